Background: an optimization exercise with open tools, aiming at small area, a short achievable clock period and few clock cycles. Do not read the settings as production practice. RTL that was checked went through simulation tests only; none was proved equivalent to the original. The runs stand in the order in which they began. Some may have run side by side, so a run need not build on the results above it, and the first need not be the original design. Some runs may be left out. An edit can pass the tests and still lose a function that they never use. No functional check of the RTL was part of runs 2 to 9, 12 to 14 and 18. Power figures rest on the tool's default switching activity, not on a simulated workload.

### design/flow/design.v
module ircodec_muldiv (
    input  wire        clk,
    input  wire        rst,
    input  wire        start,
    input  wire [31:0] a,
    input  wire [31:0] b,
    output reg         done,
    output reg  [63:0] q
);
    localparam [19:0] REF_RATE = 20'd1000000;
    localparam [1:0] S_IDLE = 2'd0, S_MUL = 2'd1, S_DIV = 2'd2;
    reg [1:0]  state;
    reg [6:0]  cnt;
    reg [31:0] mcand;    
    reg [63:0] addend;   
    reg [63:0] prod;     
    reg [20:0] rem;
    wire [20:0] rem_sh  = {rem[19:0], prod[63]};
    wire        rem_ge  = rem_sh >= {1'b0, REF_RATE};
    always @(posedge clk) begin
        if (rst) begin
            state <= S_IDLE;
            done  <= 1'b0;
            cnt   <= 7'd0;
            mcand <= 32'd0;
            addend <= 64'd0;
            prod  <= 64'd0;
            rem   <= 21'd0;
            q     <= 64'd0;
        end else begin
            done <= 1'b0;
            case (state)
                S_IDLE: begin
                    if (start) begin
                        mcand  <= a;
                        addend <= {32'd0, b};
                        prod   <= 64'd0;
                        cnt    <= 7'd0;
                        state  <= S_MUL;
                    end
                end
                S_MUL: begin
                    if (mcand[0])
                        prod <= prod + addend;
                    mcand  <= mcand >> 1;
                    addend <= addend << 1;
                    cnt    <= cnt + 7'd1;
                    if (cnt == 7'd31) begin
                        cnt   <= 7'd0;
                        rem   <= 21'd0;
                        state <= S_DIV;
                    end
                end
                S_DIV: begin
                    rem  <= rem_ge ? (rem_sh - {1'b0, REF_RATE}) : rem_sh;
                    q    <= {q[62:0], rem_ge};
                    prod <= prod << 1;
                    cnt  <= cnt + 7'd1;
                    if (cnt == 7'd63) begin
                        done  <= 1'b1;
                        state <= S_IDLE;
                    end
                end
                default: state <= S_IDLE;
            endcase
        end
    end
endmodule
module ircodec_match (
    input  wire [15:0] d,
    input  wire [15:0] n,
    input  wire [15:0] m,
    output wire        hit
);
    wire [17:0] lo = {2'b00, n} - {2'b00, m};    
    wire [17:0] hi = {2'b00, n} + {2'b00, m};
    wire [17:0] dd = {2'b00, d};
    assign hit = ($signed(lo) < $signed(dd)) && (dd < hi);
endmodule
module ircodec (
    input  wire        clk,
    input  wire        rst,
    input  wire        cmd_valid,
    output wire        cmd_ready,
    input  wire [31:0] cmd_word,
    input  wire [31:0] cmd_arg0,
    input  wire [31:0] cmd_arg1,
    output wire [31:0] res0,
    output wire [31:0] res1,
    output wire [31:0] status,
    output wire [31:0] cfg_state,
    output wire [31:0] cfg_res,
    output wire [31:0] cfg_margin,
    output wire [31:0] tt_leader,
    output wire [31:0] tt_bit0,
    output wire [31:0] tt_bit1,
    output wire [31:0] tt_ending,
    output wire [31:0] tt_margin,
    output wire [31:0] enc_state,
    output wire [31:0] seq_tx,
    output wire [31:0] seq_next,
    output wire [31:0] dec_result,
    output wire [7:0]  pl_rd_addr,
    input  wire [7:0]  pl_rd_data,
    output reg         pl_we,
    output reg  [7:0]  pl_wr_addr,
    output reg  [7:0]  pl_wr_data,
    output reg         tx_we,
    output reg  [6:0]  tx_addr,
    output reg  [31:0] tx_wdata,
    output wire [6:0]  rx_rd_addr,
    input  wire [31:0] rx_rd_data,
    output reg         dst_we,
    output reg  [7:0]  dst_wr_addr,
    output reg  [7:0]  dst_wr_data,
    output wire [7:0]  dst_rd_addr,
    input  wire [7:0]  dst_rd_data
);
    localparam [3:0] C_OK        = 4'h0, C_STARVED   = 4'h1, C_EMPTY     = 4'h2,
                     C_TIMING    = 4'h3, C_LEADER    = 4'h4, C_ENDING    = 4'h5,
                     C_SHORT     = 4'h6, C_LENGTH    = 4'h7, C_DESTSMALL = 4'h8,
                     C_CFGINV    = 4'h9, C_NOTINIT   = 4'hA, C_ALREADY   = 4'hB,
                     C_ILLEGAL   = 4'hC, C_ARGRANGE  = 4'hD;
    localparam [1:0] PH_LEADER = 2'd0, PH_DATA = 2'd1, PH_ENDING = 2'd2;
    localparam [15:0] ENDING_IDLE = 16'hFFFF;
    localparam [4:0] S_IDLE      = 5'd0,
                     S_DISPATCH  = 5'd1,
                     S_INIT_RUN  = 5'd2,
                     S_INIT_WAIT = 5'd3,
                     S_INIT_CHK  = 5'd4,
                     S_ENC_LEAD  = 5'd5,
                     S_ENC_DCHK  = 5'd6,
                     S_ENC_FETCH = 5'd7,
                     S_ENC_BITS  = 5'd8,
                     S_ENC_END   = 5'd9,
                     S_DEC_LADDR = 5'd10,
                     S_DEC_LCHK  = 5'd11,
                     S_DEC_LOOP  = 5'd12,
                     S_DEC_BADDR = 5'd13,
                     S_DEC_BCHK  = 5'd14,
                     S_DEC_EADDR = 5'd15,
                     S_DEC_ECHK  = 5'd16,
                     S_DEC_COMMIT= 5'd17,
                     S_SB_WRITE  = 5'd18,
                     S_SC_ADDR   = 5'd19,
                     S_SC_DATA   = 5'd20,
                     S_SC_DONE   = 5'd21;
    reg [4:0] state;
    reg [31:0] r_res0, r_res1;
    reg [3:0]  st_code;
    reg [7:0]  st_lastop;
    reg        tt_valid;
    reg [31:0] r_cfg_res, r_cfg_margin;
    reg [15:0] t_la, t_li, t_ba, t_b1i;      
    reg [15:0] t_m;
    reg [1:0]  phase;
    reg [8:0]  pcur;
    reg [2:0]  bcur;
    reg [31:0] r_seq_tx, r_seq_next;
    reg [3:0]  dec_count;
    reg [3:0]  dec_code;
    reg        dec_fresh;
    reg [7:0]  op;
    reg        illegal;
    reg [31:0] a0, a1;
    reg [2:0]  init_idx;
    reg [25:0] q9000, q4500, q1690, q560;
    reg [44:0] qm;
    reg        md_start;
    wire       md_done;
    wire [63:0] md_q;
    reg [31:0] md_a;
    always @(*) begin
        case (init_idx)
            3'd0:    md_a = 32'd9000;
            3'd1:    md_a = 32'd4500;
            3'd2:    md_a = 32'd1690;
            3'd3:    md_a = 32'd560;
            default: md_a = a1;
        endcase
    end
    ircodec_muldiv u_muldiv (
        .clk   (clk),
        .rst   (rst),
        .start (md_start),
        .a     (md_a),
        .b     (a0),
        .done  (md_done),
        .q     (md_q)
    );
    wire [25:0] gap0 = q1690 - q560;
    wire [25:0] gap1 = q4500 - q1690;
    wire [25:0] gap2 = q9000 - q4500;
    wire [25:0] gap01 = (gap0 < gap1) ? gap0 : gap1;
    wire [25:0] gmin  = (gap01 < gap2) ? gap01 : gap2;
    wire        cfg_ok = (a0 != 32'd0) && (qm != 45'd0) && (q9000 <= 26'd65535) &&
                         ({qm, 1'b0} < {20'd0, gmin});
    reg [8:0] enc_len;    
    reg [7:0] enc_cap;    
    reg [7:0] w;          
    reg [7:0] byte_r;
    reg [7:0]  dec_n;     
    reg [8:0]  dec_cap;   
    reg [7:0]  idx;       
    reg [2:0]  bitn;
    reg [3:0]  k;
    reg [7:0]  acc;
    reg [7:0]  dbuf [0:14];
    reg [3:0]  cj;
    wire [15:0] rx_act  = rx_rd_data[15:0];
    wire [15:0] rx_idle = rx_rd_data[31:16];
    wire m_la, m_li, m_b0a, m_b0i, m_b1i;
    ircodec_match u_m_la  (.d(rx_act),  .n(t_la),  .m(t_m), .hit(m_la));
    ircodec_match u_m_li  (.d(rx_idle), .n(t_li),  .m(t_m), .hit(m_li));
    ircodec_match u_m_b0a (.d(rx_act),  .n(t_ba),  .m(t_m), .hit(m_b0a));
    ircodec_match u_m_b0i (.d(rx_idle), .n(t_ba),  .m(t_m), .hit(m_b0i));
    ircodec_match u_m_b1i (.d(rx_idle), .n(t_b1i), .m(t_m), .hit(m_b1i));
    wire is_leader = m_la && m_li;
    wire is_bit0   = m_b0a && m_b0i;
    wire is_bit1   = m_b0a && m_b1i;      
    wire is_end    = m_b0a;               
    wire [7:0] remain = dec_n - idx;      
    reg [2:0]  sc_j;
    reg        sc_hdr_ok;
    reg [31:0] sc_seq;
    assign cmd_ready  = (state == S_IDLE) && !pl_we && !tx_we && !dst_we;
    assign res0       = r_res0;
    assign res1       = r_res1;
    assign status     = {16'd0, st_lastop, 4'd0, st_code};
    assign cfg_state  = {31'd0, tt_valid};
    assign cfg_res    = r_cfg_res;
    assign cfg_margin = r_cfg_margin;
    assign tt_leader  = {t_li, t_la};
    assign tt_bit0    = {t_ba, t_ba};
    assign tt_bit1    = {t_b1i, t_ba};
    assign tt_ending  = tt_valid ? {ENDING_IDLE, t_ba} : 32'd0;
    assign tt_margin  = {16'd0, t_m};
    assign enc_state  = {7'd0, pcur, 9'd0, bcur, 2'd0, phase};
    assign seq_tx     = r_seq_tx;
    assign seq_next   = r_seq_next;
    assign dec_result = {7'd0, dec_fresh, 4'd0, dec_code, 12'd0, dec_count};
    assign pl_rd_addr  = pcur[7:0];
    assign rx_rd_addr  = idx[6:0];
    assign dst_rd_addr = {5'd0, sc_j};
    wire [31:0] sym_leader = {t_li, t_la};
    wire [31:0] sym_bit0   = {t_ba, t_ba};
    wire [31:0] sym_bit1   = {t_b1i, t_ba};
    wire [31:0] sym_ending = {ENDING_IDLE, t_ba};
    reg [7:0] shot_byte;
    always @(*) begin
        case (cj[2:0])
            3'd0:    shot_byte = 8'h4C;
            3'd1:    shot_byte = 8'h54;
            3'd2:    shot_byte = 8'h00;
            3'd3:    shot_byte = r_seq_tx[31:24];
            3'd4:    shot_byte = r_seq_tx[23:16];
            3'd5:    shot_byte = r_seq_tx[15:8];
            default: shot_byte = r_seq_tx[7:0];
        endcase
    end
    integer bi;
    task finish_ok(input [31:0] v0, input [31:0] v1, input [3:0] code);
        begin
            r_res0    <= v0;
            r_res1    <= v1;
            st_code   <= code;
            st_lastop <= op;
            state     <= S_IDLE;
        end
    endtask
    task finish_err(input [3:0] code);
        begin
            r_res0    <= 32'd0;
            r_res1    <= 32'd0;
            st_code   <= code;
            st_lastop <= op;
            state     <= S_IDLE;
        end
    endtask
    task dec_fail(input [3:0] code);
        begin
            dec_count <= 4'd0;
            dec_code  <= code;
            dec_fresh <= 1'b0;
            finish_err(code);
        end
    endtask
    always @(posedge clk) begin
        if (rst) begin
            state        <= S_IDLE;
            r_res0       <= 32'd0;
            r_res1       <= 32'd0;
            st_code      <= C_OK;
            st_lastop    <= 8'd0;
            tt_valid     <= 1'b0;
            r_cfg_res    <= 32'd0;
            r_cfg_margin <= 32'd0;
            t_la         <= 16'd0;
            t_li         <= 16'd0;
            t_ba         <= 16'd0;
            t_b1i        <= 16'd0;
            t_m          <= 16'd0;
            phase        <= PH_LEADER;
            pcur         <= 9'd0;
            bcur         <= 3'd0;
            r_seq_tx     <= 32'd1;
            r_seq_next   <= 32'd1;
            dec_count    <= 4'd0;
            dec_code     <= C_OK;
            dec_fresh    <= 1'b0;
            op           <= 8'd0;
            illegal      <= 1'b0;
            a0           <= 32'd0;
            a1           <= 32'd0;
            init_idx     <= 3'd0;
            q9000        <= 26'd0;
            q4500        <= 26'd0;
            q1690        <= 26'd0;
            q560         <= 26'd0;
            qm           <= 45'd0;
            md_start     <= 1'b0;
            enc_len      <= 9'd0;
            enc_cap      <= 8'd0;
            w            <= 8'd0;
            byte_r       <= 8'd0;
            dec_n        <= 8'd0;
            dec_cap      <= 9'd0;
            idx          <= 8'd0;
            bitn         <= 3'd0;
            k            <= 4'd0;
            acc          <= 8'd0;
            cj           <= 4'd0;
            sc_j         <= 3'd0;
            sc_hdr_ok    <= 1'b0;
            sc_seq       <= 32'd0;
            pl_we        <= 1'b0;
            pl_wr_addr   <= 8'd0;
            pl_wr_data   <= 8'd0;
            tx_we        <= 1'b0;
            tx_addr      <= 7'd0;
            tx_wdata     <= 32'd0;
            dst_we       <= 1'b0;
            dst_wr_addr  <= 8'd0;
            dst_wr_data  <= 8'd0;
            for (bi = 0; bi < 15; bi = bi + 1)
                dbuf[bi] <= 8'd0;
        end else begin
            pl_we    <= 1'b0;
            tx_we    <= 1'b0;
            dst_we   <= 1'b0;
            md_start <= 1'b0;
            case (state)
                S_IDLE: begin
                    if (cmd_valid && cmd_ready) begin
                        op    <= cmd_word[7:0];
                        a0    <= cmd_arg0;
                        a1    <= cmd_arg1;
                        state <= S_DISPATCH;
                        illegal <= (cmd_word[31:8] != 24'd0) ||
                                   (cmd_word[7:0] == 8'd0) || (cmd_word[7:0] > 8'd5);
                    end
                end
                S_DISPATCH: begin
                    if (illegal) begin
                        finish_err(C_ILLEGAL);
                    end else begin
                        case (op)
                            8'd1: begin  
                                if (tt_valid) begin
                                    finish_err(C_ALREADY);
                                end else begin
                                    init_idx <= 3'd0;
                                    state    <= S_INIT_RUN;
                                end
                            end
                            8'd2: begin  
                                if (!tt_valid)
                                    finish_err(C_NOTINIT);
                                else if (a0 > 32'd256 || a1 > 32'd128)
                                    finish_err(C_ARGRANGE);
                                else if (a1 == 32'd0)
                                    finish_ok(32'd0, 32'd0, C_STARVED);
                                else begin
                                    enc_len <= a0[8:0];
                                    enc_cap <= a1[7:0];
                                    w       <= 8'd0;
                                    state   <= S_ENC_LEAD;
                                end
                            end
                            8'd3: begin  
                                if (!tt_valid)
                                    dec_fail(C_NOTINIT);
                                else if (a0 > 32'd128 || a1 > 32'd256)
                                    dec_fail(C_ARGRANGE);
                                else if (a0 < 32'd2)
                                    dec_fail(C_SHORT);
                                else begin
                                    dec_n   <= a0[7:0];
                                    dec_cap <= a1[8:0];
                                    idx     <= 8'd0;
                                    k       <= 4'd0;
                                    state   <= S_DEC_LADDR;
                                end
                            end
                            8'd4: begin  
                                cj    <= 4'd0;
                                state <= S_SB_WRITE;
                            end
                            default: begin  
                                sc_j      <= 3'd0;
                                sc_hdr_ok <= 1'b1;
                                sc_seq    <= 32'd0;
                                if (dec_fresh && dec_count == 4'd7)
                                    state <= S_SC_ADDR;
                                else begin
                                    dec_fresh <= 1'b0;
                                    finish_ok(32'd0, 32'd0, C_OK);  
                                end
                            end
                        endcase
                    end
                end
                S_INIT_RUN: begin
                    md_start <= 1'b1;
                    state    <= S_INIT_WAIT;
                end
                S_INIT_WAIT: begin
                    if (md_done) begin
                        case (init_idx)
                            3'd0:    q9000 <= md_q[25:0];
                            3'd1:    q4500 <= md_q[25:0];
                            3'd2:    q1690 <= md_q[25:0];
                            3'd3:    q560  <= md_q[25:0];
                            default: qm    <= md_q[44:0];
                        endcase
                        if (init_idx == 3'd4)
                            state <= S_INIT_CHK;
                        else begin
                            init_idx <= init_idx + 3'd1;
                            state    <= S_INIT_RUN;
                        end
                    end
                end
                S_INIT_CHK: begin
                    if (cfg_ok) begin
                        t_la         <= q9000[15:0];
                        t_li         <= q4500[15:0];
                        t_ba         <= q560[15:0];
                        t_b1i        <= q1690[15:0];
                        t_m          <= qm[15:0];
                        r_cfg_res    <= a0;
                        r_cfg_margin <= a1;
                        tt_valid     <= 1'b1;
                        phase        <= PH_LEADER;
                        pcur         <= 9'd0;
                        bcur         <= 3'd0;
                        finish_ok(32'd0, 32'd0, C_OK);
                    end else begin
                        finish_err(C_CFGINV);
                    end
                end
                S_ENC_LEAD: begin
                    if (phase == PH_LEADER) begin
                        tx_we    <= 1'b1;
                        tx_addr  <= 7'd0;
                        tx_wdata <= sym_leader;
                        w        <= 8'd1;
                        phase    <= PH_DATA;
                    end
                    state <= S_ENC_DCHK;
                end
                S_ENC_DCHK: begin
                    if (phase == PH_DATA) begin
                        if (w < enc_cap && pcur < enc_len) begin
                            state <= S_ENC_FETCH;
                        end else begin
                            if (pcur >= enc_len)
                                phase <= PH_ENDING;
                            state <= S_ENC_END;
                        end
                    end else begin
                        state <= S_ENC_END;
                    end
                end
                S_ENC_FETCH: begin
                    byte_r <= pl_rd_data;
                    state  <= S_ENC_BITS;
                end
                S_ENC_BITS: begin
                    tx_we    <= 1'b1;
                    tx_addr  <= w[6:0];
                    tx_wdata <= byte_r[bcur] ? sym_bit1 : sym_bit0;
                    w        <= w + 8'd1;
                    if (bcur == 3'd7) begin
                        bcur  <= 3'd0;
                        pcur  <= pcur + 9'd1;
                        state <= S_ENC_DCHK;
                    end else begin
                        bcur <= bcur + 3'd1;
                        if (w + 8'd1 >= enc_cap)
                            state <= S_ENC_DCHK;
                    end
                end
                S_ENC_END: begin
                    if (phase == PH_ENDING && w < enc_cap) begin
                        tx_we    <= 1'b1;
                        tx_addr  <= w[6:0];
                        tx_wdata <= sym_ending;
                        phase    <= PH_LEADER;
                        pcur     <= 9'd0;
                        bcur     <= 3'd0;
                        finish_ok({24'd0, w + 8'd1}, 32'd1, C_OK);
                    end else begin
                        finish_ok({24'd0, w}, 32'd0, C_OK);
                    end
                end
                S_DEC_LADDR: begin
                    state <= S_DEC_LCHK;     
                end
                S_DEC_LCHK: begin
                    if (!is_leader)
                        dec_fail(C_LEADER);
                    else begin
                        idx   <= 8'd1;
                        state <= S_DEC_LOOP;
                    end
                end
                S_DEC_LOOP: begin
                    if ({5'd0, k} < dec_cap && remain >= 8'd9) begin
                        bitn  <= 3'd0;
                        acc   <= 8'd0;
                        state <= S_DEC_BADDR;
                    end else if (remain >= 8'd9) begin
                        dec_fail(C_DESTSMALL);
                    end else if (remain != 8'd1) begin
                        dec_fail(C_LENGTH);
                    end else begin
                        state <= S_DEC_EADDR;
                    end
                end
                S_DEC_BADDR: begin
                    state <= S_DEC_BCHK;
                end
                S_DEC_BCHK: begin
                    if (!is_bit0 && !is_bit1) begin
                        dec_fail(C_TIMING);
                    end else begin
                        idx  <= idx + 8'd1;
                        bitn <= bitn + 3'd1;
                        acc[bitn] <= !is_bit0;
                        if (bitn == 3'd7) begin
                            dbuf[k] <= {!is_bit0, acc[6:0]};
                            k       <= k + 4'd1;
                            state   <= S_DEC_LOOP;
                        end else begin
                            state <= S_DEC_BADDR;
                        end
                    end
                end
                S_DEC_EADDR: begin
                    state <= S_DEC_ECHK;
                end
                S_DEC_ECHK: begin
                    if (!is_end)
                        dec_fail(C_ENDING);
                    else begin
                        cj    <= 4'd0;
                        state <= S_DEC_COMMIT;
                    end
                end
                S_DEC_COMMIT: begin
                    if (cj == k) begin
                        dec_count <= k;
                        dec_code  <= (k == 4'd0) ? C_EMPTY : C_OK;
                        dec_fresh <= (k != 4'd0);
                        finish_ok({28'd0, k}, 32'd0, (k == 4'd0) ? C_EMPTY : C_OK);
                    end else begin
                        dst_we      <= 1'b1;
                        dst_wr_addr <= {4'd0, cj};
                        dst_wr_data <= dbuf[cj];
                        cj          <= cj + 4'd1;
                    end
                end
                S_SB_WRITE: begin
                    pl_we      <= 1'b1;
                    pl_wr_addr <= {4'd0, cj};
                    pl_wr_data <= shot_byte;
                    cj         <= cj + 4'd1;
                    if (cj == 4'd6) begin
                        r_seq_tx <= r_seq_tx + 32'd1;
                        finish_ok(r_seq_tx, 32'd0, C_OK);
                    end
                end
                S_SC_ADDR: begin
                    state <= S_SC_DATA;      
                end
                S_SC_DATA: begin
                    case (sc_j)
                        3'd0: if (dst_rd_data != 8'h4C) sc_hdr_ok <= 1'b0;
                        3'd1: if (dst_rd_data != 8'h54) sc_hdr_ok <= 1'b0;
                        3'd2: if (dst_rd_data != 8'h00) sc_hdr_ok <= 1'b0;
                        default: sc_seq <= {sc_seq[23:0], dst_rd_data};
                    endcase
                    if (sc_j == 3'd6)
                        state <= S_SC_DONE;
                    else begin
                        sc_j  <= sc_j + 3'd1;
                        state <= S_SC_ADDR;
                    end
                end
                S_SC_DONE: begin
                    dec_fresh <= 1'b0;
                    if (!sc_hdr_ok) begin
                        finish_ok(32'd0, 32'd0, C_OK);           
                    end else if (sc_seq == r_seq_next) begin
                        r_seq_next <= r_seq_next + 32'd1;
                        finish_ok(32'd1, sc_seq, C_OK);          
                    end else begin
                        finish_ok(32'd2, sc_seq, C_OK);          
                    end
                end
                default: state <= S_IDLE;
            endcase
        end
    end
endmodule
### design/flow/run.sh
#!/bin/bash
# synth_recipe.tcl (not shown) runs the flow's synth.tcl, then flattens the netlist and writes it again
# the make line also repeats each setting of config.mk as NAME=value (left out here)
make -C /OpenROAD-flow-scripts/flow DESIGN_CONFIG=/design/flow/config.mk WORK_HOME=/design/flow/orfs CLKGATE_MAP_FILE= SYNTH_SCRIPT=/design/flow/synth_recipe.tcl finish
### design/flow/config.mk
export PLATFORM = sky130hd
export DESIGN_NAME = ircodec
export DESIGN_NICKNAME = ircodec
export VERILOG_FILES = /design/flow/design.v
export SDC_FILE = /design/flow/constraint.sdc
export NUM_CORES = 4
export LEC_CHECK = 0
export CAP_MARGIN = 20
export CORE_MARGIN = 2
export CORE_UTILIZATION = 40
export SLEW_MARGIN = 20
### design/flow/constraint.sdc
create_clock -name core_clock -period 12.0 [get_ports {clk}]
set_input_delay 2.4000 -clock core_clock [delete_from_list [all_inputs] [get_ports {clk}]]
set_output_delay 2.4000 -clock core_clock [all_outputs]
set_load 0.01 [all_outputs]
==> run summary, run 1 <==
- Pre-CTS WS: 793.2 ps
- I/O pin cnt: 725
- Fmax: 90.59 MHz
- Horiz. Die Dim: 407.2 µm
- Switching power total: 2.532 mW
- Worst Setup Path Type: reg2reg
- Most frequent cells after synthesis: 952 x dfxtp_1, 930 x nand2_1, 884 x nor2_1
- Clock latency on the worst-skew pair: 790 ps
- Post-route setup slack: 960.8 ps
- DR vias/cell: 5.618
- Nets@finish: 8901
- CP Capture Type: flip-flop
- Peak VDD IR: 0.1263 mV
- Lkg Pwr: 30.47 nW
- Min-Delay Path Class: reg2reg
- EDFF count, synth: 128
- Drt pass-1 iters: 6
- Drt wl/cell: 22.41 µm
- Die ar.: 0.1658 mm²
- Die height: 407.2 µm
- Post-DP HPWL: 174100 µm
- Primary FF master, synth: dfxtp_1
- H-tree Lvls: 3
- Post-synthesis average cell area: 8.313 µm²
- Port Buffers: 603
- Mapped Area: 0.06502 mm²
- Hold Slack: 452.1 ps
- Yosys warnings: 2
- WL final: 234100 µm
- Internal: 6.364 mW
- Area Growth Syn to Fin: 17.99%
- Grt ovf: 0
- Post-route minimum period: 11040 ps
- DRC: 0
- Power share of the combinational group: 12.5%
- Max-Cap Viols: 0
- Setup TNS: 0 ps
- Flops & latches, synth: 1080
- Worst relative slew slack: 18.98%
- Leading area contributor after synthesis: dfxtp_1
- TritonCTS Buffers: 118
- Synth Instances: 7821
- RSZ-0062 raised after global routing: false
- Area of the core: 0.1609 mm²
- Layout cell share with drive strength beyond 1: 5.870%
- Reg clk slew, reported paths: 60 ps
- Worst path slowest cell: or4_1
- Worst Setup Start Kind: flip-flop
- Worst slew pin tran: 1215 ps
- First-pass GRT wire length: 349200 µm
- Seq/Total Area, Yosys: 35.22%
- Clk root buf: clkbuf_16
- Largest net degree at the start of global routing: 214
- Largest cells by area after synthesis: dfxtp_1 29%, ha_1 11%, edfxtp_1 5.9%, a21oi_1 5.6%, nand2_1 5.4%
- Fin. max-slew vios: 0
- Number of fill cells: 15610
- Pwr Density: 116.0 mW/mm²
- Clock Power Share: 43.9%
- Top-count cell post-synth: dfxtp_1
- Distinct cell type count after synthesis: 89
- WP data arrival: 11610 ps
- Top-area cell type share of the netlist area: 29.31%
- Clock sinks: 1080
- Part of the power in registers: 43.6%
- Num rows: 147
- Antenna violations before repair: 13
- Vias: 58685
- Antenna viol nets, final: 0
- CTS tree: built
- Required time of the critical path: 12570 ps
- Final Hold Viols: 0
- All-layer global routing usage: 27.00%
- CP max FO: 25
- Post-CTS setup buffers: 0
- 1st-iter DRT viols: 4886
- Vias in the first global route: 55289
- Max incr delay on CP: 600 ps
- Initial core utilization: 40.40%
- Sw frac: 28.47%
- Async S/R FF share, synth: 0%
- CTS Buffer Depth: 3
- Status: complete, no violations
- Period Utilization, post-route: 91.99%
- Clock skew: 78.64 ps
- Setup violators final: 0
- Placer Congestion: 0.9560
per-layer routing:
metal | GRT usage (%) | routed length (µm)
met3 | 5.432 | 18220
met1 | 35.07 | 99760
met2 | 44.87 | 108700
met4 | 8.422 | 7447
met5 | 0 | 0
state kept, by name, indices dropped and copies added (netlist names), 45 cells and up:
signal	flops
dbuf	128
u_muldiv.addend	64
u_muldiv.prod	64
qm	45
u_muldiv.q	45
power by group through the flow:
stage,Clock (mW),Combinational [mW],Sequential (mW)
after floorplan,0,0.719,3.90
after CTS,3.98,1.11,3.87
after detailed placement,0,1.10,3.95
final,3.91,1.11,3.87
after global routing,4.12,1.20,3.88
after global placement,0,1.09,3.95
per-stage QoR:
stage | instances | instance area, µm² | power (mW) | utilization, %
global placement | 10218 | 72470 | 5.042 | 45.03
global route | 10442 | 76700 | 9.206 | 47.66
detailed placement | 10218 | 72470 | 5.053 | 45.03
finish | 10446 | 76710 | 8.897 | 47.67
CTS | 10439 | 76670 | 8.956 | 47.64
floorplan | 7941 | 65470 | 4.618 | -
cell type report:
class	count	area [µm²]	area share, %
diodes	7	17.52	0.02283
repair buffers	739	7149	9.319
well taps	2160	2703	3.523
flip-flops and latches	1080	22900	29.86
inverters	329	1235	1.610
clock buffers	161	3395	4.425
multi-input cells	5910	38500	50.19
clock inverters	60	809.5	1.055
placed cells by master (no fill, tap or decap), types with 30 or more instances in the layout:
cell             Yosys  routed
nor2b_1             53      53
dfxtp_1            952     950
and3_1              67      67
nand4_1             79      79
clkbuf_16            0     118
xnor2_1            174     174
a221oi_1            35      35
nor4_1             128     126
a22oi_1            120     120
o21ai_0            247     246
a21o_1             123     122
and2_1              62      60
o211ai_1            40      40
nand2b_1            49      49
xor2_1             161     161
clkdlybuf4s50_1      0     602
nand2_1            930     928
nor2_1             884     877
mux4_2              42      42
or3_1               33      33
o21bai_1            40      40
ha_1               563     561
edfxtp_1           128     128
conb_1               1     121
o31ai_1             30      30
a21oi_1            725     723
nand3_1            188     187
a211oi_1           109     106
inv_1              328     328
o21a_1              63      61
buf_4              187     129
o22ai_1             33      33
a31oi_1             56      56
mux2i_1            279     278
nor3_1             153     147
kinds of logic after synthesis:
logic type      count (synthesis)  synth area share (%)
other cells                     1              0.005768
xor+xnor                      335                 4.513
simple gates                 2717                 18.75
compound gates               1822                 17.59
flops                        1080                 35.22
fa+ha+maj                     576                 11.23
buf+inv                       951                 6.614
mux                           339                 6.062
critical path: cells and delay by family, from the launching register on:
kind / cells / cell delay [ps]
mux: 2 / 520
fa+ha+maj: 5 / 1480
simple gates: 12 / 2750
flops: 1 / 340
buf+inv: 7 / 1270
compound gates: 20 / 4460
repair_timing:
item	in CTS	in global routing
hold buffers	0	0
hold endpoints to repair	0	0
resized for setup	0	2
setup endpoints to repair	0	118
path summary, 6_finish.rpt:
| check | endpoint | cells past startpoint | slack (ps) | from |
|---|---|---|---|---|
| worst max-delay path | r_cfg_margin[24]$_SDFFE_PP0P_ | 46 | 960 | q1690[0]$_SDFFE_PP0P_ |
| worst min-delay path | qm[27]$_SDFFE_PP0P_ | 2 | 450 | qm[27]$_SDFFE_PP0P_ |
| worst max register to register | r_cfg_margin[24]$_SDFFE_PP0P_ | 46 | 960 | q1690[0]$_SDFFE_PP0P_ |
| worst min register to register | qm[27]$_SDFFE_PP0P_ | 2 | 450 | qm[27]$_SDFFE_PP0P_ |
Testbench counts, summed over its fixed seeds: cycles 51,821.
==> inputs of run 2 (changes only) <==
==> design/flow/design.v (replaced) <==
module ircodec_muldiv (
    input  wire        div,      
    input  wire        bit_r,    
    input  wire [31:0] v,
    input  wire [36:0] x,
    output wire [36:0] x_next,
    output wire        ovf       
);
    localparam [20:0] REF_RATE = 21'd1000000;
    wire [37:0] mul = {x, 1'b0} + (bit_r ? {6'd0, v} : 38'd0);
    wire [20:0] sh  = {x[36:17], x[16]};
    wire        ge  = sh >= REF_RATE;
    wire [20:0] sub = sh - REF_RATE;
    wire [19:0] rem = ge ? sub[19:0] : sh[19:0];
    assign x_next = div ? {rem, x[15:0], ge} : mul[36:0];
    assign ovf    = mul[37] | mul[36];
endmodule
module ircodec_match (
    input  wire [15:0] d,
    input  wire [15:0] n,
    input  wire [15:0] m,
    output wire        hit
);
    wire [17:0] lo = {2'b00, n} - {2'b00, m};    
    wire [17:0] hi = {2'b00, n} + {2'b00, m};
    wire [17:0] dd = {2'b00, d};
    assign hit = ($signed(lo) < $signed(dd)) && (dd < hi);
endmodule
module ircodec (
    input  wire        clk,
    input  wire        rst,
    input  wire        cmd_valid,
    output wire        cmd_ready,
    input  wire [31:0] cmd_word,
    input  wire [31:0] cmd_arg0,
    input  wire [31:0] cmd_arg1,
    output wire [31:0] res0,
    output wire [31:0] res1,
    output wire [31:0] status,
    output wire [31:0] cfg_state,
    output wire [31:0] cfg_res,
    output wire [31:0] cfg_margin,
    output wire [31:0] tt_leader,
    output wire [31:0] tt_bit0,
    output wire [31:0] tt_bit1,
    output wire [31:0] tt_ending,
    output wire [31:0] tt_margin,
    output wire [31:0] enc_state,
    output wire [31:0] seq_tx,
    output wire [31:0] seq_next,
    output wire [31:0] dec_result,
    output wire [7:0]  pl_rd_addr,
    input  wire [7:0]  pl_rd_data,
    output reg         pl_we,
    output wire [7:0]  pl_wr_addr,
    output wire [7:0]  pl_wr_data,
    output reg         tx_we,
    output wire [6:0]  tx_addr,
    output wire [31:0] tx_wdata,
    output wire [6:0]  rx_rd_addr,
    input  wire [31:0] rx_rd_data,
    output reg         dst_we,
    output wire [7:0]  dst_wr_addr,
    output wire [7:0]  dst_wr_data,
    output wire [7:0]  dst_rd_addr,
    input  wire [7:0]  dst_rd_data
);
    localparam [3:0] C_OK        = 4'h0, C_STARVED   = 4'h1, C_EMPTY     = 4'h2,
                     C_TIMING    = 4'h3, C_LEADER    = 4'h4, C_ENDING    = 4'h5,
                     C_SHORT     = 4'h6, C_LENGTH    = 4'h7, C_DESTSMALL = 4'h8,
                     C_CFGINV    = 4'h9, C_NOTINIT   = 4'hA, C_ALREADY   = 4'hB,
                     C_ILLEGAL   = 4'hC, C_ARGRANGE  = 4'hD;
    localparam [1:0] PH_LEADER = 2'd0, PH_DATA = 2'd1, PH_ENDING = 2'd2;
    localparam [3:0] S_IDLE  = 4'd0,
                     S_DISP  = 4'd1,
                     S_IMUL  = 4'd2,
                     S_IDIV  = 4'd3,
                     S_ICHK1 = 4'd4,
                     S_ICHK2 = 4'd5,
                     S_ENC   = 4'd6,
                     S_DLEAD = 4'd7,
                     S_DDATA = 4'd8,
                     S_DEND  = 4'd9,
                     S_DCOM  = 4'd10,
                     S_SB    = 4'd11,
                     S_SC    = 4'd12,
                     S_SC2   = 4'd13;
    reg [3:0] state;
    reg       rdy;
    reg [31:0] r_res0, r_res1;
    reg [3:0]  st_code;
    reg [7:0]  st_lastop;
    reg        tt_valid;
    reg [31:0] r_cfg_res, r_cfg_margin;
    reg [15:0] t_la, t_ba, t_b1i, t_m;    
    reg [1:0]  phase;
    reg [8:0]  pcur;
    reg [2:0]  bcur;
    reg [31:0] r_seq_tx, r_seq_next;
    reg [3:0]  dec_count;
    reg [3:0]  dec_code;
    reg        dec_fresh;
    wire [15:0] t_li = {1'b0, t_la[15:1]};
    reg        illegal;
    reg [8:0]  a0l, a1l;      
    reg        a0h, a1h;      
    reg [7:0]  w;             
    reg [7:0]  wa;            
    reg [31:0] wd;            
    reg [7:0]  ra;            
    reg [6:0]  ri;            
    reg [7:0]  byte_r;        
    reg        done;
    reg        flag;          
    reg [3:0]  ksel;          
    reg [3:0]  post_err;      
    reg [31:0] rx_q;          
    reg [120:0] dbuf;         
    reg [36:0] x;             
    reg [4:0]  ctr;
    reg [1:0]  vsel;
    reg        ovf;
    assign cmd_ready  = rdy;
    assign res0       = r_res0;
    assign res1       = r_res1;
    assign status     = {16'd0, st_lastop, 4'd0, st_code};
    assign cfg_state  = {31'd0, tt_valid};
    assign cfg_res    = r_cfg_res;
    assign cfg_margin = r_cfg_margin;
    assign tt_leader  = {t_li, t_la};
    assign tt_bit0    = {t_ba, t_ba};
    assign tt_bit1    = {t_b1i, t_ba};
    assign tt_ending  = {{16{tt_valid}}, t_ba};
    assign tt_margin  = {16'd0, t_m};
    assign enc_state  = {7'd0, pcur, 9'd0, bcur, 2'd0, phase};
    assign seq_tx     = r_seq_tx;
    assign seq_next   = r_seq_next;
    assign dec_result = {7'd0, dec_fresh, 4'd0, dec_code, 12'd0, dec_count};
    assign pl_rd_addr  = ra;
    assign rx_rd_addr  = ri;
    assign dst_rd_addr = {1'b0, ri};
    assign pl_wr_addr  = wa;
    assign tx_addr     = wa[6:0];
    assign dst_wr_addr = wa;
    assign pl_wr_data  = wd[7:0];
    assign tx_wdata    = wd;
    assign dst_wr_data = {dbuf[1], dbuf[2], dbuf[3], dbuf[4],
                          dbuf[5], dbuf[6], dbuf[7], dbuf[8]};
    wire [31:0] sym_leader = {t_li, t_la};
    wire [31:0] sym_bit0   = {t_ba, t_ba};
    wire [31:0] sym_bit1   = {t_b1i, t_ba};
    wire [31:0] sym_ending = {16'hFFFF, t_ba};
    wire arg0_gt256 = a0h | (a0l[8] & (|a0l[7:0]));
    wire arg1_gt256 = a1h | (a1l[8] & (|a1l[7:0]));
    wire arg0_gt128 = a0h | a0l[8] | (a0l[7] & (|a0l[6:0]));
    wire arg1_gt128 = a1h | a1l[8] | (a1l[7] & (|a1l[6:0]));
    wire [7:0] n_m2 = a0l[7:0] - 8'd2;
    wire [3:0] kmax = n_m2[6:3];
    wire       cap_lt = !a1l[8] && (a1l[7:4] == 4'd0) && (a1l[3:0] < kmax);
    reg [31:0] sc_v;
    always @(*) begin
        case (vsel)
            2'd0:    sc_v = 32'd9000;
            2'd1:    sc_v = 32'd560;
            2'd2:    sc_v = 32'd1690;
            default: sc_v = r_cfg_margin;
        endcase
    end
    wire [36:0] x_next;
    wire        x_ovf;
    ircodec_muldiv u_scale (
        .div    (state == S_IDIV),
        .bit_r  (r_cfg_res[ctr]),
        .v      (sc_v),
        .x      (x),
        .x_next (x_next),
        .ovf    (x_ovf)
    );
    wire res_bad = (r_cfg_res == 32'd0) || (r_cfg_res > 32'd7281777);
    wire [17:0] m2  = {1'b0, t_m, 1'b0};
    wire        g01 = ({2'b0, t_ba} + m2) < {2'b0, t_b1i};
    wire        g12 = ({2'b0, t_b1i} + m2) < {2'b0, t_li};
    wire        g23 = ({2'b0, t_li} + m2) < {2'b0, t_la};
    wire [15:0] rx_act  = rx_q[15:0];
    wire [15:0] rx_idle = rx_q[31:16];
    wire m_la, m_li, m_b0a, m_b0i, m_b1i;
    ircodec_match u_m_la  (.d(rx_act),  .n(t_la),  .m(t_m), .hit(m_la));
    ircodec_match u_m_li  (.d(rx_idle), .n(t_li),  .m(t_m), .hit(m_li));
    ircodec_match u_m_b0a (.d(rx_act),  .n(t_ba),  .m(t_m), .hit(m_b0a));
    ircodec_match u_m_b0i (.d(rx_idle), .n(t_ba),  .m(t_m), .hit(m_b0i));
    ircodec_match u_m_b1i (.d(rx_idle), .n(t_b1i), .m(t_m), .hit(m_b1i));
    wire is_leader = m_la && m_li;
    wire sym_ok    = m_b0a && (m_b0i || m_b1i);
    wire sym_bit   = !m_b0i;
    reg [7:0] shot_byte;
    always @(*) begin
        case (w[2:0])
            3'd0:    shot_byte = 8'h4C;
            3'd1:    shot_byte = 8'h54;
            3'd2:    shot_byte = 8'h00;
            3'd3:    shot_byte = r_seq_tx[31:24];
            3'd4:    shot_byte = r_seq_tx[23:16];
            3'd5:    shot_byte = r_seq_tx[15:8];
            default: shot_byte = r_seq_tx[7:0];
        endcase
    end
    wire [31:0] sc_seq = {dbuf[96:89], dbuf[104:97], dbuf[112:105], dbuf[120:113]};
    wire e_data  = (phase == PH_DATA);
    wire e_wok   = (w < a1l[7:0]);
    wire e_pclt  = (pcur < a0l);
    wire e_bit   = e_data && e_wok && e_pclt;
    wire e_end   = ((phase == PH_ENDING) || (e_data && !e_pclt)) && e_wok;
    task finish(input [31:0] v0, input [31:0] v1, input [3:0] code);
        begin
            r_res0  <= v0;
            r_res1  <= v1;
            st_code <= code;
            state   <= S_IDLE;
            rdy     <= 1'b1;
            ri      <= 7'd0;
            ra      <= pcur[7:0];
        end
    endtask
    task dec_fail(input [3:0] code);
        begin
            dec_count <= 4'd0;
            dec_code  <= code;
            dec_fresh <= 1'b0;
            finish(32'd0, 32'd0, code);
        end
    endtask
    task init_clear;
        begin
            r_cfg_res    <= 32'd0;
            r_cfg_margin <= 32'd0;
            t_la         <= 16'd0;
            t_ba         <= 16'd0;
            t_b1i        <= 16'd0;
            t_m          <= 16'd0;
        end
    endtask
    always @(posedge clk) begin
        rx_q <= rx_rd_data;
        if (state == S_DCOM || state == S_SC)
            dbuf <= {dst_rd_data, dbuf[120:8]};
        else
            dbuf <= {dbuf[119:0], sym_bit};
        if (rst) begin
            state        <= S_IDLE;
            rdy          <= 1'b1;
            r_res0       <= 32'd0;
            r_res1       <= 32'd0;
            st_code      <= C_OK;
            st_lastop    <= 8'd0;
            tt_valid     <= 1'b0;
            r_cfg_res    <= 32'd0;
            r_cfg_margin <= 32'd0;
            t_la         <= 16'd0;
            t_ba         <= 16'd0;
            t_b1i        <= 16'd0;
            t_m          <= 16'd0;
            phase        <= PH_LEADER;
            pcur         <= 9'd0;
            bcur         <= 3'd0;
            r_seq_tx     <= 32'd1;
            r_seq_next   <= 32'd1;
            dec_count    <= 4'd0;
            dec_code     <= C_OK;
            dec_fresh    <= 1'b0;
            pl_we        <= 1'b0;
            tx_we        <= 1'b0;
            dst_we       <= 1'b0;
            ra           <= 8'd0;
            ri           <= 7'd0;
        end else begin
            ri <= ri + 7'd1;
            case (state)
                S_IDLE: begin
                    if (cmd_valid) begin
                        rdy       <= 1'b0;
                        state     <= S_DISP;
                        st_lastop <= cmd_word[7:0];
                        illegal   <= (cmd_word[31:8] != 24'd0) ||
                                     (cmd_word[7:0] == 8'd0) || (cmd_word[7:0] > 8'd5);
                        a0l <= cmd_arg0[8:0];
                        a1l <= cmd_arg1[8:0];
                        a0h <= |cmd_arg0[31:9];
                        a1h <= |cmd_arg1[31:9];
                        ra  <= pcur[7:0] + 8'd1;
                        if (!tt_valid) begin
                            r_cfg_res    <= cmd_arg0;
                            r_cfg_margin <= cmd_arg1;
                        end
                    end else begin
                        ri <= 7'd0;
                    end
                end
                S_DISP: begin
                    byte_r <= pl_rd_data;
                    done   <= 1'b0;
                    if (illegal) begin
                        if (!tt_valid) init_clear;
                        finish(32'd0, 32'd0, C_ILLEGAL);
                    end else begin
                        case (st_lastop[2:0])
                            3'd1: begin  
                                if (tt_valid) begin
                                    finish(32'd0, 32'd0, C_ALREADY);
                                end else if (res_bad) begin
                                    init_clear;
                                    finish(32'd0, 32'd0, C_CFGINV);
                                end else begin
                                    x     <= 37'd0;
                                    ctr   <= 5'd22;
                                    vsel  <= 2'd0;
                                    ovf   <= 1'b0;
                                    state <= S_IMUL;
                                end
                            end
                            3'd2: begin  
                                if (!tt_valid) begin
                                    init_clear;
                                    finish(32'd0, 32'd0, C_NOTINIT);
                                end else if (arg0_gt256 || arg1_gt128)
                                    finish(32'd0, 32'd0, C_ARGRANGE);
                                else if (a1l[7:0] == 8'd0)
                                    finish(32'd0, 32'd0, C_STARVED);
                                else begin
                                    state <= S_ENC;
                                    if (phase == PH_LEADER) begin
                                        tx_we <= 1'b1;
                                        wa    <= 8'd0;
                                        wd    <= sym_leader;
                                        w     <= 8'd1;
                                        phase <= PH_DATA;
                                    end else begin
                                        w <= 8'd0;
                                    end
                                end
                            end
                            3'd3: begin  
                                if (!tt_valid) begin
                                    init_clear;
                                    dec_fail(C_NOTINIT);
                                end else if (arg0_gt128 || arg1_gt256)
                                    dec_fail(C_ARGRANGE);
                                else if (a0l[7:1] == 7'd0)
                                    dec_fail(C_SHORT);
                                else begin
                                    ksel     <= cap_lt ? a1l[3:0] : kmax;
                                    post_err <= cap_lt ? C_DESTSMALL :
                                                (n_m2[2:0] != 3'd0) ? C_LENGTH : C_OK;
                                    state    <= S_DLEAD;
                                end
                            end
                            3'd4: begin  
                                if (!tt_valid) init_clear;
                                pl_we <= 1'b1;
                                wa    <= 8'd0;
                                wd    <= {24'd0, 8'h4C};
                                w     <= 8'd1;
                                state <= S_SB;
                            end
                            default: begin  
                                if (!tt_valid) init_clear;
                                flag <= (dst_rd_data == 8'h4C);
                                w    <= 8'd1;
                                if (dec_fresh && dec_count == 4'd7)
                                    state <= S_SC;
                                else begin
                                    dec_fresh <= 1'b0;
                                    finish(32'd0, 32'd0, C_OK);  
                                end
                            end
                        endcase
                    end
                end
                S_IMUL: begin
                    x   <= x_next;
                    ovf <= ovf | x_ovf;
                    ctr <= ctr - 5'd1;
                    if (ctr == 5'd0) begin
                        ctr   <= 5'd16;
                        state <= S_IDIV;
                    end
                end
                S_IDIV: begin
                    x   <= x_next;
                    ctr <= ctr - 5'd1;
                    if (ctr == 5'd0) begin
                        case (vsel)
                            2'd0:    t_la  <= x_next[15:0];
                            2'd1:    t_ba  <= x_next[15:0];
                            2'd2:    t_b1i <= x_next[15:0];
                            default: begin
                                t_m <= x_next[15:0];
                                ovf <= ovf | x_next[16];
                            end
                        endcase
                        vsel <= vsel + 2'd1;
                        x    <= 37'd0;
                        ctr  <= 5'd22;
                        state <= (vsel == 2'd3) ? S_ICHK1 : S_IMUL;
                    end
                end
                S_ICHK1: begin
                    flag  <= !ovf && (t_m != 16'd0) && g01 && g12 && g23;
                    state <= S_ICHK2;
                end
                S_ICHK2: begin
                    if (flag) begin
                        tt_valid <= 1'b1;
                        finish(32'd0, 32'd0, C_OK);
                    end else begin
                        init_clear;
                        finish(32'd0, 32'd0, C_CFGINV);
                    end
                end
                S_ENC: begin
                    tx_we <= 1'b0;
                    if (e_bit) begin
                        tx_we <= 1'b1;
                        wa    <= w;
                        wd    <= byte_r[bcur] ? sym_bit1 : sym_bit0;
                        w     <= w + 8'd1;
                        bcur  <= bcur + 3'd1;
                        if (bcur == 3'd7) begin
                            pcur   <= pcur + 9'd1;
                            byte_r <= pl_rd_data;
                            ra     <= ra + 8'd1;
                        end
                    end else if (e_end) begin
                        tx_we <= 1'b1;
                        wa    <= w;
                        wd    <= sym_ending;
                        w     <= w + 8'd1;
                        phase <= PH_LEADER;
                        pcur  <= 9'd0;
                        bcur  <= 3'd0;
                        done  <= 1'b1;
                    end else begin
                        if (e_data && !e_pclt)
                            phase <= PH_ENDING;
                        finish({24'd0, w}, {31'd0, done}, C_OK);
                    end
                end
                S_DLEAD: begin
                    w <= {1'b0, ksel, 3'd0};
                    if (!is_leader)
                        dec_fail(C_LEADER);
                    else if (ksel != 4'd0)
                        state <= S_DDATA;
                    else if (post_err != C_OK)
                        dec_fail(post_err);
                    else
                        state <= S_DEND;
                end
                S_DDATA: begin
                    w <= w - 8'd1;
                    if (!sym_ok)
                        dec_fail(C_TIMING);
                    else if (w == 8'd1) begin
                        if (post_err != C_OK)
                            dec_fail(post_err);
                        else
                            state <= S_DEND;
                    end
                end
                S_DEND: begin
                    if (!m_b0a)
                        dec_fail(C_ENDING);
                    else if (ksel == 4'd0) begin
                        dec_count <= 4'd0;
                        dec_code  <= C_EMPTY;
                        dec_fresh <= 1'b0;
                        finish(32'd0, 32'd0, C_EMPTY);
                    end else begin
                        dst_we <= 1'b1;
                        wa     <= {4'd0, ksel - 4'd1};
                        state  <= S_DCOM;
                    end
                end
                S_DCOM: begin
                    wa <= wa - 8'd1;
                    if (wa == 8'd0) begin
                        dst_we    <= 1'b0;
                        dec_count <= ksel;
                        dec_code  <= C_OK;
                        dec_fresh <= 1'b1;
                        finish({28'd0, ksel}, 32'd0, C_OK);
                    end
                end
                S_SB: begin
                    w  <= w + 8'd1;
                    wa <= w;
                    wd <= {24'd0, shot_byte};
                    if (w == 8'd7) begin
                        pl_we    <= 1'b0;
                        r_seq_tx <= r_seq_tx + 32'd1;
                        finish(r_seq_tx, 32'd0, C_OK);
                    end
                end
                S_SC: begin
                    w <= w + 8'd1;
                    if (w == 8'd1 && dst_rd_data != 8'h54) flag <= 1'b0;
                    if (w == 8'd2 && dst_rd_data != 8'h00) flag <= 1'b0;
                    if (w == 8'd6) state <= S_SC2;
                end
                S_SC2: begin
                    dec_fresh <= 1'b0;
                    if (!flag)
                        finish(32'd0, 32'd0, C_OK);           
                    else if (sc_seq == r_seq_next) begin
                        r_seq_next <= r_seq_next + 32'd1;
                        finish(32'd1, sc_seq, C_OK);          
                    end else
                        finish(32'd2, sc_seq, C_OK);          
                end
                default: begin
                    state <= S_IDLE;
                    rdy   <= 1'b1;
                end
            endcase
        end
    end
endmodule
==> run 2 against run 1 <==
Against the previous run: routed wire length decreased by 35%; non-clock buffer count decreased by 70; sequential power decreased by 32%; clock-buffer cell count decreased by 54; combinational power increased by 110%; global-route usage increased by 1.0 points; flip-flop and latch count decreased by 482; worst hold slack improved by 4.2 ps; critical path type unchanged.
==> run summary, run 2 <==
- Status: complete, no violations
- Num rows: 117 (-20%)
- DP Cell Count: 6354 (-38%)
- Area Growth Syn to Fin: 21.98%
- Delay-heaviest family, CP: compound AO/OA/AOI/OAI gates
- WL final: 151200 µm (-35%)
- CTS Buffer Depth: 3 (unchanged)
- H-tree Lvls: 3 (unchanged)
- Distinct cell type count after synthesis: 92 (+3.4%)
- Largest cells by area after synthesis: dfxtp_1 23%, ha_1 13%, edfxtp_1 9.6%, nor2_1 4.4%, buf_4 4.2%
- Antenna viol nets, final: 0 (unchanged)
- Drt wl/cell: 23.29 µm (+3.9%)
- Clock latency on the worst-skew pair: 680 ps (-110 ps)
- Async S/R FF share, synth: 0% (unchanged)
- Initial core utilization: 40.16% (-0.24 points)
- CP dominant cell by count: o21ai_0
- Required time of the critical path: 12600 ps (+30 ps)
- 1st-iter DRT viols: 2890 (-41%)
- All-layer global routing usage: 28.00% (+1.0 points)
- Layout cell share with drive strength beyond 1: 6.794% (+0.92 points)
- Vias: 36831 (-37%)
- Final std cells w/o fill: 6491 (-38%)
- Top reg by flops: dbuf
- Top-count cell post-synth: nor2_1
- Fmax: 136.4 MHz (+51%)
- Reg2reg start: t_m[2]$_SDFFE_PP0P_
- EDFF count, synth: 130 (+1.6%)
- CP max FO: 24 (-4.0%)
- Most frequent cells after synthesis: 473 x nor2_1, 468 x dfxtp_1, 437 x ha_1
- Fin. max-slew vios: 0 (unchanged)
- Vias in the first global route: 34782 (-37%)
- Antenna violations before repair: 5 (-8)
- Worst Setup Start Kind: flip-flop
- Primary FF master, synth: dfxtp_1
- Area of the core: 0.1014 mm² (-37%)
- Reg clk slew, reported paths: 60 ps (about the same)
- Worst relative slew slack: 29.17% (+10 points)
- WP data arrival: 7930 ps (-3680 ps)
- Setup violators final: 0 (unchanged)
- Mapped Area: 0.04075 mm² (-37%)
- Nets@finish: 5660 (-36%)
- TritonCTS Buffers: 73 (-38%)
- Number of fill cells: 9693 (-38%)
- CP Capture Type: flip-flop
- Post-DP HPWL: 118300 µm (-32%)
- Hold path startpoint: r_res0[0]$_SDFFE_PP0P_
- First-pass GRT wire length: 221400 µm (-37%)
- Post-CTS setup buffers: 0 (unchanged)
- Worst Setup Path Type: reg2reg
- Min-Delay Path Class: reg2reg
- Post-DP Area: 0.04705 mm² (-35%)
- Hold Slack: 456.3 ps (+4.230 ps)
- Worst path slowest cell: nor2_2
- Lkg Pwr: 20.44 nW (-33%)
- Pre-CTS WS: 4946 ps (+4153 ps)
- Peak VDD IR: 0.1104 mV (-13%)
- Post-CTS sizing: 0 (unchanged)
- Pwr Density: 147.3 mW/mm² (+27%)
- DR vias/cell: 5.674 (+1.0%)
- Most frequent cells in the layout: 613 x clkdlybuf4s50_1, 468 x dfxtp_1, 464 x nor2_1, 437 x ha_1, 320 x a21oi_1
- Worst slew pin tran: 1061 ps (-154.0 ps)
- DRC: 0 (unchanged)
- Max reg flops: 121 (-5.5%)
- Period Utilization, post-route: 61.10% (-31 points)
- Buf/Inv on CP: 1 (-6)
- Max-Cap Viols: 0 (unchanged)
- Seq/Total Area, Yosys: 32.57% (-2.6 points)
- Max incr delay on CP: 890 ps (+290 ps)
- Largest net degree at the start of global routing: 113 (-47%)
- I/O pin cnt: 725 (unchanged)
- Top-area cell type share of the netlist area: 22.99% (-6.3 points)
- Synth Instances: 4614 (-41%)
- Setup TNS: 0 ps (unchanged)
- Grt ovf: 0 (unchanged)
- Post-synthesis average cell area: 8.831 µm² (+6.2%)
- Critical Path, Cell by Cell: inv_1 -> ha_1 -> o21ai_0 -> a21boi_0 -> o21ai_0 -> a21boi_0 -> o21ai_0 -> a21oi_1 -> o41ai_1 -> o21bai_1 -> a21oi_1 -> xnor2_1 -> ha_1 -> nand4_1 -> nor2_1 -> nand3_1 -> a31oi_1 -> a221oi_1 -> a22oi_1 -> o211a_2 -> nand2b_1 -> nor2_2 -> a22o_1
- Cell area after layout: 0.04970 mm² (-35%)
- Post-route setup slack: 4668 ps (+3707 ps)
- Yosys warnings: 1 (-1)
- Largest regs: dbuf (121), x (37)
- Die height: 323.2 µm (-21%)
- Die ar.: 0.1044 mm² (-37%)
- RSZ-0062 raised after global routing: false
- Placer Congestion: 0.9527 (-0.35%)
- Clock sinks: 598 (-45%)
- Leading area contributor after synthesis: dfxtp_1
- Commonest non-fill, non-tap cell in the layout: clkdlybuf4s50_1
- Final Hold Viols: 0 (unchanged)
- Clock skew: 43.90 ps (-34.74 ps)
- Critical path startpoint: t_m[2]$_SDFFE_PP0P_
- Horiz. Die Dim: 323.2 µm (-21%)
- Cts hold-fix bufs: 0 (unchanged)
- Port Buffers: 614 (+1.8%)
- Post-route minimum period: 7332 ps (-3707 ps)
- Flops & latches, synth: 598 (-45%)
- Drt pass-1 iters: 6 (unchanged)
- CTS tree: built
- Clk root buf: clkbuf_16
## run 2: changes by cell type in the layout (fill, tap and decap cells not counted), moves of 86 or more
cell,before,now
a21oi_1,723,320
dfxtp_1,950,468
ha_1,561,437
inv_1,328,219
mux2_2,18,121
mux2i_1,278,12
nand2_1,928,292
nand3_1,187,101
nor2_1,877,464
## run 2: routing by layer
metal / vias up / wire (µm) / global-route usage [%]
li1: 17360 / - / -
met1: 17756 / 66200 / 38.11
met2: 1476 / 68510 / 45.07
met3: 235 / 10840 / 4.051
met4: 4 / 5589 / 10.08
met5: - / 27 / 0
## run 2: cells by family (layout without fill, tap and decap cells)
family	count (synthesis)	in the layout	synth area share [%]
AO/OA/AOI/OAI	1196	1196	19.87
XOR/XNOR	282	282	6.062
adder cells (fa/ha/maj)	450	450	14.03
buffers and inverters	626	1025	7.993
flip-flops	598	598	32.57
multiplexers	146	146	4.327
other	1	111	0.009204
AND/OR/NAND/NOR	1315	1315	15.13
## run 2: path summary, 6_finish.rpt
check	slack [ps]	end	cells after the start
hold reg to reg	460	r_res0[0]$_SDFFE_PP0P_	1
setup / recovery	4670	r_res0[19]$_SDFFE_PP0P_	23
hold / removal	460	r_res0[0]$_SDFFE_PP0P_	1
setup reg to reg	4670	r_res0[19]$_SDFFE_PP0P_	23
## run 2: cell type report
class | count | area, µm² | area share (%)
clock inverters | 26 | 419.2 | 0.8434
diodes | 1 | 2.502 | 0.005035
repair buffers | 669 | 6596 | 13.27
well taps | 1368 | 1712 | 3.444
inverters | 223 | 837.1 | 1.684
multi-input cells | 3499 | 24700 | 49.70
clock buffers | 107 | 2158 | 4.343
flip-flops and latches | 598 | 13270 | 26.71
## run 2: report_power, final
group | leakage (nW) | switching, mW | internal, mW
Combinational | 14.2 | 1.42 | 0.906
Sequential | 5.00 | 0.305 | 2.34
Clock | 1.25 | 0.975 | 1.38
## run 2: metrics by stage
| stage | util [%] | power, mW |
|---|---|---|
| 2_1_floorplan | - | 4.079 |
| 3_3_place_gp | 46.38 | 4.962 |
| 3_5_place_dp | 46.38 | 4.976 |
| 4_1_cts | 48.92 | 7.358 |
| 5_1_grt | 48.99 | 7.695 |
| 6_report | 48.99 | 7.322 |
==> inputs of run 3 (changes only) <==
--- a/design/flow/design.v
+++ b/design/flow/design.v
@@ -7,11 +7,11 @@
     output wire        ovf       
 );
-    localparam [20:0] REF_RATE = 21'd1000000;
+    localparam [14:0] DIVISOR = 15'd15625;
     wire [37:0] mul = {x, 1'b0} + (bit_r ? {6'd0, v} : 38'd0);
-    wire [20:0] sh  = {x[36:17], x[16]};
-    wire        ge  = sh >= REF_RATE;
-    wire [20:0] sub = sh - REF_RATE;
-    wire [19:0] rem = ge ? sub[19:0] : sh[19:0];
-    assign x_next = div ? {rem, x[15:0], ge} : mul[36:0];
+    wire [14:0] sh  = {x[36:23], x[22]};
+    wire        ge  = sh >= DIVISOR;
+    wire [14:0] sub = sh - DIVISOR;
+    wire [13:0] rem = ge ? sub[13:0] : sh[13:0];
+    assign x_next = div ? {rem, x[21:6], ge, 6'd0} : mul[36:0];
     assign ovf    = mul[37] | mul[36];
 endmodule
@@ -19,11 +19,9 @@
     input  wire [15:0] d,
     input  wire [15:0] n,
-    input  wire [15:0] m,
+    input  wire [16:0] m,
     output wire        hit
 );
-    wire [17:0] lo = {2'b00, n} - {2'b00, m};    
-    wire [17:0] hi = {2'b00, n} + {2'b00, m};
-    wire [17:0] dd = {2'b00, d};
-    assign hit = ($signed(lo) < $signed(dd)) && (dd < hi);
+    wire [17:0] t = {2'b00, d} + {1'b0, m} - {2'b00, n};
+    assign hit = (t != 18'd0) && (t < {m, 1'b0});
 endmodule
 module ircodec (
@@ -85,5 +83,7 @@
                      S_SB    = 4'd11,
                      S_SC    = 4'd12,
-                     S_SC2   = 4'd13;
+                     S_SC2   = 4'd13,
+                     S_DWAIT = 4'd14,
+                     S_ICHK3 = 4'd15;
     reg [3:0] state;
     reg       rdy;
@@ -178,19 +178,18 @@
     );
     wire res_bad = (r_cfg_res == 32'd0) || (r_cfg_res > 32'd7281777);
-    wire [17:0] m2  = {1'b0, t_m, 1'b0};
-    wire        g01 = ({2'b0, t_ba} + m2) < {2'b0, t_b1i};
-    wire        g12 = ({2'b0, t_b1i} + m2) < {2'b0, t_li};
-    wire        g23 = ({2'b0, t_li} + m2) < {2'b0, t_la};
+    wire        chk     = (state == S_ICHK1) || (state == S_ICHK2);
     wire [15:0] rx_act  = rx_q[15:0];
     wire [15:0] rx_idle = rx_q[31:16];
-    wire m_la, m_li, m_b0a, m_b0i, m_b1i;
-    ircodec_match u_m_la  (.d(rx_act),  .n(t_la),  .m(t_m), .hit(m_la));
-    ircodec_match u_m_li  (.d(rx_idle), .n(t_li),  .m(t_m), .hit(m_li));
-    ircodec_match u_m_b0a (.d(rx_act),  .n(t_ba),  .m(t_m), .hit(m_b0a));
-    ircodec_match u_m_b0i (.d(rx_idle), .n(t_ba),  .m(t_m), .hit(m_b0i));
-    ircodec_match u_m_b1i (.d(rx_idle), .n(t_b1i), .m(t_m), .hit(m_b1i));
-    wire is_leader = m_la && m_li;
-    wire sym_ok    = m_b0a && (m_b0i || m_b1i);
-    wire sym_bit   = !m_b0i;
+    wire [16:0] mm      = chk ? {t_m, 1'b1} : {1'b0, t_m};
+    wire        lead_a  = (state == S_DWAIT);
+    wire        lead_i  = (state == S_DWAIT) || (state == S_ICHK2);
+    wire u_act, u_i0, u_i1;
+    ircodec_match u_m_act (.d(rx_act),  .n(lead_a ? t_la : t_ba), .m(mm), .hit(u_act));
+    ircodec_match u_m_i0  (.d(rx_idle), .n(lead_i ? t_li : t_ba), .m(mm), .hit(u_i0));
+    ircodec_match u_m_i1  (.d(rx_idle), .n(t_b1i),                .m(mm), .hit(u_i1));
+    reg h_act, h_i0, h_i1;
+    wire is_leader = h_act && h_i0;
+    wire sym_ok    = h_act && (h_i0 || h_i1);
+    wire sym_bit   = !h_i0;
     reg [7:0] shot_byte;
     always @(*) begin
@@ -241,5 +240,13 @@
     endtask
     always @(posedge clk) begin
-        rx_q <= rx_rd_data;
+        if (state == S_IDIV)
+            rx_q <= {t_li, t_b1i};
+        else if (state == S_ICHK1)
+            rx_q <= {t_la, rx_q[15:0]};
+        else
+            rx_q <= rx_rd_data;
+        h_act <= u_act;
+        h_i0  <= u_i0;
+        h_i1  <= u_i1;
         if (state == S_DCOM || state == S_SC)
             dbuf <= {dst_rd_data, dbuf[120:8]};
@@ -351,5 +358,5 @@
                                     post_err <= cap_lt ? C_DESTSMALL :
                                                 (n_m2[2:0] != 3'd0) ? C_LENGTH : C_OK;
-                                    state    <= S_DLEAD;
+                                    state    <= S_DWAIT;
                                 end
                             end
@@ -390,10 +397,10 @@
                     if (ctr == 5'd0) begin
                         case (vsel)
-                            2'd0:    t_la  <= x_next[15:0];
-                            2'd1:    t_ba  <= x_next[15:0];
-                            2'd2:    t_b1i <= x_next[15:0];
+                            2'd0:    t_la  <= x_next[21:6];
+                            2'd1:    t_ba  <= x_next[21:6];
+                            2'd2:    t_b1i <= x_next[21:6];
                             default: begin
-                                t_m <= x_next[15:0];
-                                ovf <= ovf | x_next[16];
+                                t_m <= x_next[21:6];
+                                ovf <= ovf | x_next[22];
                             end
                         endcase
@@ -405,9 +412,12 @@
                 end
                 S_ICHK1: begin
-                    flag  <= !ovf && (t_m != 16'd0) && g01 && g12 && g23;
                     state <= S_ICHK2;
                 end
                 S_ICHK2: begin
-                    if (flag) begin
+                    flag  <= !ovf && (t_m != 16'd0) && !h_act && !h_i1;
+                    state <= S_ICHK3;
+                end
+                S_ICHK3: begin
+                    if (flag && !h_i0) begin
                         tt_valid <= 1'b1;
                         finish(32'd0, 32'd0, C_OK);
@@ -445,4 +455,7 @@
                     end
                 end
+                S_DWAIT: begin
+                    state <= S_DLEAD;
+                end
                 S_DLEAD: begin
                     w <= {1'b0, ksel, 3'd0};
@@ -468,5 +481,5 @@
                 end
                 S_DEND: begin
-                    if (!m_b0a)
+                    if (!h_act)
                         dec_fail(C_ENDING);
                     else if (ksel == 4'd0) begin
==> run 3 against run 2 <==
Against the previous run: power rose by 19%; worst setup slack better by 690 ps; worst hold slack worse by 1.8 ps; die area down 13%; sequential share of layout area grew 4.0 points; critical path type unchanged; non-clock buffer count is 15 higher; via count is 14% lower; sequential power increased by 4%.
==> run summary, run 3 <==
- Min-Delay Path Class: reg2reg
- Clock Power Share: 25.1% (-7.0 points)
- Pwr Density: 198.1 mW/mm² (+34%)
- Post-synthesis average cell area: 9.103 µm² (+3.1%)
- Period Utilization, post-route: 55.32% (-5.8 points)
- Reg clk slew, reported paths: 60 ps (about the same)
- Final Hold Viols: 0 (unchanged)
- CTS Buffer Depth: 3 (unchanged)
- Post-route minimum period: 6638 ps (-693.8 ps)
- Seq/Total Area, Yosys: 38.28% (+5.7 points)
- Hold Slack: 454.5 ps (-1.763 ps)
- Clk root buf: clkbuf_16
- Drt wl/cell: 23.62 µm (+1.4%)
- CP max FO: 22 (-8.3%)
- Worst Setup Path Type: reg2reg
- Worst slew pin tran: 1012 ps (-49.50 ps)
- I/O pin cnt: 725 (unchanged)
- Setup TNS: 0 ps (unchanged)
- Post-CTS setup buffers: 0 (unchanged)
- Die height: 300.9 µm (-6.9%)
- DRC: 0 (unchanged)
- Primary FF master, synth: dfxtp_1
- N_diodes: 0 (-1)
- First-pass GRT wire length: 190200 µm (-14%)
- Initial core utilization: 40.50% (+0.34 points)
- Critical Path, Cell by Cell: nor3b_2 -> buf_4 -> mux2_2 -> fa_1 -> a211oi_1 -> o21bai_1 -> a21oi_1 -> xnor2_1 -> ha_1 -> or4_1 -> o211a_1 -> a221o_2 -> a21oi_1 -> xnor2_1 -> ha_1 -> a21o_1 -> a21o_1 -> a21oi_1 -> o21ai_0 -> a2111oi_0 -> o21ai_0 -> a221oi_1 -> o31a_1
- Pre-CTS WS: 5447 ps (+500.6 ps)
- Setup violators final: 0 (unchanged)
- Delay-heaviest family, CP: compound AO/OA/AOI/OAI gates
- Placer Congestion: 0.9877 (+3.7%)
- Antenna viol nets, final: 0 (unchanged)
- Nets@finish: 4686 (-17%)
- Area Growth Syn to Fin: 24.51%
- DP Cell Count: 5412 (-15%)
- Post-CTS sizing: 0 (unchanged)
- Max incr delay on CP: 760 ps (-130 ps)
- Buf/Inv on CP: 1 (unchanged)
- Yosys warnings: 1 (unchanged)
- Layout cell share with drive strength beyond 1: 9.023% (+2.2 points)
- Peak VDD IR: 0.1135 mV (+2.8%)
- Distinct cell type count after synthesis: 92 (unchanged)
- CTS tree: built
- Clock skew: 30.95 ps (-12.95 ps)
- Post-DP HPWL: 99160 µm (-16%)
- Clock latency on the worst-skew pair: 630 ps (-50 ps)
- Grt ovf: 0 (unchanged)
- Cts hold-fix bufs: 0 (unchanged)
- TritonCTS Buffers: 70 (-4.1%)
- Worst relative slew slack: 32.02% (+2.9 points)
- Final std cells w/o fill: 5544 (-15%)
- Post-route setup slack: 5362 ps (+693.8 ps)
- Horiz. Die Dim: 300.9 µm (-6.9%)
- Most frequent cells after synthesis: 455 x dfxtp_1, 394 x nor2_1, 252 x nand2_1
- Mapped Area: 0.03525 mm² (-13%)
- Die ar.: 0.09051 mm² (-13%)
- Fin. max-slew vios: 0 (unchanged)
- H-tree Lvls: 3 (unchanged)
- Worst Setup Start Kind: flip-flop
- CP dominant cell by count: a21oi_1
- Top reg by flops: dbuf
- Vias: 31816 (-14%)
- Largest cells by area after synthesis: dfxtp_1 26%, edfxtp_1 12%, ha_1 6.6%, buf_4 4.9%, mux2_2 4.9%
- 1st-iter DRT viols: 2871 (-0.66%)
- Area of the core: 0.08702 mm² (-14%)
- Status: complete, no violations
- Part of the power in registers: 31.5% (-4.6 points)
- RSZ-0062 raised after global routing: false
- Antenna violations before repair: 1 (-4)
- Post-DP Area: 0.04144 mm² (-12%)
- Required time of the critical path: 12560 ps (-40 ps)
- Drt pass-1 iters: 6 (unchanged)
- Synth Instances: 3872 (-16%)
- Flops & latches, synth: 601 (+0.50%)
- Max-Cap Viols: 0 (unchanged)
- Switching power total: 3.465 mW (+29%)
- Most frequent cells in the layout: 613 x clkdlybuf4s50_1, 454 x dfxtp_1, 386 x nor2_1, 251 x nand2_1, 244 x a21oi_1
- Fmax: 150.6 MHz (+10%)
- CP Capture Type: flip-flop
- Internal: 5.230 mW (+13%)
- Top-count cell post-synth: dfxtp_1
- WP data arrival: 7200 ps (-730 ps)
- Clock sinks: 601 (+0.50%)
- Largest regs: dbuf (121), x (37)
- Power share of the combinational group: 43.4% (+12 points)
- Lkg Pwr: 17.13 nW (-16%)
- Largest net degree at the start of global routing: 170 (+50%)
- EDFF count, synth: 146 (+12%)
- Async S/R FF share, synth: 0% (unchanged)
- Vias in the first global route: 29785 (-14%)
- Num rows: 108 (-7.7%)
- Worst path slowest cell: dfxtp_1
- Port Buffers: 614 (unchanged)
- Leading area contributor after synthesis: dfxtp_1
- All-layer global routing usage: 27.53% (-0.48 points)
- Sw frac: 39.85% (+3.0 points)
- WL final: 130900 µm (-13%)
- DR vias/cell: 5.739 (+1.1%)
- Top-area cell type share of the netlist area: 25.84% (+2.8 points)
- Cell area after layout: 0.04389 mm² (-12%)
- Commonest non-fill, non-tap cell in the layout: clkdlybuf4s50_1
- Max reg flops: 121 (unchanged)
run 3: cell types whose count changed after synthesis, sizes merged, moves of 59 or more:
cell,delta
ha,-250
nor2,-79
a21oi,-77
xnor2,-69
a22oi,+65
a32oi,-59
inv,-59
run 3: power by group through the flow:
stage | combinational, mW | sequential, mW | clock, mW
after floorplan | 2.58 | 2.67 | 0
after global placement | 3.68 | 2.77 | 0
after detailed placement | 3.68 | 2.77 | 0
after CTS | 3.71 | 2.73 | 2.23
after global routing | 4.13 | 2.77 | 2.30
final | 3.78 | 2.74 | 2.18
run 3: final timing paths:
| path | start | end | slack, ps | cells past startpoint |
|---|---|---|---|---|
| worst min-delay path | st_lastop[6]$_SDFFE_PP0P_ | st_lastop[6]$_SDFFE_PP0P_ | 450 | 2 |
| worst max register to register | state[2]$_SDFFE_PP0P_ | h_i1$_DFF_P_ | 5360 | 23 |
| worst max-delay path | state[2]$_SDFFE_PP0P_ | h_i1$_DFF_P_ | 5360 | 23 |
| worst min register to register | st_lastop[6]$_SDFFE_PP0P_ | st_lastop[6]$_SDFFE_PP0P_ | 450 | 2 |
run 3: logic make-up (layout without fill, tap and decap cells):
logic type | Yosys count | in the layout | share of synthesized area (%)
buf+inv | 568 | 976 | 8.541
other cells | 1 | 110 | 0.01064
fa+ha+maj | 207 | 207 | 7.774
xor+xnor | 196 | 196 | 4.870
simple gates | 1143 | 1143 | 15.44
compound gates | 965 | 965 | 18.69
mux | 191 | 191 | 6.390
flops | 601 | 601 | 38.28
run 3: final cells by class:
cell class | count | area (µm²)
Clock buffer | 100 | 2086
Inverter | 163 | 611.8
Multi-Input combinational cell | 2812 | 19240
Sequential cell | 601 | 13490
Tap cell | 1155 | 1445
Clock inverter | 29 | 276.5
Timing Repair Buffer | 684 | 6735
Fill cell | 8217 | 43140
run 3: stage by stage:
| step | util (%) | power (mW) |
|---|---|---|
| 2_1_floorplan | - | 5.250 |
| 3_3_place_gp | 47.62 | 6.455 |
| 3_5_place_dp | 47.62 | 6.460 |
| 4_1_cts | 50.34 | 8.670 |
| 5_1_grt | 50.43 | 9.198 |
| 6_report | 50.43 | 8.694 |
run 3: worst min-delay path: stages, from the launching register on:
cell,delay (ps)
dfxtp_1,310
nand2_1,50
a21oi_1,50
run 3: layer usage:
| layer | track usage [%] | routed length, µm |
|---|---|---|
| met1 | 38.09 | 57160 |
| met4 | 9.050 | 4196 |
| met5 | 0 | 0 |
| met3 | 4.221 | 9758 |
| met2 | 43.85 | 59820 |
==> inputs of run 4 (changes only) <==
--- a/design/flow/design.v
+++ b/design/flow/design.v
@@ -1,6 +1,6 @@
 module ircodec_muldiv (
     input  wire        div,      
-    input  wire        bit_r,    
-    input  wire [31:0] v,
+    input  wire        bit_v,    
+    input  wire [22:0] r,
     input  wire [36:0] x,
     output wire [36:0] x_next,
@@ -8,5 +8,5 @@
 );
     localparam [14:0] DIVISOR = 15'd15625;
-    wire [37:0] mul = {x, 1'b0} + (bit_r ? {6'd0, v} : 38'd0);
+    wire [37:0] mul = {x, 1'b0} + (bit_v ? {15'd0, r} : 38'd0);
     wire [14:0] sh  = {x[36:23], x[22]};
     wire        ge  = sh >= DIVISOR;
@@ -117,5 +117,5 @@
     reg [31:0] rx_q;          
     reg [120:0] dbuf;         
-    reg [36:0] x;             
+    reg        x_clr;         
     reg [4:0]  ctr;
     reg [1:0]  vsel;
@@ -158,23 +158,27 @@
     wire [3:0] kmax = n_m2[6:3];
     wire       cap_lt = !a1l[8] && (a1l[7:4] == 4'd0) && (a1l[3:0] < kmax);
-    reg [31:0] sc_v;
+    reg bit_v;
     always @(*) begin
         case (vsel)
-            2'd0:    sc_v = 32'd9000;
-            2'd1:    sc_v = 32'd560;
-            2'd2:    sc_v = 32'd1690;
-            default: sc_v = r_cfg_margin;
+            2'd0:    bit_v = ctr[3:0] == 4'd13 || ctr[3:0] == 4'd9 || ctr[3:0] == 4'd8 ||
+                             ctr[3:0] == 4'd5  || ctr[3:0] == 4'd3;
+            2'd1:    bit_v = ctr[3:0] == 4'd9 || ctr[3:0] == 4'd5 || ctr[3:0] == 4'd4;
+            2'd2:    bit_v = ctr[3:0] == 4'd10 || ctr[3:0] == 4'd9 || ctr[3:0] == 4'd7 ||
+                             ctr[3:0] == 4'd4  || ctr[3:0] == 4'd3 || ctr[3:0] == 4'd1;
+            default: bit_v = r_cfg_margin[ctr];
         endcase
     end
+    wire [36:0] x = x_clr ? 37'd0 : dbuf[36:0];
     wire [36:0] x_next;
     wire        x_ovf;
     ircodec_muldiv u_scale (
         .div    (state == S_IDIV),
-        .bit_r  (r_cfg_res[ctr]),
-        .v      (sc_v),
+        .bit_v  (bit_v),
+        .r      (r_cfg_res[22:0]),
         .x      (x),
         .x_next (x_next),
         .ovf    (x_ovf)
     );
+    wire [4:0] v_top_next = (vsel == 2'd0) ? 5'd9 : (vsel == 2'd1) ? 5'd10 : 5'd31;
     wire res_bad = (r_cfg_res == 32'd0) || (r_cfg_res > 32'd7281777);
     wire        chk     = (state == S_ICHK1) || (state == S_ICHK2);
@@ -253,4 +257,6 @@
         else
             dbuf <= {dbuf[119:0], sym_bit};
+        if (state == S_IMUL || state == S_IDIV)
+            dbuf[36:0] <= x_next;
         if (rst) begin
             state        <= S_IDLE;
@@ -318,6 +324,6 @@
                                     finish(32'd0, 32'd0, C_CFGINV);
                                 end else begin
-                                    x     <= 37'd0;
-                                    ctr   <= 5'd22;
+                                    x_clr <= 1'b1;
+                                    ctr   <= 5'd13;
                                     vsel  <= 2'd0;
                                     ovf   <= 1'b0;
@@ -384,5 +390,5 @@
                 end
                 S_IMUL: begin
-                    x   <= x_next;
+                    x_clr <= 1'b0;
                     ovf <= ovf | x_ovf;
                     ctr <= ctr - 5'd1;
@@ -393,5 +399,4 @@
                 end
                 S_IDIV: begin
-                    x   <= x_next;
                     ctr <= ctr - 5'd1;
                     if (ctr == 5'd0) begin
@@ -405,7 +410,7 @@
                             end
                         endcase
-                        vsel <= vsel + 2'd1;
-                        x    <= 37'd0;
-                        ctr  <= 5'd22;
+                        vsel  <= vsel + 2'd1;
+                        x_clr <= 1'b1;
+                        ctr   <= v_top_next;
                         state <= (vsel == 2'd3) ? S_ICHK1 : S_IMUL;
                     end
--- a/design/flow/config.mk
+++ b/design/flow/config.mk
@@ -6,6 +6,8 @@
 export NUM_CORES = 4
 export LEC_CHECK = 0
+export ABC_CLOCK_PERIOD_IN_PS = 3000
 export CAP_MARGIN = 20
 export CORE_MARGIN = 2
 export CORE_UTILIZATION = 40
+export SETUP_SLACK_MARGIN = 5
 export SLEW_MARGIN = 20
==> run 4 against run 3 <==
Against the previous run: still clean; combinational power shrank 21%; global-route usage grew 1.2 points; non-clock buffer count shrank 12; synthesized cell count grew 1.7%; synthesized area shrank 4.1%; critical endpoint is now h_i0$_DFF_P_.
==> run summary, run 4 <==
- Leading area contributor after synthesis: dfxtp_1
- WL final: 129600 µm (-1.0%)
- Commonest non-fill, non-tap cell in the layout: clkdlybuf4s50_1
- Die height: 294.7 µm (-2.0%)
- Die ar.: 0.08685 mm² (-4.0%)
- Reg clk slew, reported paths: 60 ps (about the same)
- Lkg Pwr: 16.59 nW (-3.2%)
- Clk root buf: clkbuf_16
- Synth Instances: 3937 (+1.7%)
- Top Metal Used: met4
- Post-synthesis average cell area: 8.586 µm² (-5.7%)
- Cts hold-fix bufs: 0 (unchanged)
- Post-CTS sizing: 0 (unchanged)
- Vias in the first global route: 29437 (-1.2%)
- Fmax: 159.4 MHz (+5.8%)
- I/O pin cnt: 725 (unchanged)
- R2R Setup Slk: 5730 ps (+370 ps)
- Post-route setup slack: 5727 ps (+365.7 ps)
- Multiplexer share of the synthesized area: 3.591% (-2.8 points)
- Met3 WL post-DR: 9592 µm (-1.7%)
- CP max FO: 36 (+64%)
- Horiz. Die Dim: 294.7 µm (-2.0%)
- Post-Route Utilization: 50.55% (+0.12 points)
- DRC: 0 (unchanged)
- Distinct cell type count after synthesis: 87 (-5.4%)
- Layout cell share with drive strength beyond 1: 5.999% (-3.0 points)
- Antenna violations before repair: 3 (+2)
- Async S/R FF share, synth: 0% (unchanged)
- Pwr Total: 7.749 mW (-11%)
- Drt wl/cell: 23.26 µm (-1.5%)
- Top-count cell post-synth: nand2_1
- Adder-Cell Fraction of Synth Area: 7.988% (+0.21 points)
- Compound-cell area share of the yosys netlist: 20.06% (+1.4 points)
- Post-DP HPWL: 97030 µm (-2.1%)
- Pwr Density: 183.2 mW/mm² (-7.5%)
- Most frequent cells after synthesis: 498 x nand2_1, 455 x dfxtp_1, 344 x nor2_1
- TritonCTS Buffers: 69 (-1.4%)
- Clock skew: 32.64 ps (+1.693 ps)
- RSZ-0062 raised after global routing: false
- Critical Path, Cell by Cell: buf_4 -> nor3b_2 -> buf_4 -> mux2_2 -> ha_1 -> a21oi_1 -> o211ai_1 -> or4_1 -> a31o_2 -> a21oi_1 -> xnor2_1 -> ha_1 -> a21oi_1 -> nor2b_1 -> a311o_1 -> a311o_1 -> a21o_1 -> a21oi_1 -> xor2_1 -> ha_1 -> a21oi_1 -> o211ai_1 -> a31oi_1 -> o41a_1
- Worst relative slew slack: 33.27% (+1.2 points)
- Antenna viol nets, final: 0 (unchanged)
- Setup violators final: 0 (unchanged)
- Area of the core: 0.08369 mm² (-3.8%)
- Top-area cell type share of the netlist area: 26.95% (+1.1 points)
- Fin. max-slew vios: 0 (unchanged)
- Status: complete, no violations
- Met1 wire length: 58260 µm (+1.9%)
- Port Buffers: 614 (unchanged)
- EDFF count, synth: 110 (-25%)
- WL met2: 58380 µm (-2.4%)
- Seq/Total Area, Yosys: 36.72% (-1.6 points)
- Max incr delay on CP: 440 ps (-320 ps)
- Grt ovf: 0 (unchanged)
- Worst Setup Path Type: reg2reg
- CP dominant cell by count: a21oi_1
- Area share of and/or/nand/nor cells after synthesis: 17.64% (+2.2 points)
- Required time of the critical path: 12560 ps (about the same)
- Num rows: 106 (-1.9%)
- First-pass GRT wire length: 190100 µm (about the same)
- Clock latency on the worst-skew pair: 640 ps (about the same)
- Pre-CTS WS: 5815 ps (+368.4 ps)
- Vias: 31243 (-1.8%)
- Top reg by flops: dbuf
- Setup TNS: 0 ps (unchanged)
- Area Growth Syn to Fin: 25.15%
- Max reg flops: 121 (unchanged)
- Worst path slowest cell: or4_1
- Initial core utilization: 40.39% (-0.11 points)
- Worst slew pin tran: 998.2 ps (-13.66 ps)
- Post-CTS setup buffers: 0 (unchanged)
- CTS tree: built
- Final Hold Viols: 0 (unchanged)
- Mapped Area: 0.03380 mm² (-4.1%)
- DR vias/cell: 5.608 (-2.3%)
- Flops & latches, synth: 565 (-6.0%)
- 1st-iter DRT viols: 2573 (-10%)
- Clock sinks: 565 (-6.0%)
- Main combinational cell family by area after synthesis: compound AO/OA/AOI/OAI gates
- Nets@finish: 4729 (+0.92%)
- Largest cells by area after synthesis: dfxtp_1 27%, edfxtp_1 9.8%, ha_1 6.8%, nand2_1 5.5%, buf_4 5.1%
- CP Capture Type: flip-flop
- H-tree Lvls: 3 (unchanged)
- Most frequent cells in the layout: 613 x clkdlybuf4s50_1, 496 x nand2_1, 455 x dfxtp_1, 337 x nor2_1, 235 x a21oi_1
- Largest net degree at the start of global routing: 76 (-55%)
- Primary FF master, synth: dfxtp_1
- Peak VDD IR: 0.1219 mV (+7.4%)
- Placer Congestion: 0.9465 (-4.2%)
- Post-route minimum period: 6273 ps (-365.7 ps)
- Worst Setup Start Kind: flip-flop
- All-layer global routing usage: 28.74% (+1.2 points)
- Min-Delay Path Class: reg2reg
- Yosys warnings: 1 (unchanged)
- Max-Cap Viols: 0 (unchanged)
- WP data arrival: 6830 ps (-370 ps)
- CTS Buffer Depth: 3 (unchanged)
- Period Utilization, post-route: 52.27% (-3.0 points)
- Number of fill cells: 8022 (-2.4%)
- XOR/XNOR Fraction of Synth Area: 4.871% (about the same)
- Drt pass-1 iters: 6 (unchanged)
==> run 4: cell count changes in the layout (fill, tap and decap cells not counted), moves of 16 or more <==
cell	change
edfxtp_1	-36
a32o_1	+17
nor2_1	-49
nor2b_1	+25
nand2_1	+245
a22o_1	+36
nand3_1	-35
mux2i_1	+29
a22oi_1	-44
a21o_1	-16
inv_1	+16
mux2_2	-118
o21ai_0	+31
==> run 4: cell families after synthesis <==
logic type	count (synthesis)
other	1
muxes	102
and+or+nand+nor	1299
AOI/OAI and AO/OA	988
xor gates and xnor gates	188
buffers and inverters	590
adders and majority gates	204
DFF	565
==> run 4: power breakdown <==
group	total (mW)	switching (mW)	internal (mW)
combinational	3.00	1.83	1.17
clock	2.18	0.912	1.26
sequential	2.58	0.349	2.23
==> run 4: per-layer routing <==
metal / track usage, % / vias to the layer above
met5: 0 / -
met4: 8.624 / 0
met3: 4.623 / 174
met2: 45.05 / 1325
met1: 40.48 / 15084
li1: - / 14660
==> run 4: critical path, delay by kind of cell, from the launching register on <==
family / cells / cell delay (ps)
and+or+nand+nor: 3 / 730
DFF: 1 / 300
muxes: 1 / 410
adders and majority gates: 3 / 890
AOI/OAI and AO/OA: 13 / 2880
xor gates and xnor gates: 2 / 430
buffers and inverters: 2 / 530
==> run 4: through the flow <==
stage	hold slack (ps)	instances	cell area, µm²
6_report	417.8	5571	42300
3_5_place_dp	427.6	5441	39910
4_1_cts	425.9	5567	42270
3_3_place_gp	425.9	5441	39900
5_1_grt	452.5	5571	42300
2_1_floorplan	415.4	4046	34210
==> run 4: layout make-up <==
| cell class | count | area (µm²) | area share [%] |
|---|---|---|---|
| flip-flops and latches | 565 | 12410 | 29.34 |
| clock inverters | 27 | 369.1 | 0.8726 |
| diodes | 3 | 7.507 | 0.01775 |
| inverters | 180 | 675.6 | 1.597 |
| repair buffers | 672 | 6603 | 15.61 |
| well taps | 1134 | 1419 | 3.354 |
| clock buffers | 99 | 1991 | 4.706 |
| multi-input cells | 2891 | 18820 | 44.50 |
==> run 4: worst paths after layout <==
kind	end	startpoint	depth (start not counted)
setup / recovery	h_i0$_DFF_P_	state[3]$_SDFFE_PP0P_	24
hold / removal	dbuf[60]$_DFF_P_	dbuf[59]$_DFF_P_	2
setup reg to reg	h_i0$_DFF_P_	state[3]$_SDFFE_PP0P_	24
hold reg to reg	dbuf[60]$_DFF_P_	dbuf[59]$_DFF_P_	2
==> inputs of run 5 (changes only) <==
==> design/flow/flow/run.sh (new file) <==
#!/bin/bash
# Standard layout, with repair_timing aiming well below the clock period
# and plain buffers on the ports. Each tool's output goes to its own log.
set -euo pipefail
export SETUP_SLACK_MARGIN=8.5
export BUFFER_PORTS_ARGS="-buffer_cell sky130_fd_sc_hd__buf_1"
bash standard.sh > standard_make.log 2>&1
==> design/flow/standard.sh (new file) <==
#!/bin/bash
# synth_recipe.tcl (not shown) runs the flow's synth.tcl, then flattens the netlist and writes it again
# the make line also repeats each setting of config.mk as NAME=value (left out here)
make -C /OpenROAD-flow-scripts/flow DESIGN_CONFIG=/design/flow/config.mk WORK_HOME=/design/flow/orfs CLKGATE_MAP_FILE= SYNTH_SCRIPT=/design/flow/synth_recipe.tcl "${@:-finish}"
--- a/design/flow/config.mk
+++ b/design/flow/config.mk
@@ -10,4 +10,3 @@
 export CORE_MARGIN = 2
 export CORE_UTILIZATION = 40
-export SETUP_SLACK_MARGIN = 5
 export SLEW_MARGIN = 20
removed: design/flow/run.sh
==> run 5 against run 4 <==
Against the previous run: critical path type unchanged; clock power rose by 3%; first-iteration DRC count up 20%; sequential power fell by 2%; still clean.
==> run summary, run 5 <==
- Status: complete, no violations
- Worst relative slew slack: 28.73% (-4.5 points)
- Clock Power Share: 27.3% (-0.8 points)
- DP Cell Count: 5449 (+0.15%)
- First-pass GRT wire length: 197000 µm (+3.6%)
- Distinct cell type count after synthesis: 87 (unchanged)
- Horiz. Die Dim: 294.7 µm (unchanged)
- Drt wl/cell: 23.28 µm (+0.10%)
- Nets@finish: 5046 (+6.7%)
- RSZ-0062 raised after global routing: true
- Die ar.: 0.08685 mm² (unchanged)
- Post-DP HPWL: 95570 µm (-1.5%)
- Required time of the critical path: 12590 ps (+30 ps)
- Fmax: 185.3 MHz (+16%)
- R2R cell count: 24 (unchanged)
- Worst Setup Start Kind: flip-flop
- CTS tree: built
- All-layer global routing usage: 29.83% (+1.1 points)
- Part of the power in registers: 30.9% (-2.3 points)
- Leading area contributor after synthesis: dfxtp_1
- I/O pin cnt: 725 (unchanged)
- WL final: 137100 µm (+5.8%)
- Setup TNS: 0 ps (unchanged)
- Synth Instances: 3937 (unchanged)
- Area of the core: 0.08369 mm² (unchanged)
- Power share of the combinational group: 41.8% (+3.1 points)
- Vias in the first global route: 30976 (+5.2%)
- Top reg by flops: dbuf
- H-tree Lvls: 3 (unchanged)
- Cell area after layout: 0.04607 mm² (+8.9%)
- Commonest non-fill, non-tap cell in the layout: nand2_1
- R2R Setup Slk: 6600 ps (+870 ps)
- Clock latency on the worst-skew pair: 650 ps (about the same)
- Layout cell share with drive strength beyond 1: 32.41% (+26 points)
- Most frequent cells after synthesis: 498 x nand2_1, 455 x dfxtp_1, 344 x nor2_1
- EDFF count, synth: 110 (unchanged)
- Initial core utilization: 40.39% (unchanged)
- Main combinational cell family by area after synthesis: compound AO/OA/AOI/OAI gates
- Drt pass-1 iters: 7 (+1)
- Async S/R FF share, synth: 0% (unchanged)
- Setup violators final: 0 (unchanged)
- Clk root buf: clkbuf_16
- Port Buffers: 614 (unchanged)
- Post-Route Utilization: 55.05% (+4.5 points)
- WP data arrival: 5990 ps (-840 ps)
- Antenna violations before repair: 10 (+7)
- Num rows: 106 (unchanged)
- Lkg Pwr: 19.42 nW (+17%)
- Worst Setup Path Type: reg2reg
- Hold Slack: 419.1 ps (+1.312 ps)
- Number of fill cells: 7482 (-6.7%)
- Largest net degree at the start of global routing: 86 (+13%)
- Adder-Cell Fraction of Synth Area: 7.988% (unchanged)
- Internal: 4.919 mW (+5.5%)
- Pwr Total: 8.206 mW (+5.9%)
- CP dominant cell by count: a21o_1
- Grt ovf: 0 (unchanged)
- XOR/XNOR Fraction of Synth Area: 4.871% (unchanged)
- Max reg flops: 121 (unchanged)
- Final Hold Viols: 0 (unchanged)
- Multiplexer share of the synthesized area: 3.591% (unchanged)
- CTS Buffer Depth: 3 (unchanged)
- CP Capture Type: flip-flop
- Mapped Area: 0.03380 mm² (unchanged)
- TritonCTS Buffers: 68 (-1.4%)
- Reg clk slew, reported paths: 60 ps (about the same)
- Reg2reg end: h_i1$_DFF_P_
- Post-route minimum period: 5398 ps (-874.6 ps)
- Top-count cell post-synth: nand2_1
- Pre-CTS WS: 5774 ps (-41.60 ps)
- Antenna viol nets, final: 0 (unchanged)
- Sw frac: 40.06% (+0.20 points)
- Die height: 294.7 µm (unchanged)
- Switching power total: 3.288 mW (+6.4%)
- Worst path slowest cell: mux2_2
- Seq/Total Area, Yosys: 36.72% (unchanged)
- CP max FO: 6 (-83%)
- Placer Congestion: 0.9597 (+1.4%)
- Cts hold-fix bufs: 0 (unchanged)
- Clock sinks: 565 (unchanged)
- Primary FF master, synth: dfxtp_1
- Final std cells w/o fill: 5890 (+5.7%)
- Post-DP Area: 0.03652 mm² (-8.5%)
- Critical Path, Cell by Cell: buf_12 -> nor3b_4 -> buf_6 -> buf_4 -> mux2_2 -> ha_4 -> nand3_1 -> o2111ai_1 -> xor2_1 -> ha_1 -> or3_1 -> o311a_1 -> a21o_1 -> a211oi_2 -> buf_4 -> xnor2_1 -> ha_1 -> a21o_1 -> a21o_1 -> a21oi_1 -> o21ai_0 -> or3_1 -> a21oi_2 -> o31a_1
- Critical path startpoint: state[1]$_SDFFE_PP0P_
- Post-synthesis average cell area: 8.586 µm² (unchanged)
- Most frequent cells in the layout: 492 x nand2_1, 350 x buf_6, 325 x nor2_1, 315 x buf_4, 206 x a21oi_1
- Fin. max-slew vios: 0 (unchanged)
- Peak VDD IR: 0.1356 mV (+11%)
- Yosys warnings: 1 (unchanged)
- Post-route setup slack: 6602 ps (+874.6 ps)
- Pwr Density: 178.1 mW/mm² (-2.8%)
- Max-Cap Viols: 0 (unchanged)
- Period Utilization, post-route: 44.98% (-7.3 points)
- DR vias/cell: 5.702 (+1.7%)
- Clock skew: 53.19 ps (+20.55 ps)
- Max incr delay on CP: 380 ps (-60 ps)
- 1st-iter DRT viols: 3083 (+20%)
- Largest cells by area after synthesis: dfxtp_1 27%, edfxtp_1 9.8%, ha_1 6.8%, nand2_1 5.5%, buf_4 5.1%
- Min-Delay Path Class: reg2reg
- Reg2reg start: state[1]$_SDFFE_PP0P_
- Area Growth Syn to Fin: 36.30%
- Area share of and/or/nand/nor cells after synthesis: 17.64% (unchanged)
- Worst slew pin tran: 1061 ps (+62.73 ps)
- Top-area cell type share of the netlist area: 26.95% (unchanged)
- Flops & latches, synth: 565 (unchanged)
- Vias: 33582 (+7.5%)
- Compound-cell area share of the yosys netlist: 20.06% (unchanged)
- DRC: 0 (unchanged)
- Worst setup path endpoint: h_i1$_DFF_P_
run 5: cell counts after synthesis:
Identical to the previous run, type by type.
run 5: power by group through the flow:
stage	combinational [mW]	clock [mW]	sequential (mW)
6_report	3.43	2.24	2.54
5_1_grt	3.72	2.35	2.56
4_1_cts	3.22	2.27	2.53
3_5_place_dp	2.82	0	2.61
3_3_place_gp	2.80	0	2.61
2_1_floorplan	2.16	0	2.45
run 5: cells by family (layout without fill, tap and decap cells):
kind of cell	count (synthesis)	in the layout
fa+ha+maj	204	204
compound gates	988	988
simple gates	1299	1300
buf+inv	590	1294
other cells	1	115
xor+xnor	188	188
flops	565	565
mux	102	102
run 5: repair_timing:
item	4_1_cts	5_1_grt
cloned	6	2
gates resized for setup	1398	195
setup endpoints to repair	841	643
pin swaps	65	70
setup buffers	240	62
run 5: worst min-delay path by stage:
stage	cells after the start	start	to
detailed placement	2	dbuf[80]$_DFF_P_	dbuf[81]$_DFF_P_
finish	2	dbuf[47]$_DFF_P_	dbuf[48]$_DFF_P_
global route	2	dbuf[69]$_DFF_P_	dbuf[70]$_DFF_P_
floorplan	2	dbuf[45]$_DFF_P_	dbuf[46]$_DFF_P_
global placement	2	dbuf[68]$_DFF_P_	dbuf[69]$_DFF_P_
CTS	2	dbuf[47]$_DFF_P_	dbuf[48]$_DFF_P_
run 5: cell type report:
| class | count | area (µm²) | area share (%) |
|---|---|---|---|
| repair buffers | 988 | 8200 | 17.80 |
| inverters | 180 | 703.2 | 1.526 |
| flip-flops and latches | 565 | 13220 | 28.69 |
| multi-input cells | 2892 | 20040 | 43.49 |
| clock inverters | 33 | 452.9 | 0.9831 |
| well taps | 1134 | 1419 | 3.080 |
| clock buffers | 92 | 2018 | 4.381 |
| diodes | 5 | 12.51 | 0.02716 |
| repair inverters | 1 | 7.507 | 0.01630 |
run 5: worst max-delay path: cells and delay by family (launching register included):
family / cells / cell delay [ps]
xor gates and xnor gates: 2 / 280
and+or+nand+nor: 4 / 1000
muxes: 1 / 380
buffers and inverters: 4 / 610
AOI/OAI and AO/OA: 10 / 1930
DFF: 1 / 330
adders and majority gates: 3 / 820
run 5: metal layers:
metal,wire [µm],up-vias,part of all wire (%),track usage [%]
met5,37,-,0.027,0
met4,5760,6,4.2,11.68
met3,11590,284,8.5,5.490
met2,62050,1626,45,47.23
met1,57700,16335,42,40.15
li1,-,15331,-,-
==> inputs of run 6 (changes only) <==
--- a/design/flow/design.v
+++ b/design/flow/design.v
@@ -17,11 +17,13 @@
 endmodule
 module ircodec_match (
-    input  wire [15:0] d,
-    input  wire [15:0] n,
+    input  wire [16:0] dif,
     input  wire [16:0] m,
     output wire        hit
 );
-    wire [17:0] t = {2'b00, d} + {1'b0, m} - {2'b00, n};
-    assign hit = (t != 18'd0) && (t < {m, 1'b0});
+    wire [18:0] ds = {{2{dif[16]}}, dif};
+    wire [18:0] mz = {2'b00, m};
+    wire [18:0] lo = ds + mz;    
+    wire [18:0] hi = ds - mz;    
+    assign hit = !lo[18] && (lo != 19'd0) && hi[18];
 endmodule
 module ircodec (
@@ -70,13 +72,13 @@
                      C_ILLEGAL   = 4'hC, C_ARGRANGE  = 4'hD;
     localparam [1:0] PH_LEADER = 2'd0, PH_DATA = 2'd1, PH_ENDING = 2'd2;
-    localparam [3:0] S_IDLE  = 4'd0,
+    localparam [4:0] S_IDLE  = 5'd0,
                      S_DISP  = 4'd1,
                      S_IMUL  = 4'd2,
                      S_IDIV  = 4'd3,
-                     S_ICHK1 = 4'd4,
-                     S_ICHK2 = 4'd5,
+                     S_ICHK1 = 5'd4,
+                     S_ICHK2 = 5'd5,
                      S_ENC   = 4'd6,
-                     S_DLEAD = 4'd7,
-                     S_DDATA = 4'd8,
+                     S_DLEAD = 5'd7,
+                     S_DDATA = 5'd8,
                      S_DEND  = 4'd9,
                      S_DCOM  = 4'd10,
@@ -84,7 +86,9 @@
                      S_SC    = 4'd12,
                      S_SC2   = 4'd13,
-                     S_DWAIT = 4'd14,
-                     S_ICHK3 = 4'd15;
-    reg [3:0] state;
+                     S_DWAIT = 5'd14,
+                     S_ICHK3 = 5'd15,
+                     S_RST   = 5'd16,
+                     S_ICHK4 = 5'd17;
+    reg [4:0] state;
     reg       rdy;
     reg [31:0] r_res0, r_res1;
@@ -115,5 +119,5 @@
     reg [3:0]  ksel;          
     reg [3:0]  post_err;      
-    reg [31:0] rx_q;          
+    reg [16:0] dif_a, dif_i0, dif_i1;    
     reg [120:0] dbuf;         
     reg        x_clr;         
@@ -139,8 +143,8 @@
     assign pl_rd_addr  = ra;
     assign rx_rd_addr  = ri;
-    assign dst_rd_addr = {1'b0, ri};
-    assign pl_wr_addr  = wa;
+    assign dst_rd_addr = {5'd0, ri[2:0]};
+    assign pl_wr_addr  = {5'd0, wa[2:0]};
     assign tx_addr     = wa[6:0];
-    assign dst_wr_addr = wa;
+    assign dst_wr_addr = {4'd0, wa[3:0]};
     assign pl_wr_data  = wd[7:0];
     assign tx_wdata    = wd;
@@ -158,15 +162,14 @@
     wire [3:0] kmax = n_m2[6:3];
     wire       cap_lt = !a1l[8] && (a1l[7:4] == 4'd0) && (a1l[3:0] < kmax);
-    reg bit_v;
-    always @(*) begin
-        case (vsel)
-            2'd0:    bit_v = ctr[3:0] == 4'd13 || ctr[3:0] == 4'd9 || ctr[3:0] == 4'd8 ||
-                             ctr[3:0] == 4'd5  || ctr[3:0] == 4'd3;
-            2'd1:    bit_v = ctr[3:0] == 4'd9 || ctr[3:0] == 4'd5 || ctr[3:0] == 4'd4;
-            2'd2:    bit_v = ctr[3:0] == 4'd10 || ctr[3:0] == 4'd9 || ctr[3:0] == 4'd7 ||
-                             ctr[3:0] == 4'd4  || ctr[3:0] == 4'd3 || ctr[3:0] == 4'd1;
-            default: bit_v = r_cfg_margin[ctr];
+    function vbit(input [1:0] vs, input [4:0] c);
+        case (vs)
+            2'd0:    vbit = c == 5'd13 || c == 5'd9 || c == 5'd8 || c == 5'd5 || c == 5'd3;
+            2'd1:    vbit = c == 5'd9 || c == 5'd5 || c == 5'd4;
+            2'd2:    vbit = c == 5'd10 || c == 5'd9 || c == 5'd7 || c == 5'd4 ||
+                            c == 5'd3 || c == 5'd1;
+            default: vbit = r_cfg_margin[c];
         endcase
-    end
+    endfunction
+    reg bit_v;                
     wire [36:0] x = x_clr ? 37'd0 : dbuf[36:0];
     wire [36:0] x_next;
@@ -182,14 +185,18 @@
     wire [4:0] v_top_next = (vsel == 2'd0) ? 5'd9 : (vsel == 2'd1) ? 5'd10 : 5'd31;
     wire res_bad = (r_cfg_res == 32'd0) || (r_cfg_res > 32'd7281777);
-    wire        chk     = (state == S_ICHK1) || (state == S_ICHK2);
-    wire [15:0] rx_act  = rx_q[15:0];
-    wire [15:0] rx_idle = rx_q[31:16];
-    wire [16:0] mm      = chk ? {t_m, 1'b1} : {1'b0, t_m};
-    wire        lead_a  = (state == S_DWAIT);
-    wire        lead_i  = (state == S_DWAIT) || (state == S_ICHK2);
+    wire        chk_a   = (state == S_ICHK1);
+    wire        chk_b   = (state == S_ICHK2);
+    wire        chk_h   = (state == S_ICHK2) || (state == S_ICHK3);
+    wire        lead_a  = (state == S_DISP);
+    wire        lead_i  = (state == S_DISP) || chk_b;
+    wire [15:0] d_act   = chk_a ? t_b1i : rx_rd_data[15:0];
+    wire [15:0] d_idle  = chk_a ? t_li : chk_b ? t_la : rx_rd_data[31:16];
+    wire [15:0] n_act   = lead_a ? t_la : t_ba;
+    wire [15:0] n_i0    = lead_i ? t_li : t_ba;
+    wire [16:0] mm      = chk_h ? {t_m, 1'b1} : {1'b0, t_m};
     wire u_act, u_i0, u_i1;
-    ircodec_match u_m_act (.d(rx_act),  .n(lead_a ? t_la : t_ba), .m(mm), .hit(u_act));
-    ircodec_match u_m_i0  (.d(rx_idle), .n(lead_i ? t_li : t_ba), .m(mm), .hit(u_i0));
-    ircodec_match u_m_i1  (.d(rx_idle), .n(t_b1i),                .m(mm), .hit(u_i1));
+    ircodec_match u_m_act (.dif(dif_a),  .m(mm), .hit(u_act));
+    ircodec_match u_m_i0  (.dif(dif_i0), .m(mm), .hit(u_i0));
+    ircodec_match u_m_i1  (.dif(dif_i1), .m(mm), .hit(u_i1));
     reg h_act, h_i0, h_i1;
     wire is_leader = h_act && h_i0;
@@ -244,10 +251,7 @@
     endtask
     always @(posedge clk) begin
-        if (state == S_IDIV)
-            rx_q <= {t_li, t_b1i};
-        else if (state == S_ICHK1)
-            rx_q <= {t_la, rx_q[15:0]};
-        else
-            rx_q <= rx_rd_data;
+        dif_a  <= {1'b0, d_act}  - {1'b0, n_act};
+        dif_i0 <= {1'b0, d_idle} - {1'b0, n_i0};
+        dif_i1 <= {1'b0, d_idle} - {1'b0, t_b1i};
         h_act <= u_act;
         h_i0  <= u_i0;
@@ -259,34 +263,11 @@
         if (state == S_IMUL || state == S_IDIV)
             dbuf[36:0] <= x_next;
-        if (rst) begin
-            state        <= S_IDLE;
-            rdy          <= 1'b1;
-            r_res0       <= 32'd0;
-            r_res1       <= 32'd0;
-            st_code      <= C_OK;
-            st_lastop    <= 8'd0;
-            tt_valid     <= 1'b0;
-            r_cfg_res    <= 32'd0;
-            r_cfg_margin <= 32'd0;
-            t_la         <= 16'd0;
-            t_ba         <= 16'd0;
-            t_b1i        <= 16'd0;
-            t_m          <= 16'd0;
-            phase        <= PH_LEADER;
-            pcur         <= 9'd0;
-            bcur         <= 3'd0;
-            r_seq_tx     <= 32'd1;
-            r_seq_next   <= 32'd1;
-            dec_count    <= 4'd0;
-            dec_code     <= C_OK;
-            dec_fresh    <= 1'b0;
-            pl_we        <= 1'b0;
-            tx_we        <= 1'b0;
-            dst_we       <= 1'b0;
-            ra           <= 8'd0;
-            ri           <= 7'd0;
-        end else begin
+        begin
             ri <= ri + 7'd1;
             case (state)
+                S_RST: begin
+                    state <= S_IDLE;
+                    rdy   <= 1'b1;
+                end
                 S_IDLE: begin
                     if (cmd_valid) begin
@@ -325,4 +306,5 @@
                                 end else begin
                                     x_clr <= 1'b1;
+                                    bit_v <= 1'b1;      
                                     ctr   <= 5'd13;
                                     vsel  <= 2'd0;
@@ -391,4 +373,5 @@
                 S_IMUL: begin
                     x_clr <= 1'b0;
+                    bit_v <= vbit(vsel, ctr - 5'd1);
                     ovf <= ovf | x_ovf;
                     ctr <= ctr - 5'd1;
@@ -412,4 +395,5 @@
                         vsel  <= vsel + 2'd1;
                         x_clr <= 1'b1;
+                        bit_v <= vbit(vsel + 2'd1, v_top_next);
                         ctr   <= v_top_next;
                         state <= (vsel == 2'd3) ? S_ICHK1 : S_IMUL;
@@ -420,8 +404,11 @@
                 end
                 S_ICHK2: begin
-                    flag  <= !ovf && (t_m != 16'd0) && !h_act && !h_i1;
                     state <= S_ICHK3;
                 end
                 S_ICHK3: begin
+                    flag  <= !ovf && (t_m != 16'd0) && !h_act && !h_i1;
+                    state <= S_ICHK4;
+                end
+                S_ICHK4: begin
                     if (flag && !h_i0) begin
                         tt_valid <= 1'b1;
@@ -541,4 +528,34 @@
             endcase
         end
+        if (state == S_RST) begin
+            r_res0       <= 32'd0;
+            r_res1       <= 32'd0;
+            st_code      <= C_OK;
+            st_lastop    <= 8'd0;
+            tt_valid     <= 1'b0;
+            r_cfg_res    <= 32'd0;
+            r_cfg_margin <= 32'd0;
+            t_la         <= 16'd0;
+            t_ba         <= 16'd0;
+            t_b1i        <= 16'd0;
+            t_m          <= 16'd0;
+            phase        <= PH_LEADER;
+            pcur         <= 9'd0;
+            bcur         <= 3'd0;
+            r_seq_tx     <= 32'd1;
+            r_seq_next   <= 32'd1;
+            dec_count    <= 4'd0;
+            dec_code     <= C_OK;
+            dec_fresh    <= 1'b0;
+            ra           <= 8'd0;
+            ri           <= 7'd0;
+        end
+        if (rst) begin
+            state  <= S_RST;
+            rdy    <= 1'b0;
+            pl_we  <= 1'b0;
+            tx_we  <= 1'b0;
+            dst_we <= 1'b0;
+        end
     end
 endmodule
==> design/flow/run.sh (new file) <==
#!/bin/bash
# synth_recipe.tcl (not shown) runs the flow's synth.tcl, then flattens the netlist and writes it again
# the make line also repeats each setting of config.mk as NAME=value (left out here)
make -C /OpenROAD-flow-scripts/flow DESIGN_CONFIG=/design/flow/config.mk WORK_HOME=/design/flow/orfs CLKGATE_MAP_FILE= SYNTH_SCRIPT=/design/flow/synth_recipe.tcl finish
--- a/design/flow/config.mk
+++ b/design/flow/config.mk
@@ -10,3 +10,4 @@
 export CORE_MARGIN = 2
 export CORE_UTILIZATION = 40
+export SETUP_SLACK_MARGIN = 5
 export SLEW_MARGIN = 20
removed: design/flow/flow/run.sh
removed: design/flow/standard.sh
==> run 6 against run 5 <==
Against the previous run: still clean; worst setup slack better by 170 ps; worst hold slack better by 29 ps; synthesized cell count is 0.56% higher; synthesized area is 4.9% higher; sequential share of layout area is 0.24 points higher; final cell count is 5.0% lower; die area is 4.9% higher; sequential power is 3% higher; clock-buffer cell count is 9 higher; routed wire length is 1.6% lower; maximum frequency is 3.2% higher; largest power group is now sequential cells.
==> run summary, run 6 <==
- Most frequent cells in the layout: 601 x clkdlybuf4s50_1, 491 x dfxtp_1, 313 x nor2_1, 231 x nand2_1, 227 x ha_1
- Sw frac: 34.56% (-5.5 points)
- Top reg by flops: dbuf
- Worst slew pin tran: 1143 ps (+82.05 ps)
- Layout cell share with drive strength beyond 1: 7.468% (-25 points)
- Internal: 4.273 mW (-13%)
- Clock latency on the worst-skew pair: 650 ps (about the same)
- Drt wl/cell: 24.12 µm (+3.6%)
- Vias: 32188 (-4.2%)
- Post-CTS sizing: 0 (-100%)
- Drt pass-1 iters: 6 (-1)
- Worst relative slew slack: 23.80% (-4.9 points)
- Worst Setup Start Kind: primary input
- Switching power total: 2.257 mW (-31%)
- All-layer global routing usage: 28.56% (-1.3 points)
- Pwr Density: 148.9 mW/mm² (-16%)
- DR vias/cell: 5.751 (+0.87%)
- TritonCTS Buffers: 71 (+4.4%)
- Post-synthesis average cell area: 8.958 µm² (+4.3%)
- Area of the core: 0.08810 mm² (+5.3%)
- Cts hold-fix bufs: 0 (unchanged)
- Largest net degree at the start of global routing: 88 (+2.3%)
- CTS tree: built
- Port Buffers: 601 (-2.1%)
- WL final: 135000 µm (-1.6%)
- Nets@finish: 4757 (-5.7%)
- Clock Power Share: 34.9% (+7.6 points)
- Max-Cap Viols: 0 (unchanged)
- Most frequent cells after synthesis: 491 x dfxtp_1, 320 x nor2_1, 237 x buf_4
- First-pass GRT wire length: 197400 µm (+0.19%)
- Period Utilization, post-route: 43.58% (-1.4 points)
- DP Cell Count: 5465 (+0.29%)
- Pre-CTS WS: 6170 ps (+396.8 ps)
- Top-area cell type share of the netlist area: 27.72% (+0.77 points)
- Grt ovf: 0 (unchanged)
- Max reg flops: 121 (unchanged)
- I/O pin cnt: 725 (unchanged)
- Die ar.: 0.09106 mm² (+4.9%)
- Placer Congestion: 0.9576 (-0.22%)
- Final Hold Viols: 0 (unchanged)
- Worst Setup Path Type: in2reg
- CTS Buffer Depth: 3 (unchanged)
- Lkg Pwr: 17.01 nW (-12%)
- Vias in the first global route: 30197 (-2.5%)
- Post-Route Utilization: 49.76% (-5.3 points)
- N_diodes: 0 (-5)
- Hold Slack: 448.2 ps (+29.09 ps)
- Antenna violations before repair: 0 (-10)
- Horiz. Die Dim: 301.8 µm (+2.4%)
- H-tree Lvls: 3 (unchanged)
- RSZ-0062 raised after global routing: false
- Post-CTS setup buffers: 0 (-100%)
- Distinct cell type count after synthesis: 98 (+13%)
- WP data arrival: 5780 ps (-210 ps)
- Commonest non-fill, non-tap cell in the layout: clkdlybuf4s50_1
- Yosys warnings: 1 (unchanged)
- Leading area contributor after synthesis: dfxtp_1
- Status: complete, no violations
- Number of fill cells: 8410 (+12%)
- Final std cells w/o fill: 5597 (-5.0%)
- Post-route minimum period: 5230 ps (-168.0 ps)
- Primary FF master, synth: dfxtp_1
- Required time of the critical path: 12550 ps (-40 ps)
- Antenna viol nets, final: 0 (unchanged)
- 1st-iter DRT viols: 2948 (-4.4%)
- Clock sinks: 586 (+3.7%)
- Flops & latches, synth: 586 (+3.7%)
- Post-DP HPWL: 102400 µm (+7.1%)
- DRC: 0 (unchanged)
- Fmax: 191.2 MHz (+3.2%)
- CP Capture Type: flip-flop
- Min-Delay Path Class: reg2reg
- Die height: 301.8 µm (+2.4%)
- Num rows: 109 (+2.8%)
- Peak VDD IR: 0.1040 mV (-23%)
- Setup TNS: 0 ps (unchanged)
- Synth Instances: 3959 (+0.56%)
- Initial core utilization: 40.25% (-0.14 points)
- Post-route setup slack: 6770 ps (+168.0 ps)
- Reg clk slew, reported paths: 60 ps (about the same)
- Mapped Area: 0.03546 mm² (+4.9%)
- Setup violators final: 0 (unchanged)
- Async S/R FF share, synth: 0% (unchanged)
- CP max FO: 3 (-3)
- Clk root buf: clkbuf_16
- Seq/Total Area, Yosys: 35.76% (-0.96 points)
- Top-count cell post-synth: dfxtp_1
- Fin. max-slew vios: 0 (unchanged)
- EDFF count, synth: 95 (-14%)
- Power share of the combinational group: 25.0% (-17 points)
- Clock skew: 35.95 ps (-17.24 ps)
- Largest cells by area after synthesis: dfxtp_1 28%, edfxtp_1 8.0%, ha_1 8.0%, buf_4 5.0%, nor2_1 3.4%
- Area Growth Syn to Fin: 23.61%
- Part of the power in registers: 40.1% (+9.2 points)
==> run 6: power by group through the flow <==
stage | registers, mW | logic [mW] | clock network [mW]
2_1_floorplan | 2.46 | 1.09 | 0
3_3_place_gp | 2.65 | 1.60 | 0
3_5_place_dp | 2.64 | 1.61 | 0
4_1_cts | 2.61 | 1.62 | 2.31
5_1_grt | 2.64 | 1.78 | 2.39
6_report | 2.62 | 1.63 | 2.28
==> run 6: critical path, cell delays in order <==
cell             delay, ps
clkdlybuf4s50_1        480
mux2i_1                 70
a21o_1                 250
inv_1                  150
ha_1                   250
nor2b_1                120
o21ai_0                200
a21boi_0               180
nor4_1                 330
o31ai_1                190
o41ai_1                570
o2111ai_1              240
a21oi_1                210
xnor2_1                130
==> run 6: metal layers <==
metal | routed length (µm) | share of wire (%) | global-route usage [%] | vias to the layer above
li1 | - | - | - | 15011
met1 | 58950 | 44 | 38.62 | 15633
met2 | 63310 | 47 | 47.03 | 1368
met3 | 9248 | 6.9 | 4.525 | 176
met4 | 3483 | 2.6 | 8.263 | 0
met5 | 0 | 0 | 0 | -
==> run 6: path summary, 6_finish.rpt <==
| check | slack, ps | from | depth (start not counted) | endpoint |
|---|---|---|---|---|
| worst max-delay path | 6770 | rx_rd_data[17] | 14 | dif_i1[15]$_DFF_P_ |
| worst min-delay path | 450 | r_res0[0]$_SDFFE_PN0P_ | 2 | r_res0[0]$_SDFFE_PN0P_ |
| worst max register to register | 6830 | state[2]$_SDFFE_PP0P_ | 15 | h_i0$_DFF_P_ |
| worst min register to register | 450 | r_res0[0]$_SDFFE_PN0P_ | 2 | r_res0[0]$_SDFFE_PN0P_ |
==> run 6: logic make-up (layout without fill, tap and decap cells) <==
family | Yosys count | after routing | share of synthesized area [%]
flops | 586 | 586 | 35.76
other cells | 1 | 123 | 0.01057
compound gates | 1043 | 1043 | 20.28
simple gates | 1157 | 1157 | 16.30
buf+inv | 564 | 915 | 8.570
xor+xnor | 188 | 188 | 4.643
fa+ha+maj | 235 | 235 | 8.432
mux | 185 | 185 | 6.005
==> run 6: cell type report <==
cell class                      count  area, µm²  share of cell area, %
Timing Repair Buffer              644       6369                  14.53
Tap cell                         1165       1458                  3.325
Sequential cell                   586      12680                  28.93
Clock buffer                      101       2061                  4.701
Inverter                          142      533.0                  1.216
Multi-Input combinational cell   2931      20320                  46.34
Clock inverter                     28      420.4                 0.9590
==> run 6: per-stage QoR <==
step                      power (mW)  cell area, µm²
after floorplan                3.551           35920
after global placement         4.250           41290
after detailed placement       4.247           41290
after CTS                      6.533           43780
after global routing           6.819           43840
final                          6.530           43840
==> inputs of run 7 (changes only) <==
--- a/design/flow/design.v
+++ b/design/flow/design.v
@@ -73,21 +73,18 @@
     localparam [1:0] PH_LEADER = 2'd0, PH_DATA = 2'd1, PH_ENDING = 2'd2;
     localparam [4:0] S_IDLE  = 5'd0,
-                     S_DISP  = 4'd1,
-                     S_IMUL  = 4'd2,
-                     S_IDIV  = 4'd3,
+                     S_DISP  = 5'd1,
+                     S_IMUL  = 5'd2,
+                     S_IDIV  = 5'd3,
                      S_ICHK1 = 5'd4,
                      S_ICHK2 = 5'd5,
-                     S_ENC   = 4'd6,
+                     S_ENC   = 5'd6,
                      S_DLEAD = 5'd7,
                      S_DDATA = 5'd8,
-                     S_DEND  = 4'd9,
-                     S_DCOM  = 4'd10,
-                     S_SB    = 4'd11,
-                     S_SC    = 4'd12,
-                     S_SC2   = 4'd13,
-                     S_DWAIT = 5'd14,
-                     S_ICHK3 = 5'd15,
-                     S_RST   = 5'd16,
-                     S_ICHK4 = 5'd17;
+                     S_DEND  = 5'd9,
+                     S_DCOM  = 5'd10,
+                     S_SB    = 5'd11,
+                     S_SC    = 5'd12,
+                     S_ICHK3 = 5'd13,
+                     S_RST   = 5'd14;
     reg [4:0] state;
     reg       rdy;
@@ -116,4 +113,5 @@
     reg [7:0]  byte_r;        
     reg        done;
+    reg        use_in;        
     reg        flag;          
     reg [3:0]  ksel;          
@@ -199,8 +197,7 @@
     ircodec_match u_m_i0  (.dif(dif_i0), .m(mm), .hit(u_i0));
     ircodec_match u_m_i1  (.dif(dif_i1), .m(mm), .hit(u_i1));
-    reg h_act, h_i0, h_i1;
-    wire is_leader = h_act && h_i0;
-    wire sym_ok    = h_act && (h_i0 || h_i1);
-    wire sym_bit   = !h_i0;
+    wire is_leader = u_act && u_i0;
+    wire sym_ok    = u_act && (u_i0 || u_i1);
+    wire sym_bit   = !u_i0;
     reg [7:0] shot_byte;
     always @(*) begin
@@ -215,5 +212,13 @@
         endcase
     end
-    wire [31:0] sc_seq = {dbuf[96:89], dbuf[104:97], dbuf[112:105], dbuf[120:113]};
+    wire [31:0] sc_seq = {dbuf[104:97], dbuf[112:105], dbuf[120:113], dst_rd_data};
+    wire        sc_hit = ({dbuf[104:97], dbuf[112:105], dbuf[120:113]} == r_seq_next[31:8]) &&
+                         (dst_rd_data == r_seq_next[7:0]);
+    wire acc_enc = (cmd_word == 32'd2) && tt_valid &&
+                   (cmd_arg0[31:9] == 23'd0) && !(cmd_arg0[8] && (|cmd_arg0[7:0])) &&
+                   (cmd_arg1[31:8] == 24'd0) && !(cmd_arg1[7] && (|cmd_arg1[6:0])) &&
+                   (cmd_arg1[7:0] != 8'd0);
+    wire acc_sb  = (cmd_word == 32'd4);
+    wire [7:0] cur_byte = use_in ? pl_rd_data : byte_r;
     wire e_data  = (phase == PH_DATA);
     wire e_wok   = (w < a1l[7:0]);
@@ -254,7 +259,4 @@
         dif_i0 <= {1'b0, d_idle} - {1'b0, n_i0};
         dif_i1 <= {1'b0, d_idle} - {1'b0, t_b1i};
-        h_act <= u_act;
-        h_i0  <= u_i0;
-        h_i1  <= u_i1;
         if (state == S_DCOM || state == S_SC)
             dbuf <= {dst_rd_data, dbuf[120:8]};
@@ -286,4 +288,25 @@
                             r_cfg_margin <= cmd_arg1;
                         end
+                        done   <= 1'b0;
+                        use_in <= 1'b1;
+                        if (acc_enc) begin
+                            state <= S_ENC;
+                            if (phase == PH_LEADER) begin
+                                tx_we <= 1'b1;
+                                wa    <= 8'd0;
+                                wd    <= sym_leader;
+                                w     <= 8'd1;
+                                phase <= PH_DATA;
+                            end else begin
+                                w <= 8'd0;
+                            end
+                        end
+                        if (acc_sb) begin
+                            pl_we <= 1'b1;
+                            wa    <= 8'd0;
+                            wd    <= {24'd0, 8'h4C};
+                            w     <= 8'd1;
+                            state <= S_SB;
+                        end
                     end else begin
                         ri <= 7'd0;
@@ -291,6 +314,4 @@
                 end
                 S_DISP: begin
-                    byte_r <= pl_rd_data;
-                    done   <= 1'b0;
                     if (illegal) begin
                         if (!tt_valid) init_clear;
@@ -323,13 +344,4 @@
                                 else begin
                                     state <= S_ENC;
-                                    if (phase == PH_LEADER) begin
-                                        tx_we <= 1'b1;
-                                        wa    <= 8'd0;
-                                        wd    <= sym_leader;
-                                        w     <= 8'd1;
-                                        phase <= PH_DATA;
-                                    end else begin
-                                        w <= 8'd0;
-                                    end
                                 end
                             end
@@ -346,13 +358,8 @@
                                     post_err <= cap_lt ? C_DESTSMALL :
                                                 (n_m2[2:0] != 3'd0) ? C_LENGTH : C_OK;
-                                    state    <= S_DWAIT;
+                                    state    <= S_DLEAD;
                                 end
                             end
                             3'd4: begin  
-                                if (!tt_valid) init_clear;
-                                pl_we <= 1'b1;
-                                wa    <= 8'd0;
-                                wd    <= {24'd0, 8'h4C};
-                                w     <= 8'd1;
                                 state <= S_SB;
                             end
@@ -404,12 +411,9 @@
                 end
                 S_ICHK2: begin
+                    flag  <= !ovf && (t_m != 16'd0) && !u_act && !u_i1;
                     state <= S_ICHK3;
                 end
                 S_ICHK3: begin
-                    flag  <= !ovf && (t_m != 16'd0) && !h_act && !h_i1;
-                    state <= S_ICHK4;
-                end
-                S_ICHK4: begin
-                    if (flag && !h_i0) begin
+                    if (flag && !u_i0) begin
                         tt_valid <= 1'b1;
                         finish(32'd0, 32'd0, C_OK);
@@ -420,14 +424,16 @@
                 end
                 S_ENC: begin
-                    tx_we <= 1'b0;
+                    tx_we  <= 1'b0;
+                    byte_r <= cur_byte;
+                    use_in <= 1'b0;
                     if (e_bit) begin
                         tx_we <= 1'b1;
                         wa    <= w;
-                        wd    <= byte_r[bcur] ? sym_bit1 : sym_bit0;
+                        wd    <= cur_byte[bcur] ? sym_bit1 : sym_bit0;
                         w     <= w + 8'd1;
                         bcur  <= bcur + 3'd1;
                         if (bcur == 3'd7) begin
                             pcur   <= pcur + 9'd1;
-                            byte_r <= pl_rd_data;
+                            use_in <= 1'b1;
                             ra     <= ra + 8'd1;
                         end
@@ -447,7 +453,4 @@
                     end
                 end
-                S_DWAIT: begin
-                    state <= S_DLEAD;
-                end
                 S_DLEAD: begin
                     w <= {1'b0, ksel, 3'd0};
@@ -473,5 +476,5 @@
                 end
                 S_DEND: begin
-                    if (!h_act)
+                    if (!u_act)
                         dec_fail(C_ENDING);
                     else if (ksel == 4'd0) begin
@@ -497,4 +500,5 @@
                 end
                 S_SB: begin
+                    if (!tt_valid) init_clear;
                     w  <= w + 8'd1;
                     wa <= w;
@@ -510,15 +514,14 @@
                     if (w == 8'd1 && dst_rd_data != 8'h54) flag <= 1'b0;
                     if (w == 8'd2 && dst_rd_data != 8'h00) flag <= 1'b0;
-                    if (w == 8'd6) state <= S_SC2;
-                end
-                S_SC2: begin
-                    dec_fresh <= 1'b0;
-                    if (!flag)
-                        finish(32'd0, 32'd0, C_OK);           
-                    else if (sc_seq == r_seq_next) begin
-                        r_seq_next <= r_seq_next + 32'd1;
-                        finish(32'd1, sc_seq, C_OK);          
-                    end else
-                        finish(32'd2, sc_seq, C_OK);          
+                    if (w == 8'd6) begin
+                        dec_fresh <= 1'b0;
+                        if (!flag)
+                            finish(32'd0, 32'd0, C_OK);           
+                        else if (sc_hit) begin
+                            r_seq_next <= r_seq_next + 32'd1;
+                            finish(32'd1, sc_seq, C_OK);          
+                        end else
+                            finish(32'd2, sc_seq, C_OK);          
+                    end
                 end
                 default: begin
==> design/flow/flow/run.sh (new file) <==
#!/bin/bash
# Standard layout, with repair_timing aiming well below the clock period
# and plain buffers on the ports. Each tool's output goes to its own log.
set -euo pipefail
export SETUP_SLACK_MARGIN=5
export BUFFER_PORTS_ARGS="-buffer_cell sky130_fd_sc_hd__buf_1"
bash standard.sh > standard_make.log 2>&1
==> design/flow/standard.sh (new file) <==
#!/bin/bash
# synth_recipe.tcl (not shown) runs the flow's synth.tcl, then flattens the netlist and writes it again
# the make line also repeats each setting of config.mk as NAME=value (left out here)
make -C /OpenROAD-flow-scripts/flow DESIGN_CONFIG=/design/flow/config.mk WORK_HOME=/design/flow/orfs CLKGATE_MAP_FILE= SYNTH_SCRIPT=/design/flow/synth_recipe.tcl "${@:-finish}"
--- a/design/flow/config.mk
+++ b/design/flow/config.mk
@@ -10,4 +10,3 @@
 export CORE_MARGIN = 2
 export CORE_UTILIZATION = 40
-export SETUP_SLACK_MARGIN = 5
 export SLEW_MARGIN = 20
removed: design/flow/run.sh
==> run 7 against run 6 <==
Against the previous run: still clean; non-clock buffer count increased by 6; synthesized cell count rose by 4.0%; global-route usage shrank 0.20 points; clock power fell by 3%; final cell count is 3.0% higher; via count grew 2.1%; maximum frequency decreased by 19%; worst hold slack worse by 17 ps; routed wire length is 0.33% lower; clock skew down 8.1 ps; combinational power rose by 120%; utilization down 4.3 points.
==> run summary, run 7 <==
- 1st-iter DRT viols: 3446 (+17%)
- Area share of and/or/nand/nor cells after synthesis: 18.01% (+1.7 points)
- First-pass GRT wire length: 196300 µm (-0.56%)
- Fin. max-slew vios: 0 (unchanged)
- Drt wl/cell: 23.34 µm (-3.2%)
- Mapped Area: 0.03550 mm² (about the same)
- Flops & latches, synth: 583 (-0.51%)
- Vias in the first global route: 30490 (+0.97%)
- Top-count cell post-synth: nand2_1
- Compound-cell area share of the yosys netlist: 20.70% (+0.41 points)
- CP Capture Type: flip-flop
- CP dominant cell by count: buf_4
- Num rows: 109 (unchanged)
- Area of the core: 0.08810 mm² (unchanged)
- Commonest non-fill, non-tap cell in the layout: buf_1
- Min-Delay Path Class: reg2reg
- GR Layer Usage met1: 37.45% (-1.2 points)
- Setup violators final: 0 (unchanged)
- Layout cell share with drive strength beyond 1: 5.894% (-1.6 points)
- Initial core utilization: 40.29% (about the same)
- Max reg flops: 121 (unchanged)
- Horiz. Die Dim: 301.9 µm (about the same)
- Clock skew: 27.84 ps (-8.109 ps)
- I/O pin cnt: 725 (unchanged)
- Setup TNS: 0 ps (unchanged)
- WL final: 134500 µm (-0.33%)
- Seq/Total Area, Yosys: 35.58% (-0.18 points)
- Buf/Inv on CP: 2 (unchanged)
- Critical Path, Cell by Cell: buf_4 -> nor2b_1 -> nand2_2 -> nand2b_1 -> ha_1 -> fa_1 -> and3_1 -> or3_1 -> a211oi_1 -> o22ai_1 -> nor4_1 -> o2111ai_1 -> o31ai_2 -> o21ai_2 -> a31o_4 -> or3_4 -> o21a_2 -> buf_4 -> a22o_1
- Max-Cap Viols: 0 (unchanged)
- Worst path slowest cell: o31ai_2
- Most frequent cells in the layout: 601 x buf_1, 521 x nand2_1, 486 x dfxtp_1, 293 x nor2_1, 231 x ha_1
- Worst Setup Start Kind: flip-flop
- Multiplexer share of the synthesized area: 3.627% (-2.4 points)
- EDFF count, synth: 96 (+1.1%)
- Distinct cell type count after synthesis: 91 (-7.1%)
- Final std cells w/o fill: 5765 (+3.0%)
- Top-area cell type share of the netlist area: 27.46% (-0.25 points)
- DRC: 0 (unchanged)
- XOR/XNOR Fraction of Synth Area: 4.614% (-0.029 points)
- GR peak layer: met2
- Antenna viol nets, final: 0 (unchanged)
- Worst slew pin tran: 1071 ps (-72.27 ps)
- H-tree Lvls: 3 (unchanged)
- WP data arrival: 6950 ps (+1170 ps)
- Worst Setup Path Type: reg2reg
- Synth Instances: 4117 (+4.0%)
- Adder-Cell Fraction of Synth Area: 8.537% (+0.10 points)
- Fmax: 155.0 MHz (-19%)
- Placer Congestion: 0.9932 (+3.7%)
- Reg clk slew, reported paths: 60 ps (about the same)
- Worst relative slew slack: 28.35% (+4.6 points)
- Hold Slack: 431.3 ps (-16.86 ps)
- GR Util met2: 45.61% (-1.4 points)
- Yosys warnings: 1 (unchanged)
- Port Buffers: 601 (unchanged)
- Post-CTS setup buffers: 0 (unchanged)
- Delay-heaviest family, CP: compound AO/OA/AOI/OAI gates
- GR Layer Usage met3: 5.049% (+0.52 points)
- TritonCTS Buffers: 68 (-4.2%)
- Most frequent cells after synthesis: 522 x nand2_1, 487 x dfxtp_1, 302 x nor2_1
- Area Growth Syn to Fin: 12.87%
- Pwr Total: 8.803 mW (+35%)
- Leading area contributor after synthesis: dfxtp_1
- Post-route minimum period: 6451 ps (+1221 ps)
- Critical Path Stages: 19 (+5)
- Clock latency on the worst-skew pair: 630 ps (-20 ps)
- Required time of the critical path: 12500 ps (-50 ps)
- Lkg Pwr: 15.96 nW (-6.2%)
- Nets@finish: 4928 (+3.6%)
- Cts hold-fix bufs: 0 (unchanged)
- DR vias/cell: 5.698 (-0.91%)
- Peak VDD IR: 0.1278 mV (+23%)
- Largest cells by area after synthesis: dfxtp_1 27%, ha_1 8.1%, edfxtp_1 8.1%, nand2_1 5.5%, buf_4 5.0%
- RSZ-0062 raised after global routing: false
- Die ar.: 0.09115 mm² (about the same)
- All-layer global routing usage: 28.37% (-0.20 points)
- Hold depth: 2 (unchanged)
- Drt pass-1 iters: 6 (unchanged)
- Post-DP HPWL: 102900 µm (+0.48%)
- DP Cell Count: 5638 (+3.2%)
- Clock sinks: 583 (-0.51%)
- Grt ovf: 0 (unchanged)
- Pwr Density: 219.7 mW/mm² (+48%)
- Clk root buf: clkbuf_16
- Top reg by flops: dbuf
- Main combinational cell family by area after synthesis: compound AO/OA/AOI/OAI gates
- CP max FO: 64 (+61)
- CTS tree: built
- R2R cell count: 19 (+4)
- Primary FF master, synth: dfxtp_1
- Final Hold Viols: 0 (unchanged)
- Die height: 301.9 µm (about the same)
- Period Utilization, post-route: 53.76% (+10 points)
- Max incr delay on CP: 640 ps (+70 ps)
- Largest net degree at the start of global routing: 95 (+8.0%)
- Async S/R FF share, synth: 0% (unchanged)
- Vias: 32851 (+2.1%)
- Post-Route Utilization: 45.48% (-4.3 points)
- Antenna violations before repair: 4 (+4)
- Status: complete, no violations
- Post-synthesis average cell area: 8.623 µm² (-3.7%)
- CTS Buffer Depth: 3 (unchanged)
-- run 7: cell type report --
class                   count  area (µm²)
multi-input cells        3065       20270
fillers                  8918       48030
flip-flops and latches    583       12630
inverters                 175       656.9
clock buffers              92        2009
clock inverters            33       414.1
diodes                      2       5.005
well taps                1165        1458
repair buffers            650        2624
-- run 7: repair_timing --
action / in CTS / in global routing
endpoints found under the setup margin: 0 / 60
resized for setup: 0 / 2
endpoints found under the hold margin: 0 / 0
-- run 7: final timing paths --
path / end / slack [ps] / from
setup / recovery: r_res0[14]$_SDFFE_PN0P_ / 5550 / state[1]$_SDFFE_PP1P_
hold / removal: dbuf[70]$_DFF_P_ / 430 / dbuf[69]$_DFF_P_
setup reg to reg: r_res0[14]$_SDFFE_PN0P_ / 5550 / state[1]$_SDFFE_PP1P_
hold reg to reg: dbuf[70]$_DFF_P_ / 430 / dbuf[69]$_DFF_P_
-- run 7: through the flow --
stage,setup WS [ps],area [µm²]
floorplan,5818,35960
global placement,5540,37610
detailed placement,5418,37620
CTS,5385,40050
global route,5237,40070
finish,5549,40070
-- run 7: routing by layer --
layer | share of wire, % | vias up
met3 | 7.7 | 268
met1 | 42 | 15785
met2 | 46 | 1450
met4 | 4.3 | 2
met5 | 0.0097 | -
li1 | - | 15346
-- run 7: logic make-up after synthesis --
logic type      Yosys count
compound gates         1039
simple gates           1369
buf+inv                 591
xor+xnor                187
flops                   583
other cells               1
mux                     109
fa+ha+maj               238
-- run 7: worst register-to-register path, stage by stage, from the launching register on --
cell,delay [ps]
dfxtp_1,310
buf_4,250
nor2b_1,130
nand2_2,340
nand2b_1,290
ha_1,290
fa_1,410
and3_1,230
or3_1,380
a211oi_1,250
o22ai_1,170
nor4_1,410
o2111ai_1,210
o31ai_2,640
o21ai_2,180
a31o_4,320
or3_4,510
o21a_2,280
buf_4,320
a22o_1,420
-- run 7: report_power, final --
part / total, mW / switching [mW] / internal [mW] / leakage [nW]
Combinational: 3.51 / 2.34 / 1.17 / 9.88
Sequential: 3.07 / 0.580 / 2.49 / 4.87
Clock: 2.22 / 0.898 / 1.32 / 1.20
Total: 8.80 / 3.82 / 4.98 / 16.0
==> inputs of run 8 (changes only) <==
==> design/flow/flow/run.sh (replaced) <==
#!/bin/bash
# Standard layout, with repair_timing aiming well below the clock period
# and plain buffers on the ports. Each tool's output goes to its own log.
set -euo pipefail
export SETUP_SLACK_MARGIN=7
export BUFFER_PORTS_ARGS="-buffer_cell sky130_fd_sc_hd__buf_1"
bash standard.sh > standard_make.log 2>&1
==> run 8 against run 7 <==
Against the previous run: first-iteration DRC count down 14%; sequential power rose by 2%; flip-flop and latch count unchanged; critical path type unchanged; largest power group unchanged; highest routed layer unchanged.
==> run summary, run 8 <==
- Status: complete, no violations
- XOR/XNOR Fraction of Synth Area: 4.614% (unchanged)
- Power share of the combinational group: 43.4% (+3.5 points)
- Num rows: 109 (unchanged)
- Antenna viol nets, final: 0 (unchanged)
- Compound-cell area share of the yosys netlist: 20.70% (unchanged)
- All-layer global routing usage: 29.98% (+1.6 points)
- Critical path startpoint: state[0]$_SDFFE_PP0P_
- Commonest non-fill, non-tap cell in the layout: buf_1
- EDFF count, synth: 96 (unchanged)
- Yosys warnings: 1 (unchanged)
- Worst Setup Path Type: reg2reg
- Buf/Inv on CP: 4 (+2)
- Worst Setup Start Kind: flip-flop
- Sw frac: 44.03% (+0.65 points)
- WP data arrival: 5670 ps (-1280 ps)
- Lkg Pwr: 16.50 nW (+3.4%)
- Met1 wire length: 60850 µm (+7.6%)
- Max incr delay on CP: 570 ps (-70 ps)
- First-pass GRT wire length: 206500 µm (+5.2%)
- I/O pin cnt: 725 (unchanged)
- Largest cells by area after synthesis: dfxtp_1 27%, ha_1 8.1%, edfxtp_1 8.1%, nand2_1 5.5%, buf_4 5.0%
- CP Capture Type: flip-flop
- Area share of and/or/nand/nor cells after synthesis: 18.01% (unchanged)
- CTS Buffer Depth: 3 (unchanged)
- Seq/Total Area, Yosys: 35.58% (unchanged)
- Switching power total: 4.160 mW (+8.9%)
- Max reg flops: 121 (unchanged)
- Largest net degree at the start of global routing: 69 (-27%)
- Setup violators final: 0 (unchanged)
- Clock skew: 61.49 ps (+33.65 ps)
- Number of fill cells: 8744 (-2.0%)
- Clock Power Share: 23.5% (-1.7 points)
- DRC: 0 (unchanged)
- Pwr Total: 9.447 mW (+7.3%)
- Placer Congestion: 0.9758 (-1.8%)
- Pwr Density: 224.9 mW/mm² (+2.4%)
- Reg clk slew, reported paths: 60 ps (about the same)
- Layout cell share with drive strength beyond 1: 10.14% (+4.2 points)
- Horiz. Die Dim: 301.9 µm (unchanged)
- R2R Setup Slk: 6880 ps (+1330 ps)
- H-tree Lvls: 3 (unchanged)
- Synth Instances: 4117 (unchanged)
- Mapped Area: 0.03550 mm² (unchanged)
- Area of the core: 0.08810 mm² (unchanged)
- Reg2reg start: state[0]$_SDFFE_PP0P_
- Clock latency on the worst-skew pair: 670 ps (+40 ps)
- Multiplexer share of the synthesized area: 3.627% (unchanged)
- Internal: 5.287 mW (+6.1%)
- DR vias/cell: 5.747 (+0.86%)
- Setup TNS: 0 ps (unchanged)
- Fmax: 195.3 MHz (+26%)
- Period Utilization, post-route: 42.67% (-11 points)
- RSZ-0062 raised after global routing: true
- Adder-Cell Fraction of Synth Area: 8.537% (unchanged)
- Min-Delay Path Class: reg2reg
- Required time of the critical path: 12550 ps (+50 ps)
- Main combinational cell family by area after synthesis: compound AO/OA/AOI/OAI gates
- Worst relative slew slack: 26.86% (-1.5 points)
- Critical Path, Cell by Cell: nand2_8 -> mux2_4 -> buf_4 -> fa_2 -> and3_4 -> or3_4 -> a211oi_2 -> o22ai_2 -> nor4_2 -> o2111ai_2 -> o31ai_4 -> buf_12 -> o21ai_4 -> a31o_4 -> or3_4 -> o21a_4 -> buf_12 -> buf_16 -> a22o_1
- Post-synthesis average cell area: 8.623 µm² (unchanged)
- Grt ovf: 0 (unchanged)
- Final Hold Viols: 0 (unchanged)
- TritonCTS Buffers: 70 (+2.9%)
- Vias in the first global route: 31010 (+1.7%)
- Vias: 33512 (+2.0%)
- Worst path slowest cell: dfxtp_4
- Top reg by flops: dbuf
- Port Buffers: 601 (unchanged)
- Multi-input logic area: 0.02138 mm² (+5.5%)
- Clock sinks: 583 (unchanged)
- CTS tree: built
- Drt wl/cell: 24.60 µm (+5.4%)
- Post-DP HPWL: 106700 µm (+3.7%)
- Primary FF master, synth: dfxtp_1
- Distinct cell type count after synthesis: 91 (unchanged)
- Max-Cap Viols: 0 (unchanged)
- Top-count cell post-synth: nand2_1
- Die ar.: 0.09115 mm² (unchanged)
- Peak VDD IR: 0.1526 mV (+19%)
- Clk root buf: clkbuf_16
- Top-area cell type share of the netlist area: 27.46% (unchanged)
- WL final: 143400 µm (+6.6%)
- Flops & latches, synth: 583 (unchanged)
- Part of the power in registers: 33.1% (-1.8 points)
- Delay-heaviest family, CP: compound AO/OA/AOI/OAI gates
- Area Growth Syn to Fin: 18.31%
- Top Metal Used: met5
- Most frequent cells in the layout: 600 x buf_1, 518 x nand2_1, 483 x dfxtp_1, 288 x nor2_1, 202 x a21oi_1
- CP max FO: 11 (-83%)
- Post-route minimum period: 5120 ps (-1331 ps)
- Most frequent cells after synthesis: 522 x nand2_1, 487 x dfxtp_1, 302 x nor2_1
- Worst slew pin tran: 1093 ps (+22.32 ps)
- Post-Route Utilization: 47.67% (+2.2 points)
- Async S/R FF share, synth: 0% (unchanged)
- Fin. max-slew vios: 0 (unchanged)
- Drt pass-1 iters: 6 (unchanged)
- Worst setup path endpoint: r_res1[31]$_SDFFE_PN0P_
- Register area: 0.01264 mm² (about the same)
- Antenna violations before repair: 5 (+1)
- WL met2: 65970 µm (+6.8%)
- Critical Path Stages: 19 (unchanged)
- Leading area contributor after synthesis: dfxtp_1
- R2R cell count: 19 (unchanged)
- 1st-iter DRT viols: 2955 (-14%)
- Nets@finish: 4995 (+1.4%)
- Reg2reg end: r_res1[31]$_SDFFE_PN0P_
- Met3 WL post-DR: 9941 µm (-4.2%)
- Initial core utilization: 40.29% (unchanged)
- N_diodes: 0 (-2)
- Die height: 301.9 µm (unchanged)
## run 8: worst min-delay path, cell delays in order, from the launching register on
cell and delay (ps):
dfxtp_1 320, nand2_1 60, nand2_1 40
## run 8: cells by family (layout without fill, tap and decap cells)
logic type / Yosys count / after routing
AO/OA/AOI/OAI: 1039 / 1039
AND/OR/NAND/NOR: 1369 / 1370
flip-flops: 583 / 583
other: 1 / 123
buffers and inverters: 591 / 1017
adder cells (fa/ha/maj): 238 / 238
XOR/XNOR: 187 / 187
multiplexers: 109 / 109
## run 8: layout make-up
class | count | area share, %
flip-flops and latches | 583 | 30.11
clock inverters | 29 | 0.9384
inverters | 175 | 1.585
well taps | 1165 | 3.471
multi-input cells | 3066 | 50.91
clock buffers | 99 | 4.772
repair buffers | 714 | 8.219
## run 8: worst min path at each step
stage | startpoint | slack, ps | depth (start not counted) | end
floorplan | dbuf[39]$_DFF_P_ | 410 | 2 | dbuf[40]$_DFF_P_
global placement | dbuf[86]$_DFF_P_ | 420 | 2 | dbuf[87]$_DFF_P_
detailed placement | dbuf[85]$_DFF_P_ | 430 | 2 | dbuf[86]$_DFF_P_
CTS | dbuf[71]$_DFF_P_ | 420 | 2 | dbuf[72]$_DFF_P_
global route | dbuf[96]$_DFF_P_ | 440 | 2 | dbuf[88]$_DFF_P_
finish | dbuf[52]$_DFF_P_ | 420 | 2 | dbuf[53]$_DFF_P_
## run 8: power by group through the flow
stage	combinational (mW)	sequential, mW	clock [mW]
final	4.10	3.13	2.22
after global routing	4.44	3.16	2.33
after CTS	3.87	3.09	2.24
after detailed placement	3.47	3.13	0
after global placement	3.48	3.14	0
after floorplan	2.54	2.86	0
## run 8: timing repair
item                                    4_1_cts  5_1_grt
resized for setup                           109      152
pin swaps                                    30       72
hold buffers                                  0        0
gates cloned                                 10        1
endpoints found under the setup margin      267      281
setup buffers                                26       26
## run 8: stage by stage
step | std cells | cell area (µm²) | setup WS, ps | hold slack (ps)
detailed placement | 5640 | 37720 | 5698 | 425.3
global placement | 5640 | 37720 | 5668 | 423.7
CTS | 5804 | 41040 | 6814 | 419.3
floorplan | 4239 | 36130 | 6840 | 407.1
finish | 5831 | 42000 | 6880 | 415.7
global route | 5831 | 42000 | 6782 | 443.6
## run 8: per-layer routing
layer / vias to the layer above / track usage (%)
met5: - / 0
met2: 1553 / 48.18
met3: 284 / 4.345
li1: 15513 / -
met1: 16156 / 40.11
met4: 6 / 13.04
==> inputs of run 9 (changes only) <==
--- a/design/flow/design.v
+++ b/design/flow/design.v
@@ -86,5 +86,6 @@
                      S_SC    = 5'd12,
                      S_ICHK3 = 5'd13,
-                     S_RST   = 5'd14;
+                     S_RST   = 5'd14,
+                     S_ICHK4 = 5'd15;
     reg [4:0] state;
     reg       rdy;
@@ -117,4 +118,6 @@
     reg [3:0]  ksel;          
     reg [3:0]  post_err;      
+    reg [3:0]  err_r;         
+    reg [16:0] mm;            
     reg [16:0] dif_a, dif_i0, dif_i1;    
     reg [120:0] dbuf;         
@@ -185,5 +188,4 @@
     wire        chk_a   = (state == S_ICHK1);
     wire        chk_b   = (state == S_ICHK2);
-    wire        chk_h   = (state == S_ICHK2) || (state == S_ICHK3);
     wire        lead_a  = (state == S_DISP);
     wire        lead_i  = (state == S_DISP) || chk_b;
@@ -192,5 +194,4 @@
     wire [15:0] n_act   = lead_a ? t_la : t_ba;
     wire [15:0] n_i0    = lead_i ? t_li : t_ba;
-    wire [16:0] mm      = chk_h ? {t_m, 1'b1} : {1'b0, t_m};
     wire u_act, u_i0, u_i1;
     ircodec_match u_m_act (.dif(dif_a),  .m(mm), .hit(u_act));
@@ -256,4 +257,5 @@
     endtask
     always @(posedge clk) begin
+        mm     <= (state == S_ICHK1 || state == S_ICHK2) ? {t_m, 1'b1} : {1'b0, t_m};
         dif_a  <= {1'b0, d_act}  - {1'b0, n_act};
         dif_i0 <= {1'b0, d_idle} - {1'b0, n_i0};
@@ -415,5 +417,9 @@
                 end
                 S_ICHK3: begin
-                    if (flag && !u_i0) begin
+                    flag  <= flag && !u_i0;
+                    state <= S_ICHK4;
+                end
+                S_ICHK4: begin
+                    if (flag) begin
                         tt_valid <= 1'b1;
                         finish(32'd0, 32'd0, C_OK);
@@ -454,35 +460,25 @@
                 end
                 S_DLEAD: begin
-                    w <= {1'b0, ksel, 3'd0};
-                    if (!is_leader)
-                        dec_fail(C_LEADER);
-                    else if (ksel != 4'd0)
-                        state <= S_DDATA;
-                    else if (post_err != C_OK)
-                        dec_fail(post_err);
-                    else
-                        state <= S_DEND;
+                    err_r <= is_leader ? C_OK : C_LEADER;
+                    w     <= {1'b0, ksel, 3'd0};
+                    state <= (ksel != 4'd0) ? S_DDATA : S_DEND;
                 end
                 S_DDATA: begin
-                    w <= w - 8'd1;
-                    if (!sym_ok)
-                        dec_fail(C_TIMING);
-                    else if (w == 8'd1) begin
-                        if (post_err != C_OK)
-                            dec_fail(post_err);
-                        else
-                            state <= S_DEND;
+                    if (err_r != C_OK)
+                        dec_fail(err_r);
+                    else begin
+                        err_r <= sym_ok ? C_OK : C_TIMING;
+                        w     <= w - 8'd1;
+                        if (w == 8'd1) state <= S_DEND;
                     end
                 end
                 S_DEND: begin
-                    if (!u_act)
-                        dec_fail(C_ENDING);
-                    else if (ksel == 4'd0) begin
-                        dec_count <= 4'd0;
-                        dec_code  <= C_EMPTY;
-                        dec_fresh <= 1'b0;
-                        finish(32'd0, 32'd0, C_EMPTY);
-                    end else begin
-                        dst_we <= 1'b1;
+                    if (err_r != C_OK)
+                        dec_fail(err_r);
+                    else if (post_err != C_OK)
+                        dec_fail(post_err);
+                    else begin
+                        done   <= u_act;
+                        dst_we <= u_act && (ksel != 4'd0);
                         wa     <= {4'd0, ksel - 4'd1};
                         state  <= S_DCOM;
@@ -491,5 +487,12 @@
                 S_DCOM: begin
                     wa <= wa - 8'd1;
-                    if (wa == 8'd0) begin
+                    if (!done)
+                        dec_fail(C_ENDING);
+                    else if (ksel == 4'd0) begin
+                        dec_count <= 4'd0;
+                        dec_code  <= C_EMPTY;
+                        dec_fresh <= 1'b0;
+                        finish(32'd0, 32'd0, C_EMPTY);
+                    end else if (wa == 8'd0) begin
                         dst_we    <= 1'b0;
                         dec_count <= ksel;
==> design/flow/flow/run.sh (replaced) <==
#!/bin/bash
# Standard layout, with repair_timing aiming well below the clock period
# and plain buffers on the ports. Each tool's output goes to its own log.
set -euo pipefail
export SETUP_SLACK_MARGIN=8.5
export BUFFER_PORTS_ARGS="-buffer_cell sky130_fd_sc_hd__buf_1"
bash standard.sh > standard_make.log 2>&1
--- a/design/flow/config.mk
+++ b/design/flow/config.mk
@@ -6,5 +6,4 @@
 export NUM_CORES = 4
 export LEC_CHECK = 0
-export ABC_CLOCK_PERIOD_IN_PS = 3000
 export CAP_MARGIN = 20
 export CORE_MARGIN = 2
==> run 9 against run 8 <==
Against the previous run: routed wire length is 9.9% higher; via count grew 12%; worst hold slack gained 12 ps; largest power group unchanged; clock power is 4% higher; critical path type is now in2reg; cell area up 21%; synthesized cell count is 5.4% higher; critical path depth decreased by 5; final cell count increased by 9.6%; maximum frequency increased by 18%.
==> run summary, run 9 <==
- Max-Cap Viols: 0 (unchanged)
- Worst path slowest cell: fa_2
- Peak VDD IR: 0.1735 mV (+14%)
- Mapped Area: 0.03682 mm² (+3.7%)
- Hold Slack: 427.3 ps (+11.67 ps)
- All-layer global routing usage: 31.42% (+1.4 points)
- Worst slew pin tran: 968.7 ps (-124.3 ps)
- Synth Instances: 4338 (+5.4%)
- Nets@finish: 5523 (+11%)
- Commonest non-fill, non-tap cell in the layout: nand2_1
- Status: complete, no violations
- Area Growth Syn to Fin: 38.44%
- Period Utilization, post-route: 36.26% (-6.4 points)
- Flops & latches, synth: 602 (+3.3%)
- Yosys warnings: 1 (unchanged)
- DR vias/cell: 5.886 (+2.4%)
- CTS Buffer Depth: 3 (unchanged)
- Port Buffers: 601 (unchanged)
- Reg clk slew, reported paths: 60 ps (about the same)
- Antenna viol nets, final: 0 (unchanged)
- Adder-Cell Fraction of Synth Area: 7.993% (-0.54 points)
- Largest net degree at the start of global routing: 102 (+48%)
- Fin. max-slew vios: 0 (unchanged)
- Area of the core: 0.09139 mm² (+3.7%)
- Multiplexer share of the synthesized area: 3.929% (+0.30 points)
- Clock latency on the worst-skew pair: 660 ps (about the same)
- 1st-iter DRT viols: 3952 (+34%)
- Critical Path, Cell by Cell: buf_1 -> mux2i_1 -> ha_2 -> inv_2 -> fa_2 -> a21o_1 -> a21oi_2 -> nor2b_2 -> o211ai_1 -> a21oi_2 -> nor3_2 -> nor3_2 -> a31o_2 -> xor2_1
- Lkg Pwr: 21.14 nW (+28%)
- Most frequent cells after synthesis: 545 x nand2_1, 504 x dfxtp_1, 289 x nor2_1
- EDFF count, synth: 98 (+2.1%)
- Fmax: 229.8 MHz (+18%)
- Delay-heaviest family, CP: compound AO/OA/AOI/OAI gates
- Clk root buf: clkbuf_16
- CTS tree: built
- Cell area after layout: 0.05097 mm² (+21%)
- Leading area contributor after synthesis: dfxtp_1
- Required time of the critical path: 12530 ps (-20 ps)
- Die height: 307.4 µm (+1.8%)
- Buf/Inv on CP: 2 (-2)
- WP data arrival: 4880 ps (-790 ps)
- Setup TNS: 0 ps (unchanged)
- Drt pass-1 iters: 6 (unchanged)
- Die ar.: 0.09448 mm² (+3.7%)
- XOR/XNOR Fraction of Synth Area: 4.449% (-0.16 points)
- Clock sinks: 602 (+3.3%)
- CP max FO: 2 (-9)
- Worst Setup Path Type: in2reg
- Num rows: 111 (+1.8%)
- Post-DP Area: 0.03934 mm² (+4.3%)
- Post-route setup slack: 7649 ps (+768.9 ps)
- Final std cells w/o fill: 6389 (+9.6%)
- Distinct cell type count after synthesis: 90 (-1.1%)
- Pwr Density: 209.5 mW/mm² (-6.9%)
- Final Hold Viols: 0 (unchanged)
- Pwr Total: 10.68 mW (+13%)
- I/O pin cnt: 725 (unchanged)
- Clock skew: 34.53 ps (-26.96 ps)
- Post-Route Utilization: 55.77% (+8.1 points)
- Worst relative slew slack: 34.74% (+7.9 points)
- H-tree Lvls: 3 (unchanged)
- Top-area cell type share of the netlist area: 27.41% (-0.057 points)
- Pre-CTS WS: 5793 ps (+95.25 ps)
- Seq/Total Area, Yosys: 35.40% (-0.18 points)
- First-pass GRT wire length: 224800 µm (+8.8%)
- Placer Congestion: 0.9654 (-1.1%)
- Grt ovf: 0 (unchanged)
- Top-count cell post-synth: nand2_1
- Vias: 37608 (+12%)
- WL final: 157700 µm (+9.9%)
- Top reg by flops: dbuf
- Layout cell share with drive strength beyond 1: 33.63% (+23 points)
- Min-Delay Path Class: reg2reg
- Largest cells by area after synthesis: dfxtp_1 27%, edfxtp_1 8.0%, ha_1 7.6%, nand2_1 5.6%, buf_4 4.9%
- RSZ-0062 raised after global routing: true
- Worst Setup Start Kind: primary input
- Primary FF master, synth: dfxtp_1
- Compound-cell area share of the yosys netlist: 19.30% (-1.4 points)
- DP Cell Count: 5837 (+3.5%)
- Max incr delay on CP: 340 ps (-230 ps)
- Setup violators final: 0 (unchanged)
- Vias in the first global route: 34629 (+12%)
- Post-route minimum period: 4351 ps (-768.9 ps)
- DRC: 0 (unchanged)
- Drt wl/cell: 24.68 µm (+0.33%)
- Post-DP HPWL: 105400 µm (-1.2%)
- Most frequent cells in the layout: 533 x nand2_1, 453 x buf_6, 388 x buf_4, 267 x nor2_1, 245 x a21oi_1
- Max reg flops: 121 (unchanged)
- TritonCTS Buffers: 73 (+4.3%)
- CP Capture Type: flip-flop
- Post-synthesis average cell area: 8.487 µm² (-1.6%)
- Area share of and/or/nand/nor cells after synthesis: 20.08% (+2.1 points)
- Async S/R FF share, synth: 0% (unchanged)
- Horiz. Die Dim: 307.4 µm (+1.8%)
- Initial core utilization: 40.29% (about the same)
- Main combinational cell family by area after synthesis: simple AND/OR/NAND/NOR gates
- Antenna violations before repair: 6 (+1)
run 9: changes by cell type after synthesis, moves of 25 or more:
cell       before  now
a32o_1         37   63
o2bb2ai_1      31    2
nor3_1         89  114
xor2_1         80   49
nand3_1        88  145
a22o_1        135   80
a21oi_1       220  279
xnor2_1       107  138
run 9: report_power, final:
group	total, mW	internal (mW)	switching, mW	leakage (nW)
registers	3.19	2.60	0.587	5.24
clock network	2.31	1.36	0.952	1.22
logic	5.18	2.08	3.10	14.7
total	10.7	6.03	4.64	21.1
run 9: timing repair:
action / 4_1_cts / 5_1_grt
hold buffers: 0 / 0
pin swaps: 77 / 92
gates resized for setup: 1606 / 218
setup buffers: 315 / 94
gates cloned: 7 / 2
setup endpoints to repair: 863 / 837
run 9: worst register-to-register path, cell delays in order (launching register included):
cell and delay [ps]:
dfxtp_1 310, buf_4 360, nor2_2 130, nand2_2 90, buf_6 360, nor2_1 150, buf_4 220, mux2i_1 240
ha_2 240, inv_2 40, fa_2 340, a21o_1 200, a21oi_2 200, nor2b_2 70, o211ai_1 260, a21oi_2 120
nor3_2 190, nor3_2 80, a31o_2 280, xor2_1 150
run 9: layout make-up:
cell class / instances / area (µm²)
Fill cell: 8022 / 40420
Multi-Input combinational cell: 3251 / 23020
Sequential cell: 602 / 13890
Timing Repair Buffer: 1057 / 9473
Clock buffer: 104 / 2168
Tap cell: 1186 / 1484
Inverter: 160 / 608.1
Clock inverter: 27 / 324.1
Antenna cell: 2 / 5.005
run 9: kinds of logic (layout without fill, tap and decap cells):
logic type	after synthesis	count (layout)
AND/OR/NAND/NOR	1539	1542
AO/OA/AOI/OAI	1042	1043
buffers and inverters	613	1348
flip-flops	602	602
adder cells (fa/ha/maj)	231	231
XOR/XNOR	187	187
multiplexers	123	125
other	1	125
run 9: final timing paths:
check / start / to / slack [ps] / depth (start not counted)
setup / recovery: rx_rd_data[0] / dif_a[14]$_DFF_P_ / 7650 / 14
hold reg to reg: dbuf[41]$_DFF_P_ / dbuf[42]$_DFF_P_ / 430 / 2
setup reg to reg: state[3]$_SDFFE_PP1P_ / dif_a[14]$_DFF_P_ / 7820 / 19
hold / removal: dbuf[41]$_DFF_P_ / dbuf[42]$_DFF_P_ / 430 / 2
run 9: routing by layer:
layer  vias up  GRT usage, %  routed length, µm  part of all wire [%]
li1      16950             -                  -                     -
met1     18197         40.00              63160                    40
met2      2023         50.83              72290                    46
met3       432         6.593              13670                   8.7
met4         6         14.74               8526                   5.4
met5         -             0                 39                 0.025
==> inputs of run 10 (changes only) <==
--- a/design/flow/design.v
+++ b/design/flow/design.v
@@ -17,13 +17,26 @@
 endmodule
 module ircodec_match (
-    input  wire [16:0] dif,
-    input  wire [16:0] m,
+    input  wire [15:0] d,
+    input  wire [17:0] lo,
+    input  wire [17:0] hi,
     output wire        hit
 );
-    wire [18:0] ds = {{2{dif[16]}}, dif};
-    wire [18:0] mz = {2'b00, m};
-    wire [18:0] lo = ds + mz;    
-    wire [18:0] hi = ds - mz;    
-    assign hit = !lo[18] && (lo != 19'd0) && hi[18];
+    function gt16(input [15:0] a, input [15:0] b);
+        reg [15:0] g, e;
+        integer w, i;
+        begin
+            g = a & ~b;
+            e = ~(a ^ b);
+            for (w = 16; w > 1; w = w / 2)
+                for (i = 0; i < w / 2; i = i + 1) begin
+                    g[i] = g[2*i+1] | (e[2*i+1] & g[2*i]);
+                    e[i] = e[2*i+1] & e[2*i];
+                end
+            gt16 = g[0];
+        end
+    endfunction
+    wire above = lo[17] || (!lo[16] && gt16(d, lo[15:0]));
+    wire below = hi[17] || hi[16] || gt16(hi[15:0], d);
+    assign hit = above && below;
 endmodule
 module ircodec (
@@ -87,5 +100,6 @@
                      S_ICHK3 = 5'd13,
                      S_RST   = 5'd14,
-                     S_ICHK4 = 5'd15;
+                     S_ICHK4 = 5'd15,
+                     S_ICHK5 = 5'd16;
     reg [4:0] state;
     reg       rdy;
@@ -119,6 +133,4 @@
     reg [3:0]  post_err;      
     reg [3:0]  err_r;         
-    reg [16:0] mm;            
-    reg [16:0] dif_a, dif_i0, dif_i1;    
     reg [120:0] dbuf;         
     reg        x_clr;         
@@ -186,19 +198,23 @@
     wire [4:0] v_top_next = (vsel == 2'd0) ? 5'd9 : (vsel == 2'd1) ? 5'd10 : 5'd31;
     wire res_bad = (r_cfg_res == 32'd0) || (r_cfg_res > 32'd7281777);
-    wire        chk_a   = (state == S_ICHK1);
-    wire        chk_b   = (state == S_ICHK2);
-    wire        lead_a  = (state == S_DISP);
-    wire        lead_i  = (state == S_DISP) || chk_b;
-    wire [15:0] d_act   = chk_a ? t_b1i : rx_rd_data[15:0];
-    wire [15:0] d_idle  = chk_a ? t_li : chk_b ? t_la : rx_rd_data[31:16];
-    wire [15:0] n_act   = lead_a ? t_la : t_ba;
-    wire [15:0] n_i0    = lead_i ? t_li : t_ba;
+    wire        lead_b  = (state == S_IDLE);
+    wire        lead_1  = (state == S_IDLE) || (state == S_ICHK2);
+    wire        chk     = (state == S_ICHK1) || (state == S_ICHK2);
+    wire        cmp_a   = (state == S_ICHK2);
+    wire        cmp_b   = (state == S_ICHK3);
+    wire [15:0] n_b     = lead_b ? t_la : t_ba;
+    wire [15:0] n_1     = lead_1 ? t_li : t_b1i;
+    wire [16:0] mmv     = chk ? {t_m, 1'b1} : {1'b0, t_m};
+    wire [15:0] d_act   = cmp_a ? t_b1i : rx_rd_data[15:0];
+    wire [15:0] d_idle  = cmp_a ? t_li : cmp_b ? t_la : rx_rd_data[31:16];
+    reg  [17:0] lo_b, hi_b, lo_1, hi_1;
     wire u_act, u_i0, u_i1;
-    ircodec_match u_m_act (.dif(dif_a),  .m(mm), .hit(u_act));
-    ircodec_match u_m_i0  (.dif(dif_i0), .m(mm), .hit(u_i0));
-    ircodec_match u_m_i1  (.dif(dif_i1), .m(mm), .hit(u_i1));
-    wire is_leader = u_act && u_i0;
-    wire sym_ok    = u_act && (u_i0 || u_i1);
-    wire sym_bit   = !u_i0;
+    ircodec_match u_m_act (.d(d_act),  .lo(lo_b), .hi(hi_b), .hit(u_act));
+    ircodec_match u_m_i0  (.d(d_idle), .lo(lo_b), .hi(hi_b), .hit(u_i0));
+    ircodec_match u_m_i1  (.d(d_idle), .lo(lo_1), .hi(hi_1), .hit(u_i1));
+    reg h_act, h_i0, h_i1;
+    wire is_leader = h_act && h_i1;
+    wire sym_ok    = h_act && (h_i0 || h_i1);
+    wire sym_bit   = !h_i0;
     reg [7:0] shot_byte;
     always @(*) begin
@@ -257,8 +273,11 @@
     endtask
     always @(posedge clk) begin
-        mm     <= (state == S_ICHK1 || state == S_ICHK2) ? {t_m, 1'b1} : {1'b0, t_m};
-        dif_a  <= {1'b0, d_act}  - {1'b0, n_act};
-        dif_i0 <= {1'b0, d_idle} - {1'b0, n_i0};
-        dif_i1 <= {1'b0, d_idle} - {1'b0, t_b1i};
+        lo_b  <= {2'b00, n_b} - {1'b0, mmv};
+        hi_b  <= {2'b00, n_b} + {1'b0, mmv};
+        lo_1  <= {2'b00, n_1} - {1'b0, mmv};
+        hi_1  <= {2'b00, n_1} + {1'b0, mmv};
+        h_act <= u_act;
+        h_i0  <= u_i0;
+        h_i1  <= u_i1;
         if (state == S_DCOM || state == S_SC)
             dbuf <= {dst_rd_data, dbuf[120:8]};
@@ -413,12 +432,15 @@
                 end
                 S_ICHK2: begin
-                    flag  <= !ovf && (t_m != 16'd0) && !u_act && !u_i1;
                     state <= S_ICHK3;
                 end
                 S_ICHK3: begin
-                    flag  <= flag && !u_i0;
+                    flag  <= !ovf && (t_m != 16'd0) && !h_act && !h_i1;
                     state <= S_ICHK4;
                 end
                 S_ICHK4: begin
+                    flag  <= flag && !h_i1;
+                    state <= S_ICHK5;
+                end
+                S_ICHK5: begin
                     if (flag) begin
                         tt_valid <= 1'b1;
@@ -479,6 +501,6 @@
                         dec_fail(post_err);
                     else begin
-                        done   <= u_act;
-                        dst_we <= u_act && (ksel != 4'd0);
+                        done   <= h_act;
+                        dst_we <= h_act && (ksel != 4'd0);
                         wa     <= {4'd0, ksel - 4'd1};
                         state  <= S_DCOM;
==> design/flow/flow/run.sh (replaced) <==
#!/bin/bash
# Standard layout, with repair_timing aiming below the clock period
# (setup margin 8.5 ns) and plain buffers on the ports. Each tool's output
# goes to its own log under orfs/logs; make's output to standard_make.log.
set -euo pipefail
export SETUP_SLACK_MARGIN=8.5
export BUFFER_PORTS_ARGS="-buffer_cell sky130_fd_sc_hd__buf_1"
bash standard.sh > standard_make.log 2>&1
--- a/design/flow/config.mk
+++ b/design/flow/config.mk
@@ -10,2 +10,3 @@
 export CORE_UTILIZATION = 40
 export SLEW_MARGIN = 20
+export TNS_END_PERCENT = 5
==> run 10 against run 9 <==
Against the previous run: still clean on timing, DRC and antenna; sequential power down 3%; critical path depth down 2; clock power down 5%; combinational power down 32%; first-iteration DRC count down 26%; critical endpoint is now w[4]$_SDFFCE_PP0P_; highest routed layer unchanged.
==> run summary, run 10 <==
- Post-DP Area: 0.03704 mm² (-5.8%)
- Fmax: 238.1 MHz (+3.6%)
- Max-Cap Viols: 0 (unchanged)
- R2R cell count: 11 (-8)
- Largest net degree at the start of global routing: 115 (+13%)
- Worst Setup Start Kind: primary input
- Distinct cell type count after synthesis: 94 (+4.4%)
- Top-count cell post-synth: nand2_1
- WP data arrival: 4550 ps (-330 ps)
- Post-DP HPWL: 95620 µm (-9.3%)
- DRC: 0 (unchanged)
- Post-route setup slack: 7799 ps (+150.8 ps)
- Lkg Pwr: 17.05 nW (-19%)
- Area of the core: 0.08702 mm² (-4.8%)
- Top-area cell type share of the netlist area: 29.02% (+1.6 points)
- DP Cell Count: 5522 (-5.4%)
- H-tree Lvls: 3 (unchanged)
- Port Buffers: 601 (unchanged)
- Reg clk slew, reported paths: 60 ps (about the same)
- Primary FF master, synth: dfxtp_1
- Fin. max-slew vios: 0 (unchanged)
- Adder-Cell Fraction of Synth Area: 8.323% (+0.33 points)
- Leading area contributor after synthesis: dfxtp_1
- Most frequent cells in the layout: 590 x buf_1, 554 x nand2_1, 504 x dfxtp_1, 277 x nor2_1, 204 x ha_1
- Reg2reg end: st_code[0]$_SDFFE_PN0P_
- Final Hold Viols: 0 (unchanged)
- XOR/XNOR Fraction of Synth Area: 5.154% (+0.71 points)
- Worst Setup Path Type: in2reg
- Cell area after layout: 0.04168 mm² (-18%)
- Pre-CTS WS: 6206 ps (+412.7 ps)
- Grt ovf: 0 (unchanged)
- Seq/Total Area, Yosys: 37.39% (+2.0 points)
- Top reg by flops: dbuf
- Vias in the first global route: 29238 (-16%)
- Hold depth: 2 (unchanged)
- Reg2reg start: r_cfg_res[0]$_SDFFE_PN0P_
- Commonest non-fill, non-tap cell in the layout: buf_1
- Vias: 32081 (-15%)
- RSZ-0062 raised after global routing: true
- Clock sinks: 608 (+1.0%)
- Async S/R FF share, synth: 0% (unchanged)
- Post-route minimum period: 4201 ps (-150.8 ps)
- CTS tree: built
- Hold Slack: 429.8 ps (+2.436 ps)
- Setup TNS: 0 ps (unchanged)
- Pwr Total: 8.798 mW (-18%)
- Hold path startpoint: dbuf[85]$_DFF_P_
- First-pass GRT wire length: 189100 µm (-16%)
- Die height: 300.5 µm (-2.2%)
- Peak VDD IR: 0.1894 mV (+9.1%)
- CP Capture Type: flip-flop
- Worst slew pin tran: 1145 ps (+176.1 ps)
- Antenna viol nets, final: 0 (unchanged)
- Pwr Density: 211.1 mW/mm² (+0.76%)
- Worst relative slew slack: 23.68% (-11 points)
- DR vias/cell: 5.571 (-5.4%)
- Multiplexer share of the synthesized area: 3.895% (-0.034 points)
- Drt wl/cell: 22.71 µm (-8.0%)
- Status: complete, no violations
- R2R Setup Slk: 7960 ps (+140 ps)
- Min-Delay Path Class: reg2reg
- Num rows: 108 (-2.7%)
- Clk root buf: clkbuf_16
- Most frequent cells after synthesis: 562 x nand2_1, 510 x dfxtp_1, 291 x nor2_1
- Hold path endpoint: dbuf[86]$_DFF_P_
- CTS Buffer Depth: 3 (unchanged)
- Clock latency on the worst-skew pair: 650 ps (about the same)
- Post-synthesis average cell area: 8.679 µm² (+2.3%)
- Drt pass-1 iters: 6 (unchanged)
- Main combinational cell family by area after synthesis: simple AND/OR/NAND/NOR gates
- Horiz. Die Dim: 300.5 µm (-2.2%)
- Area Growth Syn to Fin: 18.49%
- Required time of the critical path: 12350 ps (-180 ps)
- I/O pin cnt: 725 (unchanged)
- Setup violators final: 0 (unchanged)
- Synth Instances: 4053 (-6.6%)
- Clock skew: 36.58 ps (+2.050 ps)
- Post-Route Utilization: 47.90% (-7.9 points)
- WL final: 130800 µm (-17%)
- Die ar.: 0.09033 mm² (-4.4%)
- Area share of and/or/nand/nor cells after synthesis: 18.91% (-1.2 points)
- 1st-iter DRT viols: 2907 (-26%)
- Yosys warnings: 2 (+1)
- Layout cell share with drive strength beyond 1: 11.30% (-22 points)
- Compound-cell area share of the yosys netlist: 17.02% (-2.3 points)
- CP max FO: 8 (+6)
- TritonCTS Buffers: 71 (-2.7%)
- All-layer global routing usage: 27.39% (-4.0 points)
- Largest cells by area after synthesis: dfxtp_1 29%, edfxtp_1 8.4%, ha_1 8.0%, nand2_1 6.0%, buf_4 5.1%
- Initial core utilization: 40.42% (+0.14 points)
- Placer Congestion: 0.9601 (-0.55%)
- Period Utilization, post-route: 35.01% (-1.3 points)
- EDFF count, synth: 98 (unchanged)
- Final std cells w/o fill: 5759 (-9.9%)
- Nets@finish: 4924 (-11%)
- Flops & latches, synth: 608 (+1.0%)
- Mapped Area: 0.03518 mm² (-4.5%)
- Max reg flops: 121 (unchanged)
- Antenna violations before repair: 2 (-4)
- Cts hold-fix bufs: 0 (unchanged)
==> run 10: changes by cell type in the layout (fill, tap and decap cells not counted), moves of 73 or more <==
| cell | change |
|---|---|
| a21oi_1 | -73 |
| buf_1 | +448 |
| buf_4 | -283 |
| buf_6 | -439 |
| dfxtp_1 | +329 |
| dfxtp_2 | -148 |
| dfxtp_4 | -175 |
| xor2_1 | +73 |
==> run 10: where the power goes <==
| part | total [mW] | internal [mW] | leakage, nW | switching, mW |
|---|---|---|---|---|
| clock | 2.20 | 1.25 | 1.15 | 0.957 |
| combinational | 3.50 | 1.22 | 10.8 | 2.28 |
| sequential | 3.10 | 2.57 | 5.07 | 0.535 |
| total | 8.80 | 5.03 | 17.1 | 3.77 |
==> run 10: cell type report <==
class                      count  area, µm²
antenna                        1      2.502
sequential                   608      13170
fill                        8557      45340
inverter                     163      611.8
clock buffer                  90       1962
timing repair buffer         736       3676
multi-input combinational   2966      20410
tap                         1155       1445
clock inverter                40      404.1
==> run 10: cell families (layout without fill, tap and decap cells) <==
logic type                 Yosys count  in the layout
AOI/OAI and AO/OA                  867            867
xor gates and xnor gates           207            207
adders and majority gates          231            231
buffers and inverters              603           1029
DFF                                608            608
muxes                              118            118
other                                1            124
and+or+nand+nor                   1418           1420
==> run 10: worst max-delay path by stage <==
stage,start,end,depth (start not counted)
after global placement,cmd_arg1[12],wd[14]$_DFFE_PP_,8
final,cmd_arg0[26],w[4]$_SDFFCE_PP0P_,12
after detailed placement,cmd_arg1[12],wd[15]$_DFFE_PP_,8
after global routing,cmd_arg1[3],w[3]$_SDFFCE_PP0P_,12
after CTS,rx_rd_data[25],h_i0$_DFF_P_,14
after floorplan,cmd_arg1[3],wd[0]$_DFFE_PP_,7
==> run 10: what timing repair did <==
item / 4_1_cts / 5_1_grt
setup endpoints to repair: 879 / 870
resized for setup: 166 / 121
pin swaps: 55 / 57
setup buffers: 64 / 33
cloned: 7 / 2
==> run 10: worst max-delay path, cell delays in order <==
cell and delay [ps]:
buf_1 90, nor4_1 350, nand4_1 160, nor2_2 400, nand4_1 180, buf_6 170, nand2_2 60, o211ai_1 110
buf_4 200, buf_4 140, nor4_4 130, buf_6 170
==> run 10: routing by layer <==
layer / vias to the layer above / GRT usage [%] / wire [µm]
met5: - / 0 / 13
met4: 2 / 9.086 / 4744
met3: 251 / 4.300 / 9287
met2: 1241 / 43.45 / 59520
met1: 15601 / 37.96 / 57230
li1: 14986 / - / -
Testbench counts for the RTL of run 10, summed over its fixed seeds: cycles 29,611.
==> inputs of run 11 (changes only) <==
--- a/design/flow/config.mk
+++ b/design/flow/config.mk
@@ -8,5 +8,6 @@
 export CAP_MARGIN = 20
 export CORE_MARGIN = 2
-export CORE_UTILIZATION = 40
+export CORE_UTILIZATION = 55
+export CTS_BUF_LIST = sky130_fd_sc_hd__clkbuf_8
 export SLEW_MARGIN = 20
 export TNS_END_PERCENT = 5
==> run 11 against run 10 <==
Against the previous run: still clean on timing, DRC and antenna; non-clock buffer count is 11 lower; maximum frequency grew 5.7%; worst hold slack worse by 10 ps; combinational power is 2% lower; flip-flop and latch count did not move; sequential power about the same; worst setup slack better by 220 ps; cell area fell by 1.6%; power down 2.2%; critical path depth is 1 lower; utilization increased by 17 points; synthesized area did not move; critical endpoint is now wa[6]$_SDFFCE_PN0P_; largest power group unchanged.
==> run summary, run 11 <==
- Status: complete, no violations
- Max reg flops: 121 (unchanged)
- Final Hold Viols: 0 (unchanged)
- 1st-iter DRT viols: 3050 (+4.9%)
- CP dominant cell by count: buf_6
- Top-count cell post-synth: nand2_1
- Pwr Density: 209.9 mW/mm² (-0.59%)
- TritonCTS Buffers: 102 (+44%)
- Post-route setup slack: 8024 ps (+225.0 ps)
- Post-DP HPWL: 88060 µm (-7.9%)
- Lkg Pwr: 17.12 nW (+0.38%)
- Most frequent cells after synthesis: 562 x nand2_1, 510 x dfxtp_1, 291 x nor2_1
- Horiz. Die Dim: 256.9 µm (-15%)
- All-layer global routing usage: 34.80% (+7.4 points)
- Clock skew: 39.43 ps (+2.854 ps)
- Max-Cap Viols: 0 (unchanged)
- Grt ovf: 0 (unchanged)
- Buf/Inv on CP: 4 (-1)
- Worst path slowest cell: or4_4
- WL final: 121300 µm (-7.3%)
- Mapped Area: 0.03518 mm² (unchanged)
- Antenna viol nets, final: 0 (unchanged)
- Antenna violations before repair: 1 (-1)
- Vias in the first global route: 29388 (+0.51%)
- Top reg by flops: dbuf
- Required time of the critical path: 12430 ps (+80 ps)
- CTS Buffer Depth: 3 (unchanged)
- WP data arrival: 4400 ps (-150 ps)
- RSZ-0062 raised after global routing: true
- Async S/R FF share, synth: 0% (unchanged)
- Largest cells by area after synthesis: dfxtp_1 29%, edfxtp_1 8.4%, ha_1 8.0%, nand2_1 6.0%, buf_4 5.1%
- Primary FF master, synth: dfxtp_1
- Drt pass-1 iters: 8 (+2)
- Area Growth Syn to Fin: 16.58%
- Min-Delay Path Class: reg2reg
- Delay-heaviest family, CP: simple AND/OR/NAND/NOR gates
- Num rows: 92 (-15%)
- EDFF count, synth: 98 (unchanged)
- CP max FO: 8 (unchanged)
- First-pass GRT wire length: 178900 µm (-5.4%)
- Post-synthesis average cell area: 8.679 µm² (unchanged)
- Peak VDD IR: 0.1687 mV (-11%)
- Post-route minimum period: 3976 ps (-225.0 ps)
- Reg clk slew, reported paths: 70 ps (about the same)
- DR vias/cell: 5.837 (+4.8%)
- Cts hold-fix bufs: 0 (unchanged)
- Setup violators final: 0 (unchanged)
- Area of the core: 0.06320 mm² (-27%)
- Clock latency on the worst-skew pair: 730 ps (+80 ps)
- Setup TNS: 0 ps (unchanged)
- Drt wl/cell: 22.05 µm (-2.9%)
- Pre-CTS WS: 6395 ps (+188.9 ps)
- Commonest non-fill, non-tap cell in the layout: buf_1
- Flops & latches, synth: 608 (unchanged)
- Die height: 256.9 µm (-15%)
- DRC: 0 (unchanged)
- Yosys warnings: 2 (unchanged)
- Die ar.: 0.06600 mm² (-27%)
- Placer Congestion: 0.9593 (about the same)
- H-tree Lvls: 3 (unchanged)
- I/O pin cnt: 725 (unchanged)
- Worst Setup Start Kind: primary input
- Nets@finish: 4944 (+0.41%)
- Layout cell share with drive strength beyond 1: 12.66% (+1.4 points)
- Clk root buf: clkbuf_8
- Period Utilization, post-route: 33.13% (-1.9 points)
- CP Capture Type: flip-flop
- Worst slew pin tran: 1041 ps (-104.1 ps)
- Initial core utilization: 55.66% (+15 points)
- Distinct cell type count after synthesis: 94 (unchanged)
- Worst Setup Path Type: in2reg
- Top-area cell type share of the netlist area: 29.02% (unchanged)
- Most frequent cells in the layout: 581 x buf_1, 555 x nand2_1, 465 x dfxtp_1, 279 x nor2_1, 206 x ha_1
- Synth Instances: 4053 (unchanged)
- Clock sinks: 608 (unchanged)
- CTS tree: built
- Max incr delay on CP: 540 ps (+140 ps)
- Critical Path, Cell by Cell: buf_6 -> or4_4 -> nor4_4 -> xnor2_1 -> nand4_1 -> buf_6 -> nand2_2 -> o211ai_1 -> buf_4 -> a2111oi_4 -> buf_6
- Port Buffers: 601 (unchanged)
- Seq/Total Area, Yosys: 37.39% (unchanged)
- Fmax: 251.5 MHz (+5.7%)
- Leading area contributor after synthesis: dfxtp_1
- Fin. max-slew vios: 0 (unchanged)
- Vias: 32091 (+0.031%)
- Largest net degree at the start of global routing: 113 (-1.7%)
- Worst relative slew slack: 30.61% (+6.9 points)
run 11: cell counts after synthesis:
Identical to the previous run, type by type.
run 11: worst paths after layout:
path / startpoint / endpoint / slack (ps) / depth (start not counted)
worst min-delay path: dbuf[40]$_DFF_P_ / dbuf[41]$_DFF_P_ / 420 / 2
worst max register to register: r_cfg_res[0]$_SDFFE_PN0P_ / r_res0[0]$_SDFFE_PN0P_ / 8030 / 11
worst max-delay path: cmd_arg1[3] / wa[6]$_SDFFCE_PN0P_ / 8020 / 11
worst min register to register: dbuf[40]$_DFF_P_ / dbuf[41]$_DFF_P_ / 420 / 2
run 11: cell families after synthesis:
| logic type | count (synthesis) | share of synthesized area, % |
|---|---|---|
| AO/OA/AOI/OAI | 867 | 17.02 |
| XOR/XNOR | 207 | 5.154 |
| AND/OR/NAND/NOR | 1418 | 18.91 |
| adder cells (fa/ha/maj) | 231 | 8.323 |
| buffers and inverters | 603 | 9.298 |
| multiplexers | 118 | 3.895 |
| other | 1 | 0.01066 |
| flip-flops | 608 | 37.39 |
run 11: worst reg2reg max path: stages, from the launching register on:
cell and delay [ps]:
dfxtp_1 390, or4_1 620, nor3_1 200, a41oi_1 190, nand2_1 310, nor4b_2 130
o31a_1 340, nor3_2 360, and3_4 510, buf_12 420, and3_1 300, nor3_2 40
run 11: per-layer routing:
metal	track usage, %	share of wire (%)
met5	0	0
met4	10.63	3.1
met3	6.206	8.6
met2	56.04	46
met1	47.61	42
run 11: stage by stage:
step	power, mW	hold WS, ps	instances	instance area, µm²	util [%]
floorplan	5.251	415.3	4175	35690	-
global placement	6.171	427.0	5212	36640	57.98
detailed placement	6.185	428.4	5212	36650	57.99
CTS	8.482	414.7	5469	40330	63.83
global route	9.046	440.0	5498	41010	64.89
finish	8.606	419.8	5498	41010	64.89
run 11: repair_timing:
action,4_1_cts,5_1_grt
setup buffers,61,25
resized for setup,212,90
cloned,7,2
setup endpoints to repair,847,824
pin swaps,48,36
run 11: report_power, final:
group	switching (mW)	leakage (nW)	internal, mW
Sequential	0.522	5.09	2.57
Clock	0.913	1.27	1.17
Combinational	2.24	10.8	1.20
run 11: cell type report:
| type | instances | area (µm²) |
|---|---|---|
| well taps | 846 | 1059 |
| diodes | 1 | 2.502 |
| flip-flops and latches | 608 | 13220 |
| multi-input cells | 2966 | 20200 |
| inverters | 163 | 614.3 |
| clock buffers | 125 | 1720 |
| clock inverters | 64 | 574.3 |
| repair buffers | 725 | 3617 |
| fillers | 5519 | 22190 |
==> inputs of run 12 (changes only) <==
--- a/design/flow/design.v
+++ b/design/flow/design.v
@@ -198,23 +198,19 @@
     wire [4:0] v_top_next = (vsel == 2'd0) ? 5'd9 : (vsel == 2'd1) ? 5'd10 : 5'd31;
     wire res_bad = (r_cfg_res == 32'd0) || (r_cfg_res > 32'd7281777);
-    wire        lead_b  = (state == S_IDLE);
-    wire        lead_1  = (state == S_IDLE) || (state == S_ICHK2);
-    wire        chk     = (state == S_ICHK1) || (state == S_ICHK2);
-    wire        cmp_a   = (state == S_ICHK2);
-    wire        cmp_b   = (state == S_ICHK3);
-    wire [15:0] n_b     = lead_b ? t_la : t_ba;
-    wire [15:0] n_1     = lead_1 ? t_li : t_b1i;
-    wire [16:0] mmv     = chk ? {t_m, 1'b1} : {1'b0, t_m};
-    wire [15:0] d_act   = cmp_a ? t_b1i : rx_rd_data[15:0];
-    wire [15:0] d_idle  = cmp_a ? t_li : cmp_b ? t_la : rx_rd_data[31:16];
+    wire        mode_l  = (state == S_IDLE) || (state == S_ICHK3);    
+    wire        mode_m  = (state == S_ICHK2);                         
+    wire [15:0] n_b     = mode_l ? t_la : mode_m ? t_li : t_ba;
+    wire [15:0] n_1     = mode_l ? t_li : t_b1i;
     reg  [17:0] lo_b, hi_b, lo_1, hi_1;
     wire u_act, u_i0, u_i1;
-    ircodec_match u_m_act (.d(d_act),  .lo(lo_b), .hi(hi_b), .hit(u_act));
-    ircodec_match u_m_i0  (.d(d_idle), .lo(lo_b), .hi(hi_b), .hit(u_i0));
-    ircodec_match u_m_i1  (.d(d_idle), .lo(lo_1), .hi(hi_1), .hit(u_i1));
+    ircodec_match u_m_act (.d(rx_rd_data[15:0]),  .lo(lo_b), .hi(hi_b), .hit(u_act));
+    ircodec_match u_m_i0  (.d(rx_rd_data[31:16]), .lo(lo_b), .hi(hi_b), .hit(u_i0));
+    ircodec_match u_m_i1  (.d(rx_rd_data[31:16]), .lo(lo_1), .hi(hi_1), .hit(u_i1));
     reg h_act, h_i0, h_i1;
     wire is_leader = h_act && h_i1;
     wire sym_ok    = h_act && (h_i0 || h_i1);
     wire sym_bit   = !h_i0;
+    wire gap_b1 = $signed(lo_b) > $signed(hi_1);
+    wire gap_1b = $signed(lo_1) > $signed(hi_b);
     reg [7:0] shot_byte;
     always @(*) begin
@@ -238,9 +234,10 @@
     wire acc_sb  = (cmd_word == 32'd4);
     wire [7:0] cur_byte = use_in ? pl_rd_data : byte_r;
-    wire e_data  = (phase == PH_DATA);
+    wire [1:0] e_ph = (phase == PH_LEADER) ? PH_DATA : phase;
+    wire e_data  = (e_ph == PH_DATA);
     wire e_wok   = (w < a1l[7:0]);
     wire e_pclt  = (pcur < a0l);
     wire e_bit   = e_data && e_wok && e_pclt;
-    wire e_end   = ((phase == PH_ENDING) || (e_data && !e_pclt)) && e_wok;
+    wire e_end   = ((e_ph == PH_ENDING) || (e_data && !e_pclt)) && e_wok;
     task finish(input [31:0] v0, input [31:0] v1, input [3:0] code);
         begin
@@ -264,6 +261,4 @@
     task init_clear;
         begin
-            r_cfg_res    <= 32'd0;
-            r_cfg_margin <= 32'd0;
             t_la         <= 16'd0;
             t_ba         <= 16'd0;
@@ -272,9 +267,24 @@
         end
     endtask
+    wire is_init = (st_lastop == 8'd1) && !illegal;
+    wire cfg_clr = (state == S_RST) ||
+                   (!tt_valid && !rdy && !is_init) ||
+                   (state == S_DISP && is_init && !tt_valid && res_bad) ||
+                   (state == S_ICHK5 && !flag);
+    wire cfg_ld  = cmd_valid && rdy && !tt_valid;
+    always @(posedge clk) begin
+        if (cfg_clr) begin
+            r_cfg_res    <= 32'd0;
+            r_cfg_margin <= 32'd0;
+        end else if (cfg_ld) begin
+            r_cfg_res    <= cmd_arg0;
+            r_cfg_margin <= cmd_arg1;
+        end
+    end
     always @(posedge clk) begin
-        lo_b  <= {2'b00, n_b} - {1'b0, mmv};
-        hi_b  <= {2'b00, n_b} + {1'b0, mmv};
-        lo_1  <= {2'b00, n_1} - {1'b0, mmv};
-        hi_1  <= {2'b00, n_1} + {1'b0, mmv};
+        lo_b  <= {2'b00, n_b} - {2'b00, t_m};
+        hi_b  <= {2'b00, n_b} + {2'b00, t_m};
+        lo_1  <= {2'b00, n_1} - {2'b00, t_m};
+        hi_1  <= {2'b00, n_1} + {2'b00, t_m};
         h_act <= u_act;
         h_i0  <= u_i0;
@@ -294,7 +304,14 @@
                 end
                 S_IDLE: begin
+                    wa     <= 8'd0;
+                    wd     <= {t_li, t_la[15:8], acc_sb ? 8'h4C : t_la[7:0]};
+                    w      <= {7'd0, acc_sb || (phase == PH_LEADER)};
+                    done   <= 1'b0;
+                    use_in <= 1'b1;
                     if (cmd_valid) begin
                         rdy       <= 1'b0;
-                        state     <= S_DISP;
+                        state     <= acc_enc ? S_ENC : acc_sb ? S_SB : S_DISP;
+                        tx_we     <= acc_enc && (phase == PH_LEADER);
+                        pl_we     <= acc_sb;
                         st_lastop <= cmd_word[7:0];
                         illegal   <= (cmd_word[31:8] != 24'd0) ||
@@ -305,29 +322,4 @@
                         a1h <= |cmd_arg1[31:9];
                         ra  <= pcur[7:0] + 8'd1;
-                        if (!tt_valid) begin
-                            r_cfg_res    <= cmd_arg0;
-                            r_cfg_margin <= cmd_arg1;
-                        end
-                        done   <= 1'b0;
-                        use_in <= 1'b1;
-                        if (acc_enc) begin
-                            state <= S_ENC;
-                            if (phase == PH_LEADER) begin
-                                tx_we <= 1'b1;
-                                wa    <= 8'd0;
-                                wd    <= sym_leader;
-                                w     <= 8'd1;
-                                phase <= PH_DATA;
-                            end else begin
-                                w <= 8'd0;
-                            end
-                        end
-                        if (acc_sb) begin
-                            pl_we <= 1'b1;
-                            wa    <= 8'd0;
-                            wd    <= {24'd0, 8'h4C};
-                            w     <= 8'd1;
-                            state <= S_SB;
-                        end
                     end else begin
                         ri <= 7'd0;
@@ -336,5 +328,4 @@
                 S_DISP: begin
                     if (illegal) begin
-                        if (!tt_valid) init_clear;
                         finish(32'd0, 32'd0, C_ILLEGAL);
                     end else begin
@@ -344,5 +335,4 @@
                                     finish(32'd0, 32'd0, C_ALREADY);
                                 end else if (res_bad) begin
-                                    init_clear;
                                     finish(32'd0, 32'd0, C_CFGINV);
                                 end else begin
@@ -357,5 +347,4 @@
                             3'd2: begin  
                                 if (!tt_valid) begin
-                                    init_clear;
                                     finish(32'd0, 32'd0, C_NOTINIT);
                                 end else if (arg0_gt256 || arg1_gt128)
@@ -369,5 +358,4 @@
                             3'd3: begin  
                                 if (!tt_valid) begin
-                                    init_clear;
                                     dec_fail(C_NOTINIT);
                                 end else if (arg0_gt128 || arg1_gt256)
@@ -386,5 +374,4 @@
                             end
                             default: begin  
-                                if (!tt_valid) init_clear;
                                 flag <= (dst_rd_data == 8'h4C);
                                 w    <= 8'd1;
@@ -432,12 +419,13 @@
                 end
                 S_ICHK2: begin
+                    flag  <= !ovf && (t_m != 16'd0) && gap_1b;
                     state <= S_ICHK3;
                 end
                 S_ICHK3: begin
-                    flag  <= !ovf && (t_m != 16'd0) && !h_act && !h_i1;
+                    flag  <= flag && gap_b1;
                     state <= S_ICHK4;
                 end
                 S_ICHK4: begin
-                    flag  <= flag && !h_i1;
+                    flag  <= flag && gap_b1;
                     state <= S_ICHK5;
                 end
@@ -455,9 +443,12 @@
                     byte_r <= cur_byte;
                     use_in <= 1'b0;
-                    if (e_bit) begin
+                    if (done) begin
+                        finish({24'd0, w}, 32'd1, C_OK);
+                    end else if (e_bit) begin
                         tx_we <= 1'b1;
                         wa    <= w;
                         wd    <= cur_byte[bcur] ? sym_bit1 : sym_bit0;
                         w     <= w + 8'd1;
+                        phase <= PH_DATA;
                         bcur  <= bcur + 3'd1;
                         if (bcur == 3'd7) begin
@@ -476,7 +467,6 @@
                         done  <= 1'b1;
                     end else begin
-                        if (e_data && !e_pclt)
-                            phase <= PH_ENDING;
-                        finish({24'd0, w}, {31'd0, done}, C_OK);
+                        phase <= (e_data && !e_pclt) ? PH_ENDING : e_ph;
+                        finish({24'd0, w}, 32'd0, C_OK);
                     end
                 end
@@ -525,5 +515,4 @@
                 end
                 S_SB: begin
-                    if (!tt_valid) init_clear;
                     w  <= w + 8'd1;
                     wa <= w;
@@ -562,6 +551,4 @@
             st_lastop    <= 8'd0;
             tt_valid     <= 1'b0;
-            r_cfg_res    <= 32'd0;
-            r_cfg_margin <= 32'd0;
             t_la         <= 16'd0;
             t_ba         <= 16'd0;
--- a/design/flow/config.mk
+++ b/design/flow/config.mk
@@ -9,5 +9,4 @@
 export CORE_MARGIN = 2
 export CORE_UTILIZATION = 55
-export CTS_BUF_LIST = sky130_fd_sc_hd__clkbuf_8
 export SLEW_MARGIN = 20
 export TNS_END_PERCENT = 5
==> run 12 against run 11 <==
Against the previous run: maximum frequency up 0.32%; routed wire length grew 3.0%; sequential power fell by 3%; flip-flop and latch count decreased by 4; utilization down 1.9 points; first-iteration DRC count is 4.9% higher; largest cell class unchanged; critical path depth is the same; combinational power shrank 7.6%; clock power increased by 6%; worst setup slack improved by 13 ps; highest routed layer is now met5.
==> run summary, run 12 <==
- Worst path slowest cell: or4_4
- Most frequent cells in the layout: 737 x nand2_1, 592 x buf_1, 489 x dfxtp_1, 421 x a21oi_1, 267 x nor2_1
- WP data arrival: 4530 ps (+130 ps)
- I/O pin cnt: 725 (unchanged)
- Vias: 33434 (+4.2%)
- Leading area contributor after synthesis: dfxtp_1
- Status: complete, no violations
- DRC: 0 (unchanged)
- Horiz. Die Dim: 259.2 µm (+0.90%)
- Die ar.: 0.06719 mm² (+1.8%)
- Grt ovf: 0 (unchanged)
- Clock sinks: 604 (-0.66%)
- Cell area after layout: 0.04063 mm² (-0.93%)
- Worst Setup Path Type: in2reg
- Antenna viol nets, final: 0 (unchanged)
- Peak VDD IR: 0.1500 mV (-11%)
- Vias in the first global route: 30332 (+3.2%)
- Final Hold Viols: 0 (unchanged)
- Period Utilization, post-route: 33.02% (-0.11 points)
- RSZ-0062 raised after global routing: true
- Worst relative slew slack: 23.41% (-7.2 points)
- DR vias/cell: 5.832 (about the same)
- Mapped Area: 0.03582 mm² (+1.8%)
- CTS Buffer Depth: 3 (unchanged)
- Top-count cell post-synth: nand2_1
- Clock latency on the worst-skew pair: 630 ps (-100 ps)
- Die height: 259.2 µm (+0.90%)
- Worst slew pin tran: 1137 ps (+96.04 ps)
- Buf/Inv on CP: 2 (-2)
- CTS tree: built
- Lkg Pwr: 16.51 nW (-3.6%)
- Clock skew: 27.20 ps (-12.23 ps)
- Placer Congestion: 0.9834 (+2.5%)
- All-layer global routing usage: 35.50% (+0.70 points)
- Initial core utilization: 55.57% (-0.094 points)
- Top-area cell type share of the netlist area: 28.28% (-0.75 points)
- Setup violators final: 0 (unchanged)
- Area of the core: 0.06446 mm² (+2.0%)
- Primary FF master, synth: dfxtp_1
- WL final: 124900 µm (+3.0%)
- Antenna violations before repair: 8 (+7)
- Top reg by flops: dbuf
- Hold depth: 2 (unchanged)
- Layout cell share with drive strength beyond 1: 7.284% (-5.4 points)
- 1st-iter DRT viols: 3198 (+4.9%)
- Drt pass-1 iters: 5 (-3)
- Max reg flops: 121 (unchanged)
- Async S/R FF share, synth: 0% (unchanged)
- Drt wl/cell: 21.78 µm (-1.2%)
- Fmax: 252.3 MHz (+0.32%)
- Nets@finish: 5231 (+5.8%)
- H-tree Lvls: 3 (unchanged)
- Seq/Total Area, Yosys: 36.49% (-0.90 points)
- Max-Cap Viols: 0 (unchanged)
- Fin. max-slew vios: 0 (unchanged)
- EDFF count, synth: 98 (unchanged)
- Setup TNS: 0 ps (unchanged)
- Synth Instances: 4380 (+8.1%)
- Worst Setup Start Kind: primary input
- Post-Route Utilization: 63.02% (-1.9 points)
- CP Capture Type: flip-flop
- Pwr Density: 206.9 mW/mm² (-1.4%)
- Critical Path, Cell by Cell: buf_1 -> or4_4 -> nor4_4 -> nand3_2 -> nor2_4 -> and4bb_4 -> buf_4 -> a21o_1 -> nand2_1 -> a31oi_1 -> a211o_1
- Cts hold-fix bufs: 0 (unchanged)
- Yosys warnings: 2 (unchanged)
- Reg clk slew, reported paths: 60 ps (about the same)
- Post-DP HPWL: 92020 µm (+4.5%)
- Delay-heaviest family, CP: simple AND/OR/NAND/NOR gates
- Largest net degree at the start of global routing: 89 (-21%)
- Distinct cell type count after synthesis: 93 (-1.1%)
- Min-Delay Path Class: reg2reg
- Most frequent cells after synthesis: 741 x nand2_1, 506 x dfxtp_1, 428 x a21oi_1
- Largest cells by area after synthesis: dfxtp_1 28%, ha_1 9.1%, edfxtp_1 8.2%, nand2_1 7.8%, a21oi_1 6.0%
- Num rows: 93 (+1.1%)
- R2R cell count: 19 (+8)
- Area Growth Syn to Fin: 13.41%
- Port Buffers: 601 (unchanged)
- Flops & latches, synth: 604 (-0.66%)
- TritonCTS Buffers: 69 (-32%)
- Post-route minimum period: 3963 ps (-12.85 ps)
- Post-synthesis average cell area: 8.179 µm² (-5.8%)
- CP max FO: 3 (-5)
- Post-DP Area: 0.03730 mm² (+1.8%)
- First-pass GRT wire length: 184300 µm (+3.1%)
- Max incr delay on CP: 530 ps (about the same)
- Clk root buf: clkbuf_16
- Commonest non-fill, non-tap cell in the layout: nand2_1
- Required time of the critical path: 12570 ps (+140 ps)
- Critical Path Stages: 11 (unchanged)
==> run 12: cell types whose count changed after synthesis, sizes merged, moves of 23 or more <==
cell and delta:
a32o -61, ha +35, xor2 -29, a21oi +241, xnor2 +23, nand3 +47, nand2 +178, mux2 -27
inv +42, a22o -68
==> run 12: cell type report <==
| type | instances | area (µm²) |
|---|---|---|
| tap | 855 | 1070 |
| sequential | 604 | 13100 |
| multi-input combinational | 3248 | 20170 |
| clock inverter | 35 | 414.1 |
| inverter | 204 | 765.7 |
| antenna | 4 | 10.01 |
| timing repair buffer | 691 | 3138 |
| fill | 6061 | 23840 |
| clock buffer | 92 | 1956 |
==> run 12: cell families after synthesis <==
family | synth area share (%)
buffers and inverters | 9.577
XOR/XNOR | 4.914
adder cells (fa/ha/maj) | 9.424
AND/OR/NAND/NOR | 20.89
flip-flops | 36.49
multiplexers | 2.648
other | 0.01047
AO/OA/AOI/OAI | 16.04
==> run 12: metal layers <==
metal	vias to the layer above	track usage (%)	share of wire, %
li1	15759	-	-
met5	-	0	0.031
met4	6	14.18	4.0
met3	267	6.219	7.9
met2	1496	56.79	46
met1	15906	47.67	42
==> run 12: path summary, 6_finish.rpt <==
kind                                            start                     to  slack (ps)
worst max-delay path                     cmd_word[25]  state[3]$_SDFFE_PP1P_        8040
worst min-delay path                 dbuf[53]$_DFF_P_       dbuf[54]$_DFF_P_         430
worst min register to register       dbuf[53]$_DFF_P_       dbuf[54]$_DFF_P_         430
worst max register to register  state[0]$_SDFFE_PP0P_       lo_b[16]$_DFF_P_        8110
==> run 12: repair_timing <==
action,4_1_cts,5_1_grt
pin swaps,25,7
setup buffers,37,10
gates cloned,3,2
setup endpoints to repair,707,749
resized for setup,108,33
==> run 12: worst min-delay path, cell delays in order, from the launching register on <==
cell and delay (ps):
dfxtp_1 310, nand2_1 50, nand2_1 40
==> run 12: metrics by stage <==
step | hold WS [ps] | worst slack (ps) | power [mW] | std cells
after floorplan | 410.2 | 7686 | 5.068 | 4502
after global placement | 424.0 | 7131 | 5.963 | 5550
after detailed placement | 425.3 | 6992 | 5.973 | 5550
after CTS | 434.0 | 8050 | 8.244 | 5717
after global routing | 447.8 | 7899 | 8.824 | 5733
final | 426.0 | 8037 | 8.403 | 5733
==> run 12: power breakdown <==
part           total (mW)  internal (mW)  switching (mW)
logic                3.18           1.02            2.16
registers            3.01           2.53           0.484
clock network        2.21           1.29           0.919
==> inputs of run 13 (changes only) <==
--- a/design/flow/config.mk
+++ b/design/flow/config.mk
@@ -9,4 +9,5 @@
 export CORE_MARGIN = 2
 export CORE_UTILIZATION = 55
+export CTS_BUF_LIST = sky130_fd_sc_hd__clkbuf_8
 export SLEW_MARGIN = 20
 export TNS_END_PERCENT = 5
==> run 13 against run 12 <==
Against the previous run: via count is 0.53% higher; maximum frequency is 1.0% higher; combinational power is 2% higher; worst hold slack worse by 3.1 ps; die area stayed put; register-to-register slack better by 130 ps; non-clock buffer count is 5 higher; worst setup slack better by 40 ps; sequential share of layout area is 0.39 points higher; first-iteration DRC count is 4.1% lower; power is 4.2% lower; synthesized cell count stayed put; largest cell class unchanged; still clean on timing, DRC and antenna; largest power group unchanged.
==> run summary, run 13 <==
- Part of the power in registers: 37.2% (+1.4 points)
- Clock Power Share: 22.5% (-3.8 points)
- Die height: 259.2 µm (unchanged)
- Final std cells w/o fill: 5796 (+1.1%)
- Sw frac: 44.06% (+1.7 points)
- Fin. max-slew vios: 0 (unchanged)
- Clock skew: 29.81 ps (+2.606 ps)
- Distinct cell type count after synthesis: 93 (unchanged)
- Fmax: 254.9 MHz (+1.0%)
- Initial core utilization: 55.57% (unchanged)
- Pwr Density: 199.4 mW/mm² (-3.6%)
- Synth Instances: 4380 (unchanged)
- RSZ-0062 raised after global routing: true
- Drt wl/cell: 21.70 µm (-0.40%)
- DRC: 0 (unchanged)
- Peak VDD IR: 0.1410 mV (-6.0%)
- Post-DP Area: 0.03730 mm² (unchanged)
- Post-synthesis average cell area: 8.179 µm² (unchanged)
- Largest cells by area after synthesis: dfxtp_1 28%, ha_1 9.1%, edfxtp_1 8.2%, nand2_1 7.8%, a21oi_1 6.0%
- Seq/Total Area, Yosys: 36.49% (unchanged)
- Post-DP HPWL: 92020 µm (unchanged)
- Top-area cell type share of the netlist area: 28.28% (unchanged)
- Drt pass-1 iters: 8 (+3)
- Worst slew pin tran: 1217 ps (+79.82 ps)
- Vias in the first global route: 30708 (+1.2%)
- CP max FO: 5 (+2)
- Die ar.: 0.06719 mm² (unchanged)
- H-tree Lvls: 3 (unchanged)
- Grt ovf: 0 (unchanged)
- Worst Setup Path Type: in2reg
- Largest net degree at the start of global routing: 89 (unchanged)
- Commonest non-fill, non-tap cell in the layout: nand2_1
- Power share of the combinational group: 40.3% (+2.5 points)
- Lkg Pwr: 16.61 nW (+0.61%)
- Critical Path, Cell by Cell: buf_1 -> or4_1 -> nor3_2 -> nand3_2 -> nor2_4 -> and4bb_4 -> nor2_1 -> a221o_1
- Clock sinks: 604 (unchanged)
- Mapped Area: 0.03582 mm² (unchanged)
- DR vias/cell: 5.799 (-0.57%)
- DP Cell Count: 5550 (unchanged)
- Num rows: 93 (unchanged)
- Antenna viol nets, final: 0 (unchanged)
- CTS tree: built
- Clock latency on the worst-skew pair: 730 ps (+100 ps)
- WL final: 125800 µm (+0.69%)
- Nets@finish: 5268 (+0.71%)
- Post-Route Utilization: 62.59% (-0.43 points)
- Layout cell share with drive strength beyond 1: 8.612% (+1.3 points)
- Antenna violations before repair: 7 (-1)
- Max reg flops: 121 (unchanged)
- Most frequent cells in the layout: 737 x nand2_1, 582 x buf_1, 454 x dfxtp_1, 421 x a21oi_1, 268 x nor2_1
- Async S/R FF share, synth: 0% (unchanged)
- Max incr delay on CP: 570 ps (+40 ps)
- Top reg by flops: dbuf
- Cell area after layout: 0.04035 mm² (-0.68%)
- Status: complete, no violations
- Pwr Total: 8.047 mW (-4.2%)
- Worst relative slew slack: 18.03% (-5.4 points)
- Horiz. Die Dim: 259.2 µm (unchanged)
- Required time of the critical path: 12470 ps (-100 ps)
- Leading area contributor after synthesis: dfxtp_1
- Placer Congestion: 0.9834 (unchanged)
- Min-Delay Path Class: reg2reg
- Hold Slack: 422.9 ps (-3.103 ps)
- Worst path slowest cell: or4_1
- Multi-input logic area: 0.02011 mm² (-0.28%)
- Post-route setup slack: 8077 ps (+40.01 ps)
- All-layer global routing usage: 35.58% (+0.078 points)
- Setup TNS: 0 ps (unchanged)
- Setup violators final: 0 (unchanged)
- Internal: 4.502 mW (-7.0%)
- First-pass GRT wire length: 185000 µm (+0.37%)
- Yosys warnings: 2 (unchanged)
- CP Capture Type: flip-flop
- Post-route minimum period: 3923 ps (-40.01 ps)
- Max-Cap Viols: 0 (unchanged)
- Top-count cell post-synth: nand2_1
- Register area: 0.01317 mm² (+0.51%)
- 1st-iter DRT viols: 3066 (-4.1%)
- Pre-CTS WS: 6992 ps (unchanged)
- Port Buffers: 601 (unchanged)
- Vias: 33610 (+0.53%)
- Reg clk slew, reported paths: 60 ps (about the same)
- TritonCTS Buffers: 101 (+46%)
- Number of fill cells: 6160 (+1.6%)
- Worst Setup Start Kind: primary input
- Flops & latches, synth: 604 (unchanged)
- Most frequent cells after synthesis: 741 x nand2_1, 506 x dfxtp_1, 428 x a21oi_1
- Final Hold Viols: 0 (unchanged)
- Switching power total: 3.545 mW (-0.44%)
- I/O pin cnt: 725 (unchanged)
- Area of the core: 0.06446 mm² (unchanged)
- Area Growth Syn to Fin: 12.63%
- EDFF count, synth: 98 (unchanged)
- Clk root buf: clkbuf_8
- WP data arrival: 4390 ps (-140 ps)
- Period Utilization, post-route: 32.69% (-0.33 points)
- CTS Buffer Depth: 3 (unchanged)
- Primary FF master, synth: dfxtp_1
==> run 13: cell count changes in the layout (fill, tap and decap cells not counted), sizes merged <==
cell / previous run / this run
buf: 687 / 691
bufbuf: 1 / 3
bufinv: 6 / 2
clkbuf: 95 / 120
clkinv: 18 / 19
clkinvlp: 3 / 2
diode: 4 / 6
inv: 212 / 246
==> run 13: power by group through the flow <==
stage / sequential (mW) / combinational [mW] / clock (mW)
floorplan: 2.87 / 2.20 / 0
global placement: 3.03 / 2.93 / 0
detailed placement: 3.04 / 2.94 / 0
CTS: 2.99 / 3.05 / 1.84
global route: 3.03 / 3.51 / 1.92
finish: 2.99 / 3.24 / 1.81
==> run 13: what timing repair did <==
item,4_1_cts,5_1_grt
pin swaps,23,3
endpoints found under the hold margin,0,0
hold buffers,0,0
resized for setup,170,19
gates cloned,5,2
setup buffers,42,8
setup endpoints to repair,707,734
==> run 13: area by class of cell <==
| type | count | area share [%] |
|---|---|---|
| antenna | 6 | 0.03721 |
| clock buffer | 118 | 4.025 |
| clock inverter | 65 | 0.8714 |
| inverter | 204 | 1.898 |
| multi-input combinational | 3248 | 49.85 |
| sequential | 604 | 32.64 |
| tap | 855 | 2.651 |
| timing repair buffer | 696 | 8.029 |
==> run 13: worst max-delay path, delay by kind of cell <==
kind / cells / cell delay, ps
AO/OA/AOI/OAI: 1 / 320
buffers and inverters: 1 / 100
AND/OR/NAND/NOR: 6 / 1560
==> run 13: kinds of logic after synthesis <==
| logic type | after synthesis | share of synthesized area [%] |
|---|---|---|
| flip-flops | 604 | 36.49 |
| XOR/XNOR | 201 | 4.914 |
| AND/OR/NAND/NOR | 1628 | 20.89 |
| adder cells (fa/ha/maj) | 267 | 9.424 |
| other | 1 | 0.01047 |
| buffers and inverters | 652 | 9.577 |
| AO/OA/AOI/OAI | 949 | 16.04 |
| multiplexers | 78 | 2.648 |
==> run 13: per-layer routing <==
layer / vias to the layer above / part of all wire [%] / global-route usage (%)
met5: - / 0.010 / 0
met4: 2 / 4.2 / 14.89
met3: 295 / 8.0 / 6.200
met2: 1536 / 46 / 56.71
met1: 15943 / 42 / 47.69
li1: 15834 / - / -
==> run 13: final timing paths <==
kind | slack (ps) | depth (start not counted) | end | startpoint
min | 420 | 2 | dbuf[61]$_DFF_P_ | dbuf[60]$_DFF_P_
max reg2reg | 8240 | 10 | r_seq_tx[31]$_SDFFE_PP0P_ | state[2]$_SDFFE_PP1P_
min reg2reg | 420 | 2 | dbuf[61]$_DFF_P_ | dbuf[60]$_DFF_P_
max | 8080 | 8 | wd[1]$_DFFE_PP_ | cmd_word[4]
==> inputs of run 14 (changes only) <==
--- a/design/flow/design.v
+++ b/design/flow/design.v
@@ -124,4 +124,6 @@
     reg [7:0]  wa;            
     reg [31:0] wd;            
+    reg [7:0]  pd;            
+    reg        sel_m, sel_l;  
     reg [7:0]  ra;            
     reg [6:0]  ri;            
@@ -160,5 +162,5 @@
     assign tx_addr     = wa[6:0];
     assign dst_wr_addr = {4'd0, wa[3:0]};
-    assign pl_wr_data  = wd[7:0];
+    assign pl_wr_data  = pd;
     assign tx_wdata    = wd;
     assign dst_wr_data = {dbuf[1], dbuf[2], dbuf[3], dbuf[4],
@@ -198,6 +200,6 @@
     wire [4:0] v_top_next = (vsel == 2'd0) ? 5'd9 : (vsel == 2'd1) ? 5'd10 : 5'd31;
     wire res_bad = (r_cfg_res == 32'd0) || (r_cfg_res > 32'd7281777);
-    wire        mode_l  = (state == S_IDLE) || (state == S_ICHK3);    
-    wire        mode_m  = (state == S_ICHK2);                         
+    wire        mode_l  = rdy || sel_l;       
+    wire        mode_m  = sel_m;              
     wire [15:0] n_b     = mode_l ? t_la : mode_m ? t_li : t_ba;
     wire [15:0] n_1     = mode_l ? t_li : t_b1i;
@@ -287,4 +289,6 @@
         lo_1  <= {2'b00, n_1} - {2'b00, t_m};
         hi_1  <= {2'b00, n_1} + {2'b00, t_m};
+        sel_m <= (state == S_ICHK1);
+        sel_l <= (state == S_ICHK2);
         h_act <= u_act;
         h_i0  <= u_i0;
@@ -304,9 +308,17 @@
                 end
                 S_IDLE: begin
-                    wa     <= 8'd0;
-                    wd     <= {t_li, t_la[15:8], acc_sb ? 8'h4C : t_la[7:0]};
-                    w      <= {7'd0, acc_sb || (phase == PH_LEADER)};
-                    done   <= 1'b0;
-                    use_in <= 1'b1;
+                    wa      <= 8'd0;
+                    wd      <= sym_leader;
+                    pd      <= 8'h4C;
+                    w       <= {7'd0, acc_sb || (phase == PH_LEADER)};
+                    done    <= 1'b0;
+                    use_in  <= 1'b1;
+                    illegal <= (cmd_word[31:8] != 24'd0) ||
+                               (cmd_word[7:0] == 8'd0) || (cmd_word[7:0] > 8'd5);
+                    a0l     <= cmd_arg0[8:0];
+                    a1l     <= cmd_arg1[8:0];
+                    a0h     <= |cmd_arg0[31:9];
+                    a1h     <= |cmd_arg1[31:9];
+                    ri      <= {6'd0, cmd_valid};
                     if (cmd_valid) begin
                         rdy       <= 1'b0;
@@ -315,13 +327,5 @@
                         pl_we     <= acc_sb;
                         st_lastop <= cmd_word[7:0];
-                        illegal   <= (cmd_word[31:8] != 24'd0) ||
-                                     (cmd_word[7:0] == 8'd0) || (cmd_word[7:0] > 8'd5);
-                        a0l <= cmd_arg0[8:0];
-                        a1l <= cmd_arg1[8:0];
-                        a0h <= |cmd_arg0[31:9];
-                        a1h <= |cmd_arg1[31:9];
-                        ra  <= pcur[7:0] + 8'd1;
-                    end else begin
-                        ri <= 7'd0;
+                        ra        <= pcur[7:0] + 8'd1;
                     end
                 end
@@ -517,5 +521,5 @@
                     w  <= w + 8'd1;
                     wa <= w;
-                    wd <= {24'd0, shot_byte};
+                    pd <= shot_byte;
                     if (w == 8'd7) begin
                         pl_we    <= 1'b0;
--- a/design/flow/config.mk
+++ b/design/flow/config.mk
@@ -9,5 +9,4 @@
 export CORE_MARGIN = 2
 export CORE_UTILIZATION = 55
-export CTS_BUF_LIST = sky130_fd_sc_hd__clkbuf_8
 export SLEW_MARGIN = 20
 export TNS_END_PERCENT = 5
==> run 14 against run 13 <==
Against the previous run: non-clock buffer count fell by 23; sequential power rose by 4%; die area rose by 0.76%; clock skew fell by 2.5 ps; synthesized cell count fell by 0.55%; critical path depth fell by 7; flip-flop and latch count rose by 10; synthesized area rose by 0.77%; worst hold slack improved by 10 ps; critical endpoint is now tt_leader[14]; largest power group unchanged.
==> run summary, run 14 <==
- Distinct cell type count after synthesis: 100 (+7.5%)
- Final Hold Viols: 0 (unchanged)
- Port Buffers: 601 (unchanged)
- Antenna violations before repair: 1 (-6)
- Delay-heaviest family, CP: flip-flops
- Top-count cell post-synth: nand2_1
- Placer Congestion: 0.9997 (+1.7%)
- Reg2reg start: pcur[6]$_SDFFE_PP0P_
- Switching power total: 3.665 mW (+3.4%)
- Hold depth: 2 (unchanged)
- Critical Path, Cell by Cell: buf_1
- Post-synthesis average cell area: 8.287 µm² (+1.3%)
- Fmax: 250.7 MHz (-1.7%)
- Initial core utilization: 55.79% (+0.23 points)
- Clock sinks: 614 (+1.7%)
- Status: complete, no violations
- Buf/Inv on CP: 1 (unchanged)
- Max-Cap Viols: 0 (unchanged)
- DRC: 0 (unchanged)
- Clock Power Share: 25.4% (+2.9 points)
- Worst path slowest cell: dfxtp_1
- Area Growth Syn to Fin: 13.41%
- Period Utilization, post-route: 33.24% (+0.55 points)
- Layout cell share with drive strength beyond 1: 7.846% (-0.77 points)
- Worst relative slew slack: 24.70% (+6.7 points)
- Die ar.: 0.06770 mm² (+0.76%)
- Hold path startpoint: dbuf[89]$_DFF_P_
- Vias in the first global route: 30163 (-1.8%)
- Area of the core: 0.06470 mm² (+0.36%)
- Max reg flops: 121 (unchanged)
- Synth Instances: 4356 (-0.55%)
- CP Capture Type: primary output
- Lkg Pwr: 17.26 nW (+3.9%)
- WL final: 125400 µm (-0.30%)
- DR vias/cell: 5.823 (+0.41%)
- CTS tree: built
- Grt ovf: 0 (unchanged)
- Primary FF master, synth: dfxtp_1
- RSZ-0062 raised after global routing: true
- Reg2reg end: ra[2]$_SDFFE_PP0P_
- Clock skew: 27.32 ps (-2.488 ps)
- EDFF count, synth: 106 (+8.2%)
- I/O pin cnt: 725 (unchanged)
- R2R Setup Slk: 8180 ps (-60 ps)
- Largest net degree at the start of global routing: 92 (+3.4%)
- 1st-iter DRT viols: 3485 (+14%)
- Worst slew pin tran: 1118 ps (-98.90 ps)
- Setup TNS: 0 ps (unchanged)
- Peak VDD IR: 0.1670 mV (+18%)
- Die height: 260.2 µm (+0.38%)
- Part of the power in registers: 36.3% (-0.9 points)
- Antenna viol nets, final: 0 (unchanged)
- Min-Delay Path Class: reg2reg
- Horiz. Die Dim: 260.2 µm (+0.38%)
- Required time of the critical path: 9600 ps (-2870 ps)
- Max incr delay on CP: 540 ps (-30 ps)
- CTS Buffer Depth: 3 (unchanged)
- Pwr Density: 208.5 mW/mm² (+4.6%)
- Leading area contributor after synthesis: dfxtp_1
- Seq/Total Area, Yosys: 36.99% (+0.50 points)
- Setup violators final: 0 (unchanged)
- TritonCTS Buffers: 70 (-31%)
- Mapped Area: 0.03610 mm² (+0.77%)
- CP max FO: 7 (+2)
- Async S/R FF share, synth: 0% (unchanged)
- Pwr Total: 8.536 mW (+6.1%)
- Clk root buf: clkbuf_16
- Post-DP HPWL: 92370 µm (+0.38%)
- R2R cell count: 10 (unchanged)
- Yosys warnings: 2 (unchanged)
- Post-route minimum period: 3989 ps (+66.50 ps)
- Flops & latches, synth: 614 (+1.7%)
- Worst Setup Start Kind: flip-flop
- Num rows: 93 (unchanged)
- First-pass GRT wire length: 185600 µm (+0.29%)
- Nets@finish: 5199 (-1.3%)
- Largest cells by area after synthesis: dfxtp_1 28%, ha_1 8.9%, edfxtp_1 8.8%, nand2_1 7.6%, buf_4 4.9%
- Most frequent cells after synthesis: 732 x nand2_1, 508 x dfxtp_1, 294 x nor2_1
- Vias: 33184 (-1.3%)
- Internal: 4.872 mW (+8.2%)
- WP data arrival: 1590 ps (-2800 ps)
- Worst Setup Path Type: reg2out
- Hold path endpoint: dbuf[90]$_DFF_P_
- Drt pass-1 iters: 6 (-2)
- Fin. max-slew vios: 0 (unchanged)
- Most frequent cells in the layout: 728 x nand2_1, 586 x buf_1, 496 x dfxtp_1, 287 x nor2_1, 263 x a21oi_1
- Reg clk slew, reported paths: 60 ps (about the same)
- Power share of the combinational group: 38.3% (-2.0 points)
- Top reg by flops: dbuf
- Commonest non-fill, non-tap cell in the layout: nand2_1
- H-tree Lvls: 3 (unchanged)
- Top-area cell type share of the netlist area: 28.17% (-0.10 points)
- Clock latency on the worst-skew pair: 620 ps (-110 ps)
- Sw frac: 42.93% (-1.1 points)
- All-layer global routing usage: 35.66% (+0.077 points)
- Drt wl/cell: 22.00 µm (+1.4%)
run 14: cell types whose count changed in the layout (fill, tap and decap cells not counted), sizes merged, moves of 13 or more:
cell    previous run  this run
a21oi            430       274
nand3            173       221
inv              246       210
or3               20        47
mux2i             52        75
nor2             279       302
xnor2            112        89
buf              691       669
a22oi             24        43
clkbuf           120       101
a31oi             43        26
nor2b             59        45
nor4              41        54
run 14: timing repair:
item | CTS | global route
setup buffers | 11 | 32
endpoints found under the setup margin | 709 | 733
pin swaps | 14 | 53
gates cloned | 6 | 0
resized for setup | 60 | 114
hold buffers | 0 | 0
run 14: cell families after synthesis:
kind of cell	synth area share (%)
AND/OR/NAND/NOR	22.57
AO/OA/AOI/OAI	14.14
buffers and inverters	9.432
flip-flops	36.99
adder cells (fa/ha/maj)	9.213
XOR/XNOR	4.416
multiplexers	3.234
other	0.01039
run 14: worst max-delay path by stage:
| stage | from | to | slack, ps | cells after the start |
|---|---|---|---|---|
| 5_1_grt | dst_rd_data[4] | r_seq_next[17]$_SDFFE_PP0P_ | 7910 | 11 |
| 4_1_cts | t_la[1]$_SDFFE_PP0P_ | tt_leader[16] | 8090 | 1 |
| 3_3_place_gp | dst_rd_data[6] | r_seq_next[24]$_SDFFE_PP0P_ | 7150 | 9 |
| 2_1_floorplan | dst_rd_data[6] | r_seq_next[11]$_SDFFE_PP0P_ | 7730 | 9 |
| 6_report | t_la[14]$_SDFFE_PP0P_ | tt_leader[14] | 8010 | 1 |
| 3_5_place_dp | dst_rd_data[6] | r_seq_next[26]$_SDFFE_PP0P_ | 7130 | 9 |
run 14: layout make-up:
class / instances / area, µm²
Antenna cell: 1 / 2.502
Sequential cell: 614 / 13370
Clock buffer: 97 / 2049
Clock inverter: 28 / 280.3
Tap cell: 855 / 1070
Timing Repair Buffer: 673 / 2908
Inverter: 210 / 795.8
Fill cell: 6000 / 23760
Multi-Input combinational cell: 3221 / 20460
run 14: metal layers:
metal | track usage [%] | part of all wire [%] | vias up
met5 | 0 | 0 | -
met3 | 6.043 | 7.7 | 282
met2 | 58.27 | 47 | 1431
met1 | 46.19 | 41 | 15782
li1 | - | - | 15689
met4 | 16.11 | 4.6 | 0
run 14: per-stage QoR:
stage | worst slack [ps] | hold WS (ps) | util [%] | instance area (µm²) | instances
after global placement | 7155 | 423.7 | 58.07 | 37570 | 5524
after detailed placement | 7130 | 424.9 | 58.07 | 37570 | 5524
after floorplan | 7726 | 410.2 | - | 36580 | 4478
after CTS | 8093 | 434.5 | 62.21 | 40250 | 5666
after global routing | 7906 | 445.9 | 63.27 | 40930 | 5698
final | 8011 | 432.9 | 63.27 | 40940 | 5699
run 14: worst reg2reg max path: stages, from the launching register on:
cell,delay (ps)
dfxtp_1,520
ha_1,310
a21o_1,180
a21o_1,180
a2111oi_1,450
o31ai_2,280
nor2_1,370
nand2_1,360
o2111ai_2,730
nor2_1,120
o32ai_1,230
run 14: power by group through the flow:
stage | clock [mW] | combinational, mW | sequential, mW
after detailed placement | 0 | 3.06 | 3.12
after global routing | 2.27 | 3.56 | 3.13
after global placement | 0 | 3.05 | 3.13
after CTS | 2.18 | 3.15 | 3.09
final | 2.17 | 3.27 | 3.10
after floorplan | 0 | 2.30 | 2.91
==> inputs of run 15 (changes only) <==
--- a/design/flow/design.v
+++ b/design/flow/design.v
@@ -164,6 +164,6 @@
     assign pl_wr_data  = pd;
     assign tx_wdata    = wd;
-    assign dst_wr_data = {dbuf[1], dbuf[2], dbuf[3], dbuf[4],
-                          dbuf[5], dbuf[6], dbuf[7], dbuf[8]};
+    assign dst_wr_data = {dbuf[0], dbuf[1], dbuf[2], dbuf[3],
+                          dbuf[4], dbuf[5], dbuf[6], dbuf[7]};
     wire [31:0] sym_leader = {t_li, t_la};
     wire [31:0] sym_bit0   = {t_ba, t_ba};
@@ -302,4 +302,10 @@
         begin
             ri <= ri + 7'd1;
+            wd     <= sym_leader;
+            pd     <= 8'h4C;
+            wa     <= 8'd0;
+            w      <= w + 8'd1;
+            byte_r <= cur_byte;
+            use_in <= 1'b1;
             case (state)
                 S_RST: begin
@@ -486,5 +492,10 @@
                         err_r <= sym_ok ? C_OK : C_TIMING;
                         w     <= w - 8'd1;
-                        if (w == 8'd1) state <= S_DEND;
+                        if (w == 8'd1) begin
+                            done   <= u_act;
+                            dst_we <= sym_ok && (post_err == C_OK) && u_act;
+                            wa     <= {4'd0, ksel - 4'd1};
+                            state  <= S_DCOM;
+                        end
                     end
                 end
@@ -503,5 +514,9 @@
                 S_DCOM: begin
                     wa <= wa - 8'd1;
-                    if (!done)
+                    if (err_r != C_OK)
+                        dec_fail(err_r);
+                    else if (post_err != C_OK)
+                        dec_fail(post_err);
+                    else if (!done)
                         dec_fail(C_ENDING);
                     else if (ksel == 4'd0) begin
==> design/flow/flow/run.sh (replaced) <==
#!/bin/bash
# Standard layout with three changes: repair_timing aims below the clock
# period (setup margin 8.5 ns), the ports get plain buf_1 buffers, and the
# clock tree uses larger sink clusters without dummy loads. Each tool's
# output goes to its own log under orfs/logs; make's output to
# standard_make.log.
set -euo pipefail
export SETUP_SLACK_MARGIN=8.5
export BUFFER_PORTS_ARGS="-buffer_cell sky130_fd_sc_hd__buf_1"
export CTS_ARGS="-sink_clustering_enable -repair_clock_nets -dont_use_dummy_load -sink_clustering_size 24 -sink_clustering_max_diameter 80 -buf_list sky130_fd_sc_hd__clkbuf_16"
bash standard.sh > standard_make.log 2>&1
--- a/design/flow/config.mk
+++ b/design/flow/config.mk
@@ -8,5 +8,5 @@
 export CAP_MARGIN = 20
 export CORE_MARGIN = 2
-export CORE_UTILIZATION = 55
+export CORE_UTILIZATION = 65
 export SLEW_MARGIN = 20
 export TNS_END_PERCENT = 5
==> run 15 against run 14 <==
Against the previous run: still clean; maximum frequency down 0.48%; via count up 1.5%; final cell count fell by 3.4%; cell area is 5.7% lower; synthesized cell count increased by 1.7%; global-route usage grew 4.4 points; clock-buffer cell count decreased by 60; flip-flop and latch count unchanged; register-to-register slack got worse by 20 ps; clock power fell by 43%; critical endpoint is now dst_we$_SDFFE_PP0P_; highest routed layer is now met5.
==> run summary, run 15 <==
- TritonCTS Buffers: 37 (-47%)
- 1st-iter DRT viols: 4100 (+18%)
- Setup TNS: 0 ps (unchanged)
- Period Utilization, post-route: 33.40% (+0.16 points)
- Clock skew: 64.37 ps (+37.05 ps)
- Num rows: 85 (-8.6%)
- Fin. max-slew vios: 0 (unchanged)
- Lkg Pwr: 15.95 nW (-7.6%)
- H-tree Lvls: 2 (-1)
- Clock latency on the worst-skew pair: 600 ps (-20 ps)
- Distinct cell type count after synthesis: 106 (+6.0%)
- Largest cells by area after synthesis: dfxtp_1 32%, ha_1 9.1%, nand2_1 8.6%, a21oi_1 5.0%, buf_4 4.8%
- WP data arrival: 4460 ps (+2870 ps)
- Post-DP Area: 0.03700 mm² (-1.5%)
- I/O pin cnt: 725 (unchanged)
- Worst Setup Path Type: in2reg
- Peak VDD IR: 0.2616 mV (+57%)
- Number of fill cells: 4553 (-24%)
- Vias in the first global route: 30160 (-0.0099%)
- RSZ-0062 raised after global routing: true
- Seq/Total Area, Yosys: 35.62% (-1.4 points)
- Commonest non-fill, non-tap cell in the layout: nand2_1
- Buf/Inv on CP: 2 (+1)
- Worst slew pin tran: 1277 ps (+159.6 ps)
- Required time of the critical path: 12450 ps (+2850 ps)
- CTS tree: built
- Min-Delay Path Class: reg2reg
- Max incr delay on CP: 340 ps (-200 ps)
- R2R Setup Slk: 8160 ps (-20 ps)
- Antenna viol nets, final: 0 (unchanged)
- Max-Cap Viols: 0 (unchanged)
- Layout cell share with drive strength beyond 1: 5.281% (-2.6 points)
- Drt wl/cell: 21.66 µm (-1.5%)
- Leading area contributor after synthesis: dfxtp_1
- WL final: 119300 µm (-4.9%)
- Yosys warnings: 2 (unchanged)
- Top-area cell type share of the netlist area: 32.17% (+4.0 points)
- Most frequent cells after synthesis: 816 x nand2_1, 573 x dfxtp_1, 358 x a21oi_1
- Primary FF master, synth: dfxtp_1
- Horiz. Die Dim: 238.2 µm (-8.4%)
- Final Hold Viols: 0 (unchanged)
- Top-count cell post-synth: nand2_1
- Cell area after layout: 0.03861 mm² (-5.7%)
- Status: complete, no violations
- Clock sinks: 614 (unchanged)
- Top reg by flops: dbuf
- EDFF count, synth: 41 (-61%)
- Worst Setup Start Kind: primary input
- Hold path startpoint: dbuf[86]$_DFF_P_
- Register area: 0.01272 mm² (-4.9%)
- All-layer global routing usage: 40.08% (+4.4 points)
- Post-synthesis average cell area: 8.049 µm² (-2.9%)
- Reg2reg start: state[0]$_SDFFE_PP0P_
- Mapped Area: 0.03566 mm² (-1.2%)
- Reg2reg end: r_seq_tx[29]$_SDFFE_PP0P_
- Largest net degree at the start of global routing: 199 (+120%)
- CTS Buffer Depth: 3 (unchanged)
- Vias: 33666 (+1.5%)
- Hold depth: 2 (unchanged)
- Worst relative slew slack: 14.12% (-11 points)
- Drt pass-1 iters: 6 (unchanged)
- Die height: 238.2 µm (-8.4%)
- Flops & latches, synth: 614 (unchanged)
- First-pass GRT wire length: 177000 µm (-4.6%)
- CP Capture Type: flip-flop
- Port Buffers: 601 (unchanged)
- Placer Congestion: 0.9954 (-0.43%)
- CP dominant cell by count: a21o_1
- Die ar.: 0.05675 mm² (-16%)
- Fmax: 249.5 MHz (-0.48%)
- Grt ovf: 0 (unchanged)
- Post-route minimum period: 4009 ps (+19.25 ps)
- Critical Path, Cell by Cell: buf_1 -> inv_1 -> ha_1 -> a21o_1 -> a21o_1 -> a21oi_2 -> o21ai_1 -> a2111oi_2 -> o31a_1 -> a31oi_4 -> a32oi_1 -> a211oi_1
- Post-DP HPWL: 89480 µm (-3.1%)
- Max reg flops: 121 (unchanged)
- Most frequent cells in the layout: 811 x nand2_1, 594 x buf_1, 565 x dfxtp_1, 355 x a21oi_1, 301 x nor2_1
- DRC: 0 (unchanged)
- DR vias/cell: 6.113 (+5.0%)
- Worst path slowest cell: a2111oi_2
- Multi-input logic area: 0.02049 mm² (+0.15%)
- Clk root buf: clkbuf_16
- R2R cell count: 9 (-1)
- Antenna violations before repair: 9 (+8)
- Area Growth Syn to Fin: 8.295%
- Area of the core: 0.05403 mm² (-16%)
- Reg clk slew, reported paths: 100 ps (+40 ps)
- Critical path startpoint: rx_rd_data[9]
- Nets@finish: 5223 (+0.46%)
- Setup violators final: 0 (unchanged)
- Initial core utilization: 66.00% (+10 points)
- Hold path endpoint: dbuf[87]$_DFF_P_
- CP max FO: 3 (-4)
- Synth Instances: 4430 (+1.7%)
- Pwr Density: 192.4 mW/mm² (-7.7%)
- Delay-heaviest family, CP: compound AO/OA/AOI/OAI gates
- Async S/R FF share, synth: 0% (unchanged)
[run 15: worst max path at each step]
stage                                end  slack (ps)  cells past startpoint
3_3_place_gp         dst_we$_SDFFE_PP0P_        7250                     12
5_1_grt        r_seq_tx[29]$_SDFFE_PP0P_        7900                      9
6_report             dst_we$_SDFFE_PP0P_        7990                     12
2_1_floorplan         done$_SDFFCE_PN0P_        7830                     11
4_1_cts              dst_we$_SDFFE_PP0P_        8060                     12
3_5_place_dp         dst_we$_SDFFE_PP0P_        7160                     12
[run 15: metal layers]
layer / wire length (µm) / global-route usage [%] / up-vias / part of all wire, %
li1: - / - / 15658 / -
met4: 4308 / 13.39 / 12 / 3.6
met3: 13840 / 8.630 / 240 / 12
met5: 69 / 0 / - / 0.058
met1: 49470 / 56.87 / 15891 / 41
met2: 51620 / 60.54 / 1865 / 43
[run 15: worst min-delay path: cells and delay by family, from the launching register on]
family	cells	cell delay [ps]
DFF	1	320
and+or+nand+nor	2	90
[run 15: cells by family (layout without fill, tap and decap cells)]
kind of cell               Yosys count  in the layout  synth area share [%]
DFF                                614            614                 35.62
adders and majority gates          265            265                 9.397
muxes                               82             82                 2.783
xor gates and xnor gates           190            190                 4.667
AOI/OAI and AO/OA                  887            887                 15.67
and+or+nand+nor                   1736           1737                 22.33
other                                1            124               0.01052
buffers and inverters              655            912                 9.509
[run 15: through the flow]
stage	power, mW	std cells	hold WS [ps]	worst slack [ps]	util (%)
3_5_place_dp	6.041	5439	426.9	7165	68.48
3_3_place_gp	6.000	5439	421.0	7248	68.48
2_1_floorplan	5.124	4552	410.2	7833	-
5_1_grt	7.815	5506	450.3	7900	71.47
4_1_cts	7.303	5493	434.6	8059	70.97
6_report	7.429	5507	428.7	7991	71.47
[run 15: cell type report]
cell class              count  area share (%)
flip-flops and latches    614           32.93
clock buffers              37           2.398
inverters                 216           2.100
repair buffers            659           7.239
diodes                      1        0.006480
multi-input cells        3284           53.07
well taps                 696           2.255
[run 15: report_power, final]
part | leakage [nW] | total [mW] | switching (mW) | internal, mW
combinational | 10.5 | 3.25 | 2.19 | 1.06
clock | 0.456 | 1.24 | 0.687 | 0.551
sequential | 5.03 | 2.94 | 0.482 | 2.46
total | 16.0 | 7.43 | 3.36 | 4.07
[run 15: what timing repair did]
| action | in CTS | in global routing |
|---|---|---|
| setup buffers | 16 | 12 |
| cloned | 1 | 1 |
| setup endpoints to repair | 742 | 767 |
| hold buffers | 0 | 0 |
| gates resized for setup | 58 | 50 |
| hold endpoints to repair | 0 | 0 |
| pin swaps | 25 | 11 |
Testbench counts for the RTL of run 15, summed over its fixed seeds: cycles 29,419.
==> inputs of run 16 (changes only) <==
--- a/design/flow/config.mk
+++ b/design/flow/config.mk
@@ -8,5 +8,5 @@
 export CAP_MARGIN = 20
 export CORE_MARGIN = 2
-export CORE_UTILIZATION = 65
+export CORE_UTILIZATION = 55
 export SLEW_MARGIN = 20
 export TNS_END_PERCENT = 5
==> run 16 against run 15 <==
Against the previous run: sequential power barely moved; register-to-register slack better by 70 ps; sequential share of layout area is 0.50 points lower; still clean on timing, DRC and antenna; critical path type unchanged; clock skew increased by 27 ps; via count shrank 1.5%; critical path depth unchanged; worst hold slack got worse by 3.6 ps.
==> run summary, run 16 <==
- DRC: 0 (unchanged)
- Yosys warnings: 2 (unchanged)
- Largest net degree at the start of global routing: 99 (-50%)
- First-pass GRT wire length: 181300 µm (+2.4%)
- Leading area contributor after synthesis: dfxtp_1
- Pwr Density: 191.6 mW/mm² (-0.39%)
- Adder-Cell Fraction of Synth Area: 9.397% (unchanged)
- Die height: 258.6 µm (+8.6%)
- Reg clk slew, reported paths: 90 ps (about the same)
- All-layer global routing usage: 34.93% (-5.1 points)
- Area of the core: 0.06423 mm² (+19%)
- Critical Path, Cell by Cell: buf_1 -> inv_1 -> ha_4 -> a21o_1 -> a21o_1 -> a21oi_2 -> o21ai_1 -> a2111oi_2 -> o31a_1 -> a31oi_4 -> a32oi_1 -> a211oi_1
- Main combinational cell family by area after synthesis: simple AND/OR/NAND/NOR gates
- Cts hold-fix bufs: 0 (unchanged)
- Synth Instances: 4430 (unchanged)
- XOR/XNOR Fraction of Synth Area: 4.667% (unchanged)
- CTS Buffer Depth: 3 (unchanged)
- Peak VDD IR: 0.1539 mV (-41%)
- 1st-iter DRT viols: 3098 (-24%)
- Pre-CTS WS: 7043 ps (-122.0 ps)
- Fmax: 252.7 MHz (+1.3%)
- EDFF count, synth: 41 (unchanged)
- Cell area after layout: 0.03922 mm² (+1.6%)
- Initial core utilization: 55.51% (-10 points)
- WP data arrival: 4380 ps (-80 ps)
- Antenna viol nets, final: 0 (unchanged)
- Clock sinks: 614 (unchanged)
- Compound-cell area share of the yosys netlist: 15.67% (unchanged)
- Post-synthesis average cell area: 8.049 µm² (unchanged)
- Nets@finish: 5243 (+0.38%)
- Horiz. Die Dim: 258.6 µm (+8.6%)
- CP Capture Type: flip-flop
- Drt pass-1 iters: 6 (unchanged)
- H-tree Lvls: 2 (unchanged)
- Most frequent cells after synthesis: 816 x nand2_1, 573 x dfxtp_1, 358 x a21oi_1
- Multiplexer share of the synthesized area: 2.783% (unchanged)
- Mapped Area: 0.03566 mm² (unchanged)
- Setup TNS: 0 ps (unchanged)
- Setup violators final: 0 (unchanged)
- WL final: 123200 µm (+3.3%)
- Top reg by flops: dbuf
- Antenna violations before repair: 0 (-9)
- Post-DP Area: 0.03725 mm² (+0.68%)
- Port Buffers: 601 (unchanged)
- Area Growth Syn to Fin: 9.997%
- Worst Setup Path Type: in2reg
- Final Hold Viols: 0 (unchanged)
- Die ar.: 0.06688 mm² (+18%)
- Max reg flops: 121 (unchanged)
- Pwr Total: 7.516 mW (+1.2%)
- Max incr delay on CP: 360 ps (+20 ps)
- Required time of the critical path: 12420 ps (-30 ps)
- Lkg Pwr: 16.15 nW (+1.3%)
- CP dominant cell by count: a21o_1
- Top-count cell post-synth: nand2_1
- CTS tree: built
- Seq/Total Area, Yosys: 35.62% (unchanged)
- Max-Cap Viols: 0 (unchanged)
- Num rows: 93 (+9.4%)
- Clock latency on the worst-skew pair: 620 ps (+20 ps)
- Layout cell share with drive strength beyond 1: 6.398% (+1.1 points)
- Most frequent cells in the layout: 806 x nand2_1, 592 x buf_1, 559 x dfxtp_1, 350 x a21oi_1, 298 x nor2_1
- Period Utilization, post-route: 32.97% (-0.43 points)
- Commonest non-fill, non-tap cell in the layout: nand2_1
- Worst path slowest cell: a2111oi_2
- Post-route setup slack: 8043 ps (+51.73 ps)
- Post-route minimum period: 3957 ps (-51.73 ps)
- CP max FO: 3 (unchanged)
- Status: complete, no violations
- RSZ-0062 raised after global routing: true
- Clock skew: 90.96 ps (+26.59 ps)
- Area share of and/or/nand/nor cells after synthesis: 22.33% (unchanged)
- Grt ovf: 0 (unchanged)
- Drt wl/cell: 21.67 µm (about the same)
- Largest cells by area after synthesis: dfxtp_1 32%, ha_1 9.1%, nand2_1 8.6%, a21oi_1 5.0%, buf_4 4.8%
- Worst relative slew slack: 32.27% (+18 points)
- DR vias/cell: 5.832 (-4.6%)
- Clk root buf: clkbuf_16
- Final std cells w/o fill: 5686 (+3.3%)
- I/O pin cnt: 725 (unchanged)
- Worst Setup Start Kind: primary input
- TritonCTS Buffers: 37 (unchanged)
- Top-area cell type share of the netlist area: 32.17% (unchanged)
- Async S/R FF share, synth: 0% (unchanged)
- Placer Congestion: 0.9585 (-3.7%)
- Vias: 33161 (-1.5%)
- Hold Slack: 425.1 ps (-3.634 ps)
- Min-Delay Path Class: reg2reg
- Fin. max-slew vios: 0 (unchanged)
- Worst slew pin tran: 1015 ps (-262.4 ps)
- Distinct cell type count after synthesis: 106 (unchanged)
- DP Cell Count: 5606 (+3.1%)
- Vias in the first global route: 29366 (-2.6%)
- Primary FF master, synth: dfxtp_1
- Post-DP HPWL: 92360 µm (+3.2%)
- Flops & latches, synth: 614 (unchanged)
- Post-Route Utilization: 61.06% (-10 points)
-- run 16: cell counts after synthesis --
No cell type changed its count.
-- run 16: critical path: cells and delay by family --
kind / cells / cell delay (ps)
compound gates: 9 / 1600
fa+ha+maj: 1 / 210
buf+inv: 2 / 170
-- run 16: what timing repair did --
action | 4_1_cts | 5_1_grt
pin swaps | 28 | 42
gates resized for setup | 72 | 104
cloned | 4 | 3
setup buffers | 20 | 15
endpoints found under the setup margin | 767 | 739
-- run 16: cell type report --
cell class / instances / area, µm²
Sequential cell: 614 / 12720
Fill cell: 6075 / 25010
Inverter: 216 / 818.3
Clock buffer: 37 / 925.9
Timing Repair Buffer: 676 / 3028
Tap cell: 855 / 1070
Antenna cell: 1 / 2.502
Multi-Input combinational cell: 3287 / 20650
-- run 16: path summary, 6_finish.rpt --
check / endpoint / slack, ps / start / cells after the start
worst max-delay path: dst_we$_SDFFE_PP0P_ / 8040 / rx_rd_data[9] / 12
worst min-delay path: dbuf[62]$_DFF_P_ / 430 / dbuf[61]$_DFF_P_ / 2
worst max register to register: r_cfg_margin[23]$_SDFFE_PP0P_ / 8230 / state[0]$_SDFFE_PP0P_ / 9
worst min register to register: dbuf[62]$_DFF_P_ / 430 / dbuf[61]$_DFF_P_ / 2
-- run 16: logic make-up (layout without fill, tap and decap cells) --
family	Yosys count	count (layout)
compound gates	887	887
flops	614	614
buf+inv	655	929
mux	82	82
xor+xnor	190	190
fa+ha+maj	265	265
simple gates	1736	1740
other cells	1	124
-- run 16: report_power, final --
group	internal, mW	switching, mW
Combinational	1.09	2.25
Sequential	2.46	0.468
Clock	0.551	0.699
Total	4.10	3.42
-- run 16: per-layer routing --
metal	share of wire [%]	up-vias	GRT usage [%]
li1	-	15716	-
met1	45	15769	52.11
met2	43	1491	52.29
met3	8.7	185	5.155
met4	2.6	0	9.586
met5	0	-	0
==> inputs of run 17 (changes only) <==
==> design/flow/flow/run.sh (replaced) <==
#!/bin/bash
# Standard layout with three changes: repair_timing aims below the clock
# period (setup margin 9.0 ns), the ports get plain buf_1 buffers, and the
# clock tree uses larger sink clusters without dummy loads. Each tool's
# output goes to its own log under orfs/logs; make's output to
# standard_make.log.
set -euo pipefail
export SETUP_SLACK_MARGIN=9.0
export BUFFER_PORTS_ARGS="-buffer_cell sky130_fd_sc_hd__buf_1"
export CTS_ARGS="-sink_clustering_enable -repair_clock_nets -dont_use_dummy_load -sink_clustering_size 24 -sink_clustering_max_diameter 80 -buf_list sky130_fd_sc_hd__clkbuf_16"
bash standard.sh > standard_make.log 2>&1
--- a/design/flow/config.mk
+++ b/design/flow/config.mk
@@ -8,5 +8,5 @@
 export CAP_MARGIN = 20
 export CORE_MARGIN = 2
-export CORE_UTILIZATION = 55
+export CORE_UTILIZATION = 60
 export SLEW_MARGIN = 20
 export TNS_END_PERCENT = 5
==> run 17 against run 16 <==
Against the previous run: maximum frequency is 0.86% lower; sequential share of layout area is 0.84 points lower; die area is 8.2% lower; register-to-register slack better by 100 ps; synthesized cell count stayed put; first-iteration DRC count is 14% higher; non-clock buffer count is 50 higher; critical path type unchanged; highest routed layer is now met5.
==> run summary, run 17 <==
- Distinct cell type count after synthesis: 106 (unchanged)
- Area Growth Syn to Fin: 13.27%
- Largest net degree at the start of global routing: 87 (-12%)
- Seq/Total Area, Yosys: 35.62% (unchanged)
- Clock skew: 53.92 ps (-37.04 ps)
- Max incr delay on CP: 350 ps (about the same)
- Cts hold-fix bufs: 0 (unchanged)
- Post-Route Utilization: 68.56% (+7.5 points)
- Placer Congestion: 0.9767 (+1.9%)
- DR vias/cell: 6.011 (+3.1%)
- First-pass GRT wire length: 179300 µm (-1.1%)
- Num rows: 89 (-4.3%)
- Post-DP HPWL: 90310 µm (-2.2%)
- Area of the core: 0.05891 mm² (-8.3%)
- Initial core utilization: 60.53% (+5.0 points)
- Pwr Density: 197.6 mW/mm² (+3.1%)
- Reg clk slew, reported paths: 90 ps (about the same)
- Mapped Area: 0.03566 mm² (unchanged)
- Post-synthesis average cell area: 8.049 µm² (unchanged)
- Cell area after layout: 0.04039 mm² (+3.0%)
- All-layer global routing usage: 38.15% (+3.2 points)
- CTS tree: built
- Most frequent cells in the layout: 797 x nand2_1, 581 x buf_1, 543 x dfxtp_1, 336 x a21oi_1, 292 x nor2_1
- Setup TNS: 0 ps (unchanged)
- Fin. max-slew vios: 0 (unchanged)
- Yosys warnings: 2 (unchanged)
- 1st-iter DRT viols: 3531 (+14%)
- RSZ-0062 raised after global routing: true
- Drt wl/cell: 22.07 µm (+1.8%)
- Die ar.: 0.06139 mm² (-8.2%)
- Peak VDD IR: 0.1612 mV (+4.7%)
- Antenna violations before repair: 4 (+4)
- Vias: 33982 (+2.5%)
- Drt pass-1 iters: 6 (unchanged)
- Buf/Inv on CP: 2 (unchanged)
- Lkg Pwr: 16.73 nW (+3.6%)
- Pwr Total: 7.979 mW (+6.2%)
- Post-DP Area: 0.03710 mm² (-0.39%)
- Synth Instances: 4430 (unchanged)
- Setup violators final: 0 (unchanged)
- I/O pin cnt: 725 (unchanged)
- Commonest non-fill, non-tap cell in the layout: nand2_1
- Layout cell share with drive strength beyond 1: 9.430% (+3.0 points)
- CTS Buffer Depth: 3 (unchanged)
- Worst relative slew slack: 22.50% (-9.8 points)
- Worst Setup Path Type: in2reg
- Nets@finish: 5291 (+0.92%)
- Worst Setup Start Kind: primary input
- H-tree Lvls: 2 (unchanged)
- Antenna viol nets, final: 0 (unchanged)
- Max reg flops: 121 (unchanged)
- Status: complete, no violations
- Worst slew pin tran: 1155 ps (+140.6 ps)
- DRC: 0 (unchanged)
- Post-route minimum period: 3991 ps (+34.34 ps)
- Largest cells by area after synthesis: dfxtp_1 32%, ha_1 9.1%, nand2_1 8.6%, a21oi_1 5.0%, buf_4 4.8%
- Period Utilization, post-route: 33.26% (+0.29 points)
- EDFF count, synth: 41 (unchanged)
- Required time of the critical path: 12450 ps (+30 ps)
- Delay-heaviest family, CP: simple AND/OR/NAND/NOR gates
- Primary FF master, synth: dfxtp_1
- Port Buffers: 601 (unchanged)
- TritonCTS Buffers: 36 (-2.7%)
- Async S/R FF share, synth: 0% (unchanged)
- Top-area cell type share of the netlist area: 32.17% (unchanged)
- Clk root buf: clkbuf_16
- CP Capture Type: flip-flop
- Grt ovf: 0 (unchanged)
- Top-count cell post-synth: nand2_1
- CP max FO: 6 (+3)
- Top reg by flops: dbuf
- Worst path slowest cell: and4_4
- Clock sinks: 614 (unchanged)
- Clock latency on the worst-skew pair: 590 ps (-30 ps)
- Vias in the first global route: 29610 (+0.83%)
- Horiz. Die Dim: 247.8 µm (-4.2%)
- Min-Delay Path Class: reg2reg
- Critical Path, Cell by Cell: buf_1 -> xor2_1 -> nor4_1 -> nand4_1 -> nor3_4 -> and4_4 -> buf_6 -> nand4_1 -> xor2_1 -> nor2_1
- Hold Slack: 437.7 ps (+12.57 ps)
- Fmax: 250.6 MHz (-0.86%)
- WL final: 124700 µm (+1.2%)
- Flops & latches, synth: 614 (unchanged)
- Most frequent cells after synthesis: 816 x nand2_1, 573 x dfxtp_1, 358 x a21oi_1
- WP data arrival: 4440 ps (+60 ps)
- Max-Cap Viols: 0 (unchanged)
- Leading area contributor after synthesis: dfxtp_1
- Final Hold Viols: 0 (unchanged)
- Die height: 247.8 µm (-4.2%)
-- run 17: kinds of logic (layout without fill, tap and decap cells) --
group | Yosys count | in the layout | share of synthesized area [%]
buffers and inverters | 655 | 978 | 9.509
AND/OR/NAND/NOR | 1736 | 1739 | 22.33
XOR/XNOR | 190 | 190 | 4.667
other | 1 | 125 | 0.01052
adder cells (fa/ha/maj) | 265 | 265 | 9.397
flip-flops | 614 | 614 | 35.62
AO/OA/AOI/OAI | 887 | 887 | 15.67
multiplexers | 82 | 82 | 2.783
-- run 17: worst reg2reg max path, cell delays in order (launching register included) --
cell and delay, ps:
dfxtp_2 360, or2_4 280, nand2_1 110, and2_1 170, ha_1 180, inv_1 60, fa_1 400, a21o_1 190
a21oi_1 210, nor2b_1 80, o21a_1 200, o311ai_1 400, a31oi_1 220, a221o_1 380, a21o_1 190, a21oi_1 170
-- run 17: power by group --
group          switching [mW]  internal (mW)
Clock                   0.686          0.537
Combinational            2.42           1.40
Sequential              0.466           2.46
Total                    3.58           4.40
-- run 17: stage by stage --
step                      std cells  worst slack (ps)
after floorplan                4552              7833
after global placement         5519              7186
after detailed placement       5519              7144
after CTS                      5621              8135
after global routing           5652              7930
final                          5653              8009
-- run 17: worst paths after layout --
kind / slack (ps) / depth (start not counted) / start / endpoint
worst max-delay path: 8010 / 10 / dst_rd_data[7] / r_seq_next[5]$_SDFFE_PP0P_
worst min-delay path: 440 / 2 / dbuf[49]$_DFF_P_ / dbuf[50]$_DFF_P_
worst max register to register: 8330 / 15 / sel_l$_DFF_P_ / lo_1[16]$_DFF_P_
worst min register to register: 440 / 2 / dbuf[49]$_DFF_P_ / dbuf[50]$_DFF_P_
-- run 17: layout make-up --
class | instances | area (µm²)
Inverter | 216 | 818.3
Clock buffer | 36 | 900.9
Antenna cell | 2 | 5.005
Fill cell | 5061 | 18520
Tap cell | 773 | 967.2
Timing Repair Buffer | 726 | 3700
Sequential cell | 614 | 12760
Multi-Input combinational cell | 3286 | 21240
-- run 17: layer usage --
| layer | GRT usage, % | vias to the layer above | routed length [µm] |
|---|---|---|---|
| met2 | 56.84 | 1817 | 54140 |
| met1 | 54.62 | 16115 | 52160 |
| li1 | - | 15811 | - |
| met4 | 12.50 | 4 | 4359 |
| met3 | 8.294 | 235 | 14050 |
| met5 | 0 | - | 25 |
-- run 17: repair_timing --
action / in CTS / in global routing
setup buffers: 56 / 29
resized for setup: 207 / 161
pin swaps: 67 / 69
gates cloned: 10 / 1
setup endpoints to repair: 972 / 961
==> inputs of run 18 (changes only) <==
--- a/design/flow/design.v
+++ b/design/flow/design.v
@@ -128,7 +128,5 @@
     reg [7:0]  ra;            
     reg [6:0]  ri;            
-    reg [7:0]  byte_r;        
     reg        done;
-    reg        use_in;        
     reg        flag;          
     reg [3:0]  ksel;          
@@ -235,5 +233,6 @@
                    (cmd_arg1[7:0] != 8'd0);
     wire acc_sb  = (cmd_word == 32'd4);
-    wire [7:0] cur_byte = use_in ? pl_rd_data : byte_r;
+    wire [7:0] cur_byte = pl_rd_data;
+    wire [8:0] pcur_inc = pcur + 9'd1;
     wire [1:0] e_ph = (phase == PH_LEADER) ? PH_DATA : phase;
     wire e_data  = (e_ph == PH_DATA);
@@ -306,6 +305,4 @@
             wa     <= 8'd0;
             w      <= w + 8'd1;
-            byte_r <= cur_byte;
-            use_in <= 1'b1;
             case (state)
                 S_RST: begin
@@ -319,5 +316,4 @@
                     w       <= {7'd0, acc_sb || (phase == PH_LEADER)};
                     done    <= 1'b0;
-                    use_in  <= 1'b1;
                     illegal <= (cmd_word[31:8] != 24'd0) ||
                                (cmd_word[7:0] == 8'd0) || (cmd_word[7:0] > 8'd5);
@@ -333,5 +329,5 @@
                         pl_we     <= acc_sb;
                         st_lastop <= cmd_word[7:0];
-                        ra        <= pcur[7:0] + 8'd1;
+                        ra        <= (bcur == 3'd7) ? pcur_inc[7:0] : pcur[7:0];
                     end
                 end
@@ -451,6 +447,4 @@
                 S_ENC: begin
                     tx_we  <= 1'b0;
-                    byte_r <= cur_byte;
-                    use_in <= 1'b0;
                     if (done) begin
                         finish({24'd0, w}, 32'd1, C_OK);
@@ -462,9 +456,7 @@
                         phase <= PH_DATA;
                         bcur  <= bcur + 3'd1;
-                        if (bcur == 3'd7) begin
-                            pcur   <= pcur + 9'd1;
-                            use_in <= 1'b1;
-                            ra     <= ra + 8'd1;
-                        end
+                        if (bcur == 3'd7)
+                            pcur <= pcur_inc;
+                        ra <= (bcur[2:1] == 2'b11) ? pcur_inc[7:0] : pcur[7:0];
                     end else if (e_end) begin
                         tx_we <= 1'b1;
==> design/flow/flow/run.sh (replaced) <==
#!/bin/bash
# Standard layout with three changes: repair_timing aims below the clock
# period (setup margin 8.5 ns), the ports get plain buf_1 buffers, and the
# clock tree uses larger sink clusters without dummy loads. Each tool's
# output goes to its own log under orfs/logs; make's output to
# standard_make.log.
set -euo pipefail
export SETUP_SLACK_MARGIN=8.5
export BUFFER_PORTS_ARGS="-buffer_cell sky130_fd_sc_hd__buf_1"
export CTS_ARGS="-sink_clustering_enable -repair_clock_nets -dont_use_dummy_load -sink_clustering_size 24 -sink_clustering_max_diameter 80 -buf_list sky130_fd_sc_hd__clkbuf_16"
bash standard.sh > standard_make.log 2>&1
--- a/design/flow/config.mk
+++ b/design/flow/config.mk
@@ -8,5 +8,5 @@
 export CAP_MARGIN = 20
 export CORE_MARGIN = 2
-export CORE_UTILIZATION = 60
+export CORE_UTILIZATION = 55
 export SLEW_MARGIN = 20
 export TNS_END_PERCENT = 5
==> run 18 against run 17 <==
Against the previous run: still clean; clock power up 3%; combinational power down 23%; utilization down 7.9 points; sequential share of layout area up 0.62 points; global-route usage down 3.9 points; worst hold slack worse by 55 ps; synthesized area down 0.57%; first-iteration DRC count down 8.3%; clock-buffer cell count up 2; critical endpoint is now done$_SDFFCE_PN0P_.
==> run summary, run 18 <==
- WP data arrival: 4440 ps (about the same)
- Max incr delay on CP: 360 ps (about the same)
- Die height: 257.9 µm (+4.1%)
- All-layer global routing usage: 34.29% (-3.9 points)
- Top reg by flops: dbuf
- Pwr Total: 7.021 mW (-12%)
- Die ar.: 0.06651 mm² (+8.3%)
- Seq/Total Area, Yosys: 35.32% (-0.30 points)
- Min-Delay Path Class: reg2reg
- Reg clk slew, reported paths: 90 ps (about the same)
- Hold Slack: 382.6 ps (-55.07 ps)
- Port Buffers: 601 (unchanged)
- Area Growth Syn to Fin: 9.705%
- Commonest non-fill, non-tap cell in the layout: nand2_1
- First-pass GRT wire length: 178700 µm (-0.37%)
- XOR/XNOR Fraction of Synth Area: 5.114% (+0.45 points)
- Critical Path, Cell by Cell: buf_1 -> ha_1 -> and3b_1 -> o21a_1 -> o21a_1 -> o21a_1 -> o21a_1 -> o41ai_4 -> a32oi_2 -> a221o_1
- Most frequent cells in the layout: 755 x nand2_1, 596 x buf_1, 559 x dfxtp_1, 301 x nor2_1, 297 x a21oi_1
- Adder-Cell Fraction of Synth Area: 9.388% (-0.0095 points)
- Worst relative slew slack: 25.05% (+2.5 points)
- Area of the core: 0.06412 mm² (+8.8%)
- Initial core utilization: 55.30% (-5.2 points)
- CTS Buffer Depth: 3 (unchanged)
- Most frequent cells after synthesis: 757 x nand2_1, 564 x dfxtp_1, 309 x nor2_1
- Pwr Density: 180.5 mW/mm² (-8.6%)
- Max reg flops: 121 (unchanged)
- Post-DP HPWL: 91500 µm (+1.3%)
- Nets@finish: 5217 (-1.4%)
- Critical path startpoint: rx_rd_data[1]
- Worst slew pin tran: 1113 ps (-42.91 ps)
- Lkg Pwr: 15.89 nW (-5.0%)
- Leading area contributor after synthesis: dfxtp_1
- Compound-cell area share of the yosys netlist: 16.21% (+0.53 points)
- Num rows: 93 (+4.5%)
- Worst path slowest cell: a221o_1
- Met3 WL post-DR: 9836 µm (-30%)
- Antenna viol nets, final: 0 (unchanged)
- H-tree Lvls: 2 (unchanged)
- Area share of and/or/nand/nor cells after synthesis: 22.11% (-0.23 points)
- Distinct cell type count after synthesis: 88 (-17%)
- CP Capture Type: flip-flop
- Synth Instances: 4422 (-0.18%)
- Setup violators final: 0 (unchanged)
- Clock sinks: 605 (-1.5%)
- Top Metal Used: met4
- Fin. max-slew vios: 0 (unchanged)
- Worst Setup Start Kind: primary input
- Reg2reg start: rdy$_SDFFE_PP0P_
- Drt wl/cell: 21.39 µm (-3.0%)
- Post-synthesis average cell area: 8.017 µm² (-0.39%)
- TritonCTS Buffers: 38 (+5.6%)
- Post-DP Area: 0.03707 mm² (about the same)
- Hold path startpoint: dbuf[53]$_DFF_P_
- Layout cell share with drive strength beyond 1: 5.099% (-4.3 points)
- Fmax: 245.0 MHz (-2.2%)
- WL final: 121200 µm (-2.8%)
- Post-route setup slack: 7918 ps (-90.64 ps)
- Flops & latches, synth: 605 (-1.5%)
- Final Hold Viols: 0 (unchanged)
- Worst Setup Path Type: in2reg
- CP dominant cell by count: o21a_1
- Largest net degree at the start of global routing: 126 (+45%)
- CP max FO: 2 (-4)
- Clk root buf: clkbuf_16
- Post-route minimum period: 4082 ps (+90.64 ps)
- I/O pin cnt: 725 (unchanged)
- Multiplexer share of the synthesized area: 2.319% (-0.46 points)
- RSZ-0062 raised after global routing: true
- CTS tree: built
- DR vias/cell: 5.856 (-2.6%)
- Primary FF master, synth: dfxtp_1
- Cts hold-fix bufs: 0 (unchanged)
- 1st-iter DRT viols: 3237 (-8.3%)
- Horiz. Die Dim: 257.9 µm (+4.1%)
- Drt pass-1 iters: 9 (+3)
- Vias in the first global route: 29293 (-1.1%)
- Yosys warnings: 2 (unchanged)
- Clock latency on the worst-skew pair: 620 ps (+30 ps)
- EDFF count, synth: 41 (unchanged)
- Met1 wire length: 52490 µm (+0.62%)
- Async S/R FF share, synth: 0% (unchanged)
- Grt ovf: 0 (unchanged)
- Placer Congestion: 0.9497 (-2.8%)
- Pre-CTS WS: 6886 ps (-258.1 ps)
- Cell area after layout: 0.03889 mm² (-3.7%)
- Max-Cap Viols: 0 (unchanged)
- Mapped Area: 0.03545 mm² (-0.57%)
- Top-count cell post-synth: nand2_1
- Antenna violations before repair: 4 (unchanged)
- Required time of the critical path: 12360 ps (-90 ps)
- Period Utilization, post-route: 34.01% (+0.76 points)
- Status: complete, no violations
- Peak VDD IR: 0.2232 mV (+38%)
- Setup TNS: 0 ps (unchanged)
- Largest cells by area after synthesis: dfxtp_1 32%, ha_1 9.1%, nand2_1 8.0%, buf_4 4.9%, a21oi_1 4.3%
- DRC: 0 (unchanged)
- Clock skew: 83.52 ps (+29.60 ps)
- Main combinational cell family by area after synthesis: simple AND/OR/NAND/NOR gates
- Vias: 33173 (-2.4%)
- Top-area cell type share of the netlist area: 31.85% (-0.32 points)
- WL met2: 55460 µm (+2.4%)
-- run 18: path summary, 6_finish.rpt --
kind                         to  slack [ps]  cells after the start
max          done$_SDFFCE_PN0P_        7920                     10
min            dbuf[54]$_DFF_P_         380                      2
max reg2reg    hi_1[16]$_DFF_P_        8150                     14
min reg2reg    dbuf[54]$_DFF_P_         380                      2
-- run 18: metal layers --
metal / track usage [%] / vias to the layer above
li1: - / 15766
met1: 48.23 / 15708
met2: 55.26 / 1508
met3: 4.721 / 191
met4: 9.088 / 0
met5: 0 / -
-- run 18: repair_timing --
action	4_1_cts	5_1_grt
setup endpoints to repair	763	781
pin swaps	5	51
gates cloned	3	7
resized for setup	16	113
endpoints found under the hold margin	0	0
setup buffers	5	19
-- run 18: worst max-delay path: cells and delay by family --
family,cells,cell delay (ps)
fa+ha+maj,1,270
buf+inv,1,90
simple gates,1,170
compound gates,7,1500
-- run 18: where the power goes --
| part | internal [mW] | total (mW) | leakage [nW] | switching (mW) |
|---|---|---|---|---|
| clock network | 0.564 | 1.26 | 0.468 | 0.692 |
| registers | 2.40 | 2.84 | 4.95 | 0.439 |
| logic | 0.915 | 2.93 | 10.5 | 2.01 |
| total | 3.88 | 7.02 | 15.9 | 3.14 |
-- run 18: cell type report --
cell class / count / area (µm²)
diodes: 5 / 12.51
clock buffers: 38 / 950.9
fillers: 6093 / 25220
inverters: 211 / 797.0
multi-input cells: 3285 / 20670
flip-flops and latches: 605 / 12530
well taps: 855 / 1070
repair buffers: 666 / 2860
-- run 18: cell families (layout without fill, tap and decap cells) --
kind of cell             Yosys count  after routing
buffers and inverters            662            915
other                              1            128
multiplexers                      67             67
AO/OA/AOI/OAI                    906            906
flip-flops                       605            605
AND/OR/NAND/NOR                 1711           1719
XOR/XNOR                         207            207
adder cells (fa/ha/maj)          263            263
-- run 18: metrics by stage --
stage,utilization [%],cells
final,60.66,5665
after detailed placement,57.82,5588
after global placement,57.82,5588
after floorplan,-,4544
after CTS,59.50,5634
after global routing,60.65,5663

-- re-timing with driven ports --
No port has a modelled driver above. Below, the same layouts with a new extraction and two added sets of constraints. Step 1 sets driving cells, clkbuf_16 on the clock port and buf_2 on the other inputs (assumed; they add their load-dependent delay and slew). Step 2 times the ports against the registers' clock, not the clock port: input delays grow and output delays shrink by t, the midpoint of the rising clock arrivals with the driver on. Three values: no drivers, after step 1, after step 2; two values: the first two.
| run | t (ns) | slack for setup (ns) | worst register clock-pin slew, ns | cell pins on the clock port's net |
|---|---|---|---|---|
| run 1 | 0.839 | 0.961 / 0.961 / 0.961 | 0.07 / 0.07 | 1 |
| run 2 | 0.724 | 4.668 / 4.668 / 4.668 | 0.07 / 0.07 | 1 |
| run 3 | 0.675 | 5.362 / 5.362 / 5.362 | 0.07 / 0.07 | 1 |
| run 4 | 0.691 | 5.727 / 5.727 / 5.727 | 0.07 / 0.07 | 1 |
| run 5 | 0.698 | 6.602 / 6.602 / 6.602 | 0.07 / 0.07 | 1 |
| run 6 | 0.696 | 6.770 / 6.806 / 6.110 | 0.07 / 0.07 | 1 |
| run 7 | 0.680 | 5.549 / 5.549 / 5.549 | 0.07 / 0.07 | 1 |
| run 8 | 0.713 | 6.880 / 6.880 / 6.381 | 0.07 / 0.07 | 1 |
| run 9 | 0.709 | 7.649 / 7.685 / 6.976 | 0.07 / 0.07 | 1 |
| run 10 | 0.697 | 7.799 / 7.848 / 7.151 | 0.07 / 0.07 | 1 |
| run 11 | 0.782 | 8.024 / 8.034 / 7.268 | 0.08 / 0.08 | 1 |
| run 12 | 0.684 | 8.037 / 7.993 / 7.334 | 0.07 / 0.07 | 1 |
| run 13 | 0.784 | 8.077 / 8.066 / 7.305 | 0.08 / 0.08 | 1 |
| run 14 | 0.677 | 8.011 / 7.940 / 7.372 | 0.07 / 0.07 | 1 |
| run 15 | 0.629 | 7.991 / 7.963 / 7.400 | 0.10 / 0.10 | 1 |
| run 16 | 0.641 | 8.043 / 8.046 / 7.437 | 0.10 / 0.10 | 1 |
| run 17 | 0.631 | 8.009 / 7.993 / 7.422 | 0.10 / 0.10 | 1 |
| run 18 | 0.639 | 7.918 / 7.963 / 7.324 | 0.10 / 0.10 | 1 |
After both steps setup and hold are still met in every run listed. The setup slack of run 13, which loses most, moves by -0.011 ns with the drivers and by -0.772 ns with both steps.
